From an optimization exercise on the open Yosys and OpenROAD flow, aimed at small area; shortcuts taken in it are not production practice.
At most, simulation tests tie the RTL to the original design; equivalence was not proved.
The runs stand in the order in which they began. Some may have run side by side, so a run need not build on the results above it, and the first need not be the original design.
Not every run is shown, and edits may drop behaviour that the tests do not exercise.
No functional check of the RTL was part of runs 4, 5 and 13.
Power and IR drop assume default switching activity.

[design/flow/run.sh]
#!/bin/bash
# synth_recipe.tcl (not shown) runs the flow's synth.tcl, then flattens the netlist and writes it again
# the make line also repeats each setting of config.mk as NAME=value (left out here)
make -C /OpenROAD-flow-scripts/flow DESIGN_CONFIG=/design/flow/config.mk WORK_HOME=/design/flow/orfs CLKGATE_MAP_FILE= SYNTH_SCRIPT=/design/flow/synth_recipe.tcl finish
[design/flow/design.v]
module ict_seq (
    input  wire        clk,
    input  wire        rst,
    input  wire        cmd_valid,
    output wire        cmd_ready,
    input  wire [2:0]  cmd_op,
    input  wire [23:0] cmd_addr,
    input  wire [15:0] cmd_len,
    input  wire [3:0]  cmd_step,
    input  wire        cmd_wide,
    input  wire        cmd_big,
    input  wire [31:0] cmd_seed,
    input  wire [15:0] cmd_mask,
    input  wire [31:0] cmd_crc,
    output reg         bus_req_valid,
    input  wire        bus_req_ready,
    output reg         bus_req_we,
    output reg  [23:0] bus_req_addr,
    output reg  [15:0] bus_req_wdata,
    output wire        bus_req_wide,
    input  wire        bus_rsp_valid,
    input  wire [15:0] bus_rsp_rdata,
    output reg         res_valid,
    output reg  [1:0]  res_code,
    output reg  [31:0] res_value,
    output reg  [23:0] res_addr,
    output reg  [15:0] res_exp,
    output reg  [15:0] res_act,
    output reg  [1:0]  res_pass
);
    localparam OP_ROMCRC  = 3'd0;
    localparam OP_ROMCHK  = 3'd1;
    localparam OP_ROMRAW  = 3'd2;
    localparam OP_RAMMARCH = 3'd3;
    localparam OP_RAMADDR = 3'd4;
    localparam OP_RAMFILL = 3'd5;
    localparam OP_RAMREAD = 3'd6;
    localparam RC_SUCCESS  = 2'd0;
    localparam RC_MISMATCH = 2'd1;
    localparam RC_UNIMPL   = 2'd2;
    localparam S_IDLE   = 3'd0;
    localparam S_NEXT   = 3'd1;    
    localparam S_REQ    = 3'd2;    
    localparam S_RSP    = 3'd3;    
    localparam S_CHECK  = 3'd4;    
    localparam S_DONE   = 3'd5;
    reg [2:0]  op;
    reg [23:0] start;
    reg [15:0] len;
    reg [3:0]  step;
    reg        wide;
    reg        big;
    reg [31:0] seed;
    reg [15:0] mask;
    reg [31:0] crc_exp;
    reg [2:0]  state;
    reg [15:0] idx;         
    reg [1:0]  pass;        
    reg        rd_phase;    
    reg [4:0]  pj;          
    reg [4:0]  pq;          
    reg [1:0]  aphase;      
    reg [31:0] rng;
    reg [31:0] crc;
    reg [15:0] rdata;
    reg [15:0] exp_val;     
    reg [23:0] cur_addr;
    assign cmd_ready    = (state == S_IDLE);
    assign bus_req_wide = wide;
    wire [4:0]  stride    = wide ? {step, 1'b0} : {1'b0, step};
    wire [15:0] wmask     = wide ? 16'hFFFF : 16'h00FF;
    wire [15:0] cmask     = mask & wmask;
    wire [23:0] lin_addr  = start + idx * stride;
    function [16:0] pset_idx(input [4:0] t);
        pset_idx = (t == 5'd0) ? 17'd0 : (17'd1 << (t - 5'd1));
    endfunction
    wire [16:0] pj_idx   = pset_idx(pj);
    wire [16:0] pq_idx   = pset_idx(pq);
    wire        pj_in    = (pj == 5'd0) || (pj_idx < {1'b0, len});
    wire        pq_in    = (pq == 5'd0) || (pq_idx < {1'b0, len});
    wire [23:0] pj_addr  = start + pj_idx[15:0] * stride;
    wire [23:0] pq_addr  = start + pq_idx[15:0] * stride;
    wire [31:0] rng_next  = rng * 32'd1664525 + 32'd1013904223;
    wire [15:0] pat       = rng_next[31:16] & wmask;
    wire [15:0] march_val = (pass == 2'd2) ? (~pat & wmask) : pat;
    function [31:0] crc_byte(input [31:0] c, input [7:0] b);
        integer k;
        reg [31:0] x;
        begin
            x = c ^ {24'd0, b};
            for (k = 0; k < 8; k = k + 1)
                x = x[0] ? ((x >> 1) ^ 32'hEDB88320) : (x >> 1);
            crc_byte = x;
        end
    endfunction
    wire [15:0] rd_w   = rdata & wmask;
    wire [31:0] crc_1  = crc_byte(crc, wide ? (big ? rd_w[15:8] : rd_w[7:0]) : rd_w[7:0]);
    wire [31:0] crc_2  = crc_byte(crc_1, big ? rd_w[7:0] : rd_w[15:8]);
    wire [31:0] crc_upd = wide ? crc_2 : crc_1;
    wire is_rom = (op == OP_ROMCRC) || (op == OP_ROMCHK) || (op == OP_ROMRAW);
    task finish(input [1:0] code);
        begin
            res_valid <= 1'b1;
            res_code  <= code;
            state     <= S_IDLE;
        end
    endtask
    task issue(input we, input [23:0] a, input [15:0] d);
        begin
            bus_req_valid <= 1'b1;
            bus_req_we    <= we;
            bus_req_addr  <= a;
            bus_req_wdata <= we ? (d & wmask) : 16'd0;
            cur_addr      <= a;
            state         <= S_REQ;
        end
    endtask
    always @(posedge clk) begin
        if (rst) begin
            state         <= S_IDLE;
            bus_req_valid <= 1'b0;
            bus_req_we    <= 1'b0;
            bus_req_addr  <= 24'd0;
            bus_req_wdata <= 16'd0;
            res_valid     <= 1'b0;
            res_code      <= 2'd0;
            res_value     <= 32'd0;
            res_addr      <= 24'd0;
            res_exp       <= 16'd0;
            res_act       <= 16'd0;
            res_pass      <= 2'd0;
            op            <= 3'd0;
            wide          <= 1'b0;
        end else begin
            res_valid <= 1'b0;
            case (state)
            S_IDLE: begin
                if (cmd_valid) begin
                    op       <= cmd_op;
                    start    <= cmd_addr;
                    len      <= cmd_len;
                    step     <= cmd_step;
                    wide     <= cmd_wide;
                    big      <= cmd_big;
                    seed     <= cmd_seed;
                    mask     <= cmd_mask;
                    crc_exp  <= cmd_crc;
                    idx      <= 16'd0;
                    pass     <= 2'd1;
                    rd_phase <= 1'b0;
                    pj       <= 5'd0;
                    pq       <= 5'd0;
                    aphase   <= 2'd0;
                    rng      <= cmd_seed;
                    crc      <= 32'hFFFFFFFF;
                    res_value <= 32'd0;
                    res_addr <= 24'd0;
                    res_exp  <= 16'd0;
                    res_act  <= 16'd0;
                    res_pass <= 2'd0;
                    state    <= (cmd_op == 3'd7) ? S_DONE : S_NEXT;
                end
            end
            S_DONE: begin
                finish(RC_UNIMPL);
            end
            S_NEXT: begin
                case (op)
                OP_ROMCRC, OP_ROMCHK, OP_ROMRAW, OP_RAMREAD: begin
                    if (idx == len) begin
                        if (is_rom && op != OP_ROMRAW)
                            res_value <= ~crc;
                        if (op == OP_ROMCHK && ~crc != crc_exp) begin
                            res_addr <= start;
                            finish(RC_MISMATCH);
                        end else begin
                            finish(RC_SUCCESS);
                        end
                    end else begin
                        issue(1'b0, lin_addr, 16'd0);
                    end
                end
                OP_RAMFILL: begin
                    if (idx == len) finish(RC_SUCCESS);
                    else issue(1'b1, lin_addr, seed[15:0]);
                end
                OP_RAMMARCH: begin
                    if (idx == len) begin
                        idx <= 16'd0;
                        rng <= seed;
                        if (!rd_phase) begin
                            rd_phase <= 1'b1;
                        end else if (pass == 2'd1) begin
                            rd_phase <= 1'b0;
                            pass     <= 2'd2;
                        end else begin
                            finish(RC_SUCCESS);
                        end
                    end else begin
                        exp_val <= march_val;
                        issue(!rd_phase, lin_addr, march_val);
                    end
                end
                OP_RAMADDR: begin
                    if (len == 16'd0) begin
                        finish(RC_SUCCESS);
                    end else begin
                        case (aphase)
                        2'd0: begin
                            if (!pj_in) begin
                                pj     <= 5'd0;
                                aphase <= 2'd1;
                            end else begin
                                issue(1'b1, pj_addr, 16'd0);
                            end
                        end
                        2'd1: begin
                            if (!pj_in) finish(RC_SUCCESS);
                            else issue(1'b1, pj_addr, mask);
                        end
                        2'd2: begin
                            if (!pq_in) begin
                                aphase <= 2'd3;
                            end else begin
                                exp_val <= (pq == pj) ? mask : 16'd0;
                                issue(1'b0, pq_addr, 16'd0);
                            end
                        end
                        2'd3: begin
                            issue(1'b1, pj_addr, 16'd0);
                        end
                        endcase
                    end
                end
                default: finish(RC_UNIMPL);
                endcase
            end
            S_REQ: begin
                if (bus_req_ready) begin
                    bus_req_valid <= 1'b0;
                    if (bus_req_we) begin
                        state <= S_NEXT;
                        case (op)
                        OP_RAMADDR: begin
                            case (aphase)
                            2'd0: pj <= pj + 5'd1;
                            2'd1: begin aphase <= 2'd2; pq <= 5'd0; end
                            default: begin aphase <= 2'd1; pj <= pj + 5'd1; end
                            endcase
                        end
                        OP_RAMMARCH: begin
                            idx <= idx + 16'd1;
                            rng <= rng_next;
                        end
                        default: idx <= idx + 16'd1;
                        endcase
                    end else begin
                        state <= S_RSP;
                    end
                end
            end
            S_RSP: begin
                if (bus_rsp_valid) begin
                    rdata <= bus_rsp_rdata;
                    state <= S_CHECK;
                end
            end
            S_CHECK: begin
                state <= S_NEXT;
                case (op)
                OP_ROMCRC, OP_ROMCHK: begin
                    crc <= crc_upd;
                    idx <= idx + 16'd1;
                end
                OP_RAMMARCH: begin
                    if ((rdata & cmask) != (exp_val & cmask)) begin
                        res_addr <= cur_addr;
                        res_exp  <= exp_val & cmask;
                        res_act  <= rdata & cmask;
                        res_pass <= pass;
                        finish(RC_MISMATCH);
                    end else begin
                        idx <= idx + 16'd1;
                        rng <= rng_next;
                    end
                end
                OP_RAMADDR: begin
                    if ((rdata & cmask) != (exp_val & cmask)) begin
                        res_addr <= cur_addr;
                        res_exp  <= exp_val & cmask;
                        res_act  <= rdata & cmask;
                        finish(RC_MISMATCH);
                    end else begin
                        pq <= pq + 5'd1;
                    end
                end
                default: idx <= idx + 16'd1;
                endcase
            end
            default: state <= S_IDLE;
            endcase
        end
    end
endmodule
[design/flow/config.mk]
export PLATFORM = sky130hd
export DESIGN_NAME = ict_seq
export DESIGN_NICKNAME = ict_seq
export VERILOG_FILES = /design/flow/design.v
export SDC_FILE = /design/flow/constraint.sdc
export NUM_CORES = 4
export LEC_CHECK = 0
export CAP_MARGIN = 20
export CORE_MARGIN = 2
export CORE_UTILIZATION = 40
export PLACE_DENSITY = 0.6
export SLEW_MARGIN = 20
[design/flow/constraint.sdc]
create_clock -name core_clock -period 10.0 [get_ports {clk}]
set_input_delay 2.0000 -clock core_clock [delete_from_list [all_inputs] [get_ports {clk}]]
set_output_delay 2.0000 -clock core_clock [all_outputs]
set_load 0.01 [all_outputs]
==> summary.md, run 1 <==
| Metric | Value |
|---|---|
| Postcts setup bufs | 0 |
| Placed Cells | 5037 |
| CTS root buf | clkbuf_16 |
| Area delta synth->final | 15.6% |
| Die ar. | 93100 um2 |
| Minimum clock period | 7.21 ns |
| Seq/Total Area, Yosys | 30.7% |
| Max cap viols | 0 |
| Initial core utilization | 40.3% |
| Total negative setup slack | 0 ns |
| Commonest cells after routing, fill and taps aside | inv_1 (504), nand2_1 (336), fa_1 (320) |
| Vias in the first global route | 28000 |
| DR WL/cell | 23.1 um |
| Total track usage | 25.4% |
| Worst-Margin Slew | 1.05 ns |
| Worst hold stages | 2 |
| Die height | 305 um |
| DP Wirelength | 93200 um |
| Worst reg2reg path depth | 24 |
| Clock latency (worst-skew pair) | 0.64 ns |
| CTS Hold Bufs | 0 |
| Ys async rst share | 0% |
| CTS clk-pin slew, worst paths | 0.06 ns |
| Distinct cells, synth | 85 |
| Most used cell, CP | fa_1 |
| Worst EP required | 10.51 ns |
| Initial antenna violation count | 4 |
| Arrival time of the worst setup path | 7.72 ns |
| PortBufs | 286 |
| Global placer's final weighted congestion | 0.952 |
| Worst Path Max Fanout | 10 |
| Crit path cell chain | inv_1 -> ha_1 -> xor2_1 -> inv_1 -> ha_1 -> a21o_1 -> fa_1 -> fa_1 -> inv_1 -> fa_1 -> inv_1 -> fa_1 -> fa_1 -> ha_1 -> a21o_1 -> a21o_1 -> a21oi_1 -> nand2_1 -> a211o_1 -> a21oi_1 -> a21oi_1 -> xnor2_1 -> mux2i_1 -> a2111oi_0 |
| Slowest stage delay, CP | 0.59 ns |
| Syn nets | 4471 |
| First-pass DRT Iterations | 6 |
| Syn_area_per_cell | 9.79 um2 |
| Dpl cell area | 40300 um2 |
| CP Class | flop to flop |
| I/O pin cnt | 287 |
| Crit. End Element | flop |
| Final Hold Viols | 0 |
| # rows | 110 |
| Die width | 305 um |
| CTS tree | built |
| Post-route ant nets | 0 |
| Clock sinks | 418 |
| Routed vias/inst | 5.45 |
| Post-synth EDFFs | 276 |
| CTS resizes | 0 |
| Final wirelength | 119000 um |
| Ys Warns | 1 |
| Post-synthesis cell count | 3703 |
| Most common cell after layout, fill and taps aside | inv_1 |
| Iteration-0 DRC Markers | 2400 |
| Skew final | 0.0500 ns |
| Share of cells above drive strength 1 | 4.33% |
| Hold WC Path Type | flop to flop |
| Register bit total from synthesis | 418 |
| Max_slew headroom | 29.8% |
| Core ar. | 89900 um2 |
| NumNets Final | 4680 |
| Total grt overflow | 0 |
| CP startpoint kind | flop |
| Num CTS Buffers | 48 |
| Area of the mapped netlist | 36300 um2 |
| Max-slew violations | 0 |
| Total setup violations reported at the end of the flow | 0 |
| Status | finished clean |
| Fmax | 139 MHz |
| First-pass GRT wire length | 178000 um |
| Fin util | 46.6% |
| RSZ-0062 raised after global routing | no |
| Routed vias | 28000 |
| Drt drc | 0 |
| H-tree levels | 2 |
| Main synth FF type | edfxtp_1 |
| Worst path slowest cell | edfxtp_1 |
| Fin crit share | 72.1% |
| Largest net degree at the start of global routing | 91 |
| Fin cells | 5129 |
| Final design instance area without fill | 41900 um2 |
| Clock buffer depth | 3 |
[critical path: cells and delay by family (launching register included)]
family	cells	cell delay [ns]
compound gates	8	1.66
xor+xnor	2	0.90
fa+ha+maj	8	3.29
buf+inv	4	0.41
flops	1	0.59
mux	1	0.12
simple gates	1	0.07
[stage by stage]
stage / worst slack, ns / hold slack [ns]
floorplan: 1.61 / 0.461
global placement: 2.92 / 0.445
detailed placement: 2.85 / 0.449
CTS: 2.82 / 0.457
global route: 2.24 / 0.478
finish: 2.79 / 0.456
[kinds of logic after synthesis]
kind of cell | Yosys count | share of synthesized area, %
and+or+nand+nor | 994 | 12.3
buffers and inverters | 668 | 6.96
AOI/OAI and AO/OA | 621 | 11.4
adders and majority gates | 618 | 27.9
DFF | 418 | 30.7
xor gates and xnor gates | 337 | 9.33
muxes | 47 | 1.33
[state kept, by name (all words and copies together) (netlist names), 24 cells and up]
signal / cells
res_addr: 24
res_value: 32
cur_addr: 24
rng: 32
bus_req_addr: 24
start: 24
crc: 32
seed: 32
crc_exp: 32
[layer usage]
layer	routed length (um)	share of wire (%)	up-vias	global-route usage, %
met1	50800	43	13900	34.5
met3	8390	7.1	194	3.94
li1	-	-	12900	-
met5	29	0.024	-	0
met4	3910	3.3	4	7.93
met2	55600	47	1003	41.7
[area by class of cell]
type | instances | area (um2)
Inverter | 505 | 1900
Multi-Input combinational cell | 2617 | 22700
Antenna cell | 1 | 2.50
Fill cell | 8631 | 48000
Clock buffer | 66 | 1340
Clock inverter | 24 | 220
Tap cell | 1176 | 1470
Sequential cell | 418 | 11100
Timing Repair Buffer | 322 | 3140
[cells in the mapped netlist, drive strengths merged (19+ instances only)]
| cell type | number | share of area [%] |
|---|---|---|
| a211oi | 57 | 1.2 |
| a21o | 45 | 0.93 |
| a21oi | 165 | 2.3 |
| a22oi | 59 | 1.2 |
| a32oi | 19 | 0.46 |
| and2 | 39 | 0.67 |
| and3 | 20 | 0.35 |
| buf | 29 | 0.35 |
| clkbuf | 134 | 1.4 |
| dfxtp | 142 | 7.8 |
| edfxtp | 276 | 23 |
| fa | 320 | 18 |
| ha | 298 | 10 |
| inv | 505 | 5.2 |
| mux2i | 43 | 1.2 |
| nand2 | 337 | 3.5 |
| nand2b | 22 | 0.38 |
| nand3 | 66 | 0.91 |
| nand4 | 22 | 0.38 |
| nor2 | 318 | 3.3 |
| nor2b | 35 | 0.60 |
| nor3 | 76 | 1.0 |
| nor4 | 22 | 0.38 |
| o211ai | 29 | 0.60 |
| o21a | 21 | 0.43 |
| o21ai | 104 | 1.4 |
| xnor2 | 211 | 5.6 |
| xor2 | 111 | 2.8 |
[worst paths after layout]
path / start / endpoint / slack, ns
min: res_code[1] / res_code[1] / 0.46
min reg2reg: res_code[1] / res_code[1] / 0.46
max reg2reg: rng[1] / bus_req_wdata[15] / 2.79
max: rng[1] / bus_req_wdata[15] / 2.79
Power of run 1 is not shown: default switching activity piles up to over one toggle a cycle in this logic, so the estimate is an artifact.
==> inputs of run 2 (changes only) <==
==> design/flow/design.v (replaced) <==
module ict_seq (
    input  wire        clk,
    input  wire        rst,
    input  wire        cmd_valid,
    output wire        cmd_ready,
    input  wire [2:0]  cmd_op,
    input  wire [23:0] cmd_addr,
    input  wire [15:0] cmd_len,
    input  wire [3:0]  cmd_step,
    input  wire        cmd_wide,
    input  wire        cmd_big,
    input  wire [31:0] cmd_seed,
    input  wire [15:0] cmd_mask,
    input  wire [31:0] cmd_crc,
    output wire        bus_req_valid,
    input  wire        bus_req_ready,
    output wire        bus_req_we,
    output wire [23:0] bus_req_addr,
    output wire [15:0] bus_req_wdata,
    output wire        bus_req_wide,
    input  wire        bus_rsp_valid,
    input  wire [15:0] bus_rsp_rdata,
    output wire        res_valid,
    output wire [1:0]  res_code,
    output wire [31:0] res_value,
    output wire [23:0] res_addr,
    output wire [15:0] res_exp,
    output wire [15:0] res_act,
    output wire [1:0]  res_pass
);
    localparam OP_ROMCRC   = 3'd0;
    localparam OP_ROMCHK   = 3'd1;
    localparam OP_RAMMARCH = 3'd3;
    localparam OP_RAMADDR  = 3'd4;
    localparam OP_RAMFILL  = 3'd5;
    localparam RC_SUCCESS  = 2'd0;
    localparam RC_MISMATCH = 2'd1;
    localparam RC_UNIMPL   = 2'd2;
    localparam [31:0] LCG_A = 32'd1664525;
    localparam [31:0] LCG_C = 32'd1013904223;
    localparam [31:0] POLY  = 32'hEDB88320;
    localparam S_IDLE  = 4'd0;    
    localparam S_RES   = 4'd1;    
    localparam S_BEGIN = 4'd2;    
    localparam S_WSTRT = 4'd3;    
    localparam S_COPY  = 4'd4;    
    localparam S_WNEXT = 4'd5;    
    localparam S_LCG   = 4'd6;    
    localparam S_REQ   = 4'd7;    
    localparam S_WAIT  = 4'd8;    
    localparam S_CRC   = 4'd9;    
    localparam S_CHK   = 4'd10;   
    localparam S_STEP  = 4'd11;   
    localparam S_CMP   = 4'd12;   
    localparam S_ARST  = 4'd13;   
    localparam S_AGO   = 4'd14;   
    localparam S_ASTEP = 4'd15;   
    reg [3:0]  state;
    reg [2:0]  op;
    reg [23:0] start;
    reg [15:0] len;
    reg [3:0]  step;
    reg        wide;
    reg        big;
    reg [15:0] mask;
    reg [31:0] r1;         
    reg [31:0] r2;         
    reg [20:0] acc;        
    reg [23:0] addr;       
    reg [15:0] cnt;        
    reg [15:0] rd;         
    reg [4:0]  bc;         
    reg [4:0]  tj;         
    reg [1:0]  ph;         
    reg [1:0]  code;
    reg        miss;
    reg        dn;         
    wire is_march = (op == OP_RAMMARCH);
    wire is_addr  = (op == OP_RAMADDR);
    wire is_crc   = (op == OP_ROMCRC) || (op == OP_ROMCHK);
    wire [15:0] wmask = wide ? 16'hFFFF : 16'h00FF;
    wire [15:0] cmask = mask & wmask;
    wire [4:0]  stride = wide ? {step, 1'b0} : {1'b0, step};
    wire [15:0] pat  = (r2[31:16] ^ {16{ph[1]}}) & wmask;
    wire        hit  = (bc == tj);
    wire [15:0] expv = is_march ? pat : (hit ? mask : 16'd0);
    wire        bad  = |((rd ^ expv) & cmask);
    wire        we = (op == OP_RAMFILL) || (is_march && !ph[0]) ||
                     (is_addr && ph != 2'd2);
    assign cmd_ready     = (state == S_IDLE) || (state == S_RES);
    assign bus_req_valid = (state == S_REQ);
    assign bus_req_we    = we;
    assign bus_req_addr  = addr;
    assign bus_req_wide  = wide;
    assign bus_req_wdata = is_march ? pat :
                           is_addr  ? ((ph == 2'd1) ? cmask : 16'd0) :
                                      (r1[15:0] & wmask);
    assign res_valid = (state == S_RES);
    assign res_code  = code;
    assign res_value = r2;
    assign res_addr  = addr;
    assign res_exp   = expv & cmask;
    assign res_act   = rd & cmask;
    assign res_pass  = {ph[1], ~ph[1]};
    reg  [1:0]  amode;
    localparam AM_HOLD = 2'd0, AM_ADD = 2'd1, AM_DBL = 2'd2, AM_START = 2'd3;
    wire [23:0] a_x = (amode == AM_ADD) ? addr :
                      (amode == AM_DBL) ? {addr[22:0], 1'b0} : 24'd0;
    wire [23:0] a_y = (amode == AM_ADD) ? {19'd0, stride} :
                      (amode == AM_DBL) ? ~start : start;
    wire [23:0] a_sum = a_x + a_y + {23'd0, amode == AM_DBL};
    wire        lcg_c = LCG_C[bc];
    wire [21:0] lcg_t = {1'b0, acc} + (r2[0] ? LCG_A[20:0] : 21'd0) + {21'd0, lcg_c};
    wire        crc_g = r2[0] ^ rd[0];
    wire        crc_on = !(big && wide) || bc[4] || bc[3];
    wire [4:0]  crc_last = wide ? (big ? 5'd23 : 5'd15) : 5'd7;
    wire        r1_bit = r1[bc];
    always @(*) begin
        amode = AM_HOLD;
        case (state)
        S_WSTRT, S_ARST: amode = AM_START;
        S_STEP:  amode = AM_ADD;
        S_ASTEP: amode = (bc == 5'd0) ? AM_ADD : AM_DBL;
        S_CMP:   if (bc == 5'd31) amode = AM_START;
        default: amode = AM_HOLD;
        endcase
    end
    always @(posedge clk) begin
        if (amode != AM_HOLD) addr <= a_sum;
    end
    always @(posedge clk) begin
        if (rst) begin
            state <= S_IDLE;
        end else begin
            case (state)
            S_IDLE, S_RES: begin
                state <= S_IDLE;
                if (cmd_valid) begin
                    op    <= cmd_op;
                    start <= cmd_addr;
                    len   <= cmd_len;
                    step  <= cmd_step;
                    wide  <= cmd_wide;
                    big   <= cmd_big;
                    mask  <= cmd_mask;
                    r1    <= (cmd_op == OP_ROMCHK) ? cmd_crc : cmd_seed;
                    ph    <= 2'd0;
                    tj    <= 5'd0;
                    miss  <= 1'b0;
                    state <= S_BEGIN;
                end
            end
            S_BEGIN: begin
                if (op == 3'd7) begin
                    code  <= RC_UNIMPL;
                    state <= S_RES;
                end else if (is_addr) begin
                    if (len == 16'd0) begin
                        code  <= RC_SUCCESS;
                        state <= S_RES;
                    end else begin
                        state <= S_ARST;
                    end
                end else begin
                    state <= S_WSTRT;
                end
            end
            S_WSTRT: begin
                cnt   <= len;
                bc    <= 5'd0;
                state <= S_COPY;
            end
            S_COPY: begin
                r2 <= {is_march & r1_bit, r2[31:1]};
                bc <= bc + 5'd1;
                if (bc == 5'd31) state <= S_WNEXT;
            end
            S_WNEXT: begin
                acc <= 21'd0;
                bc  <= 5'd0;
                if (cnt == 16'd0) begin
                    if (is_march) begin
                        if (!ph[0]) begin
                            ph[0] <= 1'b1;
                            state <= S_WSTRT;
                        end else if (!ph[1]) begin
                            ph    <= 2'b10;
                            state <= S_WSTRT;
                        end else begin
                            code  <= RC_SUCCESS;
                            state <= S_RES;
                        end
                    end else if (op == OP_ROMCHK) begin
                        state <= S_CMP;
                    end else begin
                        code  <= RC_SUCCESS;
                        state <= S_RES;
                    end
                end else begin
                    state <= is_march ? S_LCG : S_REQ;
                end
            end
            S_LCG: begin
                r2  <= {lcg_t[0], r2[31:1]};
                acc <= lcg_t[21:1];
                bc  <= bc + 5'd1;
                if (bc == 5'd31) state <= S_REQ;
            end
            S_REQ: begin
                dn <= 1'b1;
                if (bus_req_ready) begin
                    if (we) state <= is_addr ? S_AGO : S_STEP;
                    else    state <= S_WAIT;
                    if (is_addr) begin
                        case (ph)
                        2'd0: ;
                        2'd1: begin ph <= 2'd2; state <= S_ARST; end
                        2'd3: begin ph <= 2'd1; tj <= tj + 5'd1; state <= S_ARST; end
                        default: ;
                        endcase
                    end
                end
            end
            S_WAIT: begin
                if (bus_rsp_valid) begin
                    rd    <= bus_rsp_rdata;
                    if (is_crc) bc <= 5'd0;
                    state <= is_crc ? S_CRC : (is_march || is_addr) ? S_CHK : S_STEP;
                end
            end
            S_CRC: begin
                rd <= {rd[0], rd[15:1]};
                bc <= bc + 5'd1;
                if (crc_on)
                    r2 <= {crc_g, r2[31:1] ^ (POLY[30:0] & {31{~crc_g}})};
                if (bc == crc_last) state <= S_STEP;
            end
            S_CHK: begin
                if (bad) begin
                    code  <= RC_MISMATCH;
                    state <= S_RES;
                end else begin
                    state <= is_addr ? S_AGO : S_STEP;
                end
            end
            S_STEP: begin
                cnt   <= cnt - 16'd1;
                state <= S_WNEXT;
            end
            S_CMP: begin
                r2 <= {r2[0], r2[31:1]};
                bc <= bc + 5'd1;
                if (r2[0] != r1_bit) miss <= 1'b1;
                if (bc == 5'd31) begin
                    code  <= (miss || r2[0] != r1_bit) ? RC_MISMATCH : RC_SUCCESS;
                    state <= S_RES;
                end
            end
            S_ARST: begin
                cnt   <= len;
                bc    <= 5'd0;
                state <= S_AGO;
                miss  <= 1'b1;     
                dn    <= 1'b0;
            end
            S_AGO: begin
                if (miss) begin
                    cnt  <= cnt - 16'd1;
                    miss <= 1'b0;
                end else if (ph[0]) begin
                    if (hit) state <= S_REQ;
                    else if (cnt == 16'd0) begin
                        code  <= RC_SUCCESS;    
                        state <= S_RES;
                    end else state <= S_ASTEP;
                end else if (!dn) begin
                    state <= S_REQ;
                end else if (cnt == 16'd0) begin
                    ph    <= ph + 2'd1;
                    state <= S_ARST;
                end else begin
                    state <= S_ASTEP;
                end
            end
            S_ASTEP: begin
                dn    <= 1'b0;
                cnt   <= {1'b0, cnt[15:1]};
                bc    <= bc + 5'd1;
                state <= S_AGO;
            end
            default: state <= S_IDLE;
            endcase
        end
    end
endmodule
==> run 2 against run 1 <==
Synthesized cell count fell by 68%. Highest routed layer is now met4. Clock skew fell by 0.038 ns. Non-clock buffer count fell by 22. Sequential share of layout area rose by 12 points.
==> summary.md, run 2 <==
| Metric | Value |
|---|---|
| Ranking of synthesized cells by area | edfxtp_1 (50%), xnor2_1 (4.8%), ha_1 (4.2%), mux2_2 (4.1%), xor2_1 (3.2%) |
| Commonest cells after routing, fill and taps aside | clkdlybuf4s50_1 (286), edfxtp_1 (222), nor2_1 (104) |
| Most frequent cells after synthesis | edfxtp_1 (222), nor2_1 (108), nand2_1 (83) |
| Pre-CTS setup slack | 3.80 ns |
| Peak VDD IR | 0.000151 V |
| CTS clk-pin slew, worst paths | 0.06 ns |
| Total setup violations reported at the end of the flow | 0 |
| Post-route ant nets | 0 |
| Syn_area_per_cell | 11.1 um2 |
| Hold WC Path Type | flop to flop |
| Total track usage | 21.4% |
| Top cell type's share of synthesized area | 50.0% |
| Largest net degree at the start of global routing | 61 |
| Worst reg2reg path depth | 15 |
| Share of cells above drive strength 1 | 8.49% |
| Main synth FF type | edfxtp_1 |
| Routed vias | 10400 |
| Register Area | 6750 um2 |
| I/O pin cnt | 287 |
| Final Hold Viols | 0 |
| CTS Hold Bufs | 0 |
| Arrival time of the worst setup path | 6.18 ns |
| NumNets Final | 1651 |
| Area of the mapped netlist | 13300 um2 |
| Largest regs | r1: 32 flops, r2: 32 flops |
| Worst-Margin Slew | 1.13 ns |
| Die width | 187 um |
| Seq/Total Area, Yosys | 50.6% |
| Area delta synth->final | 29.9% |
| Number of fill cells | 2937 |
| Ys async rst share | 0% |
| Final wirelength | 37900 um |
| CTS tree | built |
| Worst EP required | 10.33 ns |
| Crit path launch | state[0] |
| Max cap viols | 0 |
| Distinct cells, synth | 69 |
| Worst Setup EP | addr[22] |
| Crit. End Element | flop |
| CTS resizes | 0 |
| Iteration-0 DRC Markers | 767 |
| CTS root buf | clkbuf_16 |
| R2r startpoint | state[0] |
| RSZ-0062 raised after global routing | no |
| First-pass GRT wire length | 59300 um |
| Num CTS Buffers | 26 |
| Die height | 187 um |
| # rows | 66 |
| Initial antenna violation count | 1 |
| Total power | 2.88 mW |
| Clock sinks | 226 |
| Vias in the first global route | 10400 |
| Area leader, netlist | edfxtp_1 |
| Area occupied by multi-input gates | 6090 um2 |
| Total negative setup slack | 0 ns |
| H-tree levels | 1 |
| Post-synth EDFFs | 222 |
| Die ar. | 34800 um2 |
| Skew final | 0.0120 ns |
| Fin crit share | 58.5% |
| Register bit total from synthesis | 226 |
| Minimum clock period | 5.85 ns |
| Status | finished clean |
| Postcts setup bufs | 0 |
| FF-to-FF End | addr[22] |
| Syn nets | 1396 |
| Global placer's final weighted congestion | 0.895 |
| Ys Warns | 1 |
| Routed vias/inst | 5.43 |
| CP startpoint kind | flop |
| Initial core utilization | 40.8% |
| DR WL/cell | 19.8 um |
| Fmax | 171 MHz |
| Reg2reg setup slack | 4.15 ns |
| Core ar. | 32700 um2 |
| Max-slew violations | 0 |
| Top-count cell post-synth | edfxtp_1 |
| CP Class | flop to flop |
| Clock latency (worst-skew pair) | 0.53 ns |
| Total grt overflow | 0 |
| Clock buffer depth | 3 |
| First-pass DRT Iterations | 7 |
| Power per cell area | 166 nW/um2 |
| Final WS setup | 4.15 ns |
| DP Wirelength | 28200 um |
| Drt drc | 0 |
| Max_slew headroom | 24.5% |
| Most common cell after layout, fill and taps aside | clkdlybuf4s50_1 |
| Post-synthesis cell count | 1198 |
| PortBufs | 286 |
| Leakage Power | 6.19 nW |
| Worst Path Max Fanout | 48 |
[run 2: cell types whose count changed in the layout (fill, tap and decap cells not counted), moves of 58 or more]
cell,before,now
nor2_1,314,104
xnor2_1,196,73
dfxtp_1,141,4
xor2_1,106,48
fa_1,320,3
nand2_1,336,83
a21oi_1,164,75
inv_1,504,36
ha_1,298,45
nor3_1,75,17
[run 2: worst max-delay path: stages (launching register included)]
cell,delay [ns]
dfxtp_1,0.73
nand2_1,0.30
nor2_2,0.65
and2_2,0.25
buf_4,0.51
xnor2_1,0.18
o21ai_0,0.11
fa_1,0.44
fa_1,0.41
a21o_1,0.22
a221oi_1,0.45
o21ai_0,0.31
a211o_1,0.39
nand2_1,0.10
o21ai_0,0.18
o311ai_0,0.36
[run 2: cell type report]
| class | count | area share (%) |
|---|---|---|
| inverters | 38 | 0.824 |
| clock buffers | 30 | 3.97 |
| flip-flops and latches | 226 | 39.0 |
| multi-input cells | 861 | 35.2 |
| clock inverters | 17 | 0.737 |
| repair buffers | 300 | 17.1 |
| well taps | 442 | 3.19 |
| diodes | 1 | 0.0145 |
[run 2: report_power, final]
part           internal [mW]  switching [mW]  leakage, nW
clock network          0.538           0.379        0.392
registers               1.18           0.104         2.08
logic                  0.310           0.370         3.72
total                   2.03           0.853         6.19
[run 2: how the worst min path moves through the flow]
stage	cells past startpoint	slack, ns	endpoint	startpoint
after floorplan	0	0.50	r2[0]	r2[1]
after global placement	0	0.44	r2[0]	r2[1]
after detailed placement	0	0.43	r2[10]	r2[11]
after CTS	0	0.45	r2[13]	r2[14]
after global routing	0	0.47	r2[6]	r2[7]
final	0	0.45	r2[11]	r2[12]
[run 2: cell families after synthesis]
group	Yosys count	synth area share [%]
adders and majority gates	48	4.67
AOI/OAI and AO/OA	285	14.1
muxes	63	6.12
and+or+nand+nor	344	12.5
xor gates and xnor gates	121	7.95
DFF	226	50.6
buffers and inverters	111	4.08
[run 2: metrics by stage]
stage,cells,util [%],hold slack [ns],cell area [um2]
finish,1915,52.9,0.449,17300
global route,1915,52.9,0.472,17300
CTS,1914,52.9,0.448,17300
detailed placement,1867,50.4,0.432,16500
global placement,1867,50.4,0.439,16500
floorplan,1198,-,0.499,13300
[run 2: metal layers]
| metal | part of all wire (%) | track usage (%) | vias to the layer above |
|---|---|---|---|
| met1 | 46 | 30.6 | 4978 |
| met2 | 45 | 33.4 | 403 |
| met3 | 7.1 | 3.93 | 54 |
| li1 | - | - | 4972 |
| met4 | 2.3 | 5.86 | 0 |
| met5 | 0 | 0 | - |
==> inputs of run 3 (changes only) <==
==> design/flow/design.v (replaced) <==
module ict_seq (
    input  wire        clk,
    input  wire        rst,
    input  wire        cmd_valid,
    output wire        cmd_ready,
    input  wire [2:0]  cmd_op,
    input  wire [23:0] cmd_addr,
    input  wire [15:0] cmd_len,
    input  wire [3:0]  cmd_step,
    input  wire        cmd_wide,
    input  wire        cmd_big,
    input  wire [31:0] cmd_seed,
    input  wire [15:0] cmd_mask,
    input  wire [31:0] cmd_crc,
    output wire        bus_req_valid,
    input  wire        bus_req_ready,
    output wire        bus_req_we,
    output wire [23:0] bus_req_addr,
    output wire [15:0] bus_req_wdata,
    output wire        bus_req_wide,
    input  wire        bus_rsp_valid,
    input  wire [15:0] bus_rsp_rdata,
    output wire        res_valid,
    output wire [1:0]  res_code,
    output wire [31:0] res_value,
    output wire [23:0] res_addr,
    output wire [15:0] res_exp,
    output wire [15:0] res_act,
    output wire [1:0]  res_pass
);
    localparam OP_ROMCRC   = 3'd0;
    localparam OP_ROMCHK   = 3'd1;
    localparam OP_RAMMARCH = 3'd3;
    localparam OP_RAMADDR  = 3'd4;
    localparam OP_RAMFILL  = 3'd5;
    localparam RC_SUCCESS  = 2'd0;
    localparam RC_MISMATCH = 2'd1;
    localparam RC_UNIMPL   = 2'd2;
    localparam [31:0] LCG_A = 32'd1664525;
    localparam [31:0] LCG_C = 32'd1013904223;
    localparam [31:0] POLY  = 32'hEDB88320;
    localparam S_IDLE  = 4'd0;    
    localparam S_RES   = 4'd1;    
    localparam S_BEGIN = 4'd2;    
    localparam S_WNEXT = 4'd3;    
    localparam S_REQ   = 4'd4;    
    localparam S_WAIT  = 4'd5;    
    localparam S_AGO   = 4'd6;    
    localparam S_PADV  = 4'd7;    
    localparam S_RSTRT = 4'd8;    
    localparam S_GEN   = 4'd9;    
    localparam S_ADV   = 4'd10;   
    localparam S_CMP   = 4'd11;   
    localparam S_ADEC  = 4'd12;   
    localparam S_ASTEP = 4'd13;   
    localparam S_ABACK = 4'd14;   
    reg [3:0]  state;
    reg [2:0]  op;
    reg [15:0] len;        
    reg [3:0]  step;
    reg        wide;
    reg        big;
    reg [15:0] mask;       
    reg [31:0] r1;         
    reg [31:0] r2;         
    reg [20:0] acc;        
    reg [23:0] addr;       
    reg [15:0] cnt;        
    reg [4:0]  bc;         
    reg [4:0]  ei;         
    reg [4:0]  tj;         
    reg [1:0]  ph;         
    reg [1:0]  code;
    reg        fl;         
    reg        cy;         
    reg        bw;         
    wire win      = state[3];
    wire last     = (bc == 5'd31);
    wire is_march = (op == OP_RAMMARCH);
    wire is_addr  = (op == OP_RAMADDR);
    wire is_crc   = (op == OP_ROMCRC) || (op == OP_ROMCHK);
    wire [15:0] wmask = wide ? 16'hFFFF : 16'h00FF;
    wire [15:0] cmask = mask & wmask;
    wire [4:0]  stride = wide ? {step, 1'b0} : {1'b0, step};
    wire [15:0] pat  = (r2[31:16] ^ {16{ph[1]}}) & wmask;
    wire        hit  = (ei == tj);
    wire [15:0] expv = is_march ? pat : (hit ? mask : 16'd0);
    wire        bad  = |((bus_rsp_rdata ^ expv) & cmask);
    wire        fail = (state == S_WAIT) && bus_rsp_valid && (is_march || is_addr) && bad;
    wire        we = (op == OP_RAMFILL) || (is_march && !ph[0]) ||
                     (is_addr && ph != 2'd2);
    assign cmd_ready     = (state == S_IDLE) || (state == S_RES);
    assign bus_req_valid = (state == S_REQ);
    assign bus_req_we    = we;
    assign bus_req_addr  = addr;
    assign bus_req_wide  = wide;
    assign bus_req_wdata = is_addr ? ((ph == 2'd1) ? cmask : 16'd0) : pat;
    assign res_valid = (state == S_RES) || fail;
    assign res_code  = code;
    assign res_value = r2;
    assign res_addr  = addr;
    assign res_exp   = expv & cmask;
    assign res_act   = bus_rsp_rdata & cmask;
    assign res_pass  = {ph[1], ~ph[1]};
    wire [4:0]  kk     = (ei == 5'd0) ? 5'd0 : ei - 5'd1;
    wire [5:0]  sd     = {1'b0, bc} - {1'b0, kk} - {5'd0, wide};
    wire        y_str  = (sd[5:2] == 4'd0) && step[sd[1:0]];
    wire        n_bit  = !bc[4] && len[0];
    wire [5:0]  mul_t  = {1'b0, acc[4:0]} + (n_bit ? {1'b0, stride} : 6'd0);
    reg         a_en, a_sub, a_mul;
    always @(*) begin
        a_en = 1'b0; a_sub = 1'b0; a_mul = 1'b0;
        case (state)
        S_RSTRT: begin a_en = (ph != 2'd0); a_sub = 1'b1; a_mul = 1'b1; end
        S_CMP:   begin a_en = 1'b1; a_sub = 1'b1; a_mul = 1'b1; end
        S_ADV:   a_en = 1'b1;
        S_ASTEP: a_en = 1'b1;
        S_ABACK: begin a_en = (ei != 5'd0); a_sub = 1'b1; end
        default: ;
        endcase
    end
    wire        a_y   = (a_mul ? mul_t[0] : y_str) ^ a_sub;
    wire        a_ci  = (bc == 5'd0) ? a_sub : cy;
    wire        a_s   = addr[0] ^ a_y ^ a_ci;
    wire        a_co  = (addr[0] & a_y) | (addr[0] & a_ci) | (a_y & a_ci);
    wire        a_shift = a_en && (bc < 5'd24);
    wire        lcg_c = LCG_C[bc];
    wire [21:0] lcg_t = {1'b0, acc} + (r2[0] ? LCG_A[20:0] : 21'd0) + {21'd0, lcg_c};
    wire        lcg_on = (state == S_GEN) || (state == S_ADV && is_march);
    wire        crc_g  = r2[0] ^ mask[0];
    wire [4:0]  crc_last = wide ? (big ? 5'd23 : 5'd15) : 5'd7;
    wire        crc_run  = (state == S_ADV) && is_crc && (bc <= crc_last);
    wire        crc_on   = crc_run && (!(big && wide) || bc[4] || bc[3]);
    wire        r1_bit = r1[0];
    wire        is_fill = (op == OP_RAMFILL);
    wire        accept  = cmd_valid && cmd_ready;
    wire        d_src = (state == S_RSTRT || state == S_ADEC) ? len[0] : cnt[0];
    wire        d_dec = (state == S_ADV || state == S_ADEC);
    wire        d_bi  = (bc == 5'd0) ? 1'b1 : bw;
    wire        d_out = (state == S_ASTEP) ? 1'b0 : d_dec ? (d_src ^ d_bi) : d_src;
    wire        d_en  = (state == S_ASTEP) ? (bc == 5'd0) :
                        (state == S_RSTRT || state == S_ADEC || state == S_ADV) && !bc[4];
    always @(posedge clk) begin
        acc <= !win || last ? 21'd0 :
               lcg_on       ? lcg_t[21:1] :
                              {16'd0, mul_t[5:1]};
        cy  <= a_co;
        bw  <= d_bi & ~d_src;
        len <= accept ? cmd_len : {len[0], len[15:1]};
        r1  <= accept ? ((cmd_op == OP_ROMCHK) ? cmd_crc : cmd_seed) : {r1[0], r1[31:1]};
        bc  <= accept ? 5'd0 : bc + 5'd1;
        if (accept) addr <= cmd_addr;
        else if (a_shift) addr <= {a_s, addr[23:1]};
    end
    always @(posedge clk) begin
        if (rst) begin
            state <= S_IDLE;
        end else begin
            if (win && last) state <= S_WNEXT;
            if (state == S_RSTRT)
                r2 <= {(is_march & r1_bit) | (is_fill & r1[16]), r2[31:1]};
            else if (lcg_on)
                r2 <= {lcg_t[0], r2[31:1]};
            else if (crc_on)
                r2 <= {crc_g, r2[31:1] ^ (POLY[30:0] & {31{~crc_g}})};
            else if (state == S_CMP)
                r2 <= {r2[0], r2[31:1]};
            if (crc_run) mask <= {mask[0], mask[15:1]};
            if (d_en) cnt <= {d_out, cnt[15:1]};
            case (state)
            S_IDLE, S_RES: begin
                state <= S_IDLE;
                if (cmd_valid) begin
                    op    <= cmd_op;
                    step  <= cmd_step;
                    wide  <= cmd_wide;
                    big   <= cmd_big;
                    mask  <= cmd_mask;
                    ph    <= 2'd0;
                    ei    <= 5'd0;
                    tj    <= 5'd0;
                    fl    <= 1'b0;
                    code  <= RC_MISMATCH;
                    state <= S_BEGIN;
                end
            end
            S_BEGIN: if (last) begin
                if (op == 3'd7) begin
                    code  <= RC_UNIMPL;
                    state <= S_RES;
                end else if (is_addr) begin
                    if (len == 16'd0) begin
                        code  <= RC_SUCCESS;
                        state <= S_RES;
                    end else begin
                        state <= S_ADEC;
                    end
                end else begin
                    state <= S_RSTRT;
                end
            end
            S_RSTRT: if (last) state <= is_march ? S_GEN : S_WNEXT;
            S_WNEXT: begin
                if (cnt == 16'd0) begin
                    if (!last) state <= S_WNEXT;
                    else if (is_march && ph != 2'd3) begin
                        ph    <= ph + 2'd1;
                        state <= S_RSTRT;
                    end else if (op == OP_ROMCHK) begin
                        state <= S_CMP;
                    end else begin
                        code  <= RC_SUCCESS;
                        state <= S_RES;
                    end
                end else begin
                    state <= S_REQ;
                end
            end
            S_REQ: begin
                if (bus_req_ready) begin
                    if (!we) state <= S_WAIT;
                    else if (!is_addr) state <= S_PADV;
                    else begin
                        case (ph)
                        2'd1:    begin ph <= 2'd2; state <= S_PADV; end
                        2'd3:    begin ph <= 2'd1; tj <= tj + 5'd1; state <= S_AGO; end
                        default: begin fl <= 1'b1; state <= S_AGO; end
                        endcase
                    end
                end
            end
            S_WAIT: begin
                if (bus_rsp_valid) begin
                    if (is_crc) mask <= bus_rsp_rdata;
                    if (fail) state <= S_IDLE;
                    else if (is_addr) begin
                        fl    <= 1'b1;
                        state <= S_AGO;
                    end else state <= S_PADV;
                end
            end
            S_PADV: if (last) state <= is_addr ? S_ABACK : S_ADV;
            S_CMP: begin
                if (r2[0] != r1_bit) fl <= 1'b1;
                if (last) begin
                    code  <= (fl || r2[0] != r1_bit) ? RC_MISMATCH : RC_SUCCESS;
                    state <= S_RES;
                end
            end
            S_ADEC: if (last) state <= S_AGO;
            S_AGO: if (last) begin
                if (ph[0]) begin
                    if (hit) state <= S_REQ;
                    else if (cnt == 16'd0) begin
                        code  <= RC_SUCCESS;    
                        state <= S_RES;
                    end else state <= S_ASTEP;
                end else if (!fl) begin
                    state <= S_REQ;             
                end else if (cnt == 16'd0) begin
                    ph    <= ph + 2'd1;         
                    state <= S_ABACK;
                end else begin
                    state <= S_ASTEP;
                end
            end
            S_ASTEP: begin
                if (last) begin
                    ei    <= ei + 5'd1;
                    fl    <= 1'b0;
                    state <= S_AGO;
                end
            end
            S_ABACK: begin
                if (last) begin
                    ei    <= 5'd0;
                    fl    <= 1'b0;
                    state <= S_ADEC;
                end
            end
            default: ;
            endcase
        end
    end
endmodule
==> run 3 against run 2 <==
Worst hold slack worse by 0.0020 ns. Largest cell class is now multi-input combinational cells. Count of clock-buffer cells in the layout is 13 lower. Still clean. Highest routed layer unchanged. Cell count is 1.1% lower. Clock skew is 0.0014 ns higher. Global-route usage is 3.2 points higher. Critical path depth is 6 lower. Setup slack worse by 0.97 ns. Design area is 13% lower. Non-clock buffer count stayed put. Critical endpoint is now res_valid.
==> summary.md, run 3 <==
| Metric | Value |
|---|---|
| Total power | 2.85 mW |
| R2r startpoint | ei[0] |
| Total grt overflow | 0 |
| Global placer's final weighted congestion | 0.936 |
| CTS Hold Bufs | 0 |
| Clock sinks | 192 |
| Post-route ant nets | 0 |
| Power share of the clock group | 25.5% |
| Leakage Power | 5.98 nW |
| Arrival time of the worst setup path | 4.82 ns |
| Total track usage | 24.6% |
| Minimum clock period | 6.82 ns |
| Worst hold stages | 2 |
| Initial core utilization | 40.4% |
| Total setup violations reported at the end of the flow | 0 |
| Final wirelength | 37300 um |
| Largest net degree at the start of global routing | 98 |
| Vias in the first global route | 9866 |
| PortBufs | 286 |
| FF-to-FF End | addr[23] |
| Syn nets | 1465 |
| Most common cell after layout, fill and taps aside | clkdlybuf4s50_1 |
| Fin cells | 1893 |
| Clock buffer depth | 2 |
| Sw Pwr | 983 uW |
| Crit. End Element | output port |
| Worst path bufs/invs | 2 |
| Status | finished clean |
| I/O pin cnt | 287 |
| Placed Cells | 1861 |
| RSZ-0062 raised after global routing | no |
| DP Wirelength | 28400 um |
| CTS tree | built |
| Area occupied by multi-input gates | 5860 um2 |
| Total negative setup slack | 0 ns |
| Sequential power share | 39.9% |
| Slowest stage delay, CP | 0.53 ns |
| Register bit total from synthesis | 192 |
| Fin crit share | 68.2% |
| DR WL/cell | 19.7 um |
| Syn_area_per_cell | 9.06 um2 |
| CP startpoint kind | primary input |
| Max-slew violations | 0 |
| WHS Endpoint | len[6] |
| NumNets Final | 1692 |
| Worst EP required | 8.00 ns |
| GRT busiest layer | met2 |
| CTS resizes | 0 |
| Distinct cells, synth | 76 |
| Max cap viols | 0 |
| Peak VDD IR | 0.000122 V |
| Top-count cell post-synth | nand2_1 |
| Area delta synth->final | 31.6% |
| Ranking of synthesized cells by area | edfxtp_1 (29%), dfxtp_1 (14%), nand2_1 (6.3%), nor2_1 (5.2%), mux2i_1 (5.0%) |
| Postcts setup bufs | 0 |
| Num CTS Buffers | 17 |
| CTS root buf | clkbuf_16 |
| Die height | 173 um |
| Post-synthesis cell count | 1269 |
| Clock latency (worst-skew pair) | 0.44 ns |
| GR Layer Usage met2 | 40.9% |
| Worst-Margin Slew | 1.07 ns |
| Drt drc | 0 |
| Iteration-0 DRC Markers | 826 |
| Net Sw Frac | 34.5% |
| Die ar. | 30100 um2 |
| # rows | 62 |
| Ys Warns | 1 |
| Comb power frac | 34.6% |
| First-pass GRT wire length | 57500 um |
| Skew final | 0.0134 ns |
| Most used cell, CP | clkdlybuf4s50_1 |
| Initial antenna violation count | 0 |
| Internal Power | 1.87 mW |
| Top cell type's share of synthesized area | 29.3% |
| Met3 Resource Use GR | 5.39% |
| Area leader, netlist | edfxtp_1 |
| Die width | 173 um |
| HP Start | len[7] |
| Power per cell area | 189 nW/um2 |
| Commonest cells after routing, fill and taps aside | clkdlybuf4s50_1 (286), nand2_1 (193), nor2_1 (158) |
| CTS clk-pin slew, worst paths | 0.08 ns |
| Crit path cell chain | clkdlybuf4s50_1 -> and3_1 -> nor4bb_1 -> nand4b_1 -> and3_2 -> a211oi_1 -> and2_4 -> o32ai_1 -> clkdlybuf4s50_1 |
| Routed vias | 10100 |
| Main synth FF type | edfxtp_1 |
| Area of the mapped netlist | 11500 um2 |
| Ant diodes | 0 |
| CP Class | primary input to output port |
| Hold WC Path Type | flop to flop |
| Ys async rst share | 0% |
| Fmax | 147 MHz |
| Routed vias/inst | 5.35 |
| Worst Path Max Fanout | 4 |
| Most frequent cells after synthesis | nand2_1 (194), nor2_1 (160), edfxtp_1 (112) |
| Core ar. | 28500 um2 |
| Register Area | 4960 um2 |
| Global-route met1 utilization | 32.0% |
| Seq/Total Area, Yosys | 43.2% |
| Share of cells above drive strength 1 | 4.51% |
| Number of fill cells | 2673 |
| First-pass DRT Iterations | 6 |
| Max_slew headroom | 28.3% |
| Final Hold Viols | 0 |
| H-tree levels | 4 |
| Post-synth EDFFs | 112 |
| Largest regs | r1: 32 flops, r2: 32 flops, addr: 24 flops |
| Reg2reg setup slack | 5.19 ns |
| Worst path slowest cell | clkdlybuf4s50_1 |
| Delay-heaviest family, CP | simple AND/OR/NAND/NOR gates |
| Worst reg2reg path depth | 16 |
[run 3: final cells by class]
class	count	area share, %
multi-input combinational	925	38.7
sequential	192	32.8
timing repair buffer	300	19.6
tap	384	3.18
clock buffer	17	2.81
inverter	60	1.49
clock inverter	15	1.32
[run 3: kinds of logic (layout without fill, tap and decap cells)]
group | Yosys count | after routing | share of synthesized area, %
and+or+nand+nor | 493 | 493 | 19.0
AOI/OAI and AO/OA | 253 | 253 | 14.6
DFF | 192 | 192 | 43.2
buffers and inverters | 152 | 392 | 6.04
xor gates and xnor gates | 73 | 73 | 6.40
muxes | 60 | 60 | 5.36
adders and majority gates | 46 | 46 | 5.34
[run 3: tightest hold or removal path, cell delays in order, from the launching register on]
cell and delay, ns:
dfxtp_1 0.32, nand2_1 0.05, nand2_1 0.04
[run 3: through the flow]
stage	area (um2)	utilization [%]	hold WS (ns)	worst slack, ns
finish	15100	53.1	0.447	3.18
global route	15100	53.1	0.463	3.05
CTS	15100	53.1	0.446	3.15
detailed placement	14500	50.9	0.434	3.16
global placement	14500	50.9	0.431	3.13
floorplan	11500	-	0.422	4.62
[run 3: how the worst max path moves through the flow]
stage	slack (ns)	depth (start not counted)	start	to
2_1_floorplan	4.62	7	bus_rsp_rdata[15]	res_valid
4_1_cts	3.15	9	bus_rsp_rdata[12]	res_valid
6_report	3.18	9	bus_rsp_rdata[14]	res_valid
3_5_place_dp	3.16	9	bus_rsp_rdata[12]	res_valid
5_1_grt	3.05	9	bus_rsp_rdata[14]	res_valid
3_3_place_gp	3.13	9	bus_rsp_rdata[12]	res_valid
[run 3: power groups by stage]
stage	combinational [mW]	sequential, mW	clock [mW]
after global routing	1.09	1.16	0.776
final	0.988	1.14	0.727
after CTS	0.994	1.14	0.745
after detailed placement	0.989	1.16	0
after floorplan	0.630	1.11	0
after global placement	0.987	1.16	0
[run 3: metal layers]
layer  share of wire (%)  routed length (um)  vias to the layer above
li1                    -                   -                     4921
met1                  44               16400                     4724
met2                  47               17400                      438
met3                 7.2                2680                       50
met4                 2.3                 875                        0
met5                   0                   0                        -
==> inputs of run 4 (changes only) <==
--- a/design/flow/design.v
+++ b/design/flow/design.v
@@ -33,10 +33,6 @@
     localparam OP_RAMMARCH = 3'd3;
     localparam OP_RAMADDR  = 3'd4;
     localparam OP_RAMFILL  = 3'd5;
-    localparam RC_SUCCESS  = 2'd0;
-    localparam RC_MISMATCH = 2'd1;
-    localparam RC_UNIMPL   = 2'd2;
-    localparam [31:0] LCG_A = 32'd1664525;
     localparam [31:0] LCG_C = 32'd1013904223;
     localparam [31:0] POLY  = 32'hEDB88320;
     localparam S_IDLE  = 4'd0;    
@@ -63,14 +59,13 @@
     reg [15:0] mask;       
     reg [31:0] r1;         
     reg [31:0] r2;         
-    reg [20:0] acc;        
+    reg [8:0]  acc;        
     reg [23:0] addr;       
     reg [15:0] cnt;        
     reg [4:0]  bc;         
     reg [4:0]  ei;         
     reg [4:0]  tj;         
     reg [1:0]  ph;         
-    reg [1:0]  code;
     reg        fl;         
     reg        cy;         
     reg        bw;         
@@ -96,7 +91,7 @@
     assign bus_req_wide  = wide;
     assign bus_req_wdata = is_addr ? ((ph == 2'd1) ? cmask : 16'd0) : pat;
     assign res_valid = (state == S_RES) || fail;
-    assign res_code  = code;
+    assign res_code  = {op == 3'd7, fail || (op == OP_ROMCHK && fl)};
     assign res_value = r2;
     assign res_addr  = addr;
     assign res_exp   = expv & cmask;
@@ -124,8 +119,10 @@
     wire        a_s   = addr[0] ^ a_y ^ a_ci;
     wire        a_co  = (addr[0] & a_y) | (addr[0] & a_ci) | (a_y & a_ci);
     wire        a_shift = a_en && (bc < 5'd24);
-    wire        lcg_c = LCG_C[bc];
-    wire [21:0] lcg_t = {1'b0, acc} + (r2[0] ? LCG_A[20:0] : 21'd0) + {21'd0, lcg_c};
+    wire [1:0]  lp    = tj[1:0];
+    wire [8:0]  lcg_f = (lp == 2'd0) ? 9'd25 : (lp == 2'd1) ? 9'd139 : 9'd479;
+    wire        lcg_c = (lp == 2'd2) && LCG_C[bc];
+    wire [9:0]  lcg_t = {1'b0, acc} + (r2[0] ? {1'b0, lcg_f} : 10'd0) + {9'd0, lcg_c};
     wire        lcg_on = (state == S_GEN) || (state == S_ADV && is_march);
     wire        crc_g  = r2[0] ^ mask[0];
     wire [4:0]  crc_last = wide ? (big ? 5'd23 : 5'd15) : 5'd7;
@@ -141,9 +138,9 @@
     wire        d_en  = (state == S_ASTEP) ? (bc == 5'd0) :
                         (state == S_RSTRT || state == S_ADEC || state == S_ADV) && !bc[4];
     always @(posedge clk) begin
-        acc <= !win || last ? 21'd0 :
-               lcg_on       ? lcg_t[21:1] :
-                              {16'd0, mul_t[5:1]};
+        acc <= !win || last ? 9'd0 :
+               lcg_on       ? lcg_t[9:1] :
+                              {4'd0, mul_t[5:1]};
         cy  <= a_co;
         bw  <= d_bi & ~d_src;
         len <= accept ? cmd_len : {len[0], len[15:1]};
@@ -157,6 +154,10 @@
             state <= S_IDLE;
         end else begin
             if (win && last) state <= S_WNEXT;
+            if (lcg_on && last) begin
+                tj[1:0] <= (lp == 2'd2) ? 2'd0 : lp + 2'd1;
+                if (lp != 2'd2) state <= S_GEN;
+            end
             if (state == S_RSTRT)
                 r2 <= {(is_march & r1_bit) | (is_fill & r1[16]), r2[31:1]};
             else if (lcg_on)
@@ -180,17 +181,14 @@
                     ei    <= 5'd0;
                     tj    <= 5'd0;
                     fl    <= 1'b0;
-                    code  <= RC_MISMATCH;
                     state <= S_BEGIN;
                 end
             end
             S_BEGIN: if (last) begin
                 if (op == 3'd7) begin
-                    code  <= RC_UNIMPL;
                     state <= S_RES;
                 end else if (is_addr) begin
                     if (len == 16'd0) begin
-                        code  <= RC_SUCCESS;
                         state <= S_RES;
                     end else begin
                         state <= S_ADEC;
@@ -209,7 +207,6 @@
                     end else if (op == OP_ROMCHK) begin
                         state <= S_CMP;
                     end else begin
-                        code  <= RC_SUCCESS;
                         state <= S_RES;
                     end
                 end else begin
@@ -242,17 +239,13 @@
             S_PADV: if (last) state <= is_addr ? S_ABACK : S_ADV;
             S_CMP: begin
                 if (r2[0] != r1_bit) fl <= 1'b1;
-                if (last) begin
-                    code  <= (fl || r2[0] != r1_bit) ? RC_MISMATCH : RC_SUCCESS;
-                    state <= S_RES;
-                end
+                if (last) state <= S_RES;
             end
             S_ADEC: if (last) state <= S_AGO;
             S_AGO: if (last) begin
                 if (ph[0]) begin
                     if (hit) state <= S_REQ;
                     else if (cnt == 16'd0) begin
-                        code  <= RC_SUCCESS;    
                         state <= S_RES;
                     end else state <= S_ASTEP;
                 end else if (!fl) begin
==> design/flow/flow/run.sh (new file) <==
#!/bin/bash
# Standard layout, with the port buffers made from the smallest buffer cell
# and a clock tree of clkbuf_8 without dummy loads.
set -o pipefail
export BUFFER_PORTS_ARGS="-buffer_cell sky130_fd_sc_hd__buf_1"
export CTS_ARGS="-sink_clustering_enable -repair_clock_nets -dont_use_dummy_load -buf_list sky130_fd_sc_hd__clkbuf_8"
bash standard.sh > standard.log 2>&1
==> design/flow/standard.sh (new file) <==
#!/bin/bash
# synth_recipe.tcl (not shown) runs the flow's synth.tcl, then flattens the netlist and writes it again
# the make line also repeats each setting of config.mk as NAME=value (left out here)
make -C /OpenROAD-flow-scripts/flow DESIGN_CONFIG=/design/flow/config.mk WORK_HOME=/design/flow/orfs CLKGATE_MAP_FILE= SYNTH_SCRIPT=/design/flow/synth_recipe.tcl "${@:-finish}"
removed: design/flow/run.sh
==> run 4 against run 3 <==
Still clean. Count of clock-buffer cells in the layout stayed put. Total power shrank 43%. Fmax increased by 17%. Non-clock buffer count is the same. Clock power fell by 46%. Register-to-register slack improved by 0.49 ns. Sequential share of layout area is 5.4 points higher. Critical path depth stayed put. Design area is 19% lower. Critical path type unchanged. Critical endpoint is now res_code[0]. Highest routed layer is now met5.
==> summary.md, run 4 <==
| Metric | Value |
|---|---|
| Status | finished clean |
| HP Start | r1[15] |
| DP Wirelength | 25300 um |
| Post-synthesis cell count | 1215 |
| Fin util | 45.6% |
| Num CTS Buffers | 17 |
| Most used cell, CP | buf_1 |
| Max cap viols | 0 |
| Global placer's final weighted congestion | 0.917 |
| Ranking of synthesized cells by area | edfxtp_1 (30%), dfxtp_1 (13%), nand2_1 (8.2%), ha_1 (4.6%), mux2i_1 (4.4%) |
| CTS resizes | 0 |
| Register bit total from synthesis | 178 |
| First-pass GRT wire length | 51300 um |
| Fin crit share | 58.1% |
| Total track usage | 23.3% |
| CTS Hold Bufs | 0 |
| CP Class | primary input to output port |
| RSZ-0062 raised after global routing | no |
| PortBufs | 286 |
| Seq/Total Area, Yosys | 43.0% |
| Drt drc | 0 |
| Main synth FF type | edfxtp_1 |
| Routed vias/inst | 5.40 |
| Power per cell area | 133 nW/um2 |
| Area occupied by multi-input gates | 5520 um2 |
| Max-slew violations | 0 |
| Placed Cells | 1761 |
| Number of fill cells | 2740 |
| Postcts setup bufs | 0 |
| Post-route ant nets | 0 |
| Fmax | 172 MHz |
| Die height | 169 um |
| Total setup violations reported at the end of the flow | 0 |
| Peak VDD IR | 0.0000718 V |
| Total negative setup slack | 0 ns |
| Area leader, netlist | edfxtp_1 |
| Top cell type's share of synthesized area | 30.4% |
| Clock buffer depth | 2 |
| Largest net degree at the start of global routing | 93 |
| Most common cell after layout, fill and taps aside | buf_1 |
| Commonest cells after routing, fill and taps aside | buf_1 (286), nand2_1 (235), nor2_1 (115) |
| FF-to-FF End | addr[23] |
| Slowest stage delay, CP | 0.55 ns |
| CTS tree | built |
| Crit path cell chain | buf_1 -> a22oi_1 -> nor2_1 -> or4_1 -> a32oi_1 -> nand4_2 -> nand2_1 -> o21ai_0 -> buf_1 |
| Largest regs | r1: 32 flops, r2: 32 flops, addr: 24 flops |
| Die width | 169 um |
| Final design instance area without fill | 12200 um2 |
| Arrival time of the worst setup path | 3.81 ns |
| Register Area | 4660 um2 |
| Syn_area_per_cell | 8.93 um2 |
| Worst hold stages | 2 |
| First-pass DRT Iterations | 8 |
| Dpl cell area | 12000 um2 |
| H-tree levels | 4 |
| DR WL/cell | 18.8 um |
| Most frequent cells after synthesis | nand2_1 (237), nor2_1 (116), edfxtp_1 (110) |
| Distinct cells, synth | 77 |
| Worst reg2reg path depth | 13 |
| Total grt overflow | 0 |
| Post-synth EDFFs | 110 |
| Hold WC Path Type | flop to flop |
| Clock sinks | 178 |
| Clock latency (worst-skew pair) | 0.48 ns |
| CTS clk-pin slew, worst paths | 0.12 ns |
| Area of the mapped netlist | 10900 um2 |
| I/O pin cnt | 287 |
| Area delta synth->final | 12.6% |
| # rows | 60 |
| Iteration-0 DRC Markers | 798 |
| WHS Endpoint | r1[14] |
| NumNets Final | 1635 |
| Crit. End Element | output port |
| Syn nets | 1411 |
| Top-count cell post-synth | nand2_1 |
| Worst path slowest cell | or4_1 |
| Final wirelength | 33500 um |
| Minimum clock period | 5.81 ns |
| Worst-Margin Slew | 0.856 ns |
| Initial antenna violation count | 2 |
| Max_slew headroom | 42.9% |
| Routed vias | 9605 |
| Leakage Power | 4.73 nW |
| Share of cells above drive strength 1 | 4.24% |
| Skew final | 0.0524 ns |
| Worst Path Max Fanout | 5 |
| R2r startpoint | wide |
| Ys async rst share | 0% |
| Die ar. | 28500 um2 |
| CTS root buf | clkbuf_8 |
| Fin cells | 1779 |
| Initial core utilization | 40.5% |
| Worst EP required | 8.00 ns |
| Core ar. | 26800 um2 |
| Ys Warns | 1 |
| Final Hold Viols | 0 |
| Total power | 1.63 mW |
| Vias in the first global route | 9161 |
| CP startpoint kind | primary input |
| Reg2reg setup slack | 5.68 ns |
==> run 4: cell count changes in the layout (fill, tap and decap cells not counted), sizes merged, moves of 9 or more <==
| cell | delta |
|---|---|
| nand2 | +43 |
| a211oi | -9 |
| inv | -13 |
| buf | +286 |
| o21ai | +33 |
| clkdlybuf4s50 | -286 |
| dfxtp | -12 |
| nor2 | -43 |
| o221ai | +16 |
| nand3 | -12 |
| a211o | -15 |
| mux2i | -9 |
==> run 4: how the worst max path moves through the flow <==
stage                        endpoint  slack [ns]             start  cells after the start
after global routing      res_code[0]        4.02  bus_rsp_rdata[0]                      9
after global placement    res_code[0]        4.23  bus_rsp_rdata[3]                     11
after detailed placement  res_code[0]        4.23  bus_rsp_rdata[3]                     11
final                     res_code[0]        4.19  bus_rsp_rdata[9]                      9
after floorplan           res_code[0]        4.66  bus_rsp_rdata[3]                      9
after CTS                 res_code[0]        4.22  bus_rsp_rdata[9]                      9
==> run 4: cell families (layout without fill, tap and decap cells) <==
group / Yosys count / count (layout) / share of synthesized area (%)
compound gates: 258 / 258 / 15.4
xor+xnor: 70 / 70 / 6.10
fa+ha+maj: 46 / 46 / 5.72
buf+inv: 146 / 368 / 6.35
flops: 178 / 178 / 43.0
mux: 50 / 50 / 4.74
other cells: 0 / 1 / 0
simple gates: 467 / 467 / 18.7
==> run 4: critical path, delay by kind of cell <==
family	cells	cell delay, ns
AND/OR/NAND/NOR	4	0.96
AO/OA/AOI/OAI	3	0.53
buffers and inverters	2	0.32
==> run 4: power breakdown <==
| group | switching, mW | internal [mW] |
|---|---|---|
| Combinational | 0.206 | 0.136 |
| Sequential | 0.0517 | 0.840 |
| Clock | 0.240 | 0.151 |
| Total | 0.497 | 1.13 |
==> run 4: stage by stage <==
step / setup WS [ns] / hold WS [ns]
2_1_floorplan: 4.66 / 0.401
3_3_place_gp: 4.23 / 0.408
3_5_place_dp: 4.23 / 0.413
4_1_cts: 4.22 / 0.426
5_1_grt: 4.02 / 0.450
6_report: 4.19 / 0.427
==> run 4: metal layers <==
metal / part of all wire, % / vias up / GRT usage [%]
met1: 44 / 4403 / 30.6
met4: 2.9 / 2 / 8.88
met2: 45 / 467 / 37.6
met5: 0.039 / - / 0
li1: - / 4677 / -
met3: 7.8 / 56 / 4.98
==> run 4: area by class of cell <==
class / count / area share (%)
timing repair buffer: 300 / 9.65
sequential: 178 / 38.2
inverter: 51 / 1.57
antenna: 1 / 0.0205
multi-input combinational: 891 / 45.2
clock buffer: 17 / 1.91
tap: 341 / 3.49
==> inputs of run 5 (changes only) <==
==> design/flow/flow/run.sh (replaced) <==
#!/bin/bash
# Standard layout, with the port buffers made from the smallest buffer cell
# and a clock tree of clkbuf_16 without dummy loads.
set -o pipefail
export BUFFER_PORTS_ARGS="-buffer_cell sky130_fd_sc_hd__buf_1"
export CTS_ARGS="-sink_clustering_enable -repair_clock_nets -dont_use_dummy_load -buf_list sky130_fd_sc_hd__clkbuf_16"
bash standard.sh > standard.log 2>&1
==> run 5 against run 4 <==
Still clean. Clock skew decreased by 0.022 ns. Die area unchanged. First-iteration DRC count down 2.8%. Global-route usage about the same. Total power increased by 9.9%. Setup slack better by 0.014 ns. Via count down 0.18%. Clock power is 41% higher. Sequential power hardly changed.
==> summary.md, run 5 <==
| Metric | Value |
|---|---|
| Status | finished clean |
| Top-count cell post-synth | nand2_1 |
| Worst path bufs/invs | 2 |
| Routed vias/inst | 5.39 |
| Hold WC Path Type | flop to flop |
| Num CTS Buffers | 17 |
| Arrival time of the worst setup path | 3.80 ns |
| Minimum clock period | 5.80 ns |
| Worst hold stages | 2 |
| NumNets Final | 1635 |
| First-pass GRT wire length | 51300 um |
| Total grt overflow | 0 |
| Drt drc | 0 |
| Most frequent cells after synthesis | nand2_1 (237), nor2_1 (116), edfxtp_1 (110) |
| Clock latency (worst-skew pair) | 0.44 ns |
| CP Class | primary input to output port |
| Leakage Power | 4.82 nW |
| Ys Warns | 1 |
| Delay-heaviest family, CP | simple AND/OR/NAND/NOR gates |
| Initial antenna violation count | 1 |
| Iteration-0 DRC Markers | 776 |
| Distinct cells, synth | 77 |
| Top cell type's share of synthesized area | 30.4% |
| Share of cells above drive strength 1 | 4.24% |
| Fmax | 173 MHz |
| Worst EP required | 8.00 ns |
| Final Hold Viols | 0 |
| First-pass DRT Iterations | 6 |
| DP Wirelength | 25300 um |
| Worst-Margin Slew | 0.868 ns |
| H-tree levels | 4 |
| CTS root buf | clkbuf_16 |
| Max-slew violations | 0 |
| Sequential power share | 50.0% |
| Largest net degree at the start of global routing | 93 |
| Postcts setup bufs | 0 |
| Most used cell, CP | buf_1 |
| Total setup violations reported at the end of the flow | 0 |
| DR WL/cell | 18.8 um |
| Die width | 169 um |
| CTS resizes | 0 |
| PortBufs | 286 |
| Area delta synth->final | 14.3% |
| Skew final | 0.0308 ns |
| Ant diodes | 0 |
| Max cap viols | 0 |
| Final design instance area without fill | 12400 um2 |
| Peak VDD IR | 0.0000767 V |
| Ranking of synthesized cells by area | edfxtp_1 (30%), dfxtp_1 (13%), nand2_1 (8.2%), ha_1 (4.6%), mux2i_1 (4.4%) |
| Worst Path Max Fanout | 5 |
| Final wirelength | 33500 um |
| CTS clk-pin slew, worst paths | 0.05 ns |
| Seq/Total Area, Yosys | 43.0% |
| RSZ-0062 raised after global routing | no |
| Post-route ant nets | 0 |
| Clock sinks | 178 |
| Register bit total from synthesis | 178 |
| Post-synthesis cell count | 1215 |
| Largest regs | r1: 32 flops, r2: 32 flops, addr: 24 flops |
| Syn nets | 1411 |
| I/O pin cnt | 287 |
| Number of fill cells | 2715 |
| Syn_area_per_cell | 8.93 um2 |
| Area of the mapped netlist | 10900 um2 |
| # rows | 60 |
| Initial core utilization | 40.5% |
| Ys async rst share | 0% |
| Most common cell after layout, fill and taps aside | buf_1 |
| Fin crit share | 58.0% |
| Slowest stage delay, CP | 0.54 ns |
| Power share of the clock group | 30.9% |
| Area leader, netlist | edfxtp_1 |
| Commonest cells after routing, fill and taps aside | buf_1 (286), nand2_1 (235), nor2_1 (115) |
| Comb power frac | 19.1% |
| Dpl cell area | 12000 um2 |
| Main synth FF type | edfxtp_1 |
| Die height | 169 um |
| CTS tree | built |
| Post-synth EDFFs | 110 |
| Sw Pwr | 513 uW |
| CP startpoint kind | primary input |
| Crit path cell chain | buf_1 -> a22oi_1 -> nor2_1 -> or4_1 -> a32oi_1 -> nand4_2 -> nand2_1 -> o21ai_0 -> buf_1 |
| Total track usage | 23.3% |
| Worst path slowest cell | or4_1 |
| Core ar. | 26800 um2 |
| Internal Power | 1.27 mW |
| Crit. End Element | output port |
| Die ar. | 28500 um2 |
| CTS Hold Bufs | 0 |
| Global placer's final weighted congestion | 0.917 |
| Net Sw Frac | 28.7% |
| Routed vias | 9588 |
| Total negative setup slack | 0 ns |
| Worst reg2reg path depth | 13 |
| Max_slew headroom | 42.1% |
| Clock buffer depth | 2 |
| Vias in the first global route | 9130 |
| WP depth | 9 |
| Power per cell area | 144 nW/um2 |
[run 5: cell counts after synthesis]
No cell type changed its count.
[run 5: cells by family (layout without fill, tap and decap cells)]
group | count (synthesis) | after routing | synth area share (%)
AOI/OAI and AO/OA | 258 | 258 | 15.4
xor gates and xnor gates | 70 | 70 | 6.10
adders and majority gates | 46 | 46 | 5.72
buffers and inverters | 146 | 368 | 6.35
DFF | 178 | 178 | 43.0
muxes | 50 | 50 | 4.74
and+or+nand+nor | 467 | 467 | 18.7
[run 5: path summary, 6_finish.rpt]
| kind | slack, ns | startpoint | end |
|---|---|---|---|
| max | 4.20 | bus_rsp_rdata[9] | res_code[0] |
| min | 0.43 | r1[1] | r1[0] |
| max reg2reg | 5.67 | wide | addr[23] |
| min reg2reg | 0.43 | r1[1] | r1[0] |
[run 5: layout make-up]
| cell class | count | area [um2] | share of cell area, % |
|---|---|---|---|
| Clock buffer | 17 | 425 | 3.43 |
| Inverter | 51 | 191 | 1.54 |
| Multi-Input combinational cell | 891 | 5520 | 44.5 |
| Sequential cell | 178 | 4660 | 37.6 |
| Tap cell | 341 | 427 | 3.44 |
| Timing Repair Buffer | 300 | 1180 | 9.50 |
[run 5: power groups by stage]
| stage | combinational [mW] | clock [mW] | sequential (mW) |
|---|---|---|---|
| after detailed placement | 0.343 | 0 | 0.907 |
| after global routing | 0.384 | 0.597 | 0.899 |
| after global placement | 0.339 | 0 | 0.907 |
| final | 0.342 | 0.552 | 0.893 |
| after CTS | 0.344 | 0.569 | 0.893 |
| after floorplan | 0.246 | 0 | 0.891 |
[run 5: stage by stage]
stage / hold slack [ns] / instances / worst slack, ns / utilization [%] / power (mW)
2_1_floorplan: 0.401 / 1215 / 4.66 / - / 1.14
3_3_place_gp: 0.408 / 1761 / 4.23 / 44.7 / 1.25
3_5_place_dp: 0.413 / 1761 / 4.23 / 44.7 / 1.25
4_1_cts: 0.429 / 1778 / 4.22 / 46.3 / 1.81
5_1_grt: 0.448 / 1778 / 4.02 / 46.3 / 1.88
6_report: 0.425 / 1778 / 4.20 / 46.3 / 1.79
[run 5: routing by layer]
metal	global-route usage [%]	wire [um]	vias up
met3	4.98	2540	56
li1	-	-	4676
met4	8.47	932	2
met1	30.7	14800	4399
met5	0	13	-
met2	37.8	15200	455
[run 5: worst reg2reg max path, cell delays in order, from the launching register on]
cell and delay (ns):
edfxtp_1 0.35, buf_4 0.25, inv_1 0.56, fa_1 0.55, ha_1 0.31, xnor2_1 0.26, mux4_2 0.56, nand3_1 0.09
nor2_1 0.06, a31o_2 0.24, a2bb2oi_1 0.25, fa_1 0.47, nand2_1 0.07, nand2_1 0.07
==> inputs of run 6 (changes only) <==
==> design/flow/design.v (replaced) <==
module ict_seq (
    input  wire        clk,
    input  wire        rst,
    input  wire        cmd_valid,
    output wire        cmd_ready,
    input  wire [2:0]  cmd_op,
    input  wire [23:0] cmd_addr,
    input  wire [15:0] cmd_len,
    input  wire [3:0]  cmd_step,
    input  wire        cmd_wide,
    input  wire        cmd_big,
    input  wire [31:0] cmd_seed,
    input  wire [15:0] cmd_mask,
    input  wire [31:0] cmd_crc,
    output wire        bus_req_valid,
    input  wire        bus_req_ready,
    output wire        bus_req_we,
    output wire [23:0] bus_req_addr,
    output wire [15:0] bus_req_wdata,
    output wire        bus_req_wide,
    input  wire        bus_rsp_valid,
    input  wire [15:0] bus_rsp_rdata,
    output wire        res_valid,
    output wire [1:0]  res_code,
    output wire [31:0] res_value,
    output wire [23:0] res_addr,
    output wire [15:0] res_exp,
    output wire [15:0] res_act,
    output wire [1:0]  res_pass
);
    localparam OP_ROMCRC   = 3'd0;
    localparam OP_ROMCHK   = 3'd1;
    localparam OP_RAMMARCH = 3'd3;
    localparam OP_RAMADDR  = 3'd4;
    localparam OP_RAMFILL  = 3'd5;
    localparam [31:0] LCG_C = 32'd1013904223;
    localparam [31:0] POLY  = 32'hEDB88320;
    localparam S_IDLE  = 4'd0;    
    localparam S_RES   = 4'd1;    
    localparam S_BEGIN = 4'd2;    
    localparam S_WNEXT = 4'd3;    
    localparam S_REQ   = 4'd4;    
    localparam S_WAIT  = 4'd5;    
    localparam S_AGO   = 4'd6;    
    localparam S_PADV  = 4'd7;    
    localparam S_RSTRT = 4'd8;    
    localparam S_GEN   = 4'd9;    
    localparam S_ADV   = 4'd10;   
    localparam S_CMP   = 4'd11;   
    localparam S_ADEC  = 4'd12;   
    localparam S_ASTEP = 4'd13;   
    localparam S_ABACK = 4'd14;   
    reg [3:0]  state;
    reg [2:0]  op;
    reg [15:0] len;        
    reg [3:0]  step;
    reg        wide;
    reg        big;
    reg [15:0] mask;       
    reg [31:0] r1;         
    reg [31:0] r2;         
    reg [11:0] acc;        
    reg [23:0] addr;       
    reg [15:0] cnt;        
    reg [4:0]  bc;         
    reg        sp;         
    reg [4:0]  ei;         
    reg [4:0]  tj;         
    reg [1:0]  ph;         
    reg        fl;         
    reg        cy;         
    reg        bw;         
    wire [4:0] idx    = {bc[4] ^ sp, bc[3:0]};    
    wire win      = state[3];
    wire last     = (idx == 5'd31);
    wire l16      = (bc[3:0] == 4'd15);           
    wire l32      = (bc == 5'd31);                
    wire is_march = (op == OP_RAMMARCH);
    wire is_addr  = (op == OP_RAMADDR);
    wire is_crc   = (op == OP_ROMCRC) || (op == OP_ROMCHK);
    wire is_fill  = (op == OP_RAMFILL);
    wire accept   = cmd_valid && cmd_ready;
    wire [15:0] wmask = wide ? 16'hFFFF : 16'h00FF;
    wire [15:0] cmask = mask & wmask;
    wire [4:0]  stride = wide ? {step, 1'b0} : {1'b0, step};
    wire [15:0] pat  = (r2[31:16] ^ {16{ph[1]}}) & wmask;
    wire        hit  = (ei == tj);
    wire [15:0] expv = is_march ? pat : (hit ? mask : 16'd0);
    wire        bad  = |((bus_rsp_rdata ^ expv) & cmask);
    wire        fail = (state == S_WAIT) && bus_rsp_valid && (is_march || is_addr) && bad;
    wire        we = is_fill || (is_march && !ph[0]) || (is_addr && ph != 2'd2);
    assign cmd_ready     = (state == S_IDLE) || (state == S_RES);
    assign bus_req_valid = (state == S_REQ);
    assign bus_req_we    = we;
    assign bus_req_addr  = addr;
    assign bus_req_wide  = wide;
    assign bus_req_wdata = is_addr ? ((ph == 2'd1) ? cmask : 16'd0) : pat;
    assign res_valid = (state == S_RES) || fail;
    assign res_code  = {op == 3'd7, fail || (op == OP_ROMCHK && fl)};
    assign res_value = r2;
    assign res_addr  = addr;
    assign res_exp   = expv & cmask;
    assign res_act   = bus_rsp_rdata & cmask;
    assign res_pass  = {ph[1], ~ph[1]};
    wire [4:0]  kk     = (ei == 5'd0) ? 5'd0 : ei - 5'd1;
    wire [5:0]  sd     = {1'b0, idx} - {1'b0, kk} - {5'd0, wide};
    wire        y_str  = (sd[5:2] == 4'd0) && step[sd[1:0]];
    wire        n_bit  = !idx[4] && len[0];
    reg         a_en, a_sub, a_mul;
    always @(*) begin
        a_en = 1'b0; a_sub = 1'b0; a_mul = 1'b0;
        case (state)
        S_RSTRT: begin a_en = (ph != 2'd0); a_sub = 1'b1; a_mul = 1'b1; end
        S_CMP:   begin a_en = 1'b1; a_sub = 1'b1; a_mul = 1'b1; end
        S_ADV:   a_en = 1'b1;
        S_ASTEP: a_en = 1'b1;
        S_ABACK: begin a_en = (ei != 5'd0); a_sub = 1'b1; end
        default: ;
        endcase
    end
    wire        lp     = tj[0];
    wire        lcg_on = (state == S_GEN) || (state == S_ADV && is_march);
    wire [11:0] lcg_f  = lp ? 12'd479 : 12'd3475;
    wire        lcg_c  = lcg_on && lp && LCG_C[idx];
    wire [11:0] m_k    = lcg_on ? lcg_f : {7'd0, stride};
    wire        m_x    = lcg_on ? r2[0] : n_bit;
    wire [12:0] m_t    = {1'b0, acc} + (m_x ? {1'b0, m_k} : 13'd0) + {12'd0, lcg_c};
    wire        a_y   = (a_mul ? m_t[0] : y_str) ^ a_sub;
    wire        a_ci  = (idx == 5'd0) ? a_sub : cy;
    wire        a_s   = addr[0] ^ a_y ^ a_ci;
    wire        a_co  = (addr[0] & a_y) | (addr[0] & a_ci) | (a_y & a_ci);
    wire        a_shift = a_en && (idx < 5'd24);
    wire        crc_d  = mask[{idx[3] ^ (big & wide), idx[2:0]}];
    wire        crc_g  = r2[0] ^ crc_d;
    wire        crc_on = (state == S_ADV) && is_crc && !idx[4] && (wide || !idx[3]);
    wire        d_src = (state == S_RSTRT || state == S_ADEC) ? len[0] : cnt[0];
    wire        d_dec = (state == S_ADV || state == S_ADEC);
    wire        d_bi  = (idx == 5'd0) ? 1'b1 : bw;
    wire        d_on  = (state == S_RSTRT || state == S_ADEC || state == S_ADV) && !idx[4];
    wire        d_clr = (state == S_ASTEP) && (bc[3:0] == ei[3:0]);
    wire        d_out = d_clr ? 1'b0 : !d_on ? cnt[0] : d_dec ? (d_src ^ d_bi) : d_src;
    always @(posedge clk) begin
        acc <= !win || last ? 12'd0 : m_t[12:1];
        cy  <= a_co;
        bw  <= d_bi & ~d_src;
        len <= accept ? cmd_len : {len[0], len[15:1]};
        r1  <= accept ? ((cmd_op == OP_ROMCHK) ? cmd_crc : cmd_seed) : {r1[0], r1[31:1]};
        bc  <= accept ? 5'd0 : bc + 5'd1;
        cnt <= {d_out, cnt[15:1]};
        if (accept) addr <= cmd_addr;
        else if (a_shift) addr <= {a_s, addr[23:1]};
    end
    always @(posedge clk) begin
        if (state == S_RSTRT)
            r2 <= {(is_march & r1[0]) | (is_fill & r1[16]), r2[31:1]};
        else if (lcg_on)
            r2 <= {m_t[0], r2[31:1]};
        else if (crc_on)
            r2 <= {crc_g, r2[31:1] ^ (POLY[30:0] & {31{~crc_g}})};
        else if (state == S_CMP)
            r2 <= {r2[0], r2[31:1]};
        if (!win && l16) sp <= !bc[4];
        case (state)
        S_IDLE, S_RES: begin
            state <= S_IDLE;
            if (cmd_valid) begin
                op    <= cmd_op;
                step  <= cmd_step;
                wide  <= cmd_wide;
                big   <= cmd_big;
                mask  <= cmd_mask;
                ph    <= 2'd0;
                ei    <= 5'd0;
                tj    <= 5'd0;
                fl    <= 1'b0;
                state <= S_BEGIN;
            end
        end
        S_BEGIN: begin
            if (op == 3'd7) state <= S_RES;
            else if (is_addr) begin
                if (len == 16'd0) state <= S_RES;
                else if (l16) state <= S_ADEC;
            end else if (l32) state <= S_RSTRT;
        end
        S_RSTRT: if (last) state <= is_march ? S_GEN : S_WNEXT;
        S_GEN, S_ADV: begin
            if (lcg_on) begin
                if (last) begin
                    tj[0] <= !lp;
                    state <= lp ? S_WNEXT : S_GEN;
                end
            end else if (idx == 5'd23) state <= S_WNEXT;
        end
        S_WNEXT: begin
            if (cnt != 16'd0) state <= S_REQ;
            else if (is_march && ph != 2'd3) begin
                if (l32) begin
                    ph    <= ph + 2'd1;
                    state <= S_RSTRT;
                end
            end else if (op == OP_ROMCHK) begin
                if (l32) state <= S_CMP;
            end else state <= S_RES;
        end
        S_REQ: begin
            if (bus_req_ready) begin
                if (!we) state <= S_WAIT;
                else if (!is_addr) state <= S_PADV;
                else begin
                    case (ph)
                    2'd1:    begin ph <= 2'd2; state <= S_PADV; end
                    2'd3:    begin ph <= 2'd1; tj <= tj + 5'd1; state <= S_AGO; end
                    default: begin fl <= 1'b1; state <= S_AGO; end
                    endcase
                end
            end
        end
        S_WAIT: begin
            if (is_crc) mask <= bus_rsp_rdata;    
            if (bus_rsp_valid) begin
                if (fail) state <= S_IDLE;
                else if (is_addr) begin
                    fl    <= 1'b1;
                    state <= S_AGO;
                end else state <= S_PADV;
            end
        end
        S_PADV: if (l16) state <= is_addr ? S_ABACK : S_ADV;
        S_CMP: begin
            if (r2[0] != r1[0]) fl <= 1'b1;
            if (last) state <= S_RES;
        end
        S_ADEC: if (last) state <= S_AGO;
        S_AGO: begin
            if (ph[0]) begin
                if (hit) state <= S_REQ;
                else if (cnt == 16'd0) state <= S_RES;
                else if (l16) state <= S_ASTEP;
            end else if (!fl) begin
                state <= S_REQ;                 
            end else if (l16) begin
                if (cnt == 16'd0) begin
                    ph    <= ph + 2'd1;         
                    state <= S_ABACK;
                end else begin
                    state <= S_ASTEP;
                end
            end
        end
        S_ASTEP: begin
            if (last) begin
                ei    <= ei + 5'd1;
                fl    <= 1'b0;
                state <= S_AGO;
            end
        end
        S_ABACK: begin
            if (last) begin
                ei    <= 5'd0;
                fl    <= 1'b0;
                state <= S_ADEC;
            end
        end
        default: state <= S_IDLE;
        endcase
        if (rst) state <= S_IDLE;
    end
endmodule
==> design/flow/flow/run.sh (replaced) <==
#!/bin/bash
# The standard layout (standard.sh, unchanged synthesis), with two
# layout settings changed through the ORFS environment:
#  - the port buffers use the smallest buffer cell (sky130_fd_sc_hd__buf_1);
#  - the clock tree uses clkbuf_16 buffers and no dummy loads.
# make's full output goes to standard.log; ORFS keeps each step's log
# under orfs/logs.
set -o pipefail
export BUFFER_PORTS_ARGS="-buffer_cell sky130_fd_sc_hd__buf_1"
export CTS_ARGS="-sink_clustering_enable -repair_clock_nets -dont_use_dummy_load -buf_list sky130_fd_sc_hd__clkbuf_16 "
bash standard.sh > standard.log 2>&1
--- a/design/flow/config.mk
+++ b/design/flow/config.mk
@@ -7,6 +7,6 @@
 export LEC_CHECK = 0
 export CAP_MARGIN = 20
 export CORE_MARGIN = 2
-export CORE_UTILIZATION = 40
+export CORE_UTILIZATION = 30
 export PLACE_DENSITY = 0.6
 export SLEW_MARGIN = 20
==> run 6 against run 5 <==
Cell count up 0.96%. Fmax down 7.9%. Critical path depth down 3. Critical path type is now flop to output port. Critical endpoint is now res_valid. Sequential share of layout area up 0.49 points. Synthesized cell count down 8.6%. Clock power up 0.9%. Design area down 2.8%. Count of clock-buffer cells in the layout unchanged. Combinational power up 53%. Register-to-register slack worse by 0.54 ns. Sequential power up 11%.
==> summary.md, run 6 <==
| Metric | Value |
|---|---|
| Iteration-0 DRC Markers | 717 |
| Most common cell after layout, fill and taps aside | buf_1 |
| NumNets Final | 1527 |
| Top-count cell post-synth | nand2_1 |
| Power per cell area | 171 nW/um2 |
| Max_slew headroom | 27.3% |
| WL met2 | 15500 um |
| HP Start | cnt[14] |
| Die ar. | 36100 um2 |
| CP startpoint kind | flop |
| Die width | 190 um |
| DP Wirelength | 26400 um |
| Die height | 190 um |
| Max-slew violations | 0 |
| Worst-Margin Slew | 1.07 ns |
| Worst hold stages | 0 |
| Syn nets | 1297 |
| R2r startpoint | ei[0] |
| Drt drc | 0 |
| RSZ-0062 raised after global routing | no |
| Fmax | 159 MHz |
| Routed vias/inst | 5.01 |
| Met3 wire length | 2660 um |
| Total grt overflow | 0 |
| Area delta synth->final | 16.1% |
| Ys Warns | 1 |
| CTS resizes | 0 |
| Final Hold Viols | 0 |
| Clock buffer depth | 2 |
| Postcts setup bufs | 0 |
| CTS clk-pin slew, worst paths | 0.06 ns |
| Worst EP required | 8.00 ns |
| Max cap viols | 0 |
| Minimum clock period | 6.29 ns |
| Total power | 2.07 mW |
| Leakage Power | 4.55 nW |
| Internal Power | 1.39 mW |
| Skew final | 0.0417 ns |
| Post-route ant nets | 0 |
| DR WL/cell | 19.0 um |
| Sequential power share | 47.7% |
| Fin util | 35.2% |
| Fin crit share | 62.9% |
| Register bit total from synthesis | 182 |
| Status | finished clean |
| Clock sinks | 182 |
| CTS Hold Bufs | 0 |
| CTS tree | built |
| First-pass GRT wire length | 51100 um |
| H-tree levels | 4 |
| PortBufs | 286 |
| Commonest cells after routing, fill and taps aside | buf_1 (286), nand2_1 (209), edfxtp_1 (95) |
| Number of fill cells | 3640 |
| CP Class | flop to output port |
| CTS root buf | clkbuf_16 |
| Global placer's final weighted congestion | 0.891 |
| Worst Path Max Fanout | 27 |
| Distinct cells, synth | 72 |
| Area leader, netlist | edfxtp_1 |
| Reg2reg setup slack | 5.13 ns |
| I/O pin cnt | 287 |
| Area of the mapped netlist | 10400 um2 |
| # rows | 68 |
| Syn_area_per_cell | 9.36 um2 |
| First-pass DRT Iterations | 5 |
| Post-synthesis cell count | 1110 |
| Total track usage | 18.7% |
| Arrival time of the worst setup path | 4.29 ns |
| Num CTS Buffers | 17 |
| WHS Endpoint | cnt[13] |
| Routed vias | 8992 |
| Largest regs | r1: 32 flops, r2: 32 flops, addr: 24 flops |
| Initial antenna violation count | 2 |
| Worst reg2reg path depth | 14 |
| Peak VDD IR | 0.000125 V |
| Total setup violations reported at the end of the flow | 0 |
| Largest net degree at the start of global routing | 104 |
| Net Sw Frac | 32.6% |
| Ranking of synthesized cells by area | edfxtp_1 (27%), dfxtp_1 (17%), nand2_1 (7.6%), mux2i_1 (3.9%), ha_1 (3.9%) |
| Clock latency (worst-skew pair) | 0.45 ns |
| Post-synth EDFFs | 95 |
| Crit. End Element | output port |
| FF-to-FF End | addr[23] |
| Final wirelength | 34100 um |
| Seq/Total Area, Yosys | 44.2% |
| Power share of the clock group | 26.9% |
| Share of cells above drive strength 1 | 4.33% |
| Total negative setup slack | 0 ns |
| Comb power frac | 25.3% |
| Initial core utilization | 30.3% |
| Main synth FF type | edfxtp_1 |
| Sw Pwr | 674 uW |
| Hold WC Path Type | flop to flop |
| Most frequent cells after synthesis | nand2_1 (211), edfxtp_1 (95), dfxtp_1 (87) |
| Top layer in use | met4 |
| M1 WL | 14800 um |
| Top cell type's share of synthesized area | 27.5% |
| Vias in the first global route | 8594 |
| Core ar. | 34300 um2 |
| Ys async rst share | 0% |
==> run 6: cell types whose count changed after synthesis, moves of 12 or more <==
cell,delta
a21oi_1,-27
clkbuf_1,-12
dfxtp_1,+19
edfxtp_1,-15
mux2_2,+18
nand2_1,-26
nor2_1,-50
o21ai_0,-12
o221ai_1,-12
==> run 6: cells by family (layout without fill, tap and decap cells) <==
| kind of cell | after synthesis | after routing | synth area share (%) |
|---|---|---|---|
| adder cells (fa/ha/maj) | 37 | 37 | 4.82 |
| AND/OR/NAND/NOR | 423 | 423 | 18.7 |
| XOR/XNOR | 69 | 69 | 5.82 |
| multiplexers | 66 | 66 | 7.45 |
| flip-flops | 182 | 182 | 44.2 |
| buffers and inverters | 136 | 364 | 6.54 |
| other | 0 | 2 | 0 |
| AO/OA/AOI/OAI | 197 | 197 | 12.5 |
==> run 6: power groups by stage <==
stage          Sequential [mW]  Combinational [mW]  Clock [mW]
3_3_place_gp             0.999               0.523           0
2_1_floorplan            0.954               0.400           0
5_1_grt                  0.999               0.591       0.599
3_5_place_dp              1.00               0.526           0
6_report                 0.988               0.524       0.557
4_1_cts                  0.987               0.528       0.574
==> run 6: stage by stage <==
stage                     instance area [um2]  instances  hold slack (ns)  worst slack [ns]
after CTS                               12100       1793            0.338              3.67
final                                   12100       1795            0.339              3.71
after global routing                    12100       1793            0.354              3.42
after global placement                  11600       1776            0.334              3.86
after floorplan                         10400       1110            0.331              4.58
after detailed placement                11600       1776            0.340              3.94
==> run 6: final cells by class <==
cell class                      instances  area (um2)  area share, %
Antenna cell                            2        5.00         0.0415
Clock buffer                           17         425           3.53
Inverter                               53         199           1.65
Multi-Input combinational cell        792        5140           42.6
Sequential cell                       182        4590           38.1
Tap cell                              455         569           4.72
Timing Repair Buffer                  294        1130           9.40
==> run 6: routing by layer <==
metal | track usage, % | vias to the layer above
li1 | - | 4324
met4 | 7.72 | 0
met1 | 24.0 | 4143
met5 | 0 | -
met2 | 30.4 | 464
met3 | 4.30 | 61
==> run 6: worst max-delay path, cell delays in order (launching register included) <==
cell and delay [ns]:
dfxtp_1 0.91, nor2b_1 0.43, nor2b_2 0.92, nand2_1 0.26
o311ai_1 0.97, a21o_1 0.17, buf_1 0.21
==> run 6: worst max path at each step <==
stage | startpoint | depth (start not counted) | end | slack (ns)
global placement | bus_rsp_rdata[14] | 9 | res_valid | 3.86
CTS | state[0] | 6 | res_code[0] | 3.67
global route | state[0] | 6 | res_valid | 3.42
floorplan | bus_rsp_rdata[14] | 7 | res_code[0] | 4.58
detailed placement | bus_rsp_rdata[14] | 9 | res_valid | 3.94
finish | state[0] | 6 | res_valid | 3.71
==> inputs of run 7 (changes only) <==
==> design/flow/flow/run.sh (replaced) <==
#!/bin/bash
# The standard layout (standard.sh, unchanged synthesis), with two
# layout settings changed through the ORFS environment:
#  - the port buffers use the smallest buffer cell (sky130_fd_sc_hd__buf_1);
#  - the clock tree uses clkbuf_8 buffers and no dummy loads.
# make's full output goes to standard.log; ORFS keeps each step's log
# under orfs/logs.
set -o pipefail
export BUFFER_PORTS_ARGS="-buffer_cell sky130_fd_sc_hd__buf_1"
export CTS_ARGS="-sink_clustering_enable -repair_clock_nets -dont_use_dummy_load -buf_list sky130_fd_sc_hd__clkbuf_8 -sink_clustering_size 10"
bash standard.sh > standard.log 2>&1
--- a/design/flow/config.mk
+++ b/design/flow/config.mk
@@ -5,8 +5,8 @@
 export SDC_FILE = /design/flow/constraint.sdc
 export NUM_CORES = 4
 export LEC_CHECK = 0
-export CAP_MARGIN = 20
+export CAP_MARGIN = 0
 export CORE_MARGIN = 2
 export CORE_UTILIZATION = 30
 export PLACE_DENSITY = 0.6
-export SLEW_MARGIN = 20
+export SLEW_MARGIN = 0
==> run 7 against run 6 <==
Critical path type unchanged. Sequential share of layout area grew 0.62 points. Count of clock-buffer cells in the layout is the same. Still clean. Highest routed layer unchanged. Largest power group unchanged. Critical path depth is the same. Fmax is essentially flat. Area after synthesis is the same. Total power shrank 8.0%.
==> summary.md, run 7 <==
| Metric | Value |
|---|---|
| Status | finished clean |
| RSZ-0062 raised after global routing | no |
| Peak VDD IR | 0.0000835 V |
| # rows | 68 |
| Max cap viols | 0 |
| Max_slew headroom | 27.4% |
| Final Hold Viols | 0 |
| Routed vias | 9012 |
| Vias in the first global route | 8605 |
| Final wirelength | 34000 um |
| Die ar. | 36100 um2 |
| Most common cell after layout, fill and taps aside | buf_1 |
| CTS root buf | clkbuf_8 |
| Distinct cells, synth | 72 |
| Fmax | 159 MHz |
| Total grt overflow | 0 |
| Fin crit share | 62.9% |
| First-pass GRT wire length | 51200 um |
| Largest net degree at the start of global routing | 104 |
| First-pass DRT Iterations | 5 |
| Total power | 1.90 mW |
| Syn nets | 1297 |
| CTS clk-pin slew, worst paths | 0.08 ns |
| CP Class | flop to output port |
| Total negative setup slack | 0 ns |
| Drt drc | 0 |
| Top-count cell post-synth | nand2_1 |
| Clock latency (worst-skew pair) | 0.49 ns |
| Post-synthesis cell count | 1110 |
| Seq/Total Area, Yosys | 44.2% |
| H-tree levels | 4 |
| Die height | 190 um |
| Area delta synth->final | 14.2% |
| DR WL/cell | 18.9 um |
| NumNets Final | 1527 |
| CTS Hold Bufs | 0 |
| Ranking of synthesized cells by area | edfxtp_1 (27%), dfxtp_1 (17%), nand2_1 (7.6%), mux2i_1 (3.9%), ha_1 (3.9%) |
| Power per cell area | 160 nW/um2 |
| Delay-heaviest family, CP | simple AND/OR/NAND/NOR gates |
| Largest regs | r1: 32 flops, r2: 32 flops, addr: 24 flops |
| Hold WC Path Type | flop to flop |
| Ys Warns | 1 |
| Crit. End Element | output port |
| Arrival time of the worst setup path | 4.29 ns |
| Share of cells above drive strength 1 | 4.26% |
| Syn_area_per_cell | 9.36 um2 |
| CTS tree | built |
| Worst EP required | 8.00 ns |
| Die width | 190 um |
| PortBufs | 286 |
| Most frequent cells after synthesis | nand2_1 (211), edfxtp_1 (95), dfxtp_1 (87) |
| Post-synth EDFFs | 95 |
| Ys async rst share | 0% |
| Register bit total from synthesis | 182 |
| Initial core utilization | 30.3% |
| CTS resizes | 0 |
| CP startpoint kind | flop |
| Total track usage | 18.7% |
| Worst path slowest cell | o311ai_1 |
| Routed vias/inst | 5.02 |
| Total setup violations reported at the end of the flow | 0 |
| Postcts setup bufs | 0 |
| Clock buffer depth | 2 |
| Initial antenna violation count | 2 |
| Iteration-0 DRC Markers | 717 |
| Crit path cell chain | nor2b_1 -> nor2b_2 -> nand2_1 -> o311ai_1 -> a21o_1 -> buf_1 |
| Worst-Margin Slew | 1.08 ns |
| Worst hold slack | 0.335 ns |
| I/O pin cnt | 287 |
| Main synth FF type | edfxtp_1 |
| Area leader, netlist | edfxtp_1 |
| Top cell type's share of synthesized area | 27.5% |
| Post-route ant nets | 0 |
| Worst path bufs/invs | 1 |
| DP Wirelength | 26400 um |
| Clock sinks | 182 |
| Worst Path Max Fanout | 27 |
| Slowest stage delay, CP | 0.94 ns |
| Leakage Power | 4.46 nW |
| Commonest cells after routing, fill and taps aside | buf_1 (286), nand2_1 (210), edfxtp_1 (95) |
| Skew final | 0.0601 ns |
| Core ar. | 34300 um2 |
| Minimum clock period | 6.29 ns |
| Max-slew violations | 0 |
| Global placer's final weighted congestion | 0.891 |
| Area of the mapped netlist | 10400 um2 |
| Num CTS Buffers | 17 |
[run 7: cell counts after synthesis]
No cell type changed its count.
[run 7: path summary, 6_finish.rpt]
path | startpoint | end | slack, ns | cells past startpoint
setup / recovery | state[0] | res_valid | 3.71 | 6
hold / removal | cnt[3] | cnt[2] | 0.34 | 0
hold reg to reg | cnt[3] | cnt[2] | 0.34 | 0
setup reg to reg | ei[0] | addr[23] | 5.14 | 14
[run 7: routing by layer]
layer  GRT usage, %  up-vias  part of all wire [%]
met4           7.90        0                   3.6
met2           30.4      486                    45
met3           4.10       66                   7.9
met5              0        -                     0
li1               -     4324                     -
met1           24.0     4136                    43
[run 7: kinds of logic (layout without fill, tap and decap cells)]
| group | Yosys count | after routing | share of synthesized area (%) |
|---|---|---|---|
| and+or+nand+nor | 423 | 423 | 18.7 |
| AOI/OAI and AO/OA | 197 | 197 | 12.5 |
| DFF | 182 | 182 | 44.2 |
| buffers and inverters | 136 | 364 | 6.54 |
| xor gates and xnor gates | 69 | 69 | 5.82 |
| muxes | 66 | 66 | 7.45 |
| adders and majority gates | 37 | 37 | 4.82 |
| other | 0 | 2 | 0 |
[run 7: report_power, final]
| part | internal (mW) | switching (mW) | total [mW] |
|---|---|---|---|
| Clock | 0.151 | 0.241 | 0.391 |
| Sequential | 0.888 | 0.0993 | 0.987 |
| Combinational | 0.210 | 0.314 | 0.524 |
[run 7: layout make-up]
type	count	area, um2
fillers	3666	22400
multi-input cells	792	5130
flip-flops and latches	182	4590
repair buffers	294	1130
well taps	455	569
clock buffers	17	234
inverters	53	199
diodes	2	5.00
[run 7: through the flow]
step | cells | utilization (%) | cell area (um2) | worst slack, ns
2_1_floorplan | 1110 | - | 10400 | 4.58
3_3_place_gp | 1776 | 33.9 | 11600 | 3.86
3_5_place_dp | 1776 | 33.9 | 11600 | 3.94
4_1_cts | 1793 | 34.6 | 11900 | 3.62
5_1_grt | 1793 | 34.6 | 11900 | 3.38
6_report | 1795 | 34.6 | 11900 | 3.71
==> inputs of run 8 (changes only) <==
--- a/design/flow/design.v
+++ b/design/flow/design.v
@@ -33,7 +33,8 @@
     localparam OP_RAMMARCH = 3'd3;
     localparam OP_RAMADDR  = 3'd4;
     localparam OP_RAMFILL  = 3'd5;
-    localparam [31:0] LCG_C = 32'd1013904223;
+    localparam [31:0] LCG_C  = 32'd1013904223;
+    localparam [31:0] LCG_C2 = 32'd3282727597;
     localparam [31:0] POLY  = 32'hEDB88320;
     localparam S_IDLE  = 4'd0;    
     localparam S_RES   = 4'd1;    
@@ -83,8 +84,9 @@
     wire [15:0] wmask = wide ? 16'hFFFF : 16'h00FF;
     wire [15:0] cmask = mask & wmask;
     wire [4:0]  stride = wide ? {step, 1'b0} : {1'b0, step};
-    wire [15:0] pat  = (r2[31:16] ^ {16{ph[1]}}) & wmask;
+    wire [15:0] pat  = r2[31:16] & wmask;
     wire        hit  = (ei == tj);
+    wire [4:0]  inc  = ((state == S_ASTEP) ? ei : tj) + 5'd1;
     wire [15:0] expv = is_march ? pat : (hit ? mask : 16'd0);
     wire        bad  = |((bus_rsp_rdata ^ expv) & cmask);
     wire        fail = (state == S_WAIT) && bus_rsp_valid && (is_march || is_addr) && bad;
@@ -102,8 +104,8 @@
     assign res_exp   = expv & cmask;
     assign res_act   = bus_rsp_rdata & cmask;
     assign res_pass  = {ph[1], ~ph[1]};
-    wire [4:0]  kk     = (ei == 5'd0) ? 5'd0 : ei - 5'd1;
-    wire [5:0]  sd     = {1'b0, idx} - {1'b0, kk} - {5'd0, wide};
+    wire [3:0]  kk     = ei[4] ? 4'd0 : ei[3:0];
+    wire [5:0]  sd     = {1'b0, idx} - {2'd0, kk} - {5'd0, wide};
     wire        y_str  = (sd[5:2] == 4'd0) && step[sd[1:0]];
     wire        n_bit  = !idx[4] && len[0];
     reg         a_en, a_sub, a_mul;
@@ -114,14 +116,14 @@
         S_CMP:   begin a_en = 1'b1; a_sub = 1'b1; a_mul = 1'b1; end
         S_ADV:   a_en = 1'b1;
         S_ASTEP: a_en = 1'b1;
-        S_ABACK: begin a_en = (ei != 5'd0); a_sub = 1'b1; end
+        S_ABACK: begin a_en = !ei[4]; a_sub = 1'b1; end
         default: ;
         endcase
     end
-    wire        lp     = tj[0];
+    wire        lp     = !tj[0];
     wire        lcg_on = (state == S_GEN) || (state == S_ADV && is_march);
     wire [11:0] lcg_f  = lp ? 12'd479 : 12'd3475;
-    wire        lcg_c  = lcg_on && lp && LCG_C[idx];
+    wire        lcg_c  = lcg_on && lp && (ph[1] ? LCG_C2[idx] : LCG_C[idx]);
     wire [11:0] m_k    = lcg_on ? lcg_f : {7'd0, stride};
     wire        m_x    = lcg_on ? r2[0] : n_bit;
     wire [12:0] m_t    = {1'b0, acc} + (m_x ? {1'b0, m_k} : 13'd0) + {12'd0, lcg_c};
@@ -133,10 +135,12 @@
     wire        crc_d  = mask[{idx[3] ^ (big & wide), idx[2:0]}];
     wire        crc_g  = r2[0] ^ crc_d;
     wire        crc_on = (state == S_ADV) && is_crc && !idx[4] && (wide || !idx[3]);
-    wire        d_src = (state == S_RSTRT || state == S_ADEC) ? len[0] : cnt[0];
-    wire        d_dec = (state == S_ADV || state == S_ADEC);
-    wire        d_bi  = (idx == 5'd0) ? 1'b1 : bw;
-    wire        d_on  = (state == S_RSTRT || state == S_ADEC || state == S_ADV) && !idx[4];
+    wire        adec  = (state == S_ADEC);
+    wire        d_src = (state == S_RSTRT) ? len[0] : adec ? len[1] : cnt[0];
+    wire        d_dec = (state == S_ADV) || adec;
+    wire        d_bi  = (idx == (adec ? 5'd15 : 5'd0)) ? 1'b1 : bw;
+    wire        d_on  = adec ? (idx[4] ^ (idx[3:0] == 4'd15)) :
+                        (state == S_RSTRT || state == S_ADV) && !idx[4];
     wire        d_clr = (state == S_ASTEP) && (bc[3:0] == ei[3:0]);
     wire        d_out = d_clr ? 1'b0 : !d_on ? cnt[0] : d_dec ? (d_src ^ d_bi) : d_src;
     always @(posedge clk) begin
@@ -152,7 +156,7 @@
     end
     always @(posedge clk) begin
         if (state == S_RSTRT)
-            r2 <= {(is_march & r1[0]) | (is_fill & r1[16]), r2[31:1]};
+            r2 <= {(is_march & (r1[0] ^ ph[1])) | (is_fill & r1[16]), r2[31:1]};
         else if (lcg_on)
             r2 <= {m_t[0], r2[31:1]};
         else if (crc_on)
@@ -170,8 +174,8 @@
                 big   <= cmd_big;
                 mask  <= cmd_mask;
                 ph    <= 2'd0;
-                ei    <= 5'd0;
-                tj    <= 5'd0;
+                ei    <= 5'd31;
+                tj    <= 5'd31;
                 fl    <= 1'b0;
                 state <= S_BEGIN;
             end
@@ -187,7 +191,7 @@
         S_GEN, S_ADV: begin
             if (lcg_on) begin
                 if (last) begin
-                    tj[0] <= !lp;
+                    tj[0] <= !tj[0];
                     state <= lp ? S_WNEXT : S_GEN;
                 end
             end else if (idx == 5'd23) state <= S_WNEXT;
@@ -210,7 +214,7 @@
                 else begin
                     case (ph)
                     2'd1:    begin ph <= 2'd2; state <= S_PADV; end
-                    2'd3:    begin ph <= 2'd1; tj <= tj + 5'd1; state <= S_AGO; end
+                    2'd3:    begin ph <= 2'd1; tj <= inc; state <= S_AGO; end
                     default: begin fl <= 1'b1; state <= S_AGO; end
                     endcase
                 end
@@ -250,14 +254,14 @@
         end
         S_ASTEP: begin
             if (last) begin
-                ei    <= ei + 5'd1;
+                ei    <= inc;
                 fl    <= 1'b0;
                 state <= S_AGO;
             end
         end
         S_ABACK: begin
             if (last) begin
-                ei    <= 5'd0;
+                ei    <= 5'd31;
                 fl    <= 1'b0;
                 state <= S_ADEC;
             end
--- a/design/flow/config.mk
+++ b/design/flow/config.mk
@@ -5,6 +5,7 @@
 export SDC_FILE = /design/flow/constraint.sdc
 export NUM_CORES = 4
 export LEC_CHECK = 0
+export ABC_AREA = 1
 export CAP_MARGIN = 0
 export CORE_MARGIN = 2
 export CORE_UTILIZATION = 30
==> run 8 against run 7 <==
Cell count grew 14%. Count of clock-buffer cells in the layout is the same. Wire length shrank 0.49%. Fmax grew 16%. Critical path depth grew 4. Still clean on timing, DRC and antenna. Clock power grew 1%. Critical path type is now primary input to output port. Sequential cell count is the same. Total power grew 0.65%. Sequential power shrank 2%. Register-to-register slack gained 0.15 ns. Setup slack gained 0.89 ns.
==> summary.md, run 8 <==
| Metric | Value |
|---|---|
| Initial antenna violation count | 1 |
| Postcts setup bufs | 0 |
| Skew final | 0.0556 ns |
| Routed vias | 9816 |
| Crit. End Element | output port |
| Worst-Margin Slew | 1.02 ns |
| Worst hold slack | 0.344 ns |
| Top-count cell post-synth | nand2_1 |
| H-tree levels | 4 |
| Fmax | 185 MHz |
| R2r startpoint | bc[0] |
| CTS resizes | 0 |
| Leakage Power | 5.20 nW |
| Syn_area_per_cell | 7.78 um2 |
| HP Start | cnt[14] |
| Total track usage | 18.5% |
| Worst path bufs/invs | 3 |
| Area of the mapped netlist | 10500 um2 |
| Ant diodes | 0 |
| Minimum clock period | 5.41 ns |
| Status | finished clean |
| Hold WC Path Type | flop to flop |
| Largest regs | r1: 32 flops, r2: 32 flops, addr: 24 flops |
| DP Wirelength | 25900 um |
| Main synth FF type | edfxtp_1 |
| Reg2reg setup slack | 5.29 ns |
| Die height | 191 um |
| Post-synthesis cell count | 1353 |
| Crit path cell chain | buf_1 -> inv_1 -> nand3_1 -> nand3b_1 -> nand2_1 -> nor2_1 -> nand2_1 -> o21ai_2 -> o21ai_0 -> buf_1 |
| CTS clk-pin slew, worst paths | 0.12 ns |
| Area leader, netlist | edfxtp_1 |
| FF-to-FF End | acc[11] |
| Total setup violations reported at the end of the flow | 0 |
| Arrival time of the worst setup path | 3.41 ns |
| CTS tree | built |
| Worst path slowest cell | o21ai_2 |
| PortBufs | 286 |
| Final Hold Viols | 0 |
| Slowest stage delay, CP | 0.36 ns |
| Global placer's final weighted congestion | 0.949 |
| Syn nets | 1536 |
| Ys async rst share | 0% |
| Clock buffer depth | 2 |
| Total grt overflow | 0 |
| Core ar. | 34500 um2 |
| Number of fill cells | 3761 |
| Die width | 191 um |
| Max-slew violations | 0 |
| Max cap viols | 0 |
| Power per cell area | 159 nW/um2 |
| Register bit total from synthesis | 182 |
| Largest net degree at the start of global routing | 96 |
| Post-synth EDFFs | 95 |
| Top cell type's share of synthesized area | 27.1% |
| WHS Endpoint | cnt[13] |
| Seq/Total Area, Yosys | 43.6% |
| Final design instance area without fill | 12000 um2 |
| # rows | 68 |
| CTS Hold Bufs | 0 |
| Ranking of synthesized cells by area | edfxtp_1 (27%), dfxtp_1 (17%), nand2_1 (12%), inv_1 (6.5%), o21ai_0 (5.7%) |
| Total negative setup slack | 0 ns |
| Drt drc | 0 |
| Vias in the first global route | 9262 |
| Die ar. | 36600 um2 |
| Initial core utilization | 30.5% |
| Post-route ant nets | 0 |
| Worst Path Max Fanout | 5 |
| CP startpoint kind | primary input |
| Ys Warns | 1 |
| RSZ-0062 raised after global routing | no |
| NumNets Final | 1774 |
| Commonest cells after routing, fill and taps aside | nand2_1 (328), buf_1 (286), inv_1 (182) |
| Worst EP required | 8.00 ns |
| Num CTS Buffers | 17 |
| First-pass DRT Iterations | 5 |
| Dpl cell area | 11800 um2 |
| Fin crit share | 54.1% |
| Routed vias/inst | 4.80 |
| Max_slew headroom | 32.0% |
| Area delta synth->final | 14.1% |
| Share of cells above drive strength 1 | 4.91% |
| Clock sinks | 182 |
| Clock latency (worst-skew pair) | 0.50 ns |
| DR WL/cell | 16.5 um |
| Delay-heaviest family, CP | simple AND/OR/NAND/NOR gates |
| CP Class | primary input to output port |
| First-pass GRT wire length | 51700 um |
| Worst hold stages | 0 |
| Iteration-0 DRC Markers | 662 |
| Peak VDD IR | 0.0000919 V |
| Most frequent cells after synthesis | nand2_1 (328), inv_1 (183), o21ai_0 (120) |
| Most common cell after layout, fill and taps aside | nand2_1 |
| Worst reg2reg path depth | 20 |
| Distinct cells, synth | 62 |
| Final wirelength | 33800 um |
| I/O pin cnt | 287 |
| CTS root buf | clkbuf_8 |
-- run 8: changes by cell type in the layout (fill, tap and decap cells not counted), sizes merged, moves of 15 or more --
cell / delta
nand4: +15
nor2: +43
xnor2: -29
nand2b: -17
a21oi: +57
inv: +147
mux2: -18
nand2: +125
mux2i: -41
o21ai: +62
nand3: +38
-- run 8: worst register-to-register path, stage by stage (launching register included) --
cell	delay, ns
dfxtp_1	0.73
inv_1	0.37
ha_1	0.37
nor2_1	0.05
o21ai_0	0.14
o21ai_0	0.10
a221oi_1	0.44
nand2_1	0.14
fa_1	0.47
fa_1	0.43
o21ai_0	0.20
a21oi_1	0.13
nor2_1	0.11
nor2_1	0.05
nor2_1	0.14
a21oi_1	0.09
o21bai_1	0.20
nand2_1	0.10
a21oi_1	0.17
o21ai_0	0.10
a21oi_1	0.12
-- run 8: final cells by class --
cell class / count / area, um2 / area share [%]
Tap cell: 455 / 569 / 4.74
Timing Repair Buffer: 294 / 1130 / 9.44
Inverter: 200 / 751 / 6.25
Multi-Input combinational cell: 896 / 4730 / 39.4
Clock buffer: 17 / 234 / 1.95
Sequential cell: 182 / 4590 / 38.3
-- run 8: how the worst max path moves through the flow --
stage,cells after the start,start,to
floorplan,8,bus_rsp_rdata[6],res_code[0]
global placement,10,bus_rsp_rdata[11],res_valid
detailed placement,10,bus_rsp_rdata[11],res_code[0]
CTS,10,bus_rsp_rdata[11],res_code[0]
global route,11,op[2],res_code[0]
finish,10,bus_rsp_rdata[11],res_code[0]
-- run 8: routing by layer --
layer  vias to the layer above  routed length (um)  share of wire [%]  GRT usage [%]
met5                         -                  13              0.038              0
met4                         2                 548                1.6           5.56
met3                        33                2960                8.7           3.91
met2                       480               15600                 46           31.2
met1                      4432               14700                 43           23.7
li1                       4869                   -                  -              -
-- run 8: where the power goes --
group          switching, mW  total [mW]  internal (mW)
clock                  0.244       0.395          0.151
sequential            0.0784       0.971          0.893
combinational          0.362       0.549          0.187
total                  0.684        1.91           1.23
-- run 8: kinds of logic (layout without fill, tap and decap cells) --
family,after synthesis,after routing,share of synthesized area (%)
adders and majority gates,33,33,4.28
muxes,1,1,0.107
AOI/OAI and AO/OA,262,262,13.7
DFF,182,182,43.6
xor gates and xnor gates,27,27,2.39
and+or+nand+nor,573,573,24.4
buffers and inverters,275,511,11.6
-- run 8: stage by stage --
stage	power (mW)	utilization (%)	worst slack (ns)	cells
after global placement	1.54	34.1	4.62	2027
after CTS	1.94	34.8	4.61	2044
after detailed placement	1.54	34.1	4.61	2027
after floorplan	1.36	-	5.25	1353
after global routing	2.05	34.8	4.40	2044
final	1.91	34.8	4.59	2044
==> inputs of run 9 (changes only) <==
==> design/flow/flow/run.sh (replaced) <==
#!/bin/bash
# The standard layout (standard.sh, unchanged synthesis), with two
# layout settings changed through the ORFS environment:
#  - the port buffers use the smallest buffer cell (sky130_fd_sc_hd__buf_1);
#  - the clock tree uses clkbuf_16 buffers and no dummy loads.
# make's full output goes to standard.log; ORFS keeps each step's log
# under orfs/logs.
set -o pipefail
export BUFFER_PORTS_ARGS="-buffer_cell sky130_fd_sc_hd__buf_1"
export CTS_ARGS="-sink_clustering_enable -repair_clock_nets -dont_use_dummy_load -buf_list sky130_fd_sc_hd__clkbuf_16 -sink_clustering_size 40"
bash standard.sh > standard.log 2>&1
--- a/design/flow/config.mk
+++ b/design/flow/config.mk
@@ -5,7 +5,6 @@
 export SDC_FILE = /design/flow/constraint.sdc
 export NUM_CORES = 4
 export LEC_CHECK = 0
-export ABC_AREA = 1
 export CAP_MARGIN = 0
 export CORE_MARGIN = 2
 export CORE_UTILIZATION = 30
==> run 9 against run 8 <==
Via count down 6.4%. Sequential cell count stayed put. Design area increased by 0.45%. Clock power rose by about 40%. First-iteration DRC count is 4.5% higher. Global-route usage fell by 0.46 points. Setup slack lost 0.99 ns. Sequential power rose by 34%. Wire length decreased by 3.6%. Cell count is 11% lower. Worst hold slack got worse by 0.011 ns. Critical path type unchanged. Critical endpoint is now res_valid. Largest cell class unchanged. Largest power group unchanged.
==> summary.md, run 9 <==
| Metric | Value |
|---|---|
| Routed vias/inst | 5.06 |
| Total negative setup slack | 0 ns |
| Max-slew violations | 0 |
| NumNets Final | 1552 |
| Syn nets | 1317 |
| Post-synthesis cell count | 1134 |
| Fin crit share | 63.9% |
| Die ar. | 35800 um2 |
| Total track usage | 18.0% |
| Vias in the first global route | 8605 |
| Leakage Power | 4.53 nW |
| Drt drc | 0 |
| Most common cell after layout, fill and taps aside | buf_1 |
| H-tree levels | 4 |
| Die height | 189 um |
| First-pass DRT Iterations | 5 |
| Max cap viols | 0 |
| Hold WC Path Type | flop to flop |
| Seq/Total Area, Yosys | 44.6% |
| CTS clk-pin slew, worst paths | 0.08 ns |
| CTS root buf | clkbuf_16 |
| HP Start | cnt[12] |
| Final wirelength | 32600 um |
| Clock latency (worst-skew pair) | 0.44 ns |
| Reg2reg setup slack | 5.60 ns |
| Routed vias | 9188 |
| Largest net degree at the start of global routing | 64 |
| Sequential power share | 41.9% |
| Register Area | 4590 um2 |
| Ys async rst share | 0% |
| Placed Cells | 1798 |
| Worst Path Max Fanout | 5 |
| Number of fill cells | 3536 |
| First-pass GRT wire length | 49600 um |
| # rows | 67 |
| Post-route ant nets | 0 |
| Power per cell area | 257 nW/um2 |
| Worst-Margin Slew | 1.05 ns |
| FF-to-FF End | acc[9] |
| I/O pin cnt | 287 |
| Fin cells | 1815 |
| Num CTS Buffers | 17 |
| Area occupied by multi-input gates | 5130 um2 |
| Ys Warns | 1 |
| Max_slew headroom | 29.7% |
| Top cell type's share of synthesized area | 27.7% |
| CTS Hold Bufs | 0 |
| Worst reg2reg path depth | 17 |
| Iteration-0 DRC Markers | 692 |
| WHS Endpoint | cnt[11] |
| Status | finished clean |
| Post-synth EDFFs | 95 |
| Peak VDD IR | 0.000182 V |
| Crit. End Element | output port |
| DP Wirelength | 24900 um |
| Dpl cell area | 11600 um2 |
| Distinct cells, synth | 73 |
| Largest regs | r1: 32 flops, r2: 32 flops, addr: 24 flops |
| Share of cells above drive strength 1 | 4.75% |
| Final design instance area without fill | 12100 um2 |
| Clock buffer depth | 2 |
| CP startpoint kind | primary input |
| RSZ-0062 raised after global routing | no |
| Most frequent cells after synthesis | nand2_1 (259), edfxtp_1 (95), dfxtp_1 (87) |
| R2r startpoint | bc[0] |
| Fmax | 156 MHz |
| Initial antenna violation count | 0 |
| CP Class | primary input to output port |
| Ant diodes | 0 |
| Initial core utilization | 30.6% |
| Total setup violations reported at the end of the flow | 0 |
| Register bit total from synthesis | 182 |
| PortBufs | 286 |
| Area delta synth->final | 17.1% |
| Syn_area_per_cell | 9.08 um2 |
| Internal Power | 1.82 mW |
| Core ar. | 33700 um2 |
| Postcts setup bufs | 0 |
| Commonest cells after routing, fill and taps aside | buf_1 (286), nand2_1 (258), edfxtp_1 (95) |
| CTS tree | built |
| Worst EP required | 8.00 ns |
| Clock sinks | 182 |
| Main synth FF type | edfxtp_1 |
| Total grt overflow | 0 |
| Top-count cell post-synth | nand2_1 |
| Arrival time of the worst setup path | 4.39 ns |
| Net Sw Frac | 41.5% |
| Ranking of synthesized cells by area | edfxtp_1 (28%), dfxtp_1 (17%), nand2_1 (9.4%), mux2i_1 (4.4%), ha_1 (3.4%) |
| Global placer's final weighted congestion | 0.901 |
| Comb power frac | 40.3% |
| Power share of the clock group | 17.8% |
| Sw Pwr | 1.29 mW |
| Area leader, netlist | edfxtp_1 |
| Skew final | 0.0280 ns |
| DR WL/cell | 18.0 um |
| CTS resizes | 0 |
| Worst hold stages | 0 |
| Final Hold Viols | 0 |
| Area of the mapped netlist | 10300 um2 |
| Die width | 189 um |
| Minimum clock period | 6.39 ns |
[run 9: final cells by class]
cell class	instances	area share, %
clock buffer	17	3.53
timing repair buffer	298	9.65
sequential	182	38.1
multi-input combinational	821	42.6
tap	448	4.65
inverter	49	1.52
[run 9: cells by family after synthesis]
group	after synthesis	share of synthesized area (%)
compound gates	208	13.4
fa+ha+maj	33	4.37
simple gates	459	19.9
mux	67	7.43
buf+inv	131	5.77
flops	182	44.6
xor+xnor	54	4.59
[run 9: power groups by stage]
stage,Sequential (mW),Combinational (mW),Clock [mW]
5_1_grt,1.33,1.39,0.598
3_5_place_dp,1.31,1.26,0
3_3_place_gp,1.31,1.25,0
6_report,1.30,1.25,0.552
2_1_floorplan,1.24,0.912,0
4_1_cts,1.30,1.26,0.567
[run 9: critical path, stage by stage]
cell       delay (ns)
buf_1            0.14
a222oi_1         0.34
or4b_1           0.54
nor3_1           0.22
o21ai_1          0.12
a2111oi_4        0.49
nor3_2           0.17
a21o_1           0.23
buf_1            0.14
[run 9: how the worst max path moves through the flow]
stage | slack, ns | from | end
after global placement | 3.63 | bus_rsp_rdata[4] | res_valid
after global routing | 3.45 | bus_rsp_rdata[4] | res_valid
after detailed placement | 3.61 | bus_rsp_rdata[4] | res_valid
after floorplan | 4.23 | bus_rsp_rdata[2] | res_code[0]
final | 3.61 | bus_rsp_rdata[4] | res_valid
after CTS | 3.62 | bus_rsp_rdata[4] | res_valid
[run 9: routing by layer]
| metal | up-vias | track usage (%) | share of wire (%) |
|---|---|---|---|
| met1 | 4310 | 24.1 | 44 |
| met4 | 0 | 6.74 | 2.7 |
| li1 | 4422 | - | - |
| met3 | 54 | 4.15 | 8.0 |
| met5 | - | 0 | 0 |
| met2 | 402 | 28.4 | 45 |
[run 9: through the flow]
step	setup slack, ns	power (mW)	utilization [%]	hold WS (ns)
after global placement	3.63	2.56	34.5	0.335
after global routing	3.45	3.32	35.8	0.348
after floorplan	4.23	2.15	-	0.331
after CTS	3.62	3.13	35.8	0.334
after detailed placement	3.61	2.57	34.5	0.337
final	3.61	3.10	35.8	0.333
==> inputs of run 10 (changes only) <==
==> design/flow/flow/run.sh (replaced) <==
#!/bin/bash
# The standard layout (standard.sh, unchanged synthesis), with two
# layout settings changed through the ORFS environment:
#  - the port buffers use the smallest buffer cell (sky130_fd_sc_hd__buf_1);
#  - the clock tree uses clkbuf_8 buffers and no dummy loads.
# make's full output goes to standard.log; ORFS keeps each step's log
# under orfs/logs.
set -o pipefail
export BUFFER_PORTS_ARGS="-buffer_cell sky130_fd_sc_hd__buf_1"
export CTS_ARGS="-sink_clustering_enable -repair_clock_nets -dont_use_dummy_load -buf_list sky130_fd_sc_hd__clkbuf_8 -sink_clustering_size 10"
bash standard.sh > standard.log 2>&1
==> run 10 against run 9 <==
Design area down 1.6%. Clock power decreased by about 30%. Die area unchanged. Global-route usage down 0.10 points. Count of clock-buffer cells in the layout stayed put. Clock skew grew 0.024 ns. Setup slack better by 0.025 ns. Combinational power about the same. Largest power group unchanged. Utilization is 0.57 points lower. Worst hold slack worse by 0.0093 ns. Register-to-register slack worse by 0.02 ns. Still clean on timing, DRC and antenna. Synthesized cell count unchanged.
==> summary.md, run 10 <==
| Metric | Value |
|---|---|
| Peak VDD IR | 0.000168 V |
| Routed vias | 9103 |
| H-tree levels | 4 |
| Worst EP required | 8.00 ns |
| Sequential power share | 44.3% |
| Iteration-0 DRC Markers | 703 |
| Total grt overflow | 0 |
| CP Class | primary input to output port |
| # rows | 67 |
| Syn nets | 1317 |
| Worst Path Max Fanout | 5 |
| Minimum clock period | 6.37 ns |
| Area of the mapped netlist | 10300 um2 |
| Max_slew headroom | 28.5% |
| First-pass DRT Iterations | 7 |
| Skew final | 0.0523 ns |
| Power share of the clock group | 13.1% |
| RSZ-0062 raised after global routing | no |
| Num CTS Buffers | 17 |
| Fmax | 157 MHz |
| Max cap viols | 0 |
| Largest net degree at the start of global routing | 64 |
| Top cell type's share of synthesized area | 27.7% |
| Total track usage | 17.9% |
| Clock sinks | 182 |
| HP Start | cnt[12] |
| Syn_area_per_cell | 9.08 um2 |
| Most frequent cells after synthesis | nand2_1 (259), edfxtp_1 (95), dfxtp_1 (87) |
| Fin cells | 1815 |
| Commonest cells after routing, fill and taps aside | buf_1 (286), nand2_1 (258), edfxtp_1 (95) |
| NumNets Final | 1552 |
| Worst hold slack | 0.324 ns |
| Clock buffer depth | 2 |
| PortBufs | 286 |
| Final Hold Viols | 0 |
| Post-synth EDFFs | 95 |
| Vias in the first global route | 8550 |
| Main synth FF type | edfxtp_1 |
| CTS clk-pin slew, worst paths | 0.11 ns |
| Share of cells above drive strength 1 | 4.75% |
| CTS tree | built |
| Post-synthesis cell count | 1134 |
| Final WS setup | 3.63 ns |
| Die ar. | 35800 um2 |
| R2r startpoint | bc[0] |
| Crit. End Element | output port |
| Hold WC Path Type | flop to flop |
| Initial core utilization | 30.6% |
| Initial antenna violation count | 0 |
| Drt drc | 0 |
| CTS resizes | 0 |
| Area delta synth->final | 15.2% |
| Placed Cells | 1798 |
| Largest regs | r1: 32 flops, r2: 32 flops, addr: 24 flops |
| Seq/Total Area, Yosys | 44.6% |
| Final wirelength | 32400 um |
| Die height | 189 um |
| CP startpoint kind | primary input |
| Total negative setup slack | 0 ns |
| Arrival time of the worst setup path | 4.37 ns |
| Worst-Margin Slew | 1.07 ns |
| Ant diodes | 0 |
| DP Wirelength | 24900 um |
| Clock latency (worst-skew pair) | 0.47 ns |
| Internal Power | 1.67 mW |
| Core ar. | 33700 um2 |
| CTS Hold Bufs | 0 |
| Fin util | 35.2% |
| Power per cell area | 247 nW/um2 |
| CTS root buf | clkbuf_8 |
| Net Sw Frac | 43.1% |
| Global placer's final weighted congestion | 0.901 |
| Postcts setup bufs | 0 |
| Total setup violations reported at the end of the flow | 0 |
| Most common cell after layout, fill and taps aside | buf_1 |
| Register bit total from synthesis | 182 |
| Ys Warns | 1 |
| First-pass GRT wire length | 49400 um |
| Max-slew violations | 0 |
| Ys async rst share | 0% |
| Status | finished clean |
| I/O pin cnt | 287 |
| Routed vias/inst | 5.02 |
| Crit path launch | bus_rsp_rdata[4] |
| DR WL/cell | 17.9 um |
| Die width | 189 um |
| Fin crit share | 63.7% |
| Post-route ant nets | 0 |
| Pre-CTS setup slack | 3.61 ns |
| Area leader, netlist | edfxtp_1 |
| Leakage Power | 4.44 nW |
| Sw Pwr | 1.26 mW |
| Top-count cell post-synth | nand2_1 |
| Comb power frac | 42.6% |
| Ranking of synthesized cells by area | edfxtp_1 (28%), dfxtp_1 (17%), nand2_1 (9.4%), mux2i_1 (4.4%), ha_1 (3.4%) |
| Distinct cells, synth | 73 |
run 10: cell types whose count changed in the layout (fill, tap and decap cells not counted):
cell	previous run	this run
clkbuf_16	17	0
clkbuf_8	0	17
run 10: power groups by stage:
stage | Combinational (mW) | Clock, mW | Sequential, mW
after floorplan | 0.912 | 0 | 1.24
after global placement | 1.25 | 0 | 1.31
after detailed placement | 1.26 | 0 | 1.31
after CTS | 1.26 | 0.400 | 1.30
after global routing | 1.39 | 0.430 | 1.33
final | 1.25 | 0.384 | 1.30
run 10: final timing paths:
path | endpoint | depth (start not counted) | slack, ns
worst min register to register | cnt[11] | 0 | 0.32
worst max register to register | acc[9] | 17 | 5.58
worst min-delay path | cnt[11] | 0 | 0.32
worst max-delay path | res_valid | 9 | 3.63
run 10: critical path, cell delays in order:
cell and delay, ns:
buf_1 0.14, a222oi_1 0.34, or4b_1 0.53, nor3_1 0.22, o21ai_1 0.12, a2111oi_4 0.48
nor3_2 0.17, a21o_1 0.23, buf_1 0.14
run 10: metrics by stage:
| stage | total power, mW | area (um2) |
|---|---|---|
| finish | 2.93 | 11900 |
| global route | 3.15 | 11900 |
| CTS | 2.96 | 11900 |
| detailed placement | 2.57 | 11600 |
| global placement | 2.56 | 11600 |
| floorplan | 2.15 | 10300 |
run 10: routing by layer:
metal	global-route usage, %	wire length [um]	part of all wire, %	up-vias
met5	0	0	0	-
met4	5.93	824	2.5	0
met3	4.10	2540	7.8	45
met2	28.4	14700	45	390
met1	24.2	14300	44	4245
li1	-	-	-	4423
run 10: cells by family after synthesis:
kind of cell | after synthesis | synth area share (%)
and+or+nand+nor | 459 | 19.9
AOI/OAI and AO/OA | 208 | 13.4
DFF | 182 | 44.6
buffers and inverters | 131 | 5.77
muxes | 67 | 7.43
xor gates and xnor gates | 54 | 4.59
adders and majority gates | 33 | 4.37
run 10: area by class of cell:
type | instances | area (um2)
Fill cell | 3553 | 21800
Timing Repair Buffer | 298 | 1160
Tap cell | 448 | 561
Multi-Input combinational cell | 821 | 5130
Clock buffer | 17 | 234
Inverter | 49 | 184
Sequential cell | 182 | 4590
==> inputs of run 11 (changes only) <==
--- a/design/flow/flow/run.sh
+++ b/design/flow/flow/run.sh
@@ -7,5 +7,5 @@
 # under orfs/logs.
 set -o pipefail
 export BUFFER_PORTS_ARGS="-buffer_cell sky130_fd_sc_hd__buf_1"
-export CTS_ARGS="-sink_clustering_enable -repair_clock_nets -dont_use_dummy_load -buf_list sky130_fd_sc_hd__clkbuf_8 -sink_clustering_size 10"
+export CTS_ARGS="-sink_clustering_enable -repair_clock_nets -dont_use_dummy_load -buf_list sky130_fd_sc_hd__clkbuf_8 "
 bash standard.sh > standard.log 2>&1
--- a/design/flow/config.mk
+++ b/design/flow/config.mk
@@ -8,5 +8,5 @@
 export CAP_MARGIN = 0
 export CORE_MARGIN = 2
 export CORE_UTILIZATION = 30
-export PLACE_DENSITY = 0.6
+export PLACE_DENSITY = 0.45
 export SLEW_MARGIN = 0
==> run 11 against run 10 <==
Still clean. Non-clock buffer count grew 2. Area after synthesis is the same. Cell count grew 0.17%. Count of clock-buffer cells in the layout is the same. Design area grew 0.11%. Sequential share of layout area is essentially flat. First-iteration DRC count shrank 9.5%. Register-to-register slack lost 0.12 ns. Sequential cell count is the same. Critical path type unchanged. Largest power group unchanged.
==> summary.md, run 11 <==
| Metric | Value |
|---|---|
| Total setup violations reported at the end of the flow | 0 |
| Vias in the first global route | 8356 |
| Final WS setup | 3.70 ns |
| Seq/Total Area, Yosys | 44.6% |
| CTS Hold Bufs | 0 |
| Worst-Margin Slew | 1.11 ns |
| NumNets Final | 1554 |
| Worst path bufs/invs | 2 |
| Pre-CTS setup slack | 3.70 ns |
| Reg2reg setup slack | 5.46 ns |
| I/O pin cnt | 287 |
| Delay-heaviest family, CP | compound AO/OA/AOI/OAI gates |
| Worst reg2reg path depth | 17 |
| Fin util | 35.3% |
| Clock sinks | 182 |
| Core ar. | 33700 um2 |
| Register bit total from synthesis | 182 |
| Post-route ant nets | 0 |
| Crit path launch | bus_rsp_rdata[4] |
| Clock latency (worst-skew pair) | 0.49 ns |
| Most frequent cells after synthesis | nand2_1 (259), edfxtp_1 (95), dfxtp_1 (87) |
| Post-synthesis cell count | 1134 |
| Distinct cells, synth | 73 |
| Hold WC Path Type | flop to flop |
| First-pass GRT wire length | 49900 um |
| Worst Setup EP | res_code[0] |
| Postcts setup bufs | 0 |
| Area delta synth->final | 15.4% |
| Largest regs | r1: 32 flops, r2: 32 flops, addr: 24 flops |
| Fmax | 159 MHz |
| Largest net degree at the start of global routing | 73 |
| CTS root buf | clkbuf_8 |
| First-pass DRT Iterations | 6 |
| Area leader, netlist | edfxtp_1 |
| Ys Warns | 1 |
| Top cell type's share of synthesized area | 27.7% |
| Commonest cells after routing, fill and taps aside | buf_1 (286), nand2_1 (258), edfxtp_1 (95) |
| Iteration-0 DRC Markers | 636 |
| Slowest stage delay, CP | 0.53 ns |
| Die width | 189 um |
| Fin crit share | 63.0% |
| Die ar. | 35800 um2 |
| Total negative setup slack | 0 ns |
| Worst path slowest cell | or4b_1 |
| PortBufs | 286 |
| CP startpoint kind | primary input |
| Max cap viols | 0 |
| Total track usage | 18.2% |
| Main synth FF type | edfxtp_1 |
| WP depth | 9 |
| Status | finished clean |
| Total grt overflow | 0 |
| FF-to-FF End | acc[9] |
| Final Hold Viols | 0 |
| Initial core utilization | 30.6% |
| Worst EP required | 8.00 ns |
| Number of fill cells | 3537 |
| Power per cell area | 248 nW/um2 |
| Syn nets | 1317 |
| Area of the mapped netlist | 10300 um2 |
| H-tree levels | 4 |
| Share of cells above drive strength 1 | 4.82% |
| Max_slew headroom | 26.0% |
| Num CTS Buffers | 17 |
| Initial antenna violation count | 1 |
| Routed vias | 9019 |
| Final wirelength | 32900 um |
| Max-slew violations | 0 |
| Global placer's final weighted congestion | 0.862 |
| Drt drc | 0 |
| DP Wirelength | 25100 um |
| Most used cell, CP | buf_1 |
| Crit. End Element | output port |
| DR WL/cell | 18.1 um |
| Minimum clock period | 6.30 ns |
| Die height | 189 um |
| CTS tree | built |
| Routed vias/inst | 4.96 |
| CTS clk-pin slew, worst paths | 0.10 ns |
| Crit path cell chain | buf_1 -> a222oi_1 -> or4b_1 -> nor3_1 -> o21ai_1 -> a2111oi_4 -> nor3_2 -> a31o_1 -> buf_1 |
| Syn_area_per_cell | 9.08 um2 |
| Clock buffer depth | 2 |
| Post-synth EDFFs | 95 |
| Worst hold slack | 0.351 ns |
| Ranking of synthesized cells by area | edfxtp_1 (28%), dfxtp_1 (17%), nand2_1 (9.4%), mux2i_1 (4.4%), ha_1 (3.4%) |
| R2r startpoint | state[3] |
| Arrival time of the worst setup path | 4.30 ns |
| # rows | 67 |
| Most common cell after layout, fill and taps aside | buf_1 |
| Ys async rst share | 0% |
| Top-count cell post-synth | nand2_1 |
| Peak VDD IR | 0.000114 V |
| Worst Path Max Fanout | 5 |
| Leakage Power | 4.45 nW |
| CTS resizes | 0 |
| Skew final | 0.0458 ns |
| CP Class | primary input to output port |
| RSZ-0062 raised after global routing | no |
==> run 11: cell counts after synthesis <==
No cell type changed its count.
==> run 11: how the worst min path moves through the flow <==
stage	from	end	slack (ns)	depth (start not counted)
floorplan	cnt[1]	cnt[0]	0.33	0
global placement	cnt[13]	cnt[12]	0.34	0
detailed placement	cnt[2]	cnt[1]	0.34	0
CTS	cnt[8]	cnt[7]	0.35	0
global route	cnt[8]	cnt[7]	0.36	0
finish	cnt[5]	cnt[4]	0.35	0
==> run 11: per-stage QoR <==
stage / power (mW) / instance area, um2 / cells
after global placement: 2.59 / 11600 / 1800
after floorplan: 2.15 / 10300 / 1134
final: 2.95 / 11900 / 1818
after global routing: 3.17 / 11900 / 1818
after CTS: 2.99 / 11900 / 1817
after detailed placement: 2.58 / 11600 / 1800
==> run 11: cell families after synthesis <==
kind of cell             synth area share, %
flip-flops                              44.6
AND/OR/NAND/NOR                         19.9
AO/OA/AOI/OAI                           13.4
multiplexers                            7.43
buffers and inverters                   5.77
XOR/XNOR                                4.59
adder cells (fa/ha/maj)                 4.37
==> run 11: layout make-up <==
type	instances	area [um2]	area share, %
Tap cell	448	561	4.72
Multi-Input combinational cell	821	5130	43.2
Sequential cell	182	4590	38.7
Antenna cell	1	2.50	0.0211
Inverter	49	184	1.55
Timing Repair Buffer	300	1180	9.92
Clock buffer	17	234	1.97
==> run 11: worst reg2reg max path, stage by stage (launching register included) <==
cell and delay, ns:
dfxtp_1 0.66, buf_4 0.32, inv_1 0.18, nor2_1 0.36
nand2_1 0.22, inv_1 0.16, nand2_1 0.16, inv_1 0.20
nor2_1 0.08, fa_1 0.43, fa_1 0.43, nor2b_1 0.18
o21a_1 0.15, o21ai_0 0.13, a21oi_1 0.25, o211ai_1 0.14
a21boi_0 0.23, mux2i_1 0.19
==> run 11: where the power goes <==
group | switching [mW] | total, mW | internal [mW]
Combinational | 0.820 | 1.27 | 0.446
Clock | 0.243 | 0.394 | 0.151
Sequential | 0.212 | 1.29 | 1.08
Total | 1.27 | 2.95 | 1.67
==> run 11: metal layers <==
layer | GRT usage, % | share of wire, % | vias to the layer above
li1 | - | - | 4413
met1 | 25.3 | 46 | 4191
met2 | 27.7 | 45 | 371
met3 | 4.11 | 7.1 | 44
met4 | 6.38 | 2.6 | 0
met5 | 0 | 0 | -
==> inputs of run 12 (changes only) <==
--- a/design/flow/config.mk
+++ b/design/flow/config.mk
@@ -8,5 +8,7 @@
 export CAP_MARGIN = 0
 export CORE_MARGIN = 2
 export CORE_UTILIZATION = 30
-export PLACE_DENSITY = 0.45
+export GPL_ROUTABILITY_DRIVEN = 0
+export GPL_TIMING_DRIVEN = 0
+export PLACE_DENSITY = 0.8
 export SLEW_MARGIN = 0
==> run 12 against run 11 <==
Largest cell class unchanged. Wire length grew 1.4%. Synthesized cell count is the same. Sequential cell count is the same. Die area is the same. Sequential power is essentially flat. Critical path type unchanged. Highest routed layer is now met5. Global-route usage grew 0.22 points. Sequential share of layout area shrank 0.92 points. Utilization grew 0.86 points. Still clean. Critical endpoint unchanged.
==> summary.md, run 12 <==
| Metric | Value |
|---|---|
| H-tree levels | 4 |
| Routed vias | 9830 |
| Clock latency (worst-skew pair) | 0.49 ns |
| Postcts setup bufs | 0 |
| Top cell type's share of synthesized area | 27.7% |
| Fin util | 36.1% |
| # rows | 67 |
| CTS resizes | 0 |
| First-pass GRT wire length | 51500 um |
| Hold WC Path Type | flop to flop |
| Peak VDD IR | 0.000202 V |
| Routed vias/inst | 5.21 |
| Area delta synth->final | 18.2% |
| Leakage Power | 4.58 nW |
| Most common cell after layout, fill and taps aside | buf_1 |
| Compound-Gate Fraction of Synth Area | 13.4% |
| Clock buffer depth | 2 |
| Syn nets | 1317 |
| First-pass DRT Iterations | 9 |
| CTS tree | built |
| Power share of the clock group | 12.9% |
| Comb power frac | 45.5% |
| Post-synthesis cell count | 1134 |
| Register bit total from synthesis | 182 |
| Iteration-0 DRC Markers | 991 |
| Total negative setup slack | 0 ns |
| Slowest stage delay, CP | 0.55 ns |
| Post-synthesis simple-gate area fraction | 19.9% |
| Total grt overflow | 0 |
| DR WL/cell | 17.7 um |
| Vias in the first global route | 9636 |
| Worst EP required | 8.00 ns |
| CP startpoint kind | primary input |
| Final wirelength | 33400 um |
| Largest net degree at the start of global routing | 33 |
| Main synth FF type | edfxtp_1 |
| Worst hold stages | 0 |
| Ranking of synthesized cells by area | edfxtp_1 (28%), dfxtp_1 (17%), nand2_1 (9.4%), mux2i_1 (4.4%), ha_1 (3.4%) |
| Fmax | 153 MHz |
| CTS Hold Bufs | 0 |
| Ant diodes | 0 |
| Num CTS Buffers | 17 |
| Drt drc | 0 |
| DP Wirelength | 26000 um |
| Mux contribution to synthesized area | 7.43% |
| CTS clk-pin slew, worst paths | 0.09 ns |
| PortBufs | 286 |
| Area leader, netlist | edfxtp_1 |
| Total track usage | 18.4% |
| Most frequent cells after synthesis | nand2_1 (259), edfxtp_1 (95), dfxtp_1 (87) |
| Sw Pwr | 1.33 mW |
| Net Sw Frac | 43.4% |
| Ys Warns | 1 |
| Most used cell, CP | buf_1 |
| Post-synth EDFFs | 95 |
| Die width | 189 um |
| Largest regs | r1: 32 flops, r2: 32 flops, addr: 24 flops |
| Total setup violations reported at the end of the flow | 0 |
| Max cap viols | 0 |
| Skew final | 0.0334 ns |
| Fin crit share | 65.5% |
| Status | finished clean |
| I/O pin cnt | 287 |
| Worst path bufs/invs | 2 |
| Power per cell area | 252 nW/um2 |
| Worst reg2reg path depth | 14 |
| Initial antenna violation count | 1 |
| RSZ-0062 raised after global routing | no |
| Delay-heaviest family, CP | compound AO/OA/AOI/OAI gates |
| Worst path slowest cell | or4b_1 |
| Largest family of logic cells by synthesized area | simple AND/OR/NAND/NOR gates |
| Core ar. | 33700 um2 |
| WP depth | 9 |
| Adder-Cell Fraction of Synth Area | 4.37% |
| CP Class | primary input to output port |
| Commonest cells after routing, fill and taps aside | buf_1 (291), nand2_1 (259), edfxtp_1 (95) |
| Die ar. | 35800 um2 |
| Xor and xnor fraction of the mapped netlist area | 4.59% |
| Arrival time of the worst setup path | 4.55 ns |
| Sequential power share | 41.6% |
| Final Hold Viols | 0 |
| Ys async rst share | 0% |
| Top-count cell post-synth | nand2_1 |
| Minimum clock period | 6.55 ns |
| Seq/Total Area, Yosys | 44.6% |
| Worst-Margin Slew | 1.30 ns |
| Clock sinks | 182 |
| Syn_area_per_cell | 9.08 um2 |
| Internal Power | 1.74 mW |
| Max-slew violations | 0 |
| Area of the mapped netlist | 10300 um2 |
| Die height | 189 um |
| Max_slew headroom | 13.7% |
| CTS root buf | clkbuf_8 |
| Worst Path Max Fanout | 5 |
| Distinct cells, synth | 73 |
| Share of cells above drive strength 1 | 5.64% |
| Crit path cell chain | buf_1 -> a222oi_1 -> or4b_1 -> nor3_1 -> o21ai_1 -> a2111oi_4 -> nor3_2 -> a31o_1 -> buf_1 |
| Post-route ant nets | 0 |
| Initial core utilization | 30.6% |
| NumNets Final | 1622 |
| Crit. End Element | output port |
==> run 12: path summary, 6_finish.rpt <==
check                                 startpoint          end  slack (ns)
worst max-delay path            bus_rsp_rdata[4]  res_code[0]        3.45
worst min-delay path                     cnt[15]      cnt[14]        0.35
worst max register to register              wide     addr[23]        5.06
worst min register to register           cnt[15]      cnt[14]        0.35
==> run 12: final cells by class <==
cell class / instances / area [um2]
Buffer: 82 / 410
Fill cell: 3439 / 21500
Tap cell: 448 / 561
Clock buffer: 17 / 234
Timing Repair Buffer: 286 / 1070
Inverter: 49 / 184
Sequential cell: 182 / 4590
Multi-Input combinational cell: 821 / 5120
==> run 12: metrics by stage <==
step / instances / hold slack (ns) / cell area, um2 / setup slack, ns / power [mW]
6_report: 1885 / 0.349 / 12200 / 3.45 / 3.07
5_1_grt: 1885 / 0.356 / 12200 / 3.35 / 3.27
4_1_cts: 1885 / 0.353 / 12200 / 3.46 / 3.07
3_5_place_dp: 1868 / 0.339 / 11900 / 3.47 / 2.66
3_3_place_gp: 1868 / 0.334 / 11900 / 3.47 / 2.62
2_1_floorplan: 1134 / 0.331 / 10300 / 4.23 / 2.15
==> run 12: layer usage <==
layer	part of all wire, %	global-route usage [%]	wire, um	vias to the layer above
li1	-	-	-	4552
met1	38	22.0	12800	4522
met2	47	30.8	15700	629
met3	9.7	4.50	3250	125
met4	4.8	9.45	1610	2
met5	0.039	0	13	-
==> run 12: cell families after synthesis <==
kind of cell | after synthesis
XOR/XNOR | 54
AND/OR/NAND/NOR | 459
multiplexers | 67
flip-flops | 182
buffers and inverters | 131
adder cells (fa/ha/maj) | 33
AO/OA/AOI/OAI | 208
==> run 12: power groups by stage <==
stage                     clock, mW  combinational [mW]  sequential (mW)
final                         0.396                1.39             1.28
after detailed placement          0                1.38             1.29
after global routing          0.436                1.53             1.30
after global placement            0                1.34             1.28
after CTS                     0.410                1.38             1.27
after floorplan                   0               0.912             1.24
==> inputs of run 13 (changes only) <==
--- a/design/flow/design.v
+++ b/design/flow/design.v
@@ -60,7 +60,7 @@
     reg [15:0] mask;       
     reg [31:0] r1;         
     reg [31:0] r2;         
-    reg [11:0] acc;        
+    reg [8:0]  acc;        
     reg [23:0] addr;       
     reg [15:0] cnt;        
     reg [4:0]  bc;         
@@ -120,13 +120,13 @@
         default: ;
         endcase
     end
-    wire        lp     = !tj[0];
+    wire        lp     = (tj[1:0] == 2'd1);     
     wire        lcg_on = (state == S_GEN) || (state == S_ADV && is_march);
-    wire [11:0] lcg_f  = lp ? 12'd479 : 12'd3475;
+    wire [8:0]  lcg_f  = lp ? 9'd479 : tj[1] ? 9'd25 : 9'd139;
     wire        lcg_c  = lcg_on && lp && (ph[1] ? LCG_C2[idx] : LCG_C[idx]);
-    wire [11:0] m_k    = lcg_on ? lcg_f : {7'd0, stride};
+    wire [8:0]  m_k    = lcg_on ? lcg_f : {4'd0, stride};
     wire        m_x    = lcg_on ? r2[0] : n_bit;
-    wire [12:0] m_t    = {1'b0, acc} + (m_x ? {1'b0, m_k} : 13'd0) + {12'd0, lcg_c};
+    wire [9:0]  m_t    = {1'b0, acc} + (m_x ? {1'b0, m_k} : 10'd0) + {9'd0, lcg_c};
     wire        a_y   = (a_mul ? m_t[0] : y_str) ^ a_sub;
     wire        a_ci  = (idx == 5'd0) ? a_sub : cy;
     wire        a_s   = addr[0] ^ a_y ^ a_ci;
@@ -144,7 +144,7 @@
     wire        d_clr = (state == S_ASTEP) && (bc[3:0] == ei[3:0]);
     wire        d_out = d_clr ? 1'b0 : !d_on ? cnt[0] : d_dec ? (d_src ^ d_bi) : d_src;
     always @(posedge clk) begin
-        acc <= !win || last ? 12'd0 : m_t[12:1];
+        acc <= !win || last ? 9'd0 : m_t[9:1];
         cy  <= a_co;
         bw  <= d_bi & ~d_src;
         len <= accept ? cmd_len : {len[0], len[15:1]};
@@ -191,7 +191,7 @@
         S_GEN, S_ADV: begin
             if (lcg_on) begin
                 if (last) begin
-                    tj[0] <= !tj[0];
+                    tj    <= lp ? 5'd31 : inc;
                     state <= lp ? S_WNEXT : S_GEN;
                 end
             end else if (idx == 5'd23) state <= S_WNEXT;
--- a/design/flow/config.mk
+++ b/design/flow/config.mk
@@ -8,7 +8,5 @@
 export CAP_MARGIN = 0
 export CORE_MARGIN = 2
 export CORE_UTILIZATION = 30
-export GPL_ROUTABILITY_DRIVEN = 0
-export GPL_TIMING_DRIVEN = 0
-export PLACE_DENSITY = 0.8
+export PLACE_DENSITY = 0.6
 export SLEW_MARGIN = 0
==> run 13 against run 12 <==
Utilization down 1.1 points. Count of clock-buffer cells in the layout unchanged. Design area shrank 3.3%. Worst hold slack lost 0.028 ns. Sequential cell count down 3. Die area down 0.35%. Critical path type unchanged.
==> summary.md, run 13 <==
| Metric | Value |
|---|---|
| Status | finished clean |
| CP Class | primary input to output port |
| CTS root buf | clkbuf_8 |
| Max-slew violations | 0 |
| Syn_area_per_cell | 9.88 um2 |
| Most frequent cells after synthesis | edfxtp_1 (95), nand2_1 (94), dfxtp_1 (84), nor2_1 (84), a21oi_1 (75) |
| Share of cells above drive strength 1 | 8.35% |
| Distinct cells, synth | 80 |
| Initial antenna violation count | 0 |
| Final wirelength | 31300 um |
| DR WL/cell | 18.2 um |
| Clock buffer depth | 2 |
| Total grt overflow | 0 |
| Crit. End Element | output port |
| Adder-Cell Fraction of Synth Area | 4.14% |
| Met3 Resource Use GR | 3.78% |
| Initial core utilization | 30.5% |
| # rows | 67 |
| Core ar. | 33600 um2 |
| CP startpoint kind | primary input |
| Worst hold slack | 0.321 ns |
| Commonest cells after routing, fill and taps aside | buf_1 (286), edfxtp_1 (95), nand2_1 (94) |
| Fin crit share | 61.0% |
| Vias in the first global route | 8406 |
| Main synth FF type | edfxtp_1 |
| Final Hold Viols | 0 |
| H-tree levels | 4 |
| Largest net degree at the start of global routing | 100 |
| Total track usage | 17.4% |
| Ranking of synthesized cells by area | edfxtp_1 (28%), dfxtp_1 (16%), mux2_2 (6.3%), mux2i_1 (4.6%), a21oi_1 (3.7%) |
| CTS clk-pin slew, worst paths | 0.10 ns |
| Worst EP required | 8.00 ns |
| Post-synth EDFFs | 95 |
| Clock sinks | 179 |
| Post-synthesis simple-gate area fraction | 16.2% |
| Top-count cell post-synth | edfxtp_1 |
| Mux contribution to synthesized area | 12.2% |
| Hold WC Path Type | flop to flop |
| I/O pin cnt | 287 |
| Skew final | 0.0420 ns |
| Ys async rst share | 0% |
| First-pass GRT wire length | 47800 um |
| PortBufs | 286 |
| Leakage Power | 4.13 nW |
| Reg2reg setup slack | 5.45 ns |
| Peak VDD IR | 0.000138 V |
| Routed vias/inst | 5.08 |
| Global-route met1 utilization | 22.9% |
| Iteration-0 DRC Markers | 635 |
| Number of fill cells | 3519 |
| GR Layer Usage met2 | 28.3% |
| Area delta synth->final | 14.7% |
| Minimum clock period | 6.10 ns |
| Xor and xnor fraction of the mapped netlist area | 4.68% |
| Power per cell area | 253 nW/um2 |
| Area of the mapped netlist | 10300 um2 |
| Largest family of logic cells by synthesized area | simple AND/OR/NAND/NOR gates |
| NumNets Final | 1453 |
| CTS resizes | 0 |
| Total setup violations reported at the end of the flow | 0 |
| GRT busiest layer | met2 |
| Register Area | 4530 um2 |
| Most common cell after layout, fill and taps aside | buf_1 |
| Global placer's final weighted congestion | 0.914 |
| Post-synthesis cell count | 1039 |
| Fin util | 35.0% |
| Ant diodes | 0 |
| Syn nets | 1220 |
| Area occupied by multi-input gates | 5130 um2 |
| Largest regs | r1: 32 flops, r2: 32 flops, addr: 24 flops |
| CTS Hold Bufs | 0 |
| Area leader, netlist | edfxtp_1 |
| Die width | 189 um |
| Worst Path Max Fanout | 6 |
| Num CTS Buffers | 17 |
| Register bit total from synthesis | 179 |
| Die ar. | 35700 um2 |
| Worst-Margin Slew | 1.02 ns |
| Compound-Gate Fraction of Synth Area | 12.7% |
| RSZ-0062 raised after global routing | no |
| Top cell type's share of synthesized area | 27.8% |
| Total negative setup slack | 0 ns |
| Max_slew headroom | 32.2% |
| CTS tree | built |
| DP Wirelength | 23400 um |
| Routed vias | 8726 |
| Die height | 189 um |
| Postcts setup bufs | 0 |
| Ys Warns | 1 |
| Arrival time of the worst setup path | 4.10 ns |
| Clock latency (worst-skew pair) | 0.50 ns |
| Fmax | 164 MHz |
| First-pass DRT Iterations | 6 |
| Post-route ant nets | 0 |
| Seq/Total Area, Yosys | 44.2% |
| Max cap viols | 0 |
| Drt drc | 0 |
## run 13: per-layer routing
metal	vias up	part of all wire, %
met5	-	0
met4	0	1.9
met3	44	7.5
met2	394	47
met1	4100	44
li1	4188	-
## run 13: worst paths after layout
kind                          start           to  cells after the start
setup / recovery  bus_rsp_rdata[10]  res_code[0]                      9
hold / removal              cnt[12]      cnt[11]                      0
setup reg to reg              bc[0]     addr[23]                     14
hold reg to reg             cnt[12]      cnt[11]                      0
## run 13: power by group
part	switching, mW	total, mW	internal (mW)
sequential	0.201	1.26	1.06
combinational	0.811	1.33	0.516
clock	0.238	0.388	0.150
## run 13: critical path: stages
cell and delay (ns):
buf_1 0.25, and3_1 0.22, and3b_1 0.18, a31o_1 0.20, o2111ai_1 0.09, a221oi_1 0.13, a31oi_1 0.64, a31o_1 0.19
buf_1 0.21
## run 13: per-stage QoR
stage | cell area [um2] | cells | worst slack [ns] | power (mW)
3_3_place_gp | 11500 | 1701 | 3.88 | 2.60
6_report | 11800 | 1718 | 3.90 | 2.98
5_1_grt | 11800 | 1718 | 3.70 | 3.19
3_5_place_dp | 11500 | 1701 | 3.88 | 2.61
2_1_floorplan | 10300 | 1039 | 4.63 | 2.21
4_1_cts | 11800 | 1718 | 3.88 | 3.01
## run 13: cells by family (layout without fill, tap and decap cells)
group,after synthesis,in the layout
and+or+nand+nor,335,335
AOI/OAI and AO/OA,206,206
DFF,179,179
buffers and inverters,124,355
muxes,110,110
xor gates and xnor gates,54,54
adders and majority gates,31,31
## run 13: area by class of cell
| cell class | count | area share, % |
|---|---|---|
| Inverter | 40 | 1.27 |
| Sequential cell | 179 | 38.5 |
| Tap cell | 448 | 4.76 |
| Clock buffer | 17 | 1.99 |
| Timing Repair Buffer | 298 | 9.88 |
| Multi-Input combinational cell | 736 | 43.6 |
==> inputs of run 14 (changes only) <==
--- a/design/flow/design.v
+++ b/design/flow/design.v
@@ -60,7 +60,7 @@
     reg [15:0] mask;       
     reg [31:0] r1;         
     reg [31:0] r2;         
-    reg [8:0]  acc;        
+    reg [11:0] acc;        
     reg [23:0] addr;       
     reg [15:0] cnt;        
     reg [4:0]  bc;         
@@ -120,13 +120,13 @@
         default: ;
         endcase
     end
-    wire        lp     = (tj[1:0] == 2'd1);     
+    wire        lp     = !tj[0];
     wire        lcg_on = (state == S_GEN) || (state == S_ADV && is_march);
-    wire [8:0]  lcg_f  = lp ? 9'd479 : tj[1] ? 9'd25 : 9'd139;
+    wire [11:0] lcg_f  = lp ? 12'd479 : 12'd3475;
     wire        lcg_c  = lcg_on && lp && (ph[1] ? LCG_C2[idx] : LCG_C[idx]);
-    wire [8:0]  m_k    = lcg_on ? lcg_f : {4'd0, stride};
+    wire [11:0] m_k    = lcg_on ? lcg_f : {7'd0, stride};
     wire        m_x    = lcg_on ? r2[0] : n_bit;
-    wire [9:0]  m_t    = {1'b0, acc} + (m_x ? {1'b0, m_k} : 10'd0) + {9'd0, lcg_c};
+    wire [12:0] m_t    = {1'b0, acc} + (m_x ? {1'b0, m_k} : 13'd0) + {12'd0, lcg_c};
     wire        a_y   = (a_mul ? m_t[0] : y_str) ^ a_sub;
     wire        a_ci  = (idx == 5'd0) ? a_sub : cy;
     wire        a_s   = addr[0] ^ a_y ^ a_ci;
@@ -144,7 +144,7 @@
     wire        d_clr = (state == S_ASTEP) && (bc[3:0] == ei[3:0]);
     wire        d_out = d_clr ? 1'b0 : !d_on ? cnt[0] : d_dec ? (d_src ^ d_bi) : d_src;
     always @(posedge clk) begin
-        acc <= !win || last ? 9'd0 : m_t[9:1];
+        acc <= !win || last ? 12'd0 : m_t[12:1];
         cy  <= a_co;
         bw  <= d_bi & ~d_src;
         len <= accept ? cmd_len : {len[0], len[15:1]};
@@ -191,7 +191,7 @@
         S_GEN, S_ADV: begin
             if (lcg_on) begin
                 if (last) begin
-                    tj    <= lp ? 5'd31 : inc;
+                    tj[0] <= !tj[0];
                     state <= lp ? S_WNEXT : S_GEN;
                 end
             end else if (idx == 5'd23) state <= S_WNEXT;
==> design/flow/flow/run.sh (replaced) <==
#!/bin/bash
# The standard layout (standard.sh: ORFS with the standard flow's synthesis script),
# with three layout settings changed through the ORFS environment:
#  - synthesis maps the logic with ABC's area-oriented mapper (amap) instead
#    of ORFS's delay-oriented script; every other step, and every register
#    with its name and cell type, is as in the standard synthesis;
#  - the port buffers use the smallest buffer cell (sky130_fd_sc_hd__buf_1);
#  - the clock tree uses clkbuf_8 buffers and no dummy loads.
# make's full output goes to standard.log; ORFS keeps each step's log
# under orfs/logs.
set -eo pipefail
here=$(pwd)
rm -rf "$here/orfs_scripts"
cp -r "$FLOW_HOME/scripts" "$here/orfs_scripts"
printf '%s\n' strash '&get -n' '&fraig -x' '&put' scorr dc2 strash 'dch -f' 'amap -m' \
    > "$here/orfs_scripts/abc_speed.script"
export SCRIPTS_DIR="$here/orfs_scripts"
export BUFFER_PORTS_ARGS="-buffer_cell sky130_fd_sc_hd__buf_1"
export CTS_ARGS="-sink_clustering_enable -repair_clock_nets -dont_use_dummy_load -buf_list sky130_fd_sc_hd__clkbuf_8"
bash standard.sh > standard.log 2>&1
==> run 14 against run 13 <==
Wire length fell by 7.4%. Global-route usage rose by 0.56 points. Sequential share of layout area rose by 3.4 points. Fmax fell by 2.8%. Sequential power barely moved. Die area fell by 9.9%. Area after synthesis fell by 10%. Non-clock buffer count fell by 1. Design area fell by 7.0%. Combinational power fell by 3%. Count of clock-buffer cells in the layout did not move. Critical path type is now flop to output port. Highest routed layer unchanged.
==> summary.md, run 14 <==
| Metric | Value |
|---|---|
| Peak VDD IR | 0.000135 V |
| Postcts setup bufs | 0 |
| Seq/Total Area, Yosys | 49.8% |
| Die height | 179 um |
| Register bit total from synthesis | 182 |
| Num CTS Buffers | 17 |
| Skew final | 0.0306 ns |
| Area delta synth->final | 18.7% |
| Ys Warns | 1 |
| CP startpoint kind | flop |
| Arrival time of the worst setup path | 4.28 ns |
| Total setup violations reported at the end of the flow | 0 |
| Top cell type's share of synthesized area | 30.9% |
| Routed vias | 8706 |
| Slowest stage delay, CP | 0.65 ns |
| Commonest cells after routing, fill and taps aside | buf_1 (286), nor2_1 (148), clkinv_1 (107) |
| Most common cell after layout, fill and taps aside | buf_1 |
| Ys async rst share | 0% |
| Post-route ant nets | 0 |
| CP Class | flop to output port |
| Power per cell area | 268 nW/um2 |
| CTS root buf | clkbuf_8 |
| Ranking of synthesized cells by area | edfxtp_1 (31%), dfxtp_1 (19%), nor2_1 (6.0%), clkinv_1 (4.4%), o21ai_0 (4.0%) |
| Fmax | 159 MHz |
| Area of the mapped netlist | 9230 um2 |
| Max cap viols | 0 |
| Syn nets | 1164 |
| Syn_area_per_cell | 9.41 um2 |
| CTS Hold Bufs | 0 |
| Fin cells | 1666 |
| DP Wirelength | 22100 um |
| CTS clk-pin slew, worst paths | 0.10 ns |
| Minimum clock period | 6.28 ns |
| H-tree levels | 4 |
| Final Hold Viols | 0 |
| Crit. End Element | output port |
| Initial core utilization | 30.3% |
| Area leader, netlist | edfxtp_1 |
| Total track usage | 17.9% |
| CTS tree | built |
| Most frequent cells after synthesis | nor2_1 (148), clkinv_1 (108), edfxtp_1 (95) |
| Placed Cells | 1649 |
| Delay-heaviest family, CP | buffers and inverters |
| Ant diodes | 0 |
| Clock latency (worst-skew pair) | 0.47 ns |
| Worst Path Max Fanout | 21 |
| Hold WC Path Type | flop to flop |
| Clock sinks | 182 |
| Drt drc | 0 |
| Iteration-0 DRC Markers | 609 |
| First-pass GRT wire length | 44100 um |
| Leakage Power | 3.82 nW |
| Global placer's final weighted congestion | 0.902 |
| Area occupied by multi-input gates | 4070 um2 |
| Clock buffer depth | 2 |
| Largest net degree at the start of global routing | 108 |
| PortBufs | 286 |
| Most used cell, CP | clkinv_1 |
| Total grt overflow | 0 |
| Top-count cell post-synth | nor2_1 |
| Crit path cell chain | clkinv_1 -> nor3_2 -> buf_4 -> clkinv_1 -> a32oi_1 -> nor2_1 -> o22a_1 -> nor4_1 -> nand4_1 -> o2111ai_1 -> o21ai_0 -> buf_1 |
| Initial antenna violation count | 0 |
| Status | finished clean |
| Largest regs | r1: 32 flops, r2: 32 flops, addr: 24 flops |
| # rows | 64 |
| Register Area | 4590 um2 |
| Worst path bufs/invs | 4 |
| Max-slew violations | 0 |
| Max_slew headroom | 27.6% |
| NumNets Final | 1455 |
| Total negative setup slack | 0 ns |
| Share of cells above drive strength 1 | 2.68% |
| Die ar. | 32200 um2 |
| First-pass DRT Iterations | 6 |
| Routed vias/inst | 5.23 |
| DR WL/cell | 17.4 um |
| Post-synthesis cell count | 981 |
| Fin crit share | 62.8% |
| Distinct cells, synth | 45 |
| Vias in the first global route | 7981 |
| Post-synth EDFFs | 95 |
| Worst path slowest cell | clkinv_1 |
| I/O pin cnt | 287 |
| Final wirelength | 29000 um |
| RSZ-0062 raised after global routing | no |
| Main synth FF type | edfxtp_1 |
| Worst-Margin Slew | 1.08 ns |
| Core ar. | 30400 um2 |
| CTS resizes | 0 |
| Worst EP required | 8.00 ns |
| Number of fill cells | 3183 |
| Die width | 179 um |
run 14: logic make-up after synthesis:
group                      count (synthesis)  synth area share (%)
AOI/OAI and AO/OA                        310                  23.7
adders and majority gates                 33                  4.88
buffers and inverters                    133                  6.43
DFF                                      182                  49.8
muxes                                      1                 0.122
and+or+nand+nor                          322                  15.1
run 14: path summary, 6_finish.rpt:
| kind | start | endpoint | slack, ns | cells past startpoint |
|---|---|---|---|---|
| worst max register to register | state[3] | acc[11] | 4.78 | 29 |
| worst min register to register | cnt[14] | cnt[13] | 0.33 | 0 |
| worst min-delay path | cnt[14] | cnt[13] | 0.33 | 0 |
| worst max-delay path | op[1] | res_valid | 3.72 | 12 |
run 14: where the power goes:
part / total, mW / switching, mW / internal (mW)
clock network: 0.384 / 0.234 / 0.151
registers: 1.27 / 0.174 / 1.09
logic: 1.29 / 0.845 / 0.442
total: 2.94 / 1.25 / 1.68
run 14: routing by layer:
layer / share of wire [%] / vias to the layer above / global-route usage, %
met5: 0 / - / 0
met4: 2.1 / 0 / 5.88
met3: 7.2 / 43 / 4.24
met2: 49 / 344 / 29.2
met1: 42 / 4123 / 23.5
li1: - / 4196 / -
run 14: cell type report:
| type | instances | share of cell area [%] |
|---|---|---|
| tap | 396 | 4.52 |
| sequential | 182 | 41.9 |
| clock buffer | 17 | 2.14 |
| inverter | 108 | 3.70 |
| timing repair buffer | 297 | 10.6 |
| multi-input combinational | 666 | 37.1 |
run 14: per-stage QoR:
step           hold slack [ns]  cell area [um2]  power, mW  util, %  setup WS (ns)
2_1_floorplan            0.331             9230       2.13        -           3.67
3_3_place_gp             0.335            10700       2.55     35.2           4.18
3_5_place_dp             0.338            10700       2.57     35.2           4.20
4_1_cts                  0.337            11000       2.96     36.0           3.77
5_1_grt                  0.349            11000       3.16     36.0           3.40
6_report                 0.334            11000       2.94     36.0           3.72
run 14: worst register-to-register path: cells and delay by family (launching register included):
kind / cells / cell delay (ns)
flops: 1 / 0.44
simple gates: 16 / 2.34
fa+ha+maj: 1 / 0.28
buf+inv: 6 / 0.93
compound gates: 6 / 1.13
==> inputs of run 15 (changes only) <==
--- a/design/flow/design.v
+++ b/design/flow/design.v
@@ -38,7 +38,6 @@
     localparam [31:0] POLY  = 32'hEDB88320;
     localparam S_IDLE  = 4'd0;    
     localparam S_RES   = 4'd1;    
-    localparam S_BEGIN = 4'd2;    
     localparam S_WNEXT = 4'd3;    
     localparam S_REQ   = 4'd4;    
     localparam S_WAIT  = 4'd5;    
@@ -88,7 +87,9 @@
     wire        hit  = (ei == tj);
     wire [4:0]  inc  = ((state == S_ASTEP) ? ei : tj) + 5'd1;
     wire [15:0] expv = is_march ? pat : (hit ? mask : 16'd0);
-    wire        bad  = |((bus_rsp_rdata ^ expv) & cmask);
+    wire [15:0] expm = expv & cmask;
+    wire [15:0] actm = bus_rsp_rdata & cmask;
+    wire        bad  = |(actm ^ expm);
     wire        fail = (state == S_WAIT) && bus_rsp_valid && (is_march || is_addr) && bad;
     wire        we = is_fill || (is_march && !ph[0]) || (is_addr && ph != 2'd2);
     assign cmd_ready     = (state == S_IDLE) || (state == S_RES);
@@ -101,8 +102,8 @@
     assign res_code  = {op == 3'd7, fail || (op == OP_ROMCHK && fl)};
     assign res_value = r2;
     assign res_addr  = addr;
-    assign res_exp   = expv & cmask;
-    assign res_act   = bus_rsp_rdata & cmask;
+    assign res_exp   = expm;
+    assign res_act   = actm;
     assign res_pass  = {ph[1], ~ph[1]};
     wire [3:0]  kk     = ei[4] ? 4'd0 : ei[3:0];
     wire [5:0]  sd     = {1'b0, idx} - {2'd0, kk} - {5'd0, wide};
@@ -164,6 +165,7 @@
         else if (state == S_CMP)
             r2 <= {r2[0], r2[31:1]};
         if (!win && l16) sp <= !bc[4];
+        if (accept) sp <= 1'b0;
         case (state)
         S_IDLE, S_RES: begin
             state <= S_IDLE;
@@ -177,15 +179,11 @@
                 ei    <= 5'd31;
                 tj    <= 5'd31;
                 fl    <= 1'b0;
-                state <= S_BEGIN;
-            end
-        end
-        S_BEGIN: begin
-            if (op == 3'd7) state <= S_RES;
-            else if (is_addr) begin
-                if (len == 16'd0) state <= S_RES;
-                else if (l16) state <= S_ADEC;
-            end else if (l32) state <= S_RSTRT;
+                if (cmd_op == 3'd7) state <= S_RES;
+                else if (cmd_op == OP_RAMADDR)
+                    state <= (cmd_len == 16'd0) ? S_RES : S_ADEC;
+                else state <= S_RSTRT;
+            end
         end
         S_RSTRT: if (last) state <= is_march ? S_GEN : S_WNEXT;
         S_GEN, S_ADV: begin
==> run 15 against run 14 <==
Fmax shrank 9.8%. Die area shrank 2.1%. Critical endpoint is now res_code[0]. Via count shrank 3.0%. Setup slack lost 0.68 ns. Still clean. Largest cell class unchanged. Sequential power grew 4%. Clock skew grew 0.013 ns. Largest power group unchanged. Design area shrank 2.0%. Area after synthesis shrank 2.1%. Highest routed layer unchanged.
==> summary.md, run 15 <==
| Metric | Value |
|---|---|
| Status | finished clean |
| CTS Hold Bufs | 0 |
| Worst hold stages | 0 |
| Post-synthesis cell count | 945 |
| Worst path slowest cell | a2111oi_0 |
| Final design instance area without fill | 10700 um2 |
| Ys async rst share | 0% |
| CTS resizes | 0 |
| Register Area | 4580 um2 |
| Distinct cells, synth | 48 |
| RSZ-0062 raised after global routing | no |
| Peak VDD IR | 0.000118 V |
| Total negative setup slack | 0 ns |
| Total track usage | 17.3% |
| Largest net degree at the start of global routing | 108 |
| Top cell type's share of synthesized area | 31.3% |
| Minimum clock period | 6.96 ns |
| CTS root buf | clkbuf_8 |
| Post-synth EDFFs | 94 |
| Final wirelength | 27900 um |
| Register bit total from synthesis | 182 |
| Initial core utilization | 30.5% |
| Skew final | 0.0431 ns |
| Ys Warns | 1 |
| CP startpoint kind | flop |
| Worst Path Max Fanout | 16 |
| Hold WC Path Type | flop to flop |
| Area leader, netlist | edfxtp_1 |
| First-pass GRT wire length | 42500 um |
| Syn_area_per_cell | 9.56 um2 |
| Drt drc | 0 |
| Crit. End Element | output port |
| Total grt overflow | 0 |
| Dpl cell area | 10500 um2 |
| Total setup violations reported at the end of the flow | 0 |
| Area occupied by multi-input gates | 3850 um2 |
| Worst EP required | 8.00 ns |
| Share of cells above drive strength 1 | 2.68% |
| Num CTS Buffers | 17 |
| Sw Pwr | 1.30 mW |
| Routed vias/inst | 5.20 |
| Number of fill cells | 3135 |
| I/O pin cnt | 287 |
| Delay-heaviest family, CP | compound AO/OA/AOI/OAI gates |
| Commonest cells after routing, fill and taps aside | buf_1 (286), clkinv_1 (114), nor2_1 (109) |
| Max_slew headroom | 23.1% |
| Vias in the first global route | 7906 |
| Worst-Margin Slew | 1.12 ns |
| Worst reg2reg path depth | 29 |
| Fin util | 36.2% |
| First-pass DRT Iterations | 5 |
| Ranking of synthesized cells by area | edfxtp_1 (31%), dfxtp_1 (20%), clkinv_1 (4.8%), nor2_1 (4.5%), o21ai_0 (3.9%) |
| CTS tree | built |
| Fmax | 144 MHz |
| Top-count cell post-synth | clkinv_1 |
| WP depth | 15 |
| Most frequent cells after synthesis | clkinv_1 (115), nor2_1 (109), edfxtp_1 (94) |
| Max cap viols | 0 |
| Die height | 177 um |
| Area delta synth->final | 18.9% |
| PortBufs | 286 |
| DR WL/cell | 17.2 um |
| Comb power frac | 43.8% |
| Power share of the clock group | 12.6% |
| Global placer's final weighted congestion | 0.942 |
| Crit path launch | ei[2] |
| Max-slew violations | 0 |
| Main synth FF type | edfxtp_1 |
| Most common cell after layout, fill and taps aside | buf_1 |
| NumNets Final | 1418 |
| Internal Power | 1.73 mW |
| Arrival time of the worst setup path | 4.96 ns |
| Area of the mapped netlist | 9030 um2 |
| Sequential power share | 43.6% |
| R2r startpoint | state[3] |
| Die ar. | 31500 um2 |
| Clock sinks | 182 |
| Initial antenna violation count | 0 |
| Power per cell area | 282 nW/um2 |
| Reg2reg setup slack | 4.48 ns |
| Worst hold slack | 0.347 ns |
| FF-to-FF End | acc[10] |
| H-tree levels | 4 |
| Routed vias | 8443 |
| Final Hold Viols | 0 |
| Clock latency (worst-skew pair) | 0.46 ns |
| Leakage Power | 3.72 nW |
| Crit path cell chain | clkinv_1 -> a222oi_1 -> o221ai_1 -> a2111oi_0 -> nor2_1 -> buf_4 -> a211oi_1 -> clkinv_1 -> a221oi_1 -> o2111ai_1 -> a2111oi_0 -> nand4_1 -> o211ai_1 -> o21ai_0 -> buf_1 |
| DP Wirelength | 21500 um |
| Largest regs | r1: 32 flops, r2: 32 flops, addr: 24 flops |
| Total power | 3.03 mW |
| CTS clk-pin slew, worst paths | 0.08 ns |
| Die width | 177 um |
| Syn nets | 1128 |
| Core ar. | 29600 um2 |
| Slowest stage delay, CP | 0.90 ns |
| Worst path bufs/invs | 4 |
| Fin crit share | 69.6% |
| # rows | 63 |
| Ant diodes | 0 |
| Postcts setup bufs | 0 |
| Net Sw Frac | 42.8% |
| Seq/Total Area, Yosys | 50.8% |
| CP Class | flop to output port |
| Post-route ant nets | 0 |
| Worst Setup EP | res_code[0] |
| Iteration-0 DRC Markers | 644 |
| Clock buffer depth | 2 |
==> run 15: cell count changes after synthesis, moves of 8 or more <==
cell | previous run | this run
o22a_1 | 32 | 3
nor2_1 | 148 | 109
a211oi_1 | 12 | 24
o22ai_1 | 26 | 40
a32oi_1 | 16 | 3
a21oi_1 | 27 | 35
==> run 15: cell families (layout without fill, tap and decap cells) <==
kind of cell | after synthesis | after routing | share of synthesized area (%)
compound gates | 318 | 318 | 24.2
flops | 182 | 182 | 50.8
buf+inv | 140 | 428 | 6.86
fa+ha+maj | 33 | 33 | 4.99
simple gates | 272 | 272 | 13.2
==> run 15: worst min path at each step <==
stage | startpoint | slack (ns) | end
final | cnt[10] | 0.35 | cnt[9]
after global routing | cnt[3] | 0.36 | cnt[2]
after CTS | cnt[10] | 0.35 | cnt[9]
after detailed placement | cnt[10] | 0.34 | cnt[9]
after global placement | cnt[12] | 0.34 | cnt[11]
after floorplan | cnt[12] | 0.33 | cnt[11]
==> run 15: final cells by class <==
cell class | count | share of cell area, %
well taps | 390 | 4.54
flip-flops and latches | 182 | 42.7
multi-input cells | 623 | 35.9
inverters | 115 | 4.02
clock buffers | 17 | 2.18
repair buffers | 296 | 10.7
==> run 15: per-stage QoR <==
stage,worst slack [ns],cells
floorplan,3.87,945
finish,3.04,1623
global route,2.58,1623
detailed placement,3.59,1606
global placement,3.86,1606
CTS,3.09,1623
==> run 15: power groups by stage <==
stage	clock (mW)	sequential, mW	combinational [mW]
2_1_floorplan	0	1.32	0.880
3_3_place_gp	0	1.33	1.31
3_5_place_dp	0	1.33	1.32
4_1_cts	0.395	1.32	1.33
5_1_grt	0.424	1.35	1.48
6_report	0.382	1.32	1.33
==> run 15: routing by layer <==
metal	routed length [um]	global-route usage, %	up-vias
met5	0	0	-
met4	536	4.99	0
met3	1990	4.07	46
met2	13400	28.0	360
met1	12000	23.0	3959
li1	-	-	4078
==> inputs of run 16 (changes only) <==
--- a/design/flow/design.v
+++ b/design/flow/design.v
@@ -105,9 +105,10 @@
     assign res_exp   = expm;
     assign res_act   = actm;
     assign res_pass  = {ph[1], ~ph[1]};
+    wire [4:0]  sd     = idx - {4'd0, wide};
+    wire        y_str  = (sd[4:2] == 3'd0) && step[sd[1:0]];
     wire [3:0]  kk     = ei[4] ? 4'd0 : ei[3:0];
-    wire [5:0]  sd     = {1'b0, idx} - {2'd0, kk} - {5'd0, wide};
-    wire        y_str  = (sd[5:2] == 4'd0) && step[sd[1:0]];
+    wire        k_bit  = (idx == {1'b0, kk});
     wire        n_bit  = !idx[4] && len[0];
     reg         a_en, a_sub, a_mul;
     always @(*) begin
@@ -116,8 +117,8 @@
         S_RSTRT: begin a_en = (ph != 2'd0); a_sub = 1'b1; a_mul = 1'b1; end
         S_CMP:   begin a_en = 1'b1; a_sub = 1'b1; a_mul = 1'b1; end
         S_ADV:   a_en = 1'b1;
-        S_ASTEP: a_en = 1'b1;
-        S_ABACK: begin a_en = !ei[4]; a_sub = 1'b1; end
+        S_ASTEP: begin a_en = 1'b1; a_mul = 1'b1; end
+        S_ABACK: begin a_en = !ei[4]; a_sub = 1'b1; a_mul = 1'b1; end
         default: ;
         endcase
     end
@@ -126,7 +127,7 @@
     wire [11:0] lcg_f  = lp ? 12'd479 : 12'd3475;
     wire        lcg_c  = lcg_on && lp && (ph[1] ? LCG_C2[idx] : LCG_C[idx]);
     wire [11:0] m_k    = lcg_on ? lcg_f : {7'd0, stride};
-    wire        m_x    = lcg_on ? r2[0] : n_bit;
+    wire        m_x    = lcg_on ? r2[0] : is_addr ? k_bit : n_bit;
     wire [12:0] m_t    = {1'b0, acc} + (m_x ? {1'b0, m_k} : 13'd0) + {12'd0, lcg_c};
     wire        a_y   = (a_mul ? m_t[0] : y_str) ^ a_sub;
     wire        a_ci  = (idx == 5'd0) ? a_sub : cy;
==> run 16 against run 15 <==
Still clean. Register-to-register slack improved by 0.27 ns. Non-clock buffer count fell by 1. Synthesized cell count fell by 1.5%. Worst hold slack got worse by 0.0039 ns. Critical endpoint is now res_valid.
==> summary.md, run 16 <==
| Metric | Value |
|---|---|
| Largest net degree at the start of global routing | 98 |
| Num CTS Buffers | 17 |
| CP startpoint kind | flop |
| Sw Pwr | 1.29 mW |
| Die width | 176 um |
| Total track usage | 18.1% |
| Distinct cells, synth | 47 |
| First-pass DRT Iterations | 7 |
| Xor and xnor fraction of the mapped netlist area | 0% |
| Fmax | 147 MHz |
| CP Class | flop to output port |
| Total setup violations reported at the end of the flow | 0 |
| Minimum clock period | 6.79 ns |
| I/O pin cnt | 287 |
| Most frequent cells after synthesis | nor2_1 (115), clkinv_1 (98), edfxtp_1 (94) |
| Crit. End Element | output port |
| Mux contribution to synthesized area | 0% |
| FF-to-FF End | acc[10] |
| Final design instance area without fill | 10600 um2 |
| Fin cells | 1608 |
| Routed vias | 8401 |
| Ant diodes | 0 |
| Area of the mapped netlist | 8910 um2 |
| PortBufs | 286 |
| Area delta synth->final | 19.0% |
| Clock buffer depth | 2 |
| Ys Warns | 1 |
| CTS resizes | 0 |
| Area leader, netlist | edfxtp_1 |
| Global placer's final weighted congestion | 0.912 |
| Seq/Total Area, Yosys | 51.4% |
| Worst hold stages | 0 |
| Syn nets | 1107 |
| Power per cell area | 286 nW/um2 |
| H-tree levels | 4 |
| Main synth FF type | edfxtp_1 |
| Worst reg2reg path depth | 23 |
| Reg2reg setup slack | 4.75 ns |
| Max-slew violations | 0 |
| Commonest cells after routing, fill and taps aside | buf_1 (286), nor2_1 (115), clkinv_1 (97) |
| Final wirelength | 28600 um |
| Skew final | 0.0362 ns |
| CTS Hold Bufs | 0 |
| Hold WC Path Type | flop to flop |
| CTS tree | built |
| Sequential power share | 44.2% |
| Routed vias/inst | 5.22 |
| Clock sinks | 182 |
| Clock latency (worst-skew pair) | 0.46 ns |
| Register bit total from synthesis | 182 |
| Status | finished clean |
| DP Wirelength | 21900 um |
| Internal Power | 1.74 mW |
| DR WL/cell | 17.8 um |
| Post-synthesis cell count | 931 |
| Iteration-0 DRC Markers | 714 |
| Arrival time of the worst setup path | 4.79 ns |
| Drt drc | 0 |
| Leakage Power | 3.65 nW |
| Ranking of synthesized cells by area | edfxtp_1 (32%), dfxtp_1 (20%), nor2_1 (4.8%), o21ai_0 (4.5%), clkinv_1 (4.1%) |
| CTS clk-pin slew, worst paths | 0.09 ns |
| Comb power frac | 43.2% |
| Syn_area_per_cell | 9.57 um2 |
| RSZ-0062 raised after global routing | no |
| Initial core utilization | 30.2% |
| Ys async rst share | 0% |
| Worst-Margin Slew | 1.12 ns |
| Post-route ant nets | 0 |
| Initial antenna violation count | 0 |
| CTS root buf | clkbuf_8 |
| Final Hold Viols | 0 |
| Adder-Cell Fraction of Synth Area | 3.90% |
| Total negative setup slack | 0 ns |
| Core ar. | 29500 um2 |
| Largest regs | r1: 32 flops, r2: 32 flops, addr: 24 flops |
| Die height | 176 um |
| Post-synthesis simple-gate area fraction | 13.7% |
| Worst EP required | 8.00 ns |
| Number of fill cells | 3096 |
| Dpl cell area | 10400 um2 |
| HP Start | cnt[13] |
| WHS Endpoint | cnt[12] |
| Compound-Gate Fraction of Synth Area | 24.7% |
| Placed Cells | 1591 |
| Net Sw Frac | 42.7% |
| Vias in the first global route | 7904 |
| Final WS setup | 3.21 ns |
| Largest family of logic cells by synthesized area | compound AO/OA/AOI/OAI gates |
| NumNets Final | 1396 |
| Worst Path Max Fanout | 16 |
| Die ar. | 31100 um2 |
| Max_slew headroom | 25.4% |
| Post-synth EDFFs | 94 |
| Peak VDD IR | 0.000142 V |
| Share of cells above drive strength 1 | 2.46% |
| Top-count cell post-synth | nor2_1 |
| Most common cell after layout, fill and taps aside | buf_1 |
| Total grt overflow | 0 |
| First-pass GRT wire length | 43500 um |
| Power share of the clock group | 12.6% |
| Postcts setup bufs | 0 |
| Pre-CTS setup slack | 3.66 ns |
| Fin crit share | 67.9% |
| Max cap viols | 0 |
| Top cell type's share of synthesized area | 31.7% |
| # rows | 63 |
| R2r startpoint | state[1] |
-- run 16: cell types whose count changed after synthesis, sizes merged, moves of 4 or more --
cell	before	now
o32ai	4	8
o22ai	40	26
ha	28	23
a21oi	35	42
nand4	6	1
o221ai	3	7
o21ai	71	80
clkinv	115	98
o31ai	4	0
nor2	109	115
a22oi	38	34
a32o	4	8
-- run 16: final cells by class --
cell class	instances	area [um2]	area share, %
repair buffers	295	1140	10.8
well taps	390	488	4.60
inverters	98	368	3.47
flip-flops and latches	182	4580	43.2
clock buffers	17	234	2.21
multi-input cells	626	3790	35.7
-- run 16: worst max-delay path: stages, from the launching register on --
cell and delay, ns:
edfxtp_1 0.36, clkinv_1 0.13, o22ai_1 0.22, a2111oi_0 0.09
o2111a_1 0.16, nor2_1 0.85, nor2_1 0.22, nor2_1 0.15
a21oi_1 0.05, a2111oi_0 0.66, o2111ai_1 0.21, nor4b_1 0.36
nand3_1 0.23, o2111ai_1 0.27, o21ai_0 0.20, buf_1 0.17
-- run 16: kinds of logic (layout without fill, tap and decap cells) --
family	after synthesis	count (layout)
buffers and inverters	123	410
AND/OR/NAND/NOR	280	280
adder cells (fa/ha/maj)	26	26
AO/OA/AOI/OAI	320	320
flip-flops	182	182
-- run 16: worst max-delay path by stage --
stage / cells past startpoint / end / slack, ns / from
finish: 15 / res_valid / 3.21 / ei[2]
global route: 15 / res_valid / 2.69 / ei[2]
CTS: 15 / res_valid / 3.31 / ei[2]
detailed placement: 12 / res_valid / 3.66 / bus_rsp_rdata[2]
global placement: 12 / res_valid / 3.72 / bus_rsp_rdata[2]
floorplan: 5 / state[3] / 3.73 / cmd_valid
-- run 16: power groups by stage --
stage          Combinational [mW]  Clock (mW)  Sequential (mW)
3_3_place_gp                 1.30           0             1.35
5_1_grt                      1.46       0.427             1.37
6_report                     1.31       0.382             1.34
4_1_cts                      1.32       0.401             1.34
2_1_floorplan               0.881           0             1.33
3_5_place_dp                 1.31           0             1.35
-- run 16: routing by layer --
metal	wire, um	vias up	track usage [%]	part of all wire (%)
li1	-	4036	-	-
met1	12400	3879	23.4	44
met5	0	-	0	0
met2	13000	437	29.9	45
met3	2350	49	3.73	8.2
met4	804	0	6.65	2.8
-- run 16: through the flow --
| step | utilization, % | hold slack [ns] | power [mW] |
|---|---|---|---|
| 2_1_floorplan | - | 0.331 | 2.21 |
| 3_3_place_gp | 35.2 | 0.335 | 2.64 |
| 3_5_place_dp | 35.2 | 0.339 | 2.67 |
| 4_1_cts | 36.0 | 0.340 | 3.06 |
| 5_1_grt | 36.0 | 0.341 | 3.26 |
| 6_report | 36.0 | 0.343 | 3.03 |
==> inputs of run 17 (changes only) <==
==> design/flow/run.sh (new file) <==
#!/bin/bash
# synth_recipe.tcl (not shown) runs the flow's synth.tcl, then flattens the netlist and writes it again
# the make line also repeats each setting of config.mk as NAME=value (left out here)
make -C /OpenROAD-flow-scripts/flow DESIGN_CONFIG=/design/flow/config.mk WORK_HOME=/design/flow/orfs CLKGATE_MAP_FILE= SYNTH_SCRIPT=/design/flow/synth_recipe.tcl finish
==> design/flow/config.mk (replaced) <==
export PLATFORM = sky130hd
export DESIGN_NAME = ict_seq
export DESIGN_NICKNAME = ict_seq
export VERILOG_FILES = /design/flow/design.v
export SDC_FILE = /design/flow/constraint.sdc
export NUM_CORES = 4
export LEC_CHECK = 0
export CAP_MARGIN = 20
export CORE_MARGIN = 2
export CORE_UTILIZATION = 40
export PLACE_DENSITY = 0.6
export SLEW_MARGIN = 20
removed: design/flow/flow/run.sh
removed: design/flow/standard.sh
==> run 17 against run 16 <==
Sequential share of layout area decreased by 10 points. Wire length up 20%. Fmax decreased by 0.14%. Largest cell class is now multi-input combinational cells. Highest routed layer is now met5.
==> summary.md, run 17 <==
| Metric | Value |
|---|---|
| Worst-Margin Slew | 1.11 ns |
| Total grt overflow | 0 |
| Hold WC Path Type | flop to flop |
| Final wirelength | 34300 um |
| Skew final | 0.0161 ns |
| Most frequent cells after synthesis | nand2_1 (291), edfxtp_1 (94), dfxtp_1 (88) |
| Commonest cells after routing, fill and taps aside | nand2_1 (290), clkdlybuf4s50_1 (286), edfxtp_1 (94) |
| Crit. End Element | output port |
| Register bit total from synthesis | 182 |
| Most used cell, CP | clkdlybuf4s50_1 |
| Syn nets | 1338 |
| Share of cells above drive strength 1 | 5.55% |
| Initial core utilization | 40.8% |
| Largest regs | r1: 32 flops, r2: 32 flops, addr: 24 flops |
| CTS tree | built |
| Arrival time of the worst setup path | 4.80 ns |
| FF-to-FF End | acc[11] |
| Die height | 164 um |
| Minimum clock period | 6.80 ns |
| WP depth | 9 |
| Largest net degree at the start of global routing | 112 |
| Fmax | 147 MHz |
| Clock sinks | 182 |
| Fin cells | 1736 |
| Dpl cell area | 13200 um2 |
| Worst hold slack | 0.346 ns |
| Syn_area_per_cell | 8.87 um2 |
| First-pass GRT wire length | 51100 um |
| Power per cell area | 266 nW/um2 |
| DP Wirelength | 26000 um |
| Power share of the clock group | 18.1% |
| Most common cell after layout, fill and taps aside | nand2_1 |
| Max-slew violations | 0 |
| Worst Path Max Fanout | 5 |
| Pre-CTS setup slack | 3.24 ns |
| Area delta synth->final | 34.0% |
| Total track usage | 25.1% |
| Fin util | 54.7% |
| Worst path slowest cell | clkdlybuf4s50_1 |
| Status | finished clean |
| Worst EP required | 8.00 ns |
| Drt drc | 0 |
| Slowest stage delay, CP | 0.55 ns |
| Net Sw Frac | 39.2% |
| First-pass DRT Iterations | 6 |
| Peak VDD IR | 0.000181 V |
| Leakage Power | 5.42 nW |
| DR WL/cell | 19.8 um |
| Routed vias | 9285 |
| Core ar. | 25300 um2 |
| CP Class | primary input to output port |
| Area leader, netlist | edfxtp_1 |
| R2r startpoint | op[2] |
| Ys Warns | 1 |
| Final WS setup | 3.20 ns |
| Worst hold stages | 0 |
| Sw Pwr | 1.44 mW |
| Crit path launch | bus_rsp_rdata[2] |
| Max cap viols | 0 |
| CP startpoint kind | primary input |
| Postcts setup bufs | 0 |
| HP Start | cnt[8] |
| CTS resizes | 0 |
| Clock latency (worst-skew pair) | 0.44 ns |
| # rows | 58 |
| Comb power frac | 43.8% |
| NumNets Final | 1569 |
| Delay-heaviest family, CP | buffers and inverters |
| Clock buffer depth | 2 |
| Distinct cells, synth | 80 |
| Final Hold Viols | 0 |
| RSZ-0062 raised after global routing | no |
| Ant diodes | 0 |
| Post-synthesis cell count | 1162 |
| Initial antenna violation count | 1 |
| Register Area | 4580 um2 |
| Area of the mapped netlist | 10300 um2 |
| WHS Endpoint | cnt[7] |
| Total setup violations reported at the end of the flow | 0 |
| Post-route ant nets | 0 |
| Seq/Total Area, Yosys | 44.5% |
| Fin crit share | 68.0% |
| Placed Cells | 1704 |
| Internal Power | 2.23 mW |
| Max_slew headroom | 25.3% |
| Sequential power share | 38.1% |
| I/O pin cnt | 287 |
| Worst path bufs/invs | 2 |
| Area occupied by multi-input gates | 5150 um2 |
| Main synth FF type | edfxtp_1 |
| Ranking of synthesized cells by area | edfxtp_1 (27%), dfxtp_1 (17%), nand2_1 (11%), mux2i_1 (4.3%), o21ai_0 (3.7%) |
| Die ar. | 27100 um2 |
| Total power | 3.67 mW |
| Die width | 164 um |
| CTS Hold Bufs | 0 |
| Worst reg2reg path depth | 15 |
| CTS root buf | clkbuf_16 |
| Vias in the first global route | 8790 |
| Final design instance area without fill | 13800 um2 |
| Top cell type's share of synthesized area | 27.4% |
| Number of fill cells | 2376 |
| CTS clk-pin slew, worst paths | 0.07 ns |
| Post-synth EDFFs | 94 |
| Ys async rst share | 0% |
| Top-count cell post-synth | nand2_1 |
| H-tree levels | 4 |
| PortBufs | 286 |
| Global placer's final weighted congestion | 0.942 |
| Crit path cell chain | clkdlybuf4s50_1 -> a222oi_1 -> nand2_1 -> a221oi_1 -> nor2_1 -> nor4_1 -> and4_1 -> o21ai_0 -> clkdlybuf4s50_1 |
| Total negative setup slack | 0 ns |
| Routed vias/inst | 5.35 |
| Iteration-0 DRC Markers | 710 |
| Num CTS Buffers | 17 |
| Reg2reg setup slack | 5.42 ns |
-- run 17: cell types whose count changed after synthesis, moves of 16 or more --
cell	before	now
nor2_1	115	58
nand2_1	87	291
clkbuf_1	0	43
nand3_1	4	30
xnor2_1	0	16
xor2_1	0	31
o22ai_1	26	10
clkinv_1	98	3
a22o_1	40	2
a22oi_1	34	7
inv_1	0	27
mux2i_1	0	44
-- run 17: worst max path at each step --
stage	slack, ns	endpoint
floorplan	4.63	res_code[0]
global placement	3.24	res_code[0]
detailed placement	3.24	res_code[0]
CTS	3.24	res_code[0]
global route	3.02	res_code[0]
finish	3.20	res_code[0]
-- run 17: kinds of logic (layout without fill, tap and decap cells) --
| group | after synthesis | in the layout | share of synthesized area, % |
|---|---|---|---|
| simple gates | 509 | 509 | 22.6 |
| buf+inv | 120 | 364 | 5.73 |
| fa+ha+maj | 26 | 26 | 3.38 |
| xor+xnor | 48 | 48 | 4.15 |
| compound gates | 225 | 225 | 13.8 |
| flops | 182 | 182 | 44.5 |
| mux | 52 | 52 | 5.81 |
-- run 17: power by group through the flow --
| stage | sequential (mW) | combinational [mW] | clock [mW] |
|---|---|---|---|
| 6_report | 1.40 | 1.61 | 0.663 |
| 5_1_grt | 1.43 | 1.77 | 0.706 |
| 4_1_cts | 1.40 | 1.61 | 0.679 |
| 3_5_place_dp | 1.41 | 1.60 | 0 |
| 3_3_place_gp | 1.41 | 1.60 | 0 |
| 2_1_floorplan | 1.34 | 0.954 | 0 |
-- run 17: layer usage --
metal / track usage (%) / wire length, um
met1: 32.5 / 14700
met2: 40.0 / 15400
met3: 6.45 / 3080
met4: 10.0 / 1140
met5: 0 / 13
-- run 17: cell type report --
| cell class | instances | area share [%] |
|---|---|---|
| Timing Repair Buffer | 302 | 21.6 |
| Tap cell | 330 | 2.99 |
| Multi-Input combinational cell | 860 | 37.3 |
| Clock buffer | 18 | 3.12 |
| Clock inverter | 14 | 0.979 |
| Sequential cell | 182 | 33.2 |
| Inverter | 30 | 0.816 |
==> inputs of run 18 (changes only) <==
==> design/flow/flow/run.sh (new file) <==
#!/bin/bash
# The standard layout (standard.sh, unchanged synthesis), with two
# layout settings changed through the ORFS environment:
#  - the port buffers use the smallest buffer cell (sky130_fd_sc_hd__buf_1);
#  - the clock tree uses clkbuf_8 buffers and no dummy loads.
# make's full output goes to standard.log; ORFS keeps each step's log
# under orfs/logs.
set -o pipefail
export BUFFER_PORTS_ARGS="-buffer_cell sky130_fd_sc_hd__buf_1"
export CTS_ARGS="-sink_clustering_enable -repair_clock_nets -dont_use_dummy_load -buf_list sky130_fd_sc_hd__clkbuf_8 "
bash standard.sh > standard.log 2>&1
==> design/flow/standard.sh (new file) <==
#!/bin/bash
# synth_recipe.tcl (not shown) runs the flow's synth.tcl, then flattens the netlist and writes it again
# the make line also repeats each setting of config.mk as NAME=value (left out here)
make -C /OpenROAD-flow-scripts/flow DESIGN_CONFIG=/design/flow/config.mk WORK_HOME=/design/flow/orfs CLKGATE_MAP_FILE= SYNTH_SCRIPT=/design/flow/synth_recipe.tcl "${@:-finish}"
==> design/flow/config.mk (replaced) <==
export PLATFORM = sky130hd
export DESIGN_NAME = ict_seq
export DESIGN_NICKNAME = ict_seq
export VERILOG_FILES = /design/flow/design.v
export SDC_FILE = /design/flow/constraint.sdc
export NUM_CORES = 4
export LEC_CHECK = 0
export CAP_MARGIN = 0
export CORE_MARGIN = 2
export CORE_UTILIZATION = 30
export PLACE_DENSITY = 0.6
export SLEW_MARGIN = 0
removed: design/flow/run.sh
==> run 18 against run 17 <==
Global-route usage down 6.2 points. Sequential power hardly changed. Critical endpoint unchanged. Highest routed layer is now met4. Critical path depth fell by 1. Still clean on timing, DRC and antenna. Sequential cell count is the same.
==> summary.md, run 18 <==
| Metric | Value |
|---|---|
| Ant diodes | 0 |
| Ys Warns | 1 |
| Most common cell after layout, fill and taps aside | nand2_1 |
| First-pass GRT wire length | 51600 um |
| Total setup violations reported at the end of the flow | 0 |
| Max cap viols | 0 |
| Clock sinks | 182 |
| CTS tree | built |
| Routed vias/inst | 5.13 |
| Power per cell area | 266 nW/um2 |
| Largest regs | r1: 32 flops, r2: 32 flops, addr: 24 flops |
| Commonest cells after routing, fill and taps aside | nand2_1 (290), buf_1 (286), edfxtp_1 (94) |
| Skew final | 0.0386 ns |
| Syn_area_per_cell | 8.87 um2 |
| Post-synthesis cell count | 1162 |
| Iteration-0 DRC Markers | 844 |
| Max-slew violations | 0 |
| CTS clk-pin slew, worst paths | 0.11 ns |
| Area leader, netlist | edfxtp_1 |
| Main synth FF type | edfxtp_1 |
| Top-count cell post-synth | nand2_1 |
| CTS resizes | 0 |
| DR WL/cell | 18.6 um |
| Area delta synth->final | 14.6% |
| Total grt overflow | 0 |
| GR Layer Usage met2 | 29.7% |
| Clock latency (worst-skew pair) | 0.49 ns |
| RSZ-0062 raised after global routing | no |
| Top cell type's share of synthesized area | 27.4% |
| Post-synth EDFFs | 94 |
| Met3 Resource Use GR | 4.50% |
| Vias in the first global route | 8594 |
| Total negative setup slack | 0 ns |
| H-tree levels | 4 |
| Routed vias | 9416 |
| Seq/Total Area, Yosys | 44.5% |
| Arrival time of the worst setup path | 4.30 ns |
| Status | finished clean |
| Fmax | 159 MHz |
| Crit. End Element | output port |
| Die width | 189 um |
| Core ar. | 33700 um2 |
| Syn nets | 1338 |
| PortBufs | 286 |
| Die height | 189 um |
| Final WS setup | 3.70 ns |
| Register bit total from synthesis | 182 |
| CTS root buf | clkbuf_8 |
| Die ar. | 35800 um2 |
| Final design instance area without fill | 11800 um2 |
| Dpl cell area | 11600 um2 |
| Drt drc | 0 |
| Worst EP required | 8.00 ns |
| Ranking of synthesized cells by area | edfxtp_1 (27%), dfxtp_1 (17%), nand2_1 (11%), mux2i_1 (4.3%), o21ai_0 (3.7%) |
| CP Class | flop to output port |
| Final wirelength | 34200 um |
| Global-route met1 utilization | 25.2% |
| GRT busiest layer | met2 |
| CTS Hold Bufs | 0 |
| CP startpoint kind | flop |
| NumNets Final | 1566 |
| DP Wirelength | 25700 um |
| Most frequent cells after synthesis | nand2_1 (291), edfxtp_1 (94), dfxtp_1 (88) |
| Share of cells above drive strength 1 | 4.32% |
| Fin crit share | 63.0% |
| Num CTS Buffers | 17 |
| Slowest stage delay, CP | 0.81 ns |
| Crit path cell chain | xor2_2 -> nor4_2 -> nand3_1 -> o31a_1 -> nor4_1 -> and4_1 -> o21ai_0 -> buf_1 |
| Max_slew headroom | 27.8% |
| Global placer's final weighted congestion | 0.936 |
| Number of fill cells | 3584 |
| Hold WC Path Type | flop to flop |
| Clock buffer depth | 2 |
| Initial core utilization | 30.6% |
| Reg2reg setup slack | 5.40 ns |
| Peak VDD IR | 0.000143 V |
| Worst-Margin Slew | 1.08 ns |
| Distinct cells, synth | 80 |
| Final Hold Viols | 0 |
| Leakage Power | 4.48 nW |
| Ys async rst share | 0% |
| Minimum clock period | 6.30 ns |
| Worst Path Max Fanout | 16 |
| # rows | 67 |
| Initial antenna violation count | 1 |
| Largest net degree at the start of global routing | 106 |
| Total track usage | 18.9% |
| Worst path slowest cell | nor4_2 |
| Post-route ant nets | 0 |
| Pre-CTS setup slack | 4.02 ns |
| Area of the mapped netlist | 10300 um2 |
| First-pass DRT Iterations | 7 |
| I/O pin cnt | 287 |
| Postcts setup bufs | 0 |
run 18: cell count changes in the layout (fill, tap and decap cells not counted), sizes merged, moves of 5 or more:
cell	before	now
buf	16	299
clkdlybuf4s50	286	0
clkinv	8	3
inv	34	27
run 18: kinds of logic after synthesis:
kind of cell | Yosys count | synth area share [%]
compound gates | 225 | 13.8
xor+xnor | 48 | 4.15
fa+ha+maj | 26 | 3.38
buf+inv | 120 | 5.73
simple gates | 509 | 22.6
mux | 52 | 5.81
flops | 182 | 44.5
run 18: area by class of cell:
cell class | instances | area [um2] | share of cell area (%)
Multi-Input combinational cell | 860 | 5140 | 43.5
Timing Repair Buffer | 299 | 1170 | 9.92
Inverter | 30 | 113 | 0.954
Clock buffer | 17 | 234 | 1.98
Tap cell | 448 | 561 | 4.75
Sequential cell | 182 | 4580 | 38.8
run 18: power by group:
part | switching [mW] | internal (mW)
registers | 0.260 | 1.14
logic | 0.874 | 0.464
clock network | 0.244 | 0.151
total | 1.38 | 1.76
run 18: worst paths after layout:
| kind | start | to | cells past startpoint |
|---|---|---|---|
| setup / recovery | tj[0] | res_code[0] | 8 |
| hold / removal | cnt[12] | cnt[11] | 0 |
| setup reg to reg | op[0] | acc[11] | 13 |
| hold reg to reg | cnt[12] | cnt[11] | 0 |
run 18: worst max-delay path: cells and delay by family (launching register included):
| family | cells | cell delay (ns) |
|---|---|---|
| AO/OA/AOI/OAI | 2 | 0.62 |
| XOR/XNOR | 1 | 0.24 |
| flip-flops | 1 | 0.60 |
| buffers and inverters | 1 | 0.14 |
| AND/OR/NAND/NOR | 4 | 2.21 |
run 18: metrics by stage:
stage / instances / utilization [%] / hold slack, ns / power [mW]
after floorplan: 1162 / - / 0.331 / 2.29
after global placement: 1819 / 34.3 / 0.334 / 2.73
after detailed placement: 1819 / 34.3 / 0.340 / 2.75
after CTS: 1836 / 35.0 / 0.354 / 3.16
after global routing: 1836 / 35.0 / 0.354 / 3.36
final: 1836 / 35.0 / 0.353 / 3.14
run 18: layer usage:
layer  share of wire [%]  vias to the layer above
li1                    -                     4508
met3                 9.3                       50
met5                   0                        -
met4                 2.8                        0
met1                  44                     4364
met2                  44                      494
==> inputs of run 19 (changes only) <==
--- a/design/flow/design.v
+++ b/design/flow/design.v
@@ -59,7 +59,7 @@
     reg [15:0] mask;       
     reg [31:0] r1;         
     reg [31:0] r2;         
-    reg [11:0] acc;        
+    reg [8:0]  acc;        
     reg [23:0] addr;       
     reg [15:0] cnt;        
     reg [4:0]  bc;         
@@ -122,13 +122,13 @@
         default: ;
         endcase
     end
-    wire        lp     = !tj[0];
+    wire        lp     = (tj[1:0] == 2'd1);     
     wire        lcg_on = (state == S_GEN) || (state == S_ADV && is_march);
-    wire [11:0] lcg_f  = lp ? 12'd479 : 12'd3475;
+    wire [8:0]  lcg_f  = lp ? 9'd479 : tj[1] ? 9'd25 : 9'd139;
     wire        lcg_c  = lcg_on && lp && (ph[1] ? LCG_C2[idx] : LCG_C[idx]);
-    wire [11:0] m_k    = lcg_on ? lcg_f : {7'd0, stride};
+    wire [8:0]  m_k    = lcg_on ? lcg_f : {4'd0, stride};
     wire        m_x    = lcg_on ? r2[0] : is_addr ? k_bit : n_bit;
-    wire [12:0] m_t    = {1'b0, acc} + (m_x ? {1'b0, m_k} : 13'd0) + {12'd0, lcg_c};
+    wire [9:0]  m_t    = {1'b0, acc} + (m_x ? {1'b0, m_k} : 10'd0) + {9'd0, lcg_c};
     wire        a_y   = (a_mul ? m_t[0] : y_str) ^ a_sub;
     wire        a_ci  = (idx == 5'd0) ? a_sub : cy;
     wire        a_s   = addr[0] ^ a_y ^ a_ci;
@@ -146,7 +146,7 @@
     wire        d_clr = (state == S_ASTEP) && (bc[3:0] == ei[3:0]);
     wire        d_out = d_clr ? 1'b0 : !d_on ? cnt[0] : d_dec ? (d_src ^ d_bi) : d_src;
     always @(posedge clk) begin
-        acc <= !win || last ? 12'd0 : m_t[12:1];
+        acc <= !win || last ? 9'd0 : m_t[9:1];
         cy  <= a_co;
         bw  <= d_bi & ~d_src;
         len <= accept ? cmd_len : {len[0], len[15:1]};
@@ -190,7 +190,7 @@
         S_GEN, S_ADV: begin
             if (lcg_on) begin
                 if (last) begin
-                    tj[0] <= !tj[0];
+                    tj    <= lp ? 5'd31 : inc;
                     state <= lp ? S_WNEXT : S_GEN;
                 end
             end else if (idx == 5'd23) state <= S_WNEXT;
==> design/flow/flow/run.sh (replaced) <==
#!/bin/bash
# The standard layout (standard.sh: ORFS with the standard flow's synthesis script),
# with three layout settings changed through the ORFS environment:
#  - synthesis maps the logic with ABC's area-oriented mapper (amap) instead
#    of ORFS's delay-oriented script; every other step, and every register
#    with its name and cell type, is as in the standard synthesis;
#  - the port buffers use the smallest buffer cell (sky130_fd_sc_hd__buf_1);
#  - the clock tree uses clkbuf_8 buffers and no dummy loads.
# make's full output goes to standard.log; ORFS keeps each step's log
# under orfs/logs.
set -eo pipefail
here=$(pwd)
rm -rf "$here/orfs_scripts"
cp -r "$FLOW_HOME/scripts" "$here/orfs_scripts"
printf '%s\n' strash '&get -n' '&fraig -x' '&put' scorr dc2 strash 'dch -f' 'amap -m' \
    > "$here/orfs_scripts/abc_speed.script"
export SCRIPTS_DIR="$here/orfs_scripts"
export BUFFER_PORTS_ARGS="-buffer_cell sky130_fd_sc_hd__buf_1"
export CTS_ARGS="-sink_clustering_enable -repair_clock_nets -dont_use_dummy_load -buf_list sky130_fd_sc_hd__clkbuf_8"
bash standard.sh > standard.log 2>&1
==> run 19 against run 18 <==
Still clean. Worst hold slack got worse by 0.024 ns. Clock skew increased by 0.012 ns. Clock power decreased by 4%. Utilization increased by 1.4 points. Setup slack got worse by 0.44 ns. Sequential cell count decreased by 3. Synthesized cell count decreased by 21%. Count of clock-buffer cells in the layout unchanged. Critical path type unchanged. Critical endpoint unchanged. Largest cell class is now registers.
==> summary.md, run 19 <==
| Metric | Value |
|---|---|
| Status | finished clean |
| First-pass GRT wire length | 44000 um |
| Area leader, netlist | edfxtp_1 |
| Postcts setup bufs | 0 |
| Max_slew headroom | 27.1% |
| Largest net degree at the start of global routing | 106 |
| CP startpoint kind | flop |
| Worst EP required | 8.00 ns |
| Worst-Margin Slew | 1.09 ns |
| Pre-CTS setup slack | 3.76 ns |
| Peak VDD IR | 0.000134 V |
| CTS clk-pin slew, worst paths | 0.10 ns |
| Initial antenna violation count | 1 |
| NumNets Final | 1383 |
| Clock latency (worst-skew pair) | 0.47 ns |
| Die height | 175 um |
| Power share of the clock group | 12.6% |
| Total grt overflow | 0 |
| Number of fill cells | 3029 |
| Main synth FF type | edfxtp_1 |
| Most frequent cells after synthesis | clkinv_1 (103), nor2_1 (100), nand2_1 (98) |
| Sw Pwr | 1.30 mW |
| Num CTS Buffers | 17 |
| CTS tree | built |
| Commonest cells after routing, fill and taps aside | buf_1 (286), clkinv_1 (102), nor2_1 (100) |
| Syn nets | 1095 |
| Routed vias | 8333 |
| Crit. End Element | output port |
| Ant diodes | 0 |
| Total negative setup slack | 0 ns |
| Die width | 175 um |
| CTS root buf | clkbuf_8 |
| RSZ-0062 raised after global routing | no |
| First-pass DRT Iterations | 5 |
| Core ar. | 28700 um2 |
| Sequential power share | 43.5% |
| Syn_area_per_cell | 9.52 um2 |
| Seq/Total Area, Yosys | 51.6% |
| Die ar. | 30600 um2 |
| # rows | 62 |
| Post-synthesis cell count | 921 |
| Top-count cell post-synth | clkinv_1 |
| Fin crit share | 67.3% |
| Register bit total from synthesis | 179 |
| Ys async rst share | 0% |
| Post-route ant nets | 0 |
| Routed vias/inst | 5.24 |
| Worst Path Max Fanout | 12 |
| Net Sw Frac | 43.0% |
| Total setup violations reported at the end of the flow | 0 |
| Worst hold slack | 0.328 ns |
| DR WL/cell | 18.2 um |
| Total track usage | 18.7% |
| Arrival time of the worst setup path | 4.73 ns |
| Distinct cells, synth | 47 |
| Final wirelength | 28900 um |
| Fmax | 149 MHz |
| I/O pin cnt | 287 |
| Comb power frac | 43.9% |
| Max cap viols | 0 |
| Clock buffer depth | 2 |
| CP Class | flop to output port |
| Area of the mapped netlist | 8770 um2 |
| Final WS setup | 3.27 ns |
| Ys Warns | 1 |
| Power per cell area | 288 nW/um2 |
| Hold WC Path Type | flop to flop |
| Area delta synth->final | 19.2% |
| Most common cell after layout, fill and taps aside | buf_1 |
| Internal Power | 1.72 mW |
| Top cell type's share of synthesized area | 32.2% |
| Iteration-0 DRC Markers | 593 |
| Ranking of synthesized cells by area | edfxtp_1 (32%), dfxtp_1 (19%), o21ai_0 (4.8%), clkinv_1 (4.4%), nor2_1 (4.3%) |
| Global placer's final weighted congestion | 0.951 |
| Vias in the first global route | 7773 |
| Total power | 3.01 mW |
| Fin util | 36.4% |
| Final Hold Viols | 0 |
| Skew final | 0.0505 ns |
| CTS Hold Bufs | 0 |
| Max-slew violations | 0 |
| Leakage Power | 3.60 nW |
| CTS resizes | 0 |
| Share of cells above drive strength 1 | 2.49% |
| PortBufs | 286 |
| Minimum clock period | 6.73 ns |
| H-tree levels | 4 |
| DP Wirelength | 22300 um |
| Clock sinks | 179 |
| Drt drc | 0 |
| Initial core utilization | 30.5% |
| Largest regs | r1: 32 flops, r2: 32 flops, addr: 24 flops |
| Post-synth EDFFs | 94 |
==> run 19: through the flow <==
stage          cell area [um2]  cells
6_report                 10400   1591
5_1_grt                  10400   1591
4_1_cts                  10400   1591
3_5_place_dp             10200   1574
3_3_place_gp             10200   1574
2_1_floorplan             8770    921
==> run 19: kinds of logic (layout without fill, tap and decap cells) <==
| family | Yosys count | in the layout | share of synthesized area [%] |
|---|---|---|---|
| mux | 1 | 1 | 0.128 |
| buf+inv | 128 | 414 | 6.55 |
| fa+ha+maj | 24 | 24 | 3.68 |
| simple gates | 280 | 280 | 13.9 |
| compound gates | 309 | 309 | 24.1 |
| flops | 179 | 179 | 51.6 |
==> run 19: final timing paths <==
check | from | end | slack (ns) | cells past startpoint
max | tj[0] | res_code[0] | 3.27 | 14
min | cnt[3] | cnt[2] | 0.33 | 0
max reg2reg | tj[0] | state[1] | 5.37 | 16
min reg2reg | cnt[3] | cnt[2] | 0.33 | 0
==> run 19: area by class of cell <==
type                       instances  area [um2]  area share [%]
inverter                         103         387            3.70
sequential                       179        4520            43.3
tap                              384         480            4.60
timing repair buffer             294        1130            10.8
multi-input combinational        614        3690            35.3
clock buffer                      17         234            2.24
==> run 19: power groups by stage <==
stage	Sequential (mW)	Combinational [mW]	Clock (mW)
finish	1.31	1.32	0.380
detailed placement	1.32	1.33	0
global placement	1.32	1.32	0
CTS	1.31	1.33	0.399
floorplan	1.30	0.896	0
global route	1.35	1.48	0.428
==> run 19: critical path, stage by stage (launching register included) <==
cell and delay, ns:
edfxtp_1 0.35, clkinv_1 0.19, a222oi_1 0.31, o221ai_1 0.15, a2111oi_0 0.80, nor2_1 0.46
a211oi_1 0.41, clkinv_1 0.16, a22oi_1 0.20, nand2_1 0.07, a2111oi_0 0.29, nand4_1 0.27
o2111ai_1 0.26, o21ai_0 0.21, buf_1 0.17
==> run 19: metal layers <==
metal  track usage (%)  vias to the layer above  share of wire (%)
met2              30.5                      435                 46
li1                  -                     4003                  -
met4              5.66                        2                1.8
met3              3.76                       31                8.2
met5                 0                        -              0.048
met1              24.9                     3862                 44

## static timing again, ports no longer ideal
In the flow no input, the clock included, has a driving cell. The finished layouts below were timed again as built, in two steps.
Step 1 sets driving cells, clkbuf_16 on the clock port and buf_2 on the other inputs (assumed; they add their load-dependent delay and slew).
Step 2 adds t to the input delays and takes it off the output delays; t is the mean of the earliest and latest rising clock arrival at the registers after step 1. Input paths then give back, and output paths get back, about the clock's delay inside the block.
a / b / c = no drivers / after step 1 / after step 2; a / b = the first two.
run | t (ns) | setup WS [ns] | worst data-port slew with drivers (ns)
run 1 | 0.692 | 2.793 / 2.793 / 2.793 | 0.10
run 2 | 0.575 | 4.150 / 4.150 / 4.150 | 0.08
run 3 | 0.488 | 3.177 / 3.150 / 3.150 | 0.08
run 4 | 0.496 | 4.190 / 4.157 / 4.157 | 0.08
run 5 | 0.468 | 4.204 / 4.171 / 4.171 | 0.07
run 6 | 0.484 | 3.706 / 3.653 / 3.881 | 0.08
run 7 | 0.514 | 3.706 / 3.657 / 3.885 | 0.08
run 8 | 0.522 | 4.595 / 4.547 / 4.547 | 0.06
run 9 | 0.477 | 3.605 / 3.582 / 3.582 | 0.07
run 10 | 0.497 | 3.630 / 3.606 / 3.606 | 0.07
run 11 | 0.516 | 3.699 / 3.676 / 3.676 | 0.07
run 12 | 0.522 | 3.448 / 3.426 / 3.426 | 0.07
run 13 | 0.528 | 3.901 / 3.852 / 3.852 | 0.06
run 14 | 0.502 | 3.723 / 3.676 / 4.126 | 0.07
run 15 | 0.482 | 3.043 / 2.997 / 3.479 | 0.07
run 16 | 0.488 | 3.210 / 3.165 / 3.516 | 0.08
run 17 | 0.479 | 3.201 / 3.173 / 3.173 | 0.09
run 18 | 0.518 | 3.703 / 3.656 / 3.898 | 0.08
run 19 | 0.494 | 3.266 / 3.219 / 3.713 | 0.08
After both steps every run listed still meets setup and hold. For run 13, which loses most, drivers alone change the setup slack by -0.049 ns; drivers and shift together by -0.049 ns.
